What follows belongs to an exercise in optimizing a design on an open flow for small area and few clock cycles; a production flow would make more cautious choices.
Where RTL was checked, it was by simulation tests only, not by an equivalence proof against the original.
Order is by start time. A run may have started before the one above it ended, and the first run may already hold edits.
Some runs may be left out. An edit can pass the tests and still lose a function that they never use.
Only the layout flow was run in run 3; the RTL was not checked for function there.
No driver is modelled on the clock port, so clocking that relies on it looks cheaper here than on a real chip.
Power is estimated from default activity; no workload was simulated.

`flow/constraint.sdc`:
```
create_clock -name core_clock -period 10.0 [get_ports {clk}]
set_input_delay 2.0000 -clock core_clock [delete_from_list [all_inputs] [get_ports {clk}]]
set_output_delay 2.0000 -clock core_clock [all_outputs]
set_load 0.01 [all_outputs]
```
`flow/config.mk`:
```
export PLATFORM = sky130hd
export DESIGN_NAME = ax5031_rtc
export DESIGN_NICKNAME = ax5031_rtc
export VERILOG_FILES = /design/flow/design.v
export SDC_FILE = /design/flow/constraint.sdc
export NUM_CORES = 4
export LEC_CHECK = 0
export CAP_MARGIN = 20
export CORE_MARGIN = 2
export CORE_UTILIZATION = 40
export PLACE_DENSITY = 0.6
export SLEW_MARGIN = 20
```
`flow/run.sh`:
```
#!/bin/bash
# synth_recipe.tcl (not shown) runs the flow's synth.tcl, then flattens the netlist and writes it again
# the make line also repeats each setting of config.mk as NAME=value (left out here)
make -C /OpenROAD-flow-scripts/flow DESIGN_CONFIG=/design/flow/config.mk WORK_HOME=/design/flow/orfs CLKGATE_MAP_FILE= SYNTH_SCRIPT=/design/flow/synth_recipe.tcl finish
```
`flow/design.v`:
```
module ax5031_quant (
    input  wire        clk,
    input  wire        rst,
    input  wire        start,
    input  wire [31:0] v,
    output reg         done,
    output wire [31:0] q
);
    localparam [47:0] BIAS    = 48'd46874;
    localparam [16:0] DIVISOR = 17'd31250;
    reg [47:0] nq;     
    reg [14:0] rem;    
    reg [5:0]  cnt;
    reg        run;
    wire [16:0] trial = {1'b0, rem, nq[47]} - DIVISOR;
    always @(posedge clk) begin
        if (rst) begin
            run  <= 1'b0;
            done <= 1'b0;
        end else if (start) begin
            nq   <= {v, 15'd0} + BIAS;
            rem  <= 15'd0;
            cnt  <= 6'd0;
            run  <= 1'b1;
            done <= 1'b0;
        end else if (run) begin
            if (!trial[16]) begin
                rem <= trial[14:0];
                nq  <= {nq[46:0], 1'b1};
            end else begin
                rem <= {rem[13:0], nq[47]};
                nq  <= {nq[46:0], 1'b0};
            end
            cnt <= cnt + 6'd1;
            if (cnt == 6'd47) begin
                run  <= 1'b0;
                done <= 1'b1;
            end
        end
    end
    assign q = nq[31:0];
endmodule
module ax5031_xact (
    input  wire       clk,
    input  wire       rst,
    input  wire       start,
    input  wire [6:0] addr,
    input  wire       wr,
    input  wire [7:0] wdata,
    output reg        done,      
    output reg        err,       
    output reg  [7:0] status,    
    output reg  [7:0] rdata,     
    output wire       cs_req,
    output wire       cs_high,
    input  wire       cs_ack,
    input  wire       cs_err,
    output wire       x_req,
    output wire [7:0] x_tx,
    input  wire       x_ack,
    input  wire       x_err,
    input  wire [7:0] x_rx
);
    localparam [2:0] T_IDLE = 3'd0,
                     T_CSL  = 3'd1,
                     T_XH   = 3'd2,
                     T_XL   = 3'd3,
                     T_CSH  = 3'd4,
                     T_REST = 3'd5;
    reg [2:0] state;
    reg [6:0] a_q;
    reg       wr_q;
    reg [7:0] d_q;
    assign cs_req  = (state == T_CSL) || (state == T_CSH) || (state == T_REST);
    assign cs_high = (state != T_CSL);
    assign x_req   = (state == T_XH) || (state == T_XL);
    assign x_tx    = (state == T_XH) ? {wr_q, a_q} : (wr_q ? d_q : 8'h00);
    always @(posedge clk) begin
        if (rst) begin
            state <= T_IDLE;
            done  <= 1'b0;
            err   <= 1'b0;
        end else begin
            done <= 1'b0;
            case (state)
                T_IDLE: if (start) begin
                    a_q   <= addr;
                    wr_q  <= wr;
                    d_q   <= wdata;
                    state <= T_CSL;
                end
                T_CSL: if (cs_ack) begin
                    state <= cs_err ? T_REST : T_XH;
                end
                T_XH: if (x_ack) begin
                    status <= x_rx;
                    state  <= x_err ? T_REST : T_XL;
                end
                T_XL: if (x_ack) begin
                    rdata <= x_rx;
                    state <= x_err ? T_REST : T_CSH;
                end
                T_CSH: if (cs_ack) begin
                    done  <= 1'b1;
                    err   <= cs_err;
                    state <= T_IDLE;
                end
                T_REST: if (cs_ack) begin
                    done  <= 1'b1;
                    err   <= 1'b1;
                    state <= T_IDLE;
                end
                default: state <= T_IDLE;
            endcase
        end
    end
endmodule
module ax5031_rtc (
    input  wire        clk,
    input  wire        rst,
    input  wire        cmd_valid,
    output wire        cmd_ready,
    input  wire [39:0] cmd_word,
    output reg         resp_valid,
    input  wire        resp_ready,
    output reg  [3:0]  resp_code,
    output reg         resp_sv,
    output reg  [7:0]  resp_status,
    output reg  [31:0] resp_data,
    output wire        cs_req,
    output wire        cs_high,
    input  wire        cs_ack,
    input  wire        cs_err,
    output wire        x_req,
    output wire [7:0]  x_tx,
    input  wire        x_ack,
    input  wire        x_err,
    input  wire [7:0]  x_rx
);
    localparam [7:0] OP_EXEC        = 8'h01,
                     OP_GET_SCRATCH = 8'h02,
                     OP_SET_SCRATCH = 8'h03,
                     OP_SET_PWRMODE = 8'h04,
                     OP_SET_PLLLOOP = 8'h05,
                     OP_SET_FREQ    = 8'h06,
                     OP_GET_FREQ    = 8'h07,
                     OP_SET_TXPWR   = 8'h08,
                     OP_SET_TXRATE  = 8'h09,
                     OP_SET_MOD     = 8'h0A,
                     OP_GET_MOD     = 8'h0B,
                     OP_SET_FRAMING = 8'h0C,
                     OP_SET_ENCODING= 8'h0D,
                     OP_SET_LED     = 8'h0E,
                     OP_GET_PINCFG1 = 8'h0F,
                     OP_GET_PINCFG2 = 8'h10,
                     OP_TX_BYTE     = 8'h11,
                     OP_AUTORANGE   = 8'h12;
    localparam [3:0] R_OK          = 4'd0,
                     R_BUSFAULT    = 4'd1,
                     R_AR_TIMEOUT  = 4'd2,
                     R_AR_ERROR    = 4'd3,
                     R_UNSUPPORTED = 4'd4,
                     R_UNRECOG     = 4'd5,
                     R_ILLEGAL     = 4'd6;
    localparam [11:0] POLL_LIMIT = 12'd3000;
    localparam [2:0] S_IDLE  = 3'd0,
                     S_DEC   = 3'd1,
                     S_QUANT = 3'd2,
                     S_TXN   = 3'd3,
                     S_WAIT  = 3'd4;
    reg  [2:0]  state;
    reg  [39:0] cmd;
    reg  [1:0]  tidx;      
    reg  [11:0] poll;      
    reg  [31:0] word;      
    wire [7:0]  op   = cmd[39:32];
    wire [31:0] opnd = cmd[31:0];
    reg legal;
    reg unsupported;
    always @(*) begin
        legal       = 1'b0;
        unsupported = 1'b0;
        case (op)
            OP_EXEC:
                legal = (opnd[31:16] == 16'd0) && (opnd[15] || opnd[7:0] == 8'd0);
            OP_GET_SCRATCH, OP_GET_FREQ, OP_SET_TXPWR, OP_GET_MOD,
            OP_GET_PINCFG1, OP_GET_PINCFG2, OP_AUTORANGE:
                legal = (opnd == 32'd0);
            OP_SET_SCRATCH, OP_TX_BYTE:
                legal = (opnd[31:8] == 24'd0);
            OP_SET_PWRMODE:
                legal = (opnd[31:4] == 28'd0) &&
                        (opnd[3:0] == 4'h0 || opnd[3:0] == 4'h4 || opnd[3:0] == 4'h5 ||
                         opnd[3:0] == 4'hC || opnd[3:0] == 4'hD);
            OP_SET_PLLLOOP:
                legal = (opnd[31:6] == 26'd0);
            OP_SET_FREQ, OP_SET_TXRATE:
                legal = 1'b1;
            OP_SET_MOD, OP_SET_FRAMING, OP_SET_ENCODING: begin
                legal       = (opnd[31:8] == 24'd0);
                unsupported = (opnd[7:0] != 8'd0);
            end
            OP_SET_LED:
                legal = (opnd[31:1] == 31'd0);
            default:
                legal = 1'b0;
        endcase
    end
    reg [6:0] t_addr;
    reg       t_wr;
    reg [7:0] t_data;
    always @(*) begin
        t_addr = 7'h00;
        t_wr   = 1'b1;
        t_data = 8'h00;
        case (op)
            OP_EXEC:        begin t_addr = opnd[14:8]; t_wr = opnd[15]; t_data = opnd[7:0]; end
            OP_GET_SCRATCH: begin t_addr = 7'h01; t_wr = 1'b0; end
            OP_SET_SCRATCH: begin t_addr = 7'h01; t_data = opnd[7:0]; end
            OP_SET_PWRMODE: begin t_addr = 7'h02; t_data = {4'h0, opnd[3:0]}; end
            OP_SET_PLLLOOP: begin t_addr = 7'h2C; t_data = {2'b00, opnd[5:0]}; end
            OP_SET_FREQ:    begin t_addr = 7'h20 + {5'd0, tidx}; t_data = word[31:24]; end
            OP_GET_FREQ:    begin t_addr = 7'h20 + {5'd0, tidx}; t_wr = 1'b0; end
            OP_SET_TXPWR:   begin t_addr = 7'h30; t_data = 8'h0F; end
            OP_SET_TXRATE:  begin t_addr = 7'h31 + {5'd0, tidx}; t_data = word[31:24]; end
            OP_SET_MOD:     begin t_addr = 7'h10; end
            OP_GET_MOD:     begin t_addr = 7'h10; t_wr = 1'b0; end
            OP_SET_FRAMING: begin t_addr = 7'h12; end
            OP_SET_ENCODING:begin t_addr = 7'h11; end
            OP_SET_LED:     begin t_addr = 7'h0C; t_data = {7'd0, opnd[0]}; end
            OP_GET_PINCFG1: begin t_addr = 7'h0C; t_wr = 1'b0; end
            OP_GET_PINCFG2: begin t_addr = 7'h0D; t_wr = 1'b0; end
            OP_TX_BYTE:     begin t_addr = 7'h05; t_data = opnd[7:0]; end
            OP_AUTORANGE:   begin t_addr = 7'h2D; t_wr = (tidx == 2'd0); t_data = (tidx == 2'd0) ? 8'h08 : 8'h00; end
            default: ;
        endcase
    end
    wire        q_done;
    wire [31:0] q_word;
    reg         q_start;
    ax5031_quant u_quant (
        .clk   (clk),
        .rst   (rst),
        .start (q_start),
        .v     (opnd),
        .done  (q_done),
        .q     (q_word)
    );
    wire       t_done;
    wire       t_err;
    wire [7:0] t_status;
    wire [7:0] t_rdata;
    reg        t_start;
    ax5031_xact u_xact (
        .clk     (clk),
        .rst     (rst),
        .start   (t_start),
        .addr    (t_addr),
        .wr      (t_wr),
        .wdata   (t_data),
        .done    (t_done),
        .err     (t_err),
        .status  (t_status),
        .rdata   (t_rdata),
        .cs_req  (cs_req),
        .cs_high (cs_high),
        .cs_ack  (cs_ack),
        .cs_err  (cs_err),
        .x_req   (x_req),
        .x_tx    (x_tx),
        .x_ack   (x_ack),
        .x_err   (x_err),
        .x_rx    (x_rx)
    );
    assign cmd_ready = (state == S_IDLE) && !resp_valid;
    task respond(input [3:0] code, input sv, input [7:0] st, input [31:0] data);
        begin
            resp_valid  <= 1'b1;
            resp_code   <= code;
            resp_sv     <= sv;
            resp_status <= st;
            resp_data   <= data;
            state       <= S_IDLE;
        end
    endtask
    always @(posedge clk) begin
        if (rst) begin
            state      <= S_IDLE;
            resp_valid <= 1'b0;
            q_start    <= 1'b0;
            t_start    <= 1'b0;
        end else begin
            q_start <= 1'b0;
            t_start <= 1'b0;
            if (resp_valid && resp_ready)
                resp_valid <= 1'b0;
            case (state)
                S_IDLE: if (cmd_valid && cmd_ready) begin
                    cmd   <= cmd_word;
                    state <= S_DEC;
                end
                S_DEC: begin
                    tidx <= 2'd0;
                    poll <= 12'd0;
                    word <= 32'd0;
                    if (!legal)
                        respond(R_ILLEGAL, 1'b0, 8'h00, 32'd0);
                    else if (unsupported)
                        respond(R_UNSUPPORTED, 1'b0, 8'h00, 32'd0);
                    else if (op == OP_SET_FREQ || op == OP_SET_TXRATE) begin
                        q_start <= 1'b1;
                        state   <= S_QUANT;
                    end else begin
                        t_start <= 1'b1;
                        state   <= S_WAIT;
                    end
                end
                S_QUANT: if (q_done && !q_start) begin
                    word  <= (op == OP_SET_FREQ) ? q_word : {q_word[23:0], 8'h00};
                    state <= S_TXN;
                end
                S_TXN: begin
                    t_start <= 1'b1;
                    state   <= S_WAIT;
                end
                S_WAIT: if (t_done) begin
                    if (t_err)
                        respond(R_BUSFAULT, 1'b0, 8'h00, 32'd0);
                    else case (op)
                        OP_EXEC:
                            respond(R_OK, 1'b1, t_status, {24'd0, t_rdata});
                        OP_GET_SCRATCH, OP_GET_PINCFG1, OP_GET_PINCFG2:
                            respond(R_OK, 1'b0, 8'h00, {24'd0, t_rdata});
                        OP_TX_BYTE:
                            respond(R_OK, 1'b1, t_status, 32'd0);
                        OP_GET_MOD:
                            if (t_rdata == 8'h00)
                                respond(R_OK, 1'b0, 8'h00, 32'd0);
                            else
                                respond(R_UNRECOG, 1'b0, 8'h00, {24'd0, t_rdata});
                        OP_SET_FREQ, OP_SET_TXRATE: begin
                            if ((op == OP_SET_FREQ && tidx == 2'd3) ||
                                (op == OP_SET_TXRATE && tidx == 2'd2))
                                respond(R_OK, 1'b0, 8'h00, 32'd0);
                            else begin
                                word  <= {word[23:0], 8'h00};
                                tidx  <= tidx + 2'd1;
                                state <= S_TXN;
                            end
                        end
                        OP_GET_FREQ: begin
                            if (tidx == 2'd3)
                                respond(R_OK, 1'b0, 8'h00, {word[23:0], t_rdata});
                            else begin
                                word  <= {word[23:0], t_rdata};
                                tidx  <= tidx + 2'd1;
                                state <= S_TXN;
                            end
                        end
                        OP_AUTORANGE: begin
                            if (tidx == 2'd0) begin
                                tidx  <= 2'd1;
                                state <= S_TXN;
                            end else if (t_rdata[4]) begin
                                if (poll == POLL_LIMIT - 12'd1)
                                    respond(R_AR_TIMEOUT, 1'b0, 8'h00, 32'd0);
                                else begin
                                    poll  <= poll + 12'd1;
                                    state <= S_TXN;
                                end
                            end else if (t_rdata[5])
                                respond(R_AR_ERROR, 1'b0, 8'h00, 32'd0);
                            else
                                respond(R_OK, 1'b0, 8'h00, {20'd0, poll});
                        end
                        default:
                            respond(R_OK, 1'b0, 8'h00, 32'd0);
                    endcase
                end
                default: state <= S_IDLE;
            endcase
        end
    end
endmodule
```
==> impl_metrics.py, run 1 <==
metrics = {
    "cts": {
        "cts_sinks": 244,
        "cts_tree": "built",
        "ctsHoldBuffers": 0,
        "post_cts_buffers": 0,
        "h-tree-depth": 1,
        "cts_root_buf": "clkbuf_16",
        "clkTransAtPathRegs_ns": 0.06,
        "cts_resized": 0,
        "clkLatencyLatePin_ns": 0.52,
        "clk_path_buf_depth": 3,
        "numCtsBuffers": 26,
    },
    "grt": {
        "grt_max_degree": 104,
        "grt_pass1_wl_um": 41030,
        "grt_overflow": 0,
        "antenna_found_initial": 0,
        "top_usage_layer": "met2",
        "use_met1_pct": 23.60,
        "grt_pass1_vias": 7394,
        "grtUsageMet3_pct": 2.719,
        "grt.total_usage_pct": 17.07,
        "grt_use_met2_pct": 27.94,
    },
    "timing": {
        "fin_crit_sh_pct": 45.30,
        "fin_crit_ns": 4.530,
        "tightest_slew_ns": 1.016,
        "hold_ws_ns": 0.4556,
        "max_freq_mhz": 220.8,
        "slew_headroom_pct": 31.73,
        "rsz0062_at_grt": "false",
        "drv_slew": 0,
        "finalSetupViolCount": 0,
        "skew_ns": 0.01258,
        "setup_tns_ns": 0,
        "hold_viol": 0,
    },
    "synthesis": {
        "synth_cells": 973,
        "yosysWarningCount": 3,
        "synth_area_um2": 11540,
        "synth_edf_count": 231,
        "synthMostInstantiatedCell": "edfxtp_1",
        "synth_nets": 1038,
        "ys_seq_area_share_pct": 62.38,
        "synth_cell_types": 78,
        "ys.flop_type": "edfxtp_1",
        "synth_area_leaders": "edfxtp_1 (60%), nor2_1 (4.2%), nand2_1 (2.6%)",
        "yosys.area.top_type": "edfxtp_1",
        "avgSynthCellArea_um2": 11.86,
        "ys_ff_latch": 244,
        "async_flop_share_pct": 0,
        "synth_top_area_share_pct": 60.12,
        "synthTopCellsByCount": "edfxtp_1 (231), nor2_1 (130), nand2_1 (79)",
    },
    "detailed_routing": {
        "final_antenna_net_count": 0,
        "firstDrtPassIters": 5,
        "wl_um": 26140,
        "vias_per_cell": 5.283,
        "drt_iter0_markers": 677,
        "drc_errors": 0,
        "dr_total_vias": 7803,
        "wl_per_cell_um": 17.69,
    },
    "critical_path": {
        "startpoint_type": "flop",
        "critPathCaptureType": "output port",
        "setup.worst_path.class": "flop to output port",
        "cp.required_ns": 8.00,
        "critPathArrivalTime_ns": 2.53,
        "critPathMaxFanout": 11,
    },
    "floorplanning": {
        "ios": 114,
        "die_h_um": 173.8,
        "die-area_um2": 30220,
        "initial_utilization_pct": 40.41,
        "rows": 62,
        "fp.coreArea_um2": 28550,
        "die_w_um": 173.8,
    },
    "power_and_ir_drop": {
        "switchingPower_uw": 481.8,
        "p_int_mw": 1.752,
        "sequentialPowerShare_pct": 52.3,
        "ir_drop_uv": 104.1,
        "clkPwrFrac_pct": 41.8,
        "switching_share_pct": 21.57,
        "p_per_area_nw_per_um2": 161.5,
        "p_leak_nw": 4.816,
        "comb_power_share_pct": 5.8,
    },
    "final_layout": {
        "drive_gt1_share_pct": 8.417,
        "n_fill_cell": 2643,
        "synthToLayoutAreaGrowth_pct": 19.89,
        "diodes": 0,
        "nets": 1138,
    },
    "placed_design": {
        "dp_hpwl_um": 18150,
        "gp_congestion": 0.8586,
        "io_buffers": 112,
    },
    "min_path": {
        "hp-class": "flop to flop",
    },
    "job": {
        "maxCapViolations": 0,
    },
    "run_status": {
        "outcome": "timing/DRC/antenna clean",
    },
}
-- cells in the final DEF (no fill, tap or decap), drive strengths merged, types with 14 or more instances in the layout --
cell type and instances:
a21oi 53, and3 39, clkbuf 33, clkdlybuf4s50 112, edfxtp 231, inv 20
mux2i 26, nand2 81, nand3 35, nor2 134, nor2b 14, nor3 19
nor4 14, o21ai 42, xnor2 26, xor2 31
-- logic make-up (layout without fill, tap and decap cells) --
| kind of cell | Yosys count | after routing | synth area share, % |
|---|---|---|---|
| XOR/XNOR | 57 | 57 | 4.327 |
| AO/OA/AOI/OAI | 167 | 167 | 9.207 |
| multiplexers | 28 | 28 | 2.451 |
| buffers and inverters | 67 | 187 | 2.548 |
| other | 1 | 1 | 0.03250 |
| flip-flops | 244 | 244 | 62.38 |
| AND/OR/NAND/NOR | 400 | 400 | 18.08 |
| adder cells (fa/ha/maj) | 9 | 9 | 0.9761 |
-- state kept, by name (all words and copies together), names as in the netlist, 2 cells and up --
register / count
cmd: 40
u_xact.status: 8
resp_status: 8
poll: 12
state: 3
u_xact.a_q: 7
tidx: 2
u_xact.rdata: 8
word: 32
resp_code: 3
resp_data: 32
u_xact.state: 3
u_quant.nq: 48
u_quant.rem: 15
u_xact.d_q: 8
u_quant.cnt: 6
-- layout make-up --
cell class	instances	area (um2)	share of cell area (%)
clock buffer	33	698.2	5.047
clock inverter	15	128.9	0.9317
inverter	20	75.07	0.5427
multi-input combinational	662	4078	29.48
sequential	244	7198	52.04
tap	384	480.5	3.474
timing repair buffer	119	1174	8.485
-- critical path, cell delays in order, from the launching register on --
cell	delay [ns]
dfxtp_1	0.51
inv_1	0.17
nor3_1	0.59
nand2_1	0.13
nand2_1	0.08
clkdlybuf4s50_1	0.53
-- metal layers --
layer | part of all wire [%] | wire length (um)
met1 | 45 | 11650
met2 | 48 | 12480
met3 | 5.3 | 1388
met4 | 2.4 | 620
met5 | 0 | 0
-- stage by stage --
step	utilization [%]	setup WS, ns	power, mW	instance area (um2)	cells
finish	48.45	5.470	2.234	13830	1477
global route	48.45	5.292	2.314	13830	1477
CTS	48.45	5.430	2.260	13830	1477
detailed placement	45.55	5.994	1.321	13000	1429
global placement	45.53	6.047	1.319	13000	1429
floorplan	-	3.965	1.251	11540	973
-- worst paths after layout --
path | cells after the start | startpoint | slack [ns] | endpoint
setup / recovery | 5 | u_xact.state[1]$_SDFFE_PP0P_ | 5.47 | x_tx[3]
hold / removal | 2 | u_quant.run$_SDFF_PP0_ | 0.46 | u_quant.done$_SDFFE_PP0P_
setup reg to reg | 8 | cmd[35]$_DFFE_PP_ | 6.50 | resp_data[17]$_SDFFCE_PP0P_
hold reg to reg | 2 | u_quant.run$_SDFF_PP0_ | 0.46 | u_quant.done$_SDFFE_PP0P_
-- power by group through the flow --
stage	clock (mW)	sequential, mW	combinational [mW]
2_1_floorplan	0	1.18	0.0737
3_3_place_gp	0	1.19	0.130
3_5_place_dp	0	1.19	0.131
4_1_cts	0.960	1.17	0.131
5_1_grt	1.00	1.17	0.141
6_report	0.934	1.17	0.130
Testbench counts, summed over its fixed seeds: cycles 138,399.
==> run 2: changes to the inputs <==
==> flow/design.v (replaced) <==
module ax5031_quant (
    input  wire [13:0] rem,      
    input  wire        bin,      
    output wire        qbit,     
    output wire [13:0] rem_n     
);
    localparam [14:0] DIVISOR = 15'd15625;
    wire [14:0] t = {rem, bin};
    wire [15:0] d = {1'b0, t} - {1'b0, DIVISOR};
    assign qbit  = ~d[15];
    assign rem_n = qbit ? d[13:0] : t[13:0];
endmodule
module ax5031_rtc (
    input  wire        clk,
    input  wire        rst,
    input  wire        cmd_valid,
    output wire        cmd_ready,
    input  wire [39:0] cmd_word,
    output reg         resp_valid,
    input  wire        resp_ready,
    output wire [3:0]  resp_code,
    output reg         resp_sv,
    output reg  [7:0]  resp_status,
    output reg  [31:0] resp_data,
    output wire        cs_req,
    output wire        cs_high,
    input  wire        cs_ack,
    input  wire        cs_err,
    output wire        x_req,
    output wire [7:0]  x_tx,
    input  wire        x_ack,
    input  wire        x_err,
    input  wire [7:0]  x_rx
);
    localparam [2:0] P_IDLE = 3'b000,
                     P_XH   = 3'b010,
                     P_XL   = 3'b011,
                     P_CSL  = 3'b100,
                     P_CSH  = 3'b101,
                     P_REST = 3'b111;
    localparam [2:0] R_OK          = 3'd0,
                     R_BUSFAULT    = 3'd1,
                     R_AR_TIMEOUT  = 3'd2,
                     R_AR_ERROR    = 3'd3,
                     R_UNSUPPORTED = 3'd4,
                     R_UNRECOG     = 3'd5,
                     R_ILLEGAL     = 3'd6;
    reg  [2:0]  ph;
    reg  [2:0]  code;
    reg  [6:0]  a_q;       
    reg         wr_q;      
    reg  [7:0]  d_q;       
    reg         f_quant;   
    reg         f_multi;   
    reg         f_cap;     
    reg         f_mod;     
    reg         f_ar;      
    reg         f_fin;     
    reg  [13:0] rem;       
    reg  [5:0]  k;         
    assign resp_code = {1'b0, code};
    wire [7:0]  op   = cmd_word[39:32];
    wire [31:0] o    = cmd_word[31:0];
    wire z_hi  = (o[31:16] == 16'd0);
    wire z_mid = (o[15:8] == 8'd0);
    wire z8    = z_hi & z_mid;
    wire z0    = z8 & (o[7:0] == 8'd0);
    wire op_exec = (op == 8'h01), op_gscr = (op == 8'h02), op_sscr = (op == 8'h03),
         op_pwr  = (op == 8'h04), op_pll  = (op == 8'h05), op_sfrq = (op == 8'h06),
         op_gfrq = (op == 8'h07), op_txp  = (op == 8'h08), op_rate = (op == 8'h09),
         op_smod = (op == 8'h0A), op_gmod = (op == 8'h0B), op_frm  = (op == 8'h0C),
         op_enc  = (op == 8'h0D), op_led  = (op == 8'h0E), op_pc1  = (op == 8'h0F),
         op_pc2  = (op == 8'h10), op_txb  = (op == 8'h11), op_ar   = (op == 8'h12);
    wire pwr_ok = (o[3:0] == 4'h0) || (o[3:0] == 4'h4) || (o[3:0] == 4'h5) ||
                  (o[3:0] == 4'hC) || (o[3:0] == 4'hD);
    wire legal =
        (op_exec & z_hi & (o[15] | (o[7:0] == 8'd0))) |
        ((op_gscr | op_gfrq | op_txp | op_gmod | op_pc1 | op_pc2 | op_ar) & z0) |
        ((op_sscr | op_txb | op_smod | op_frm | op_enc) & z8) |
        (op_pwr & z8 & (o[7:4] == 4'd0) & pwr_ok) |
        (op_pll & z8 & (o[7:6] == 2'd0)) |
        op_sfrq | op_rate |
        (op_led & z8 & (o[7:1] == 7'd0));
    wire unsup = (op_smod | op_frm | op_enc) & (o[7:0] != 8'd0);
    wire go    = legal & ~unsup;
    wire [6:0] c_addr =
        (op_exec ? o[14:8] : 7'h00) |
        ((op_gscr | op_sscr) ? 7'h01 : 7'h00) |
        (op_pwr  ? 7'h02 : 7'h00) | (op_pll ? 7'h2C : 7'h00) |
        ((op_sfrq | op_gfrq) ? 7'h20 : 7'h00) | (op_txp ? 7'h30 : 7'h00) |
        (op_rate ? 7'h31 : 7'h00) | ((op_smod | op_gmod) ? 7'h10 : 7'h00) |
        (op_frm  ? 7'h12 : 7'h00) | (op_enc ? 7'h11 : 7'h00) |
        ((op_led | op_pc1) ? 7'h0C : 7'h00) | (op_pc2 ? 7'h0D : 7'h00) |
        (op_txb  ? 7'h05 : 7'h00) | (op_ar ? 7'h2D : 7'h00);
    wire       c_wr = op_exec ? o[15] : ~(op_gscr | op_gfrq | op_gmod | op_pc1 | op_pc2);
    wire [7:0] c_data = o[7:0] | (op_txp ? 8'h0F : 8'h00) | (op_ar ? 8'h08 : 8'h00);
    localparam [13:0] BIAS_LO = 14'd7053;
    wire       v_bit = resp_data[31] ^ (|resp_data[30:0]);
    reg        c_bit;
    always @(*) begin
        c_bit = 1'b0;
        if (k >= 6'd19 && k <= 6'd32) c_bit = BIAS_LO[6'd32 - k];
    end
    wire        q_bit;
    wire [13:0] q_rem;
    ax5031_quant u_quant (.rem(rem), .bin(v_bit | c_bit), .qbit(q_bit), .rem_n(q_rem));
    wire [5:0] k_need  = {1'b0, a_q[1:0], 3'b000} + 6'd9;
    wire       q_ready = (k >= k_need);
    assign cmd_ready = (ph == P_IDLE) & (~resp_valid | resp_ready);
    assign cs_req    = ph[2];
    assign cs_high   = ph[0];
    assign x_req     = ~ph[2] & ph[1] & (~ph[0] | ~f_quant | q_ready);
    assign x_tx      = ph[0] ? d_q : {wr_q, a_q};
    wire xl_ack = (ph == P_XL) & x_ack;
    wire step   = f_quant & (~q_ready | xl_ack);
    always @(posedge clk) begin
        if (rst) begin
            ph         <= P_IDLE;
            resp_valid <= 1'b0;
        end else begin
            if (resp_valid && resp_ready)
                resp_valid <= 1'b0;
            if (step) begin
                rem       <= q_rem;
                k         <= k + 6'd1;
                d_q       <= {d_q[6:0], q_bit};
                resp_data <= {resp_data[30:0], 1'b0};
            end
            case (ph)
                P_IDLE: if (cmd_valid && cmd_ready) begin
                    ph          <= go ? P_CSL : P_IDLE;
                    resp_valid  <= ~go;
                    code        <= ~legal ? R_ILLEGAL : unsup ? R_UNSUPPORTED : R_OK;
                    resp_sv     <= go & (op_exec | op_txb);
                    resp_status <= 8'h00;
                    resp_data   <= (op_sfrq | op_rate) ? {~o[18:0], 13'd0} : 32'd0;
                    a_q         <= c_addr;
                    wr_q        <= c_wr;
                    d_q         <= c_data;
                    f_quant     <= op_sfrq | op_rate;
                    f_multi     <= op_sfrq | op_rate | op_gfrq;
                    f_cap       <= op_exec | op_gscr | op_gfrq | op_gmod | op_pc1 | op_pc2;
                    f_mod       <= op_gmod;
                    f_ar        <= op_ar;
                    f_fin       <= 1'b0;
                    rem         <= {1'b0, o[31:19]} + {13'd0, &o[18:0]};
                    k           <= 6'd0;
                end
                P_CSL: if (cs_ack)
                    ph <= cs_err ? P_REST : P_XH;
                P_XH: if (x_ack) begin
                    if (resp_sv)
                        resp_status <= x_rx;
                    ph <= x_err ? P_REST : P_XL;
                end
                P_XL: if (x_ack) begin
                    ph <= x_err ? P_REST : P_CSH;
                    if (f_cap)
                        resp_data <= {resp_data[23:0], x_rx};
                    if (f_mod && x_rx != 8'h00)
                        code <= R_UNRECOG;
                    if (f_multi)
                        a_q[1:0] <= a_q[1:0] + 2'd1;
                    if (f_ar && !wr_q) begin
                        if (x_rx[4]) begin
                            if (resp_data[11:0] == 12'd2999) begin
                                f_fin     <= 1'b1;
                                code      <= R_AR_TIMEOUT;
                                resp_data <= 32'd0;
                            end else
                                resp_data[11:0] <= resp_data[11:0] + 12'd1;
                        end else begin
                            f_fin <= 1'b1;
                            if (x_rx[5]) begin
                                code      <= R_AR_ERROR;
                                resp_data <= 32'd0;
                            end
                        end
                    end
                end
                P_CSH: if (cs_ack) begin
                    if (!cs_err && ((f_multi && a_q[1:0] != 2'd0) || (f_ar && !f_fin))) begin
                        ph   <= P_CSL;
                        if (f_ar) begin   
                            wr_q <= 1'b0;
                            d_q  <= 8'h00;
                        end
                    end else begin
                        ph         <= P_IDLE;
                        resp_valid <= 1'b1;
                    end
                end
                P_REST: if (cs_ack) begin
                    ph         <= P_IDLE;
                    resp_valid <= 1'b1;
                end
                default: ph <= P_IDLE;
            endcase
            if (((ph == P_CSL || ph == P_CSH) && cs_ack && cs_err) ||
                ((ph == P_XH || ph == P_XL) && x_ack && x_err)) begin
                code        <= R_BUSFAULT;
                resp_sv     <= 1'b0;
                resp_status <= 8'h00;
                resp_data   <= 32'd0;
            end
        end
    end
endmodule
==> run 2 against run 1 <==
Against the previous run:
- still clean on timing, DRC and antenna
- critical path type is now input pin to output port
- sequential cell count decreased by 154
- sequential power fell by 59%
- die area shrank 38%
- critical path depth decreased by 1
- area after synthesis down 39%
- hold slack improved by 0.12 ns
- non-clock buffer count grew 2
==> impl_metrics.py, run 2 <==
metrics = {
    "critical_path": {
        "setup.worst_path.class": "input pin to output port",
        "critPathArrivalTime_ns": 3.23,
        "crit_chain": "clkdlybuf4s50_1 > nor2b_1 > nor2b_1 > clkdlybuf4s50_1",
        "critPathBufInv": 2,
        "crit_start": "resp_ready",
        "startpoint_type": "input pin",
        "critPathMaxFanout": 3,
        "cpMaxStageDelayCell": "clkdlybuf4s50_1",
        "max_stage_delay_ns": 0.56,
        "path_delay_family": "buffers and inverters",
        "critPathCaptureType": "output port",
        "cp.required_ns": 8.00,
        "rr_endpoint": "resp_data[17]$_SDFFCE_PN0N_",
        "timing.rr.start": "ph[2]$_SDFFE_PP0P_",
        "rrSetupSlack_ns": 6.13,
        "rr_worst_depth": 11,
    },
    "power_and_ir_drop": {
        "clkPwrFrac_pct": 37.0,
        "switching_share_pct": 28.61,
        "p_int_uw": 784.3,
        "switchingPower_uw": 314.3,
        "p_per_area_nw_per_um2": 128.3,
        "sequentialPowerShare_pct": 43.9,
        "ir_drop_uv": 79.84,
        "comb_power_share_pct": 19.1,
        "p_leak_nw": 3.078,
    },
    "final_layout": {
        "diodes": 0,
        "n_fill_cell": 1687,
        "fin_cells": 1160,
        "nets": 999,
        "regMostFlops": "resp_data",
        "layout_commonest_cell": "clkdlybuf4s50_1",
        "fin_area_um2": 8564,
        "multiInputGateArea_um2": 3988,
        "layout_common_cells": "clkdlybuf4s50_1 (112), nand2_1 (111), nor2_1 (105)",
        "drive_gt1_share_pct": 5.348,
        "synthToLayoutAreaGrowth_pct": 21.78,
        "reg.largest.list": "resp_data x32, rem x14",
        "largest_reg_flops": 32,
        "ff_latch_area_um2": 2663,
    },
    "detailed_routing": {
        "drt_iter0_markers": 743,
        "drc_errors": 0,
        "vias_per_cell": 5.998,
        "wl_um": 23420,
        "final_antenna_net_count": 0,
        "dr_total_vias": 6958,
        "firstDrtPassIters": 5,
        "wl_per_cell_um": 20.19,
    },
    "timing": {
        "tightest_slew_ns": 1.005,
        "hold_viol": 0,
        "fin_crit_sh_pct": 52.31,
        "drv_slew": 0,
        "slew_headroom_pct": 32.40,
        "max_freq_mhz": 191.2,
        "setup_tns_ns": 0,
        "hold_ws_ns": 0.5794,
        "rsz0062_at_grt": "false",
        "fin_crit_ns": 5.231,
        "skew_ns": 0.01596,
        "finalSetupViolCount": 0,
    },
    "cts": {
        "cts_root_buf": "clkbuf_16",
        "numCtsBuffers": 9,
        "clkLatencyLatePin_ns": 0.36,
        "cts_tree": "built",
        "cts_sinks": 90,
        "h-tree-depth": 3,
        "clkTransAtPathRegs_ns": 0.06,
        "cts_resized": 0,
        "clk_path_buf_depth": 2,
        "post_cts_buffers": 0,
        "ctsHoldBuffers": 0,
    },
    "synthesis": {
        "yosysWarningCount": 1,
        "synth_xor_area_share_pct": 4.608,
        "synth_top_area_share_pct": 36.72,
        "synth_cells": 857,
        "avgSynthCellArea_um2": 8.207,
        "synth_nets": 926,
        "yosys.area.top_type": "edfxtp_1",
        "synth_cell_types": 71,
        "ys_seq_area_share_pct": 37.86,
        "ys.flop_type": "edfxtp_1",
        "async_flop_share_pct": 0,
        "synth_area_leaders": "edfxtp_1 (37%), nand2_1 (5.9%), nor2_1 (5.7%)",
        "synth_mux_area_share_pct": 3.096,
        "synthSimpleGateAreaFrac_pct": 25.71,
        "synthMostInstantiatedCell": "nand2_1",
        "synth_comb_area_leader": "simple AND/OR/NAND/NOR gates",
        "synth_edf_count": 86,
        "synth_compound_area_share_pct": 20.81,
        "ys_ff_latch": 90,
        "synth_adder_area_share_pct": 2.313,
        "synth_area_um2": 7033,
        "synthTopCellsByCount": "nand2_1 (111), nor2_1 (106), edfxtp_1 (86)",
    },
    "job": {
        "maxCapViolations": 0,
    },
    "placed_design": {
        "placed_cells": 1144,
        "gp_congestion": 0.9492,
        "place_area_um2": 8220,
        "dp_hpwl_um": 16250,
        "io_buffers": 112,
    },
    "floorplanning": {
        "die_h_um": 136.6,
        "ios": 114,
        "fp.coreArea_um2": 17240,
        "die-area_um2": 18660,
        "initial_utilization_pct": 40.80,
        "die_w_um": 136.6,
        "rows": 48,
    },
    "grt": {
        "grt_max_degree": 35,
        "grt.total_usage_pct": 25.35,
        "grt_pass1_vias": 6324,
        "grt_pass1_wl_um": 36340,
        "grt_overflow": 0,
        "antenna_found_initial": 0,
    },
    "min_path": {
        "whs_path_depth": 3,
        "hp-class": "flop to flop",
        "hp-start": "ph[0]$_SDFFE_PP0P_",
        "worstHoldEndpoint": "ph[1]$_SDFFE_PP0P_",
    },
    "run_status": {
        "outcome": "timing/DRC/antenna clean",
    },
}
## run 2: cell count changes after synthesis, moves of 12 or more
cell and delta:
edfxtp_1 -145, nand2_1 +32, o21ai_0 +32, nor2_1 -24
and3_1 -23, buf_2 +12
## run 2: layout make-up
cell class	count	area share, %
clock buffer	9	2.630
clock inverter	7	1.359
inverter	27	1.198
multi-input combinational	681	46.56
sequential	90	31.09
tap	225	3.287
timing repair buffer	121	13.88
## run 2: power by group through the flow
stage | clock network (mW) | registers (mW) | logic [mW]
5_1_grt | 0.421 | 0.486 | 0.232
6_report | 0.406 | 0.482 | 0.210
4_1_cts | 0.409 | 0.481 | 0.209
3_5_place_dp | 0 | 0.489 | 0.208
2_1_floorplan | 0 | 0.477 | 0.124
3_3_place_gp | 0 | 0.489 | 0.207
## run 2: how the worst max path moves through the flow
stage / depth (start not counted) / endpoint / slack [ns]
after floorplan: 2 / cmd_ready / 5.75
after global placement: 4 / cmd_ready / 4.81
after detailed placement: 4 / cmd_ready / 4.79
after CTS: 4 / cmd_ready / 4.78
after global routing: 4 / cmd_ready / 4.67
final: 4 / cmd_ready / 4.77
## run 2: per-layer routing
metal,GRT usage [%],routed length [um]
met1,38.62,10940
met2,36.36,10010
met3,3.481,1908
met4,8.796,559
met5,0,0
## run 2: kinds of logic (layout without fill, tap and decap cells)
kind of cell / count (synthesis) / after routing
adder cells (fa/ha/maj): 13 / 13
AO/OA/AOI/OAI: 233 / 233
flip-flops: 90 / 90
buffers and inverters: 86 / 164
other: 1 / 1
AND/OR/NAND/NOR: 376 / 376
XOR/XNOR: 37 / 37
multiplexers: 21 / 21
## run 2: per-stage QoR
| stage | setup slack, ns | util (%) | power, mW |
|---|---|---|---|
| 2_1_floorplan | 5.751 | - | 0.6010 |
| 3_3_place_gp | 4.809 | 47.69 | 0.6963 |
| 3_5_place_dp | 4.794 | 47.69 | 0.6972 |
| 4_1_cts | 4.781 | 49.67 | 1.100 |
| 5_1_grt | 4.673 | 49.69 | 1.139 |
| 6_report | 4.769 | 49.69 | 1.099 |
## run 2: worst min-delay path: cells and delay by family, from the launching register on
kind                   cells  cell delay (ns)
AO/OA/AOI/OAI              1             0.05
buffers and inverters      1             0.08
flip-flops                 1             0.33
AND/OR/NAND/NOR            1             0.07
Testbench counts for the RTL of run 2, summed over its fixed seeds: cycles 89,736.
==> run 3: changes to the inputs <==
--- a/flow/design.v
+++ b/flow/design.v
@@ -22,3 +22,3 @@
     output reg         resp_sv,
-    output reg  [7:0]  resp_status,
+    output wire [7:0]  resp_status,
     output reg  [31:0] resp_data,
@@ -60,3 +60,4 @@
     reg  [5:0]  k;         
-    assign resp_code = {1'b0, code};
+    assign resp_code   = {1'b0, code};
+    assign resp_status = resp_sv ? {wr_q, a_q} : 8'h00;
     wire [7:0]  op   = cmd_word[39:32];
@@ -134,3 +135,2 @@
                     resp_sv     <= go & (op_exec | op_txb);
-                    resp_status <= 8'h00;
                     resp_data   <= (op_sfrq | op_rate) ? {~o[18:0], 13'd0} : 32'd0;
@@ -152,3 +152,3 @@
                     if (resp_sv)
-                        resp_status <= x_rx;
+                        {wr_q, a_q} <= x_rx;
                     ph <= x_err ? P_REST : P_XL;
@@ -202,3 +202,2 @@
                 resp_sv     <= 1'b0;
-                resp_status <= 8'h00;
                 resp_data   <= 32'd0;
==> run 3 against run 2 <==
Against the previous run:
- still clean on timing, DRC and antenna
- count of clock-buffer cells in the layout is the same
- clock power decreased by 9.6%
- non-clock buffer count is the same
- utilization rose by 0.75 points
- via count up 0.47%
- total power rose by 11%
- sequential cell count fell by 8
- clock skew fell by 0.0060 ns
- synthesized cell count up 2.2%
- combinational power is 68% higher
- area after synthesis down 2.3%
==> impl_metrics.py, run 3 <==
metrics = {
    "cts": {
        "numCtsBuffers": 9,
        "cts_resized": 0,
        "post_cts_buffers": 0,
        "clkTransAtPathRegs_ns": 0.06,
        "clk_path_buf_depth": 2,
        "cts_sinks": 82,
        "h-tree-depth": 3,
        "cts_tree": "built",
        "cts_root_buf": "clkbuf_16",
        "ctsHoldBuffers": 0,
        "clkLatencyLatePin_ns": 0.36,
    },
    "floorplanning": {
        "ios": 114,
        "die-area_um2": 18240,
        "die_h_um": 135.0,
        "rows": 47,
        "fp.coreArea_um2": 16700,
        "die_w_um": 135.0,
        "initial_utilization_pct": 41.13,
    },
    "timing": {
        "finalSetupViolCount": 0,
        "fin_crit_ns": 5.263,
        "slew_headroom_pct": 28.69,
        "tightest_slew_ns": 1.070,
        "skew_ns": 0.009935,
        "setup_tns_ns": 0,
        "drv_slew": 0,
        "fin_crit_sh_pct": 52.63,
        "rsz0062_at_grt": "false",
        "hold_viol": 0,
        "max_freq_mhz": 190.0,
    },
    "synthesis": {
        "synth_edf_count": 78,
        "synthTopCellsByCount": "nand2_1 (136), nor2_1 (106), edfxtp_1 (78)",
        "yosysWarningCount": 1,
        "synth_cells": 876,
        "ys_seq_area_share_pct": 35.26,
        "synth_top_area_share_pct": 34.10,
        "async_flop_share_pct": 0,
        "synthMostInstantiatedCell": "nand2_1",
        "synth_nets": 945,
        "yosys.area.top_type": "edfxtp_1",
        "synth_area_leaders": "edfxtp_1 (34%), nand2_1 (7.4%), nor2_1 (5.8%)",
        "avgSynthCellArea_um2": 7.841,
        "ys.flop_type": "edfxtp_1",
        "synth_area_um2": 6869,
        "synth_cell_types": 66,
        "ys_ff_latch": 82,
    },
    "detailed_routing": {
        "wl_um": 23110,
        "vias_per_cell": 5.960,
        "dr_total_vias": 6991,
        "drt_iter0_markers": 736,
        "firstDrtPassIters": 5,
        "drc_errors": 0,
        "final_antenna_net_count": 0,
        "wl_per_cell_um": 19.70,
    },
    "final_layout": {
        "reg.largest.list": "resp_data x32, rem x14, d_q x8",
        "drive_gt1_share_pct": 4.827,
        "layout_common_cells": "nand2_1 (136), clkdlybuf4s50_1 (112), nor2_1 (106)",
        "fin_cells": 1173,
        "largest_reg_flops": 32,
        "nets": 1017,
        "layout_commonest_cell": "nand2_1",
        "regMostFlops": "resp_data",
        "fin_area_um2": 8424,
        "synthToLayoutAreaGrowth_pct": 22.64,
        "diodes": 0,
    },
    "power_and_ir_drop": {
        "ir_drop_uv": 88.50,
        "switchingPower_uw": 404.6,
        "comb_power_share_pct": 29.0,
        "clkPwrFrac_pct": 30.2,
        "p_int_uw": 811.5,
        "sequentialPowerShare_pct": 40.8,
        "p_per_area_nw_per_um2": 144.4,
        "switching_share_pct": 33.27,
        "p_leak_nw": 2.984,
    },
    "critical_path": {
        "critPathArrivalTime_ns": 3.26,
        "crit_start": "resp_ready",
        "timing.rr.start": "ph[1]$_SDFFE_PP0P_",
        "rr_worst_depth": 8,
        "cp.required_ns": 8.00,
        "startpoint_type": "input pin",
        "rr_endpoint": "resp_data[2]$_SDFFCE_PP0N_",
        "setup.worst_path.class": "input pin to output port",
        "rrSetupSlack_ns": 6.24,
        "critPathMaxFanout": 3,
        "critPathCaptureType": "output port",
    },
    "placed_design": {
        "placed_cells": 1157,
        "dp_hpwl_um": 16200,
        "place_area_um2": 8105,
        "gp_congestion": 0.8537,
        "io_buffers": 112,
    },
    "grt": {
        "grt.total_usage_pct": 25.47,
        "grt_pass1_vias": 6333,
        "grt_overflow": 0,
        "grt_max_degree": 61,
        "antenna_found_initial": 0,
        "grt_pass1_wl_um": 36230,
    },
    "min_path": {
        "hp-start": "resp_valid$_SDFF_PP0_",
        "worstHoldEndpoint": "resp_valid$_SDFF_PP0_",
        "hp-class": "flop to flop",
        "whs_path_depth": 2,
    },
    "job": {
        "maxCapViolations": 0,
    },
    "run_status": {
        "outcome": "timing/DRC/antenna clean",
    },
}
## run 3: cell count changes in the layout (fill, tap and decap cells not counted), moves of 7 or more
cell / delta
nand2_1: +25
a311oi_1: +24
mux2i_1: +13
and3_1: -9
a211oi_1: -8
a21oi_1: +8
and2_1: -8
edfxtp_1: -8
nand3_1: -7
## run 3: worst max path at each step
stage | slack, ns | depth (start not counted) | end
floorplan | 5.40 | 4 | a_q[0]$_DFFE_PP_
global placement | 4.72 | 9 | resp_data[2]$_SDFFCE_PP0N_
detailed placement | 4.61 | 9 | resp_data[2]$_SDFFCE_PP0N_
CTS | 4.72 | 4 | cmd_ready
global route | 4.63 | 9 | resp_data[2]$_SDFFCE_PP0N_
finish | 4.74 | 4 | cmd_ready
## run 3: power groups by stage
| stage | registers, mW | clock network [mW] | logic (mW) |
|---|---|---|---|
| final | 0.496 | 0.367 | 0.353 |
| after global routing | 0.502 | 0.388 | 0.392 |
| after CTS | 0.495 | 0.373 | 0.353 |
| after detailed placement | 0.501 | 0 | 0.351 |
| after global placement | 0.502 | 0 | 0.349 |
| after floorplan | 0.477 | 0 | 0.232 |
## run 3: kinds of logic after synthesis
logic type      share of synthesized area, %
simple gates                           26.03
buf+inv                                5.300
compound gates                         21.68
xor+xnor                               4.080
other cells                          0.05459
fa+ha+maj                              2.368
mux                                    5.228
flops                                  35.26
## run 3: cell type report
cell class / count / area, um2
Clock buffer: 9 / 225.2
Clock inverter: 7 / 93.84
Tap cell: 220 / 275.3
Multi-Input combinational cell: 703 / 4103
Sequential cell: 82 / 2422
Fill cell: 1619 / 8277
Inverter: 31 / 116.4
Timing Repair Buffer: 121 / 1189
## run 3: per-stage QoR
stage,setup slack [ns],power (mW),hold slack [ns],utilization (%)
floorplan,5.402,0.7085,0.5345,-
detailed placement,4.611,0.8525,0.5539,48.53
finish,4.737,1.216,0.5526,50.44
CTS,4.725,1.220,0.5619,50.44
global route,4.635,1.282,0.5914,50.44
global placement,4.723,0.8513,0.5314,48.51
## run 3: per-layer routing
metal | up-vias | track usage [%] | share of wire [%]
met1 | 3288 | 37.27 | 45
li1 | 3342 | - | -
met5 | - | 0 | 0
met3 | 37 | 4.092 | 7.6
met4 | 0 | 8.623 | 2.3
met2 | 324 | 38.18 | 45
## run 3: worst max-delay path, cell delays in order
cell and delay (ns):
clkdlybuf4s50_1 0.45, nand2b_1 0.13, and2_1 0.15, clkdlybuf4s50_1 0.53
==> run 4: changes to the inputs <==
--- a/flow/design.v
+++ b/flow/design.v
@@ -18,3 +18,3 @@
     input  wire [39:0] cmd_word,
-    output reg         resp_valid,
+    output wire        resp_valid,
     input  wire        resp_ready,
@@ -35,2 +35,3 @@
     localparam [2:0] P_IDLE = 3'b000,
+                     P_RESP = 3'b001,    
                      P_XH   = 3'b010,
@@ -52,11 +53,12 @@
     reg  [7:0]  d_q;       
-    reg         f_quant;   
-    reg         f_multi;   
-    reg         f_cap;     
-    reg         f_mod;     
-    reg         f_ar;      
-    reg         f_fin;     
-    reg  [13:0] rem;       
+    reg         rem13;     
     reg  [5:0]  k;         
     assign resp_code   = {1'b0, code};
+    wire a_2x    = (a_q[6:2] == 5'b01000);
+    wire a_3x    = (a_q[6:2] == 5'b01100) & (a_q[1:0] != 2'd0);
+    wire f_quant = ~resp_sv & wr_q & (a_2x | a_3x);
+    wire f_multi = ~resp_sv & (a_2x | (wr_q & a_3x));
+    wire f_mod   = ~resp_sv & ~wr_q & (a_q == 7'h10);
+    wire f_ar    = ~resp_sv & (a_q[6:1] == 6'b010110) & (~wr_q | a_q[0]);
+    wire f_cap   = resp_sv ? ~k[0] : (~wr_q & ~f_ar);
     assign resp_status = resp_sv ? {wr_q, a_q} : 8'h00;
@@ -98,3 +100,5 @@
     localparam [13:0] BIAS_LO = 14'd7053;
-    wire       v_bit = resp_data[31] ^ (|resp_data[30:0]);
+    wire       v_bit = resp_data[31] ^ (|resp_data[30:13]);
+    wire [13:0] rem  = {rem13, resp_data[12:0]};
+    wire [13:0] rem0 = {1'b0, o[31:19]} + {13'd0, &o[18:0]};    
     reg        c_bit;
@@ -102,3 +106,3 @@
         c_bit = 1'b0;
-        if (k >= 6'd19 && k <= 6'd32) c_bit = BIAS_LO[6'd32 - k];
+        if (k >= 6'd42 && k <= 6'd55) c_bit = BIAS_LO[6'd55 - k];
     end
@@ -107,5 +111,5 @@
     ax5031_quant u_quant (.rem(rem), .bin(v_bit | c_bit), .qbit(q_bit), .rem_n(q_rem));
-    wire [5:0] k_need  = {1'b0, a_q[1:0], 3'b000} + 6'd9;
-    wire       q_ready = (k >= k_need);
-    assign cmd_ready = (ph == P_IDLE) & (~resp_valid | resp_ready);
+    wire       q_ready = k[5] & (k[4:3] >= a_q[1:0]);
+    assign cmd_ready  = (ph == P_IDLE) | ((ph == P_RESP) & resp_ready);
+    assign resp_valid = (ph == P_RESP);
     assign cs_req    = ph[2];
@@ -115,23 +119,21 @@
     wire xl_ack = (ph == P_XL) & x_ack;
-    wire step   = f_quant & (~q_ready | xl_ack);
+    wire live   = ph[2] ^ ph[1];     
+    wire step   = live & f_quant & (~q_ready | xl_ack);
     always @(posedge clk) begin
         if (rst) begin
-            ph         <= P_IDLE;
-            resp_valid <= 1'b0;
+            ph <= P_IDLE;
         end else begin
-            if (resp_valid && resp_ready)
-                resp_valid <= 1'b0;
             if (step) begin
-                rem       <= q_rem;
+                {rem13, resp_data[12:0]} <= q_rem;
                 k         <= k + 6'd1;
                 d_q       <= {d_q[6:0], q_bit};
-                resp_data <= {resp_data[30:0], 1'b0};
+                resp_data[31:13] <= {resp_data[30:13], 1'b0};
             end
             case (ph)
-                P_IDLE: if (cmd_valid && cmd_ready) begin
-                    ph          <= go ? P_CSL : P_IDLE;
-                    resp_valid  <= ~go;
+                P_IDLE, P_RESP: if (cmd_valid && cmd_ready) begin
+                    ph          <= go ? P_CSL : P_RESP;
                     code        <= ~legal ? R_ILLEGAL : unsup ? R_UNSUPPORTED : R_OK;
                     resp_sv     <= go & (op_exec | op_txb);
-                    resp_data   <= (op_sfrq | op_rate) ? {~o[18:0], 13'd0} : 32'd0;
+                    resp_data   <= (op_sfrq | op_rate) ? {~o[18:0], rem0[12:0]} : 32'd0;
+                    rem13       <= rem0[13];
                     a_q         <= c_addr;
@@ -139,11 +141,5 @@
                     d_q         <= c_data;
-                    f_quant     <= op_sfrq | op_rate;
-                    f_multi     <= op_sfrq | op_rate | op_gfrq;
-                    f_cap       <= op_exec | op_gscr | op_gfrq | op_gmod | op_pc1 | op_pc2;
-                    f_mod       <= op_gmod;
-                    f_ar        <= op_ar;
-                    f_fin       <= 1'b0;
-                    rem         <= {1'b0, o[31:19]} + {13'd0, &o[18:0]};
-                    k           <= 6'd0;
-                end
+                    k           <= {5'b01011, ~op_exec};
+                end else if (resp_ready)
+                    ph <= P_IDLE;
                 P_CSL: if (cs_ack)
@@ -166,3 +162,3 @@
                             if (resp_data[11:0] == 12'd2999) begin
-                                f_fin     <= 1'b1;
+                                a_q[0]    <= 1'b0;
                                 code      <= R_AR_TIMEOUT;
@@ -172,3 +168,3 @@
                         end else begin
-                            f_fin <= 1'b1;
+                            a_q[0] <= 1'b0;
                             if (x_rx[5]) begin
@@ -181,3 +177,3 @@
                 P_CSH: if (cs_ack) begin
-                    if (!cs_err && ((f_multi && a_q[1:0] != 2'd0) || (f_ar && !f_fin))) begin
+                    if (!cs_err && ((f_multi && a_q[1:0] != 2'd0) || (f_ar && a_q[0]))) begin
                         ph   <= P_CSL;
@@ -188,4 +184,5 @@
                     end else begin
-                        ph         <= P_IDLE;
-                        resp_valid <= 1'b1;
+                        ph <= P_RESP;
+                        if (wr_q && !resp_sv)
+                            resp_data[12:0] <= 13'd0;
                     end
@@ -193,4 +190,3 @@
                 P_REST: if (cs_ack) begin
-                    ph         <= P_IDLE;
-                    resp_valid <= 1'b1;
+                    ph <= P_RESP;
                 end
==> flow/flow/run.sh (new file) <==
#!/bin/bash
# Layout flow: the standard ORFS flow, with two changes that leave the
# design and its registers as the standard synthesis makes them:
#  1. after the standard synthesis, the combinational logic between the
#     registers is mapped again with an area-oriented ABC script
#     (remap.abc, run with a few random seeds; the smallest result is kept);
#     flip-flops (names, cell types), tie cells and ports are kept as they are;
#  2. the port buffers are the smallest buffer cell (buf_1).
# Each tool writes its full output to a log file in this folder.
set -euo pipefail
HERE=$PWD
RES=$HERE/orfs/results/${FLOW_PLATFORM:-sky130hd}/ax5031_rtc/base
LIB=$FLOW_HOME/platforms/sky130hd/lib/sky130_fd_sc_hd__tt_025C_1v80.lib
YOSYS=$(command -v yosys || echo "$FLOW_HOME/../tools/install/yosys/bin/yosys")
export BUFFER_PORTS_ARGS="-buffer_cell sky130_fd_sc_hd__buf_1"

# 1. standard synthesis
bash standard.sh "$RES/1_2_yosys.v" > standard_synth.log 2>&1

# 2. re-map the combinational logic
cp "$RES/1_2_yosys.v" "$HERE/1_2_yosys_standard.v"
KEEP=$(grep -o 'sky130_fd_sc_hd__[a-z0-9_]*' "$HERE/1_2_yosys_standard.v" | sort -u | grep -E '__(e?df|sdf|sedf|dl|conb)' | tr '\n' ' ')
for S in 1 2 3 4; do
  sed "s/@SEED@/$S/" "$HERE/flow/remap.abc" > "remap_$S.abc"
  cat > "remap_$S.ys" <<EOS
read_liberty -ignore_miss_func $LIB
blackbox $KEEP
read_verilog $HERE/1_2_yosys_standard.v
hierarchy -top $FLOW_TOP
flatten
opt_clean -purge
abc -script $HERE/remap_$S.abc -liberty $LIB -dont_use sky130_fd_sc_hd__lpflow_* -dont_use sky130_fd_sc_hd__probe_p_8 -dont_use sky130_fd_sc_hd__probec_p_8
splitnets
opt_clean -purge
hilomap -singleton -hicell sky130_fd_sc_hd__conb_1 HI -locell sky130_fd_sc_hd__conb_1 LO
insbuf -buf sky130_fd_sc_hd__buf_4 A X
opt_clean -purge
read_liberty -lib -ignore_miss_func $LIB
hierarchy -check -top $FLOW_TOP
check -assert
tee -o $HERE/remap_$S.area stat -liberty $LIB
write_verilog -noattr $HERE/1_2_yosys_remap_$S.v
EOS
  "$YOSYS" -s "remap_$S.ys" > "remap_$S.log" 2>&1 &
done
wait || true
BEST=""; BESTA=""
for S in 1 2 3 4; do
  A=$(grep -o "Chip area for module .*: [0-9.]*" "remap_$S.area" 2>/dev/null | awk '{print $NF}')
  [[ -n "$A" && -f "1_2_yosys_remap_$S.v" ]] || continue
  echo "seed $S: $A" >> remap_summary.log
  if [[ -z "$BESTA" ]] || awk "BEGIN{exit !($A < $BESTA)}"; then BEST=$S; BESTA=$A; fi
done
echo "kept seed $BEST ($BESTA)" >> remap_summary.log
[[ -n "$BEST" ]]
cp "1_2_yosys_remap_$BEST.v" "$RES/1_2_yosys.v"

# 3. the rest of the standard flow
bash standard.sh > standard.log 2>&1
==> flow/flow/remap.abc (new file) <==
strash
&get -n
&deepsyn -T 30 -S @SEED@
&put
dch -f
amap
topo
==> flow/standard.sh (new file) <==
#!/bin/bash
# synth_recipe.tcl (not shown) runs the flow's synth.tcl, then flattens the netlist and writes it again
# the make line also repeats each setting of config.mk as NAME=value (left out here)
make -C /OpenROAD-flow-scripts/flow DESIGN_CONFIG=/design/flow/config.mk WORK_HOME=/design/flow/orfs CLKGATE_MAP_FILE= SYNTH_SCRIPT=/design/flow/synth_recipe.tcl "${@:-finish}"
removed: flow/run.sh
==> run 4 against run 3 <==
Against the previous run:
- still clean
- routed wire length decreased by 23%
- critical path depth rose by 8
- clock power is 9.3% higher
- total power down 30%
- critical path type is now input pin to flop
- critical endpoint is now resp_data[3]$_SDFFCE_PP0N_
==> impl_metrics.py, run 4 <==
metrics = {
    "run_status": {
        "outcome": "timing/DRC/antenna clean",
    },
    "cts": {
        "cts_tree": "built",
        "h-tree-depth": 3,
        "cts_resized": 0,
        "post_cts_buffers": 0,
        "clk_path_buf_depth": 2,
        "ctsHoldBuffers": 0,
        "numCtsBuffers": 9,
        "cts_root_buf": "clkbuf_16",
        "clkTransAtPathRegs_ns": 0.06,
        "cts_sinks": 62,
        "clkLatencyLatePin_ns": 0.35,
    },
    "timing": {
        "drv_slew": 0,
        "skew_ns": 0.008220,
        "finalSetupViolCount": 0,
        "hold_viol": 0,
        "max_freq_mhz": 192.4,
        "rsz0062_at_grt": "false",
        "tightest_slew_ns": 0.7873,
        "setup_tns_ns": 0,
        "slew_headroom_pct": 46.16,
        "fin_crit_ns": 5.197,
        "fin_crit_sh_pct": 51.97,
    },
    "power_and_ir_drop": {
        "ir_drop_uv": 65.83,
        "p_leak_nw": 1.782,
        "p_per_area_nw_per_um2": 151.8,
    },
    "placed_design": {
        "dp_hpwl_um": 13930,
        "gp_congestion": 0.9757,
        "io_buffers": 112,
    },
    "detailed_routing": {
        "wl_per_cell_um": 20.39,
        "firstDrtPassIters": 5,
        "vias_per_cell": 6.088,
        "drt_iter0_markers": 670,
        "dr_total_vias": 5333,
        "final_antenna_net_count": 0,
        "drc_errors": 0,
        "wl_um": 17860,
    },
    "critical_path": {
        "critPathMaxFanout": 24,
        "setup.worst_path.class": "input pin to flop",
        "timing.rr.start": "resp_data[18]$_SDFFCE_PP0N_",
        "rr_endpoint": "resp_data[7]$_SDFFCE_PP0N_",
        "cp.required_ns": 10.17,
        "critPathCaptureType": "flop",
        "rr_worst_depth": 22,
        "startpoint_type": "input pin",
        "rrSetupSlack_ns": 5.04,
        "crit_start": "cmd_word[39]",
        "critPathArrivalTime_ns": 5.36,
    },
    "final_layout": {
        "nets": 780,
        "utilization_pct": 47.11,
        "layout_common_cells": "buf_1 (112), nor2_1 (108), clkinv_1 (106)",
        "synthToLayoutAreaGrowth_pct": 15.22,
        "diodes": 0,
        "layout_commonest_cell": "buf_1",
        "drive_gt1_share_pct": 3.155,
        "n_fill_cell": 1234,
        "multiInputGateArea_um2": 2390,
        "reg.largest.list": "resp_data x32, d_q x8, a_q x7",
        "regMostFlops": "resp_data",
        "largest_reg_flops": 32,
        "ff_latch_area_um2": 1832,
    },
    "synthesis": {
        "synth_nets": 688,
        "yosysWarningCount": 1,
        "synth_cells": 632,
        "synth_area_um2": 4891,
        "avgSynthCellArea_um2": 7.739,
    },
    "floorplanning": {
        "initial_utilization_pct": 40.89,
        "ios": 114,
        "die_w_um": 114.6,
        "fp.coreArea_um2": 11960,
        "die_h_um": 114.6,
        "rows": 40,
        "die-area_um2": 13130,
    },
    "grt": {
        "grt.total_usage_pct": 27.11,
        "grt_max_degree": 51,
        "grt_overflow": 0,
        "grt_pass1_wl_um": 26980,
        "antenna_found_initial": 0,
        "grt_pass1_vias": 4788,
    },
    "min_path": {
        "hp-start": "d_q[1]$_DFFE_PN_",
        "whs_path_depth": 2,
        "hp-class": "flop to flop",
        "worstHoldEndpoint": "d_q[2]$_DFFE_PN_",
    },
    "job": {
        "maxCapViolations": 0,
    },
}
==> run 4: cell count changes in the layout (fill, tap and decap cells not counted), moves of 30 or more <==
| cell | before | now |
|---|---|---|
| a21oi_1 | 72 | 27 |
| buf_1 | 0 | 112 |
| clkdlybuf4s50_1 | 112 | 0 |
| clkinv_1 | 1 | 106 |
| inv_1 | 30 | 0 |
| nand2_1 | 136 | 51 |
==> run 4: layer usage <==
metal	up-vias	wire length, um	share of wire, %	global-route usage, %
met5	-	0	0	0
met1	2500	7723	43	37.44
met4	0	322	1.8	7.886
met2	293	8303	46	43.12
li1	2513	-	-	-
met3	27	1511	8.5	5.347
==> run 4: how the worst max path moves through the flow <==
stage | to | slack [ns] | cells after the start
floorplan | resp_data[3]$_SDFFCE_PP0N_ | 5.52 | 11
global placement | resp_data[3]$_SDFFCE_PP0N_ | 4.60 | 12
detailed placement | resp_data[3]$_SDFFCE_PP0N_ | 4.53 | 12
CTS | resp_data[3]$_SDFFCE_PP0N_ | 4.86 | 12
global route | resp_data[7]$_SDFFCE_PP0N_ | 4.31 | 22
finish | resp_data[3]$_SDFFCE_PP0N_ | 4.80 | 12
==> run 4: report_power, final <==
part / total [mW] / switching, mW / internal [mW] / leakage (nW)
clock: 0.401 / 0.130 / 0.270 / 0.176
sequential: 0.328 / 0.0220 / 0.306 / 0.597
combinational: 0.127 / 0.0878 / 0.0392 / 1.01
==> run 4: final cells by class <==
| type | instances | share of cell area (%) |
|---|---|---|
| Multi-Input combinational cell | 427 | 42.41 |
| Clock buffer | 9 | 3.996 |
| Clock inverter | 7 | 2.575 |
| Tap cell | 147 | 3.264 |
| Inverter | 107 | 7.127 |
| Timing Repair Buffer | 117 | 8.126 |
| Sequential cell | 62 | 32.50 |
==> run 4: stage by stage <==
stage | area (um2) | cells | power, mW | hold slack, ns | setup slack [ns]
after floorplan | 4891 | 632 | 0.4110 | 0.5399 | 5.517
after global placement | 5265 | 860 | 0.4578 | 0.5550 | 4.601
after detailed placement | 5265 | 860 | 0.4580 | 0.5586 | 4.528
after CTS | 5635 | 876 | 0.8575 | 0.5736 | 4.864
after global routing | 5635 | 876 | 0.8853 | 0.6179 | 4.311
final | 5635 | 876 | 0.8553 | 0.5705 | 4.803
==> run 4: worst max-delay path: stages <==
cell,delay [ns]
buf_1,0.07
nor3_1,0.28
clkinv_1,0.13
nor2_1,0.25
clkinv_1,0.18
o21ai_0,0.33
o21ai_0,0.25
nor2_1,0.45
clkinv_1,0.74
a211oi_1,0.47
a221oi_1,0.09
o221ai_1,0.11
Testbench counts for the RTL of run 4, summed over its fixed seeds: cycles 89,736.
==> run 5: changes to the inputs <==
--- a/flow/config.mk
+++ b/flow/config.mk
@@ -10,2 +10,3 @@
 export CORE_UTILIZATION = 40
+export CTS_BUF_LIST = sky130_fd_sc_hd__clkbuf_8
 export PLACE_DENSITY = 0.6
==> run 5 against run 4 <==
Against the previous run:
- still clean on timing, DRC and antenna
- sequential cell count did not move
- hold slack better by 0.0046 ns
- total power is 10% lower
- critical path type unchanged
==> impl_metrics.py, run 5 <==
metrics = {
    "run_status": {
        "outcome": "timing/DRC/antenna clean",
    },
    "power_and_ir_drop": {
        "p_per_area_nw_per_um2": 138.6,
        "p_leak_nw": 1.736,
        "ir_drop_uv": 59.59,
    },
    "timing": {
        "skew_ns": 0.01475,
        "tightest_slew_ns": 0.7593,
        "hold_viol": 0,
        "setup_tns_ns": 0,
        "finalSetupViolCount": 0,
        "slew_headroom_pct": 48.07,
        "fin_crit_sh_pct": 51.45,
        "rsz0062_at_grt": "false",
        "drv_slew": 0,
        "max_freq_mhz": 194.4,
        "fin_crit_ns": 5.145,
        "setup_ws_ns": 4.855,
    },
    "job": {
        "maxCapViolations": 0,
    },
    "floorplanning": {
        "initial_utilization_pct": 40.89,
        "fp.coreArea_um2": 11960,
        "rows": 40,
        "die-area_um2": 13130,
        "ios": 114,
        "die_w_um": 114.6,
        "die_h_um": 114.6,
    },
    "cts": {
        "cts_sinks": 62,
        "clkTransAtPathRegs_ns": 0.08,
        "post_cts_buffers": 0,
        "cts_resized": 0,
        "clkLatencyLatePin_ns": 0.38,
        "cts_tree": "built",
        "ctsHoldBuffers": 0,
        "numCtsBuffers": 9,
        "h-tree-depth": 3,
        "clk_path_buf_depth": 2,
        "cts_root_buf": "clkbuf_8",
    },
    "grt": {
        "top_usage_layer": "met2",
        "grt_use_met2_pct": 42.92,
        "grt_max_degree": 51,
        "grt.total_usage_pct": 26.98,
        "grtUsageMet3_pct": 5.135,
        "grt_overflow": 0,
        "grt_pass1_wl_um": 26860,
        "use_met1_pct": 37.42,
        "grt_pass1_vias": 4781,
        "antenna_found_initial": 0,
    },
    "final_layout": {
        "utilization_pct": 46.27,
        "nets": 780,
        "largest_reg_flops": 32,
        "layout_commonest_cell": "buf_1",
        "diodes": 0,
        "reg.largest.list": "resp_data x32, d_q x8, a_q x7",
        "layout_common_cells": "buf_1 (112), nor2_1 (108), clkinv_1 (106)",
        "drive_gt1_share_pct": 3.155,
        "regMostFlops": "resp_data",
        "synthToLayoutAreaGrowth_pct": 13.15,
        "n_fill_cell": 1248,
        "fin_cells": 876,
    },
    "critical_path": {
        "setup.worst_path.class": "input pin to flop",
        "cp.required_ns": 10.20,
        "timing.rr.start": "resp_data[26]$_SDFFCE_PP0N_",
        "cp_common_cell": "clkinv_1",
        "rr_endpoint": "resp_data[7]$_SDFFCE_PP0N_",
        "cpMaxStageDelayCell": "clkinv_1",
        "crit_chain": "buf_1 > nor3_1 > clkinv_1 > nor2_1 > clkinv_1 > o21ai_0 > o21ai_0 > nor2_1 > clkinv_1 > a211oi_1 > a221oi_1 > o221ai_1",
        "critPathArrivalTime_ns": 5.34,
        "rrSetupSlack_ns": 5.05,
        "critPathCaptureType": "flop",
        "startpoint_type": "input pin",
        "rr_worst_depth": 22,
        "max_stage_delay_ns": 0.73,
        "critPathMaxFanout": 24,
    },
    "detailed_routing": {
        "drt_iter0_markers": 610,
        "wl_um": 17870,
        "vias_per_cell": 6.043,
        "dr_total_vias": 5294,
        "drc_errors": 0,
        "final_antenna_net_count": 0,
        "firstDrtPassIters": 6,
        "wl_per_cell_um": 20.40,
    },
    "min_path": {
        "hp-start": "d_q[1]$_DFFE_PN_",
        "worstHoldEndpoint": "d_q[2]$_DFFE_PN_",
        "whs_path_depth": 2,
        "hp-class": "flop to flop",
    },
    "placed_design": {
        "io_buffers": 112,
        "gp_congestion": 0.9757,
        "pre_cts_slack_ns": 4.528,
        "placed_cells": 860,
        "dp_hpwl_um": 13930,
    },
    "synthesis": {
        "synth_cells": 632,
        "yosysWarningCount": 1,
        "avgSynthCellArea_um2": 7.739,
        "synth_nets": 688,
        "synth_area_um2": 4891,
    },
}
-- run 5: metrics by stage --
stage,power (mW),area (um2),hold slack [ns]
finish,0.7673,5534,0.5750
global route,0.7941,5534,0.6230
CTS,0.7677,5534,0.5784
detailed placement,0.4580,5265,0.5586
global placement,0.4578,5265,0.5550
floorplan,0.4110,4891,0.5399
-- run 5: how the worst max path moves through the flow --
stage                                           start                    endpoint  slack [ns]  depth (start not counted)
after detailed placement                 cmd_word[39]  resp_data[3]$_SDFFCE_PP0N_        4.53                         12
final                                    cmd_word[39]  resp_data[3]$_SDFFCE_PP0N_        4.85                         12
after CTS                                cmd_word[39]  resp_data[3]$_SDFFCE_PP0N_        4.90                         12
after floorplan                          cmd_word[39]  resp_data[3]$_SDFFCE_PP0N_        5.52                         11
after global placement                   cmd_word[39]  resp_data[3]$_SDFFCE_PP0N_        4.60                         12
after global routing      resp_data[13]$_SDFFCE_PP0N_  resp_data[7]$_SDFFCE_PP0N_        4.32                         22
-- run 5: worst max-delay path, delay by kind of cell --
kind	cells	cell delay [ns]
simple gates	3	0.98
compound gates	5	1.24
buf+inv	4	1.11
-- run 5: power breakdown --
| part | leakage [nW] | switching [mW] | total (mW) | internal (mW) |
|---|---|---|---|---|
| logic | 1.01 | 0.0878 | 0.127 | 0.0392 |
| clock network | 0.130 | 0.121 | 0.313 | 0.192 |
| registers | 0.597 | 0.0220 | 0.327 | 0.305 |
-- run 5: layout make-up --
type                            instances  area, um2  share of cell area [%]
Timing Repair Buffer                  117      457.9                   8.275
Sequential cell                        62       1832                   33.10
Clock buffer                            9      123.9                   2.238
Multi-Input combinational cell        427       2390                   43.18
Clock inverter                          7      145.1                   2.623
Tap cell                              147      183.9                   3.324
Inverter                              107      401.6                   7.258
-- run 5: routing by layer --
metal | vias to the layer above | part of all wire (%)
met5 | - | 0
met4 | 0 | 1.7
met3 | 21 | 8.9
met2 | 306 | 47
met1 | 2455 | 43
li1 | 2512 | -
==> run 6: changes to the inputs <==
--- a/flow/flow/run.sh
+++ b/flow/flow/run.sh
@@ -7,3 +7,5 @@
 #     flip-flops (names, cell types), tie cells and ports are kept as they are;
-#  2. the port buffers are the smallest buffer cell (buf_1).
+#  2. the port buffers are the smallest buffer cell (buf_1);
+#  3. clock tree synthesis without dummy loads, with the arguments in
+#     cts_args.txt.
 # Each tool writes its full output to a log file in this folder.
@@ -15,2 +17,6 @@
 export BUFFER_PORTS_ARGS="-buffer_cell sky130_fd_sc_hd__buf_1"
+if [[ -f "$HERE/flow/cts_args.txt" ]]; then
+  CTS_ARGS=$(tr '\n' ' ' < "$HERE/flow/cts_args.txt")
+  export CTS_ARGS
+fi
 
==> flow/flow/cts_args.txt (new file) <==
-sink_clustering_enable -repair_clock_nets -dont_use_dummy_load -buf_list {sky130_fd_sc_hd__clkbuf_4 sky130_fd_sc_hd__clkbuf_8} -sink_clustering_size 20
--- a/flow/config.mk
+++ b/flow/config.mk
@@ -10,3 +10,2 @@
 export CORE_UTILIZATION = 40
-export CTS_BUF_LIST = sky130_fd_sc_hd__clkbuf_8
 export PLACE_DENSITY = 0.6
==> run 6 against run 5 <==
Against the previous run:
- maximum frequency fell by 0.49%
- critical path depth unchanged
- still clean on timing, DRC and antenna
- non-clock buffer count unchanged
- critical endpoint unchanged
- hold slack lost 0.0039 ns
- utilization shrank 1.2 points
- die area did not move
- routed wire length down 0.43%
- worst setup slack got worse by 0.025 ns
- sequential share of layout area up 0.89 points
- via count fell by 0.13%
- count of clock-buffer cells in the layout stayed put
- register-to-register slack about the same
==> impl_metrics.py, run 6 <==
metrics = {
    "run_status": {
        "outcome": "timing/DRC/antenna clean",
    },
    "floorplanning": {
        "die_w_um": 114.6,
        "fp.coreArea_um2": 11960,
        "ios": 114,
        "die_h_um": 114.6,
        "die-area_um2": 13130,
        "initial_utilization_pct": 40.89,
        "rows": 40,
    },
    "power_and_ir_drop": {
        "ir_drop_uv": 59.38,
        "p_per_area_nw_per_um2": 117.3,
        "totalPowerFinal_uw": 631.9,
        "p_leak_nw": 1.670,
    },
    "final_layout": {
        "diodes": 0,
        "layout_commonest_cell": "buf_1",
        "reg.largest.list": "resp_data x32, d_q x8, a_q x7",
        "utilization_pct": 45.05,
        "largest_reg_flops": 32,
        "nets": 780,
        "layout_common_cells": "buf_1 (112), nor2_1 (108), clkinv_1 (106)",
        "drive_gt1_share_pct": 2.216,
        "regMostFlops": "resp_data",
        "synthToLayoutAreaGrowth_pct": 10.18,
        "n_fill_cell": 1265,
    },
    "timing": {
        "drv_slew": 0,
        "finalSetupViolCount": 0,
        "tightest_slew_ns": 0.7594,
        "rsz0062_at_grt": "false",
        "max_freq_mhz": 193.4,
        "setup_ws_ns": 4.830,
        "fin_crit_sh_pct": 51.71,
        "fin_crit_ns": 5.171,
        "hold_viol": 0,
        "skew_ns": 0.03053,
        "slew_headroom_pct": 48.84,
        "setup_tns_ns": 0,
    },
    "placed_design": {
        "dp_hpwl_um": 13930,
        "gp_congestion": 0.9757,
        "pre_cts_slack_ns": 4.528,
        "io_buffers": 112,
    },
    "cts": {
        "numCtsBuffers": 9,
        "clkTransAtPathRegs_ns": 0.06,
        "cts_root_buf": "clkbuf_8",
        "cts_sinks": 62,
        "cts_resized": 0,
        "cts_tree": "built",
        "h-tree-depth": 3,
        "clk_path_buf_depth": 2,
        "ctsHoldBuffers": 0,
        "post_cts_buffers": 0,
        "clkLatencyLatePin_ns": 0.38,
    },
    "detailed_routing": {
        "drt_iter0_markers": 721,
        "final_antenna_net_count": 0,
        "drc_errors": 0,
        "vias_per_cell": 6.084,
        "dr_total_vias": 5287,
        "firstDrtPassIters": 6,
        "wl_per_cell_um": 20.48,
        "wl_um": 17800,
    },
    "critical_path": {
        "rrSetupSlack_ns": 5.06,
        "critPathCaptureType": "flop",
        "critPathMaxFanout": 24,
        "startpoint_type": "input pin",
        "critPathArrivalTime_ns": 5.34,
        "cp.required_ns": 10.17,
        "setup.worst_path.class": "input pin to flop",
    },
    "synthesis": {
        "synth_nets": 688,
        "synth_area_um2": 4891,
        "avgSynthCellArea_um2": 7.739,
        "synth_cells": 632,
        "yosysWarningCount": 1,
    },
    "job": {
        "maxCapViolations": 0,
    },
    "grt": {
        "antenna_found_initial": 0,
        "grt_pass1_vias": 4769,
        "grt_overflow": 0,
        "grt_pass1_wl_um": 26850,
        "grt.total_usage_pct": 27.00,
        "grt_max_degree": 51,
    },
    "min_path": {
        "hp-class": "flop to flop",
    },
}
-- run 6: changes by cell type in the layout (fill, tap and decap cells not counted), sizes merged --
cell,previous run,this run
bufinv,4,0
clkinv,107,106
clkinvlp,1,0
inv,2,1
-- run 6: through the flow --
stage	hold WS [ns]	instance area, um2	instances
6_report	0.5711	5389	869
5_1_grt	0.6191	5389	869
4_1_cts	0.5740	5389	869
3_5_place_dp	0.5586	5265	860
3_3_place_gp	0.5550	5265	860
2_1_floorplan	0.5399	4891	632
-- run 6: area by class of cell --
type                            instances  area, um2  area share [%]
Clock buffer                            9      123.9           2.299
Inverter                              107      401.6           7.453
Multi-Input combinational cell        427       2390           44.35
Sequential cell                        62       1832           33.99
Tap cell                              147      183.9           3.413
Timing Repair Buffer                  117      457.9           8.498
-- run 6: where the power goes --
group          total, mW  internal [mW]  switching [mW]
sequential         0.327          0.306          0.0218
clock              0.178         0.0801          0.0974
combinational      0.127         0.0392          0.0877
-- run 6: final timing paths --
kind / from / endpoint / cells past startpoint
max: cmd_word[39] / resp_data[3]$_SDFFCE_PP0N_ / 12
min: d_q[1]$_DFFE_PN_ / d_q[2]$_DFFE_PN_ / 2
max reg2reg: resp_data[26]$_SDFFCE_PP0N_ / resp_data[7]$_SDFFCE_PP0N_ / 22
min reg2reg: d_q[1]$_DFFE_PN_ / d_q[2]$_DFFE_PN_ / 2
-- run 6: routing by layer --
metal / GRT usage [%] / vias up / wire length (um)
met1: 37.42 / 2448 / 7636
met2: 42.88 / 311 / 8260
met4: 7.480 / 0 / 281
met3: 5.453 / 24 / 1620
met5: 0 / - / 0
li1: - / 2504 / -
-- run 6: critical path: stages --
cell and delay (ns):
buf_1 0.07, nor3_1 0.28, clkinv_1 0.13, nor2_1 0.25, clkinv_1 0.18, o21ai_0 0.32
o21ai_0 0.25, nor2_1 0.45, clkinv_1 0.73, a211oi_1 0.47, a221oi_1 0.09, o221ai_1 0.12
==> run 7: changes to the inputs <==
==> flow/flow/cts_args.txt (replaced) <==
-sink_clustering_enable -repair_clock_nets -dont_use_dummy_load -buf_list sky130_fd_sc_hd__clkbuf_8 -sink_clustering_size 40 -sink_clustering_max_diameter 200
==> run 7 against run 6 <==
Against the previous run:
- register-to-register slack improved by 0.61 ns
- routed wire length up 2.8%
- clock skew down 0.015 ns
- worst setup slack better by 0.14 ns
- critical endpoint is now resp_data[12]$_SDFFCE_PP0N_
- non-clock buffer count is the same
- die area about the same
- total power decreased by 1.9%
==> impl_metrics.py, run 7 <==
metrics = {
    "cts": {
        "cts_resized": 0,
        "ctsHoldBuffers": 0,
        "numCtsBuffers": 9,
        "cts_root_buf": "clkbuf_8",
        "clkLatencyLatePin_ns": 0.37,
        "h-tree-depth": 3,
        "cts_tree": "built",
        "clk_path_buf_depth": 2,
        "cts_sinks": 62,
        "post_cts_buffers": 0,
        "clkTransAtPathRegs_ns": 0.07,
    },
    "timing": {
        "fin_crit_ns": 5.027,
        "tightest_slew_ns": 1.011,
        "skew_ns": 0.01539,
        "setup_ws_ns": 4.974,
        "hold_viol": 0,
        "drv_slew": 0,
        "rsz0062_at_grt": "false",
        "finalSetupViolCount": 0,
        "max_freq_mhz": 198.9,
        "setup_tns_ns": 0,
        "fin_crit_sh_pct": 50.27,
        "slew_headroom_pct": 31.72,
    },
    "grt": {
        "grt_pass1_wl_um": 27130,
        "grt_max_degree": 50,
        "grt.total_usage_pct": 27.50,
        "grt_overflow": 0,
        "antenna_found_initial": 0,
        "grt_pass1_vias": 4874,
    },
    "critical_path": {
        "critPathCaptureType": "flop",
        "setup.worst_path.class": "input pin to flop",
        "startpoint_type": "input pin",
        "max_stage_delay_ns": 0.43,
        "cp_common_cell": "and3_1",
        "critPathArrivalTime_ns": 5.15,
        "cp.required_ns": 10.13,
        "critPathMaxFanout": 6,
        "cpMaxStageDelayCell": "o311ai_0",
        "crit_chain": "buf_1 > nand4_1 > nor2_1 > nand4_1 > nor3_1 > and3_1 > nand2_1 > clkinv_1 > nand2_1 > clkinv_1 > and3_1 > nand2_1 > clkinv_1 > and3_1 > and2_0 > and3_1 > nor2_1 > o311ai_0",
    },
    "detailed_routing": {
        "vias_per_cell": 6.035,
        "wl_per_cell_um": 20.50,
        "wl_um": 18290,
        "dr_total_vias": 5383,
        "final_antenna_net_count": 0,
        "drt_iter0_markers": 520,
        "drc_errors": 0,
        "firstDrtPassIters": 5,
    },
    "floorplanning": {
        "ios": 114,
        "die_w_um": 114.6,
        "die-area_um2": 13140,
        "fp.coreArea_um2": 11960,
        "initial_utilization_pct": 40.92,
        "rows": 40,
        "die_h_um": 114.6,
    },
    "synthesis": {
        "synth_nets": 711,
        "synth_cells": 655,
        "yosysWarningCount": 1,
        "avgSynthCellArea_um2": 7.473,
        "synth_area_um2": 4895,
    },
    "final_layout": {
        "synthToLayoutAreaGrowth_pct": 10.12,
        "nets": 803,
        "drive_gt1_share_pct": 1.879,
        "layout_common_cells": "nor2_1 (121), buf_1 (112), clkinv_1 (101)",
        "layout_commonest_cell": "nor2_1",
        "diodes": 0,
        "reg.largest.list": "resp_data x32, d_q x8, a_q x7",
        "fin_area_um2": 5390,
        "largest_reg_flops": 32,
        "fin_cells": 892,
        "regMostFlops": "resp_data",
    },
    "placed_design": {
        "gp_congestion": 0.9632,
        "placed_cells": 883,
        "dp_hpwl_um": 14300,
        "pre_cts_slack_ns": 4.695,
        "io_buffers": 112,
        "place_area_um2": 5266,
    },
    "power_and_ir_drop": {
        "p_leak_nw": 1.723,
        "ir_drop_uv": 90.79,
        "p_per_area_nw_per_um2": 115.0,
        "totalPowerFinal_uw": 619.7,
    },
    "min_path": {
        "hp-class": "flop to flop",
    },
    "run_status": {
        "outcome": "timing/DRC/antenna clean",
    },
    "job": {
        "maxCapViolations": 0,
    },
}
[run 7: cell count changes in the layout (fill, tap and decap cells not counted), sizes merged, moves of 5 or more]
cell	delta
nand2	+8
o22ai	+15
a22oi	-13
nor2	+12
clkinv	-5
o21ai	+8
a21oi	+18
o221ai	-22
[run 7: path summary, 6_finish.rpt]
kind,slack [ns],start,cells past startpoint,endpoint
hold reg to reg,0.57,d_q[1]$_DFFE_PN_,2,d_q[2]$_DFFE_PN_
setup reg to reg,5.67,resp_data[29]$_SDFFCE_PP0N_,17,resp_data[7]$_SDFFCE_PP0N_
setup / recovery,4.97,cmd_word[2],18,resp_data[12]$_SDFFCE_PP0N_
hold / removal,0.57,d_q[1]$_DFFE_PN_,2,d_q[2]$_DFFE_PN_
[run 7: routing by layer]
layer	part of all wire, %	global-route usage [%]	vias up
li1	-	-	2536
met1	43	36.17	2557
met2	48	45.72	257
met3	7.1	4.976	33
met4	2.0	9.024	0
met5	0	0	-
[run 7: power breakdown]
group | internal (mW) | switching [mW] | leakage, nW
logic | 0.0369 | 0.0842 | 1.06
registers | 0.303 | 0.0167 | 0.599
clock network | 0.0802 | 0.0985 | 0.0647
total | 0.420 | 0.199 | 1.72
[run 7: per-stage QoR]
stage / hold slack [ns] / util [%]
after floorplan: 0.5421 / -
after global placement: 0.5597 / 44.03
after detailed placement: 0.5666 / 44.03
after CTS: 0.5721 / 45.06
after global routing: 0.6073 / 45.06
final: 0.5679 / 45.06
[run 7: cell type report]
| cell class | count | area (um2) |
|---|---|---|
| tap | 147 | 183.9 |
| fill | 1269 | 6571 |
| clock buffer | 9 | 123.9 |
| multi-input combinational | 456 | 2414 |
| timing repair buffer | 117 | 457.9 |
| sequential | 62 | 1832 |
| inverter | 101 | 379.1 |
[run 7: worst max-delay path: cells and delay by family]
kind | cells | cell delay [ns]
AO/OA/AOI/OAI | 1 | 0.43
buffers and inverters | 4 | 0.55
AND/OR/NAND/NOR | 13 | 2.18
==> run 8: changes to the inputs <==
--- a/flow/flow/run.sh
+++ b/flow/flow/run.sh
@@ -8,4 +8,6 @@
 #  2. the port buffers are the smallest buffer cell (buf_1);
-#  3. clock tree synthesis without dummy loads, with the arguments in
-#     cts_args.txt.
+#  3. the clock tree is built by pre_cts.tcl (run as ORFS's PRE_CTS_TCL
+#     hook): four clock buffers, each at the centroid of a quarter of the
+#     flip-flops; TritonCTS then finds the clock already buffered and adds
+#     nothing.  The rest of the CTS step (timing repair) runs as usual.
 # Each tool writes its full output to a log file in this folder.
@@ -17,6 +19,4 @@
 export BUFFER_PORTS_ARGS="-buffer_cell sky130_fd_sc_hd__buf_1"
-if [[ -f "$HERE/flow/cts_args.txt" ]]; then
-  CTS_ARGS=$(tr '\n' ' ' < "$HERE/flow/cts_args.txt")
-  export CTS_ARGS
-fi
+export PRE_CTS_TCL="$HERE/flow/pre_cts.tcl"
+export CTS_ARGS="-dont_use_dummy_load -clk_nets clk"
 
==> flow/flow/pre_cts.tcl (new file) <==
# Clock tree: the flip-flops are split into $K groups by position (halves
# along x, then along y); one clock buffer at each group's centroid drives
# the group's clock pins.  The clock port drives only these K buffers.
set K 4
set BUF sky130_fd_sc_hd__clkbuf_8
set dbu [[ord::get_db_tech] getDbUnitsPerMicron]
set ffs {}
foreach inst [[ord::get_db_block] getInsts] {
  foreach it [$inst getITerms] {
    if {[[$it getMTerm] getSigType] == "CLOCK" || [[$it getMTerm] getName] == "CLK"} {
      set bb [$inst getBBox]
      lappend ffs [list [$inst getName] [expr {([$bb xMin] + [$bb xMax]) / 2.0 / $dbu}] [expr {([$bb yMin] + [$bb yMax]) / 2.0 / $dbu}] [[$it getMTerm] getName]]
    }
  }
}
proc split_groups {ffs k} {
  if {$k <= 1} { return [list $ffs] }
  set xs [lsort -real [lmap f $ffs {lindex $f 1}]]
  set ys [lsort -real [lmap f $ffs {lindex $f 2}]]
  set dx [expr {[lindex $xs end] - [lindex $xs 0]}]
  set dy [expr {[lindex $ys end] - [lindex $ys 0]}]
  set idx [expr {$dx >= $dy ? 1 : 2}]
  set s [lsort -real -index $idx $ffs]
  set h [expr {[llength $s] / 2}]
  return [concat [split_groups [lrange $s 0 [expr {$h - 1}]] [expr {$k / 2}]] [split_groups [lrange $s $h end] [expr {$k / 2}]]]
}
set g 0
foreach grp [split_groups $ffs $K] {
  set sx 0; set sy 0; set pins {}
  foreach f $grp {
    set sx [expr {$sx + [lindex $f 1]}]; set sy [expr {$sy + [lindex $f 2]}]
    lappend pins [get_pins "[lindex $f 0]/[lindex $f 3]"]
  }
  set n [llength $grp]
  puts "clock group $g: $n flip-flops, buffer at [expr {$sx / $n}] [expr {$sy / $n}]"
  insert_buffer -buffer_cell $BUF -net clk -load_pins $pins -location [list [expr {$sx / $n}] [expr {$sy / $n}]] -buffer_name clkbuf_g$g -net_name clknet_g$g
  incr g
}
--- a/flow/config.mk
+++ b/flow/config.mk
@@ -9,4 +9,4 @@
 export CORE_MARGIN = 2
-export CORE_UTILIZATION = 40
-export PLACE_DENSITY = 0.6
+export CORE_UTILIZATION = 60
+export PLACE_DENSITY = 0.75
 export SLEW_MARGIN = 20
removed: flow/flow/cts_args.txt
==> run 8 against run 7 <==
Against the previous run:
- still clean
- critical path depth decreased by 8
- hold slack improved by 0.036 ns
- combinational power increased by 3%
- critical path type unchanged
- largest cell class unchanged
==> impl_metrics.py, run 8 <==
metrics = {
    "final_layout": {
        "reg.largest.list": "resp_data x32, d_q x8, a_q x7",
        "diodes": 0,
        "n_fill_cell": 681,
        "drive_gt1_share_pct": 1.255,
        "fin_cells": 819,
        "layout_common_cells": "buf_1 (112), nor2_1 (109), clkinv_1 (107)",
        "nets": 775,
        "layout_commonest_cell": "buf_1",
        "ff_latch_area_um2": 1832,
        "regMostFlops": "resp_data",
        "multiInputGateArea_um2": 2387,
        "largest_reg_flops": 32,
        "synthToLayoutAreaGrowth_pct": 7.572,
    },
    "critical_path": {
        "critPathArrivalTime_ns": 5.34,
        "cp.required_ns": 9.95,
        "setup.worst_path.class": "input pin to flop",
        "rr_worst_depth": 22,
        "max_stage_delay_ns": 0.73,
        "critPathCaptureType": "flop",
        "cpMaxStageDelayCell": "clkinv_1",
        "path_delay_family": "compound AO/OA/AOI/OAI gates",
        "crit_chain": "buf_1 > nor3_1 > clkinv_1 > nor2_1 > clkinv_1 > o21ai_0 > o21ai_0 > nor2_1 > clkinv_1 > o311ai_0",
        "crit_cells": 10,
        "critPathBufInv": 4,
        "cp_common_cell": "clkinv_1",
        "startpoint_type": "input pin",
        "critPathMaxFanout": 24,
    },
    "timing": {
        "tightest_slew_ns": 0.8337,
        "setup_ws_ns": 4.609,
        "hold_viol": 0,
        "setup_tns_ns": 0,
        "fin_crit_sh_pct": 53.91,
        "finalSetupViolCount": 0,
        "slew_headroom_pct": 43.91,
        "max_freq_mhz": 185.5,
        "fin_crit_ns": 5.391,
        "hold_ws_ns": 0.6035,
        "skew_ns": 0.01887,
        "rsz0062_at_grt": "false",
        "drv_slew": 0,
    },
    "run_status": {
        "outcome": "timing/DRC/antenna clean",
    },
    "synthesis": {
        "synth_cells": 632,
        "yosysWarningCount": 1,
        "synth_area_um2": 4891,
        "synth_nets": 688,
        "avgSynthCellArea_um2": 7.739,
    },
    "detailed_routing": {
        "drt_iter0_markers": 595,
        "wl_per_cell_um": 19.89,
        "final_antenna_net_count": 0,
        "wl_um": 16290,
        "vias_per_cell": 6.702,
        "firstDrtPassIters": 6,
        "drc_errors": 0,
        "dr_total_vias": 5489,
    },
    "power_and_ir_drop": {
        "totalPowerFinal_uw": 556.8,
        "ir_drop_uv": 98.64,
        "p_leak_nw": 1.632,
        "p_per_area_nw_per_um2": 105.8,
    },
    "floorplanning": {
        "die_w_um": 94.29,
        "die_h_um": 94.29,
        "rows": 32,
        "fp.coreArea_um2": 7807,
        "die-area_um2": 8890,
        "initial_utilization_pct": 62.64,
        "ios": 114,
    },
    "min_path": {
        "whs_path_depth": 2,
        "hp-class": "flop to flop",
    },
    "job": {
        "maxCapViolations": 0,
    },
    "placed_design": {
        "placed_cells": 815,
        "dp_hpwl_um": 12670,
        "io_buffers": 112,
        "pre_cts_slack_ns": 4.477,
        "gp_congestion": 0.9766,
    },
    "cts": {
        "ctsHoldBuffers": 0,
        "cts_resized": 0,
        "post_cts_buffers": 0,
        "clkLatencyLatePin_ns": 0.17,
        "clkTransAtPathRegs_ns": 0.11,
    },
    "grt": {
        "grt.total_usage_pct": 36.34,
        "grt_overflow": 0,
        "antenna_found_initial": 0,
        "grt_max_degree": 51,
        "grt_pass1_wl_um": 25540,
        "grt_pass1_vias": 4832,
    },
}
## run 8: tightest hold or removal path: stages, from the launching register on
cell       delay [ns]
edfxtp_1         0.37
nand2_1          0.06
o2111ai_1        0.06
## run 8: per-stage QoR
step           instance area [um2]  utilization (%)
2_1_floorplan                 4891                -
3_3_place_gp                  5206            66.68
3_5_place_dp                  5206            66.68
4_1_cts                       5261            67.39
5_1_grt                       5261            67.39
6_report                      5261            67.39
## run 8: path summary, 6_finish.rpt
check | from | endpoint | slack, ns
max | cmd_word[39] | resp_data[5]$_SDFFCE_PP0N_ | 4.61
min | d_q[1]$_DFFE_PN_ | d_q[2]$_DFFE_PN_ | 0.60
max reg2reg | resp_data[18]$_SDFFCE_PP0N_ | resp_data[7]$_SDFFCE_PP0N_ | 5.06
min reg2reg | d_q[1]$_DFFE_PN_ | d_q[2]$_DFFE_PN_ | 0.60
## run 8: cell type report, without the clock buffers
class	count	share of cell area, %
multi-input combinational	427	45.37
sequential	62	34.82
inverter	107	7.634
tap	102	2.426
timing repair buffer	117	8.704
## run 8: power by group
| group | internal, mW | switching (mW) | total, mW | leakage (nW) |
|---|---|---|---|---|
| combinational | 0.0392 | 0.0862 | 0.125 | 1.01 |
| clock | 0.0372 | 0.0677 | 0.105 | 0.0288 |
| sequential | 0.305 | 0.0212 | 0.326 | 0.597 |
## run 8: per-layer routing
metal / GRT usage (%) / share of wire (%)
met5: 0 / 0
met4: 7.850 / 2.3
met3: 2.970 / 10
met2: 62.74 / 49
met1: 50.03 / 38
==> run 9: changes to the inputs <==
--- a/flow/flow/pre_cts.tcl
+++ b/flow/flow/pre_cts.tcl
@@ -4,3 +4,3 @@
 set K 4
-set BUF sky130_fd_sc_hd__clkbuf_8
+set BUF sky130_fd_sc_hd__clkbuf_16
 set dbu [[ord::get_db_tech] getDbUnitsPerMicron]
--- a/flow/config.mk
+++ b/flow/config.mk
@@ -9,4 +9,4 @@
 export CORE_MARGIN = 2
-export CORE_UTILIZATION = 60
-export PLACE_DENSITY = 0.75
+export CORE_UTILIZATION = 40
+export PLACE_DENSITY = 0.6
 export SLEW_MARGIN = 20
==> run 9 against run 8 <==
Against the previous run:
- sequential power barely moved
- die area up 48%
- first-iteration DRC count grew 17%
- largest power group unchanged
- clock skew shrank 0.0055 ns
- hold slack lost 0.026 ns
- worst setup slack improved by 0.038 ns
==> impl_metrics.py, run 9 <==
metrics = {
    "critical_path": {
        "startpoint_type": "input pin",
        "critPathBufInv": 4,
        "cp_common_cell": "clkinv_1",
        "setup.worst_path.class": "input pin to flop",
        "cp.required_ns": 9.98,
        "crit_cells": 12,
        "crit_chain": "buf_1 > nor3_1 > clkinv_1 > nor2_1 > clkinv_1 > o21ai_0 > o21ai_0 > nor2_1 > clkinv_1 > a211oi_1 > a221oi_1 > o221ai_1",
        "critPathArrivalTime_ns": 5.33,
        "path_delay_family": "compound AO/OA/AOI/OAI gates",
        "cpMaxStageDelayCell": "clkinv_1",
        "max_stage_delay_ns": 0.72,
        "rr_worst_depth": 22,
        "critPathMaxFanout": 24,
        "timing.rr.start": "resp_data[18]$_SDFFCE_PP0N_",
        "critPathCaptureType": "flop",
        "crit_start": "cmd_word[39]",
    },
    "cts": {
        "cts_resized": 0,
        "clkLatencyLatePin_ns": 0.15,
        "ctsHoldBuffers": 0,
        "clkTransAtPathRegs_ns": 0.08,
        "post_cts_buffers": 0,
    },
    "final_layout": {
        "drive_gt1_share_pct": 1.534,
        "layout_common_cells": "buf_1 (112), nor2_1 (108), clkinv_1 (106)",
        "synthToLayoutAreaGrowth_pct": 9.696,
        "reg.largest.list": "resp_data x32, d_q x8, a_q x7",
        "fin_cells": 864,
        "regMostFlops": "resp_data",
        "layout_commonest_cell": "buf_1",
        "largest_reg_flops": 32,
        "utilization_pct": 44.85,
        "nets": 775,
        "diodes": 0,
    },
    "placed_design": {
        "pre_cts_slack_ns": 4.528,
        "dp_hpwl_um": 13930,
        "io_buffers": 112,
        "placed_cells": 860,
        "gp_congestion": 0.9757,
    },
    "detailed_routing": {
        "firstDrtPassIters": 6,
        "wl_um": 17740,
        "dr_total_vias": 5291,
        "vias_per_cell": 6.124,
        "wl_per_cell_um": 20.53,
        "final_antenna_net_count": 0,
        "drc_errors": 0,
        "drt_iter0_markers": 696,
    },
    "floorplanning": {
        "initial_utilization_pct": 40.89,
        "die-area_um2": 13130,
        "die_w_um": 114.6,
        "rows": 40,
        "fp.coreArea_um2": 11960,
        "die_h_um": 114.6,
        "ios": 114,
    },
    "grt": {
        "grt_max_degree": 51,
        "grt.total_usage_pct": 25.76,
        "grt_pass1_wl_um": 26630,
        "grt_pass1_vias": 4738,
        "antenna_found_initial": 0,
        "grt_overflow": 0,
    },
    "power_and_ir_drop": {
        "p_per_area_nw_per_um2": 112.1,
        "ir_drop_uv": 59.43,
        "totalPowerFinal_uw": 601.5,
        "p_leak_nw": 1.655,
    },
    "synthesis": {
        "yosysWarningCount": 1,
        "synth_area_um2": 4891,
        "synth_cells": 632,
        "synth_nets": 688,
        "avgSynthCellArea_um2": 7.739,
    },
    "timing": {
        "fin_crit_ns": 5.352,
        "hold_viol": 0,
        "fin_crit_sh_pct": 53.52,
        "setup_ws_ns": 4.648,
        "finalSetupViolCount": 0,
        "drv_slew": 0,
        "rsz0062_at_grt": "false",
        "slew_headroom_pct": 45.69,
        "max_freq_mhz": 186.8,
        "tightest_slew_ns": 0.7941,
        "skew_ns": 0.01337,
        "setup_tns_ns": 0,
    },
    "job": {
        "maxCapViolations": 0,
    },
    "min_path": {
        "whs_path_depth": 2,
        "hp-start": "d_q[1]$_DFFE_PN_",
        "hp-class": "flop to flop",
    },
    "run_status": {
        "outcome": "timing/DRC/antenna clean",
    },
}
==> run 9: per-stage QoR <==
step	hold slack, ns	area (um2)
finish	0.5776	5365
global route	0.6261	5365
CTS	0.5603	5365
detailed placement	0.5586	5265
global placement	0.5550	5265
floorplan	0.5399	4891
==> run 9: report_power, final <==
part           total (mW)  switching (mW)  leakage (nW)  internal, mW
Clock               0.147          0.0746        0.0493        0.0725
Combinational       0.127          0.0881          1.01        0.0392
Sequential          0.327          0.0218         0.597         0.305
Total               0.602           0.185          1.65         0.417
==> run 9: final cells by class, without the clock buffers <==
type,count,area (um2)
fill,1260,6596
multi-input combinational,427,2390
sequential,62,1832
timing repair buffer,117,457.9
inverter,107,401.6
tap,147,183.9
==> run 9: metal layers <==
metal | GRT usage [%] | part of all wire [%] | vias to the layer above
met5 | 0 | 0 | -
met3 | 2.329 | 8.8 | 21
met2 | 43.39 | 47 | 305
li1 | - | - | 2488
met1 | 36.92 | 43 | 2477
met4 | 3.415 | 1.4 | 0
==> run 9: worst paths after layout <==
kind                           endpoint  slack [ns]
max          resp_data[3]$_SDFFCE_PP0N_        4.65
min                    d_q[2]$_DFFE_PN_        0.58
max reg2reg  resp_data[7]$_SDFFCE_PP0N_        5.02
min reg2reg            d_q[2]$_DFFE_PN_        0.58
==> run 9: worst min-delay path: stages, from the launching register on <==
cell       delay (ns)
edfxtp_1         0.36
nand2_1          0.05
o2111ai_1        0.06
==> run 10: changes to the inputs <==
--- a/flow/design.v
+++ b/flow/design.v
@@ -161,3 +161,3 @@
                         if (x_rx[4]) begin
-                            if (resp_data[11:0] == 12'd2999) begin
+                            if (&(resp_data[11:0] | ~12'd2999)) begin   
                                 a_q[0]    <= 1'b0;
--- a/flow/flow/pre_cts.tcl
+++ b/flow/flow/pre_cts.tcl
@@ -4,3 +4,3 @@
 set K 4
-set BUF sky130_fd_sc_hd__clkbuf_16
+set BUF sky130_fd_sc_hd__clkbuf_8
 set dbu [[ord::get_db_tech] getDbUnitsPerMicron]
==> flow/flow/remap.abc (replaced) <==
strash
&get -n
&deepsyn -T 60 -S @SEED@
&put
dch -f
amap
topo
--- a/flow/config.mk
+++ b/flow/config.mk
@@ -9,4 +9,4 @@
 export CORE_MARGIN = 2
-export CORE_UTILIZATION = 40
-export PLACE_DENSITY = 0.6
+export CORE_UTILIZATION = 60
+export PLACE_DENSITY = 0.75
 export SLEW_MARGIN = 20
==> run 10 against run 9 <==
Against the previous run:
- maximum frequency down 5.2%
- clock power down 29%
- via count grew 3.1%
- clock skew is 0.0060 ns lower
- total power down 5.3%
- sequential share of layout area up 1.1 points
- utilization is 22 points higher
- final area decreased by 3.1%
- highest routed layer unchanged
==> impl_metrics.py, run 10 <==
metrics = {
    "run_status": {
        "outcome": "timing/DRC/antenna clean",
    },
    "final_layout": {
        "regMostFlops": "resp_data",
        "reg.largest.list": "resp_data x32, d_q x8, a_q x7",
        "layout_common_cells": "buf_1 (112), nor2_1 (102), clkinv_1 (97)",
        "largest_reg_flops": 32,
        "drive_gt1_share_pct": 1.125,
        "synthToLayoutAreaGrowth_pct": 7.390,
        "diodes": 0,
        "layout_commonest_cell": "buf_1",
        "nets": 769,
    },
    "power_and_ir_drop": {
        "sequentialPowerShare_pct": 57.9,
        "p_per_area_nw_per_um2": 109.5,
        "ir_drop_uv": 65.07,
        "clkPwrFrac_pct": 18.3,
        "p_int_uw": 386.9,
        "switching_share_pct": 32.08,
        "p_leak_nw": 1.623,
        "switchingPower_uw": 182.7,
        "totalPowerFinal_uw": 569.6,
        "comb_power_share_pct": 23.8,
    },
    "min_path": {
        "hp-class": "flop to flop",
        "worstHoldEndpoint": "d_q[0]$_DFFE_PN_",
        "whs_path_depth": 2,
        "hp-start": "d_q[0]$_DFFE_PN_",
    },
    "critical_path": {
        "timing.rr.start": "resp_data[19]$_SDFFCE_PP0N_",
        "critPathArrivalTime_ns": 5.61,
        "critPathMaxFanout": 21,
        "critPathCaptureType": "flop",
        "rr_endpoint": "resp_data[2]$_SDFFCE_PP0N_",
        "rr_worst_depth": 18,
        "startpoint_type": "input pin",
        "setup.worst_path.class": "input pin to flop",
        "cp.required_ns": 9.97,
        "rrSetupSlack_ns": 4.59,
    },
    "floorplanning": {
        "fp.coreArea_um2": 7767,
        "die_h_um": 93.84,
        "die_w_um": 93.84,
        "ios": 114,
        "die-area_um2": 8805,
        "rows": 32,
        "initial_utilization_pct": 62.34,
    },
    "placed_design": {
        "io_buffers": 112,
        "gp_congestion": 0.9904,
        "dp_hpwl_um": 12710,
    },
    "detailed_routing": {
        "wl_per_cell_um": 20.11,
        "dr_total_vias": 5455,
        "final_antenna_net_count": 0,
        "vias_per_cell": 6.710,
        "firstDrtPassIters": 6,
        "drt_iter0_markers": 851,
        "wl_um": 16350,
        "drc_errors": 0,
    },
    "timing": {
        "drv_slew": 0,
        "max_freq_mhz": 177.2,
        "fin_crit_ns": 5.644,
        "slew_headroom_pct": 43.50,
        "setup_tns_ns": 0,
        "skew_ns": 0.007377,
        "finalSetupViolCount": 0,
        "rsz0062_at_grt": "false",
        "hold_viol": 0,
        "tightest_slew_ns": 0.8444,
        "fin_crit_sh_pct": 56.44,
    },
    "grt": {
        "grt_max_degree": 49,
        "top_usage_layer": "met2",
        "grtUsageMet3_pct": 3.210,
        "use_met1_pct": 52.66,
        "grt_overflow": 0,
        "grt.total_usage_pct": 36.74,
        "grt_pass1_vias": 4902,
        "antenna_found_initial": 0,
        "grt_use_met2_pct": 60.12,
        "grt_pass1_wl_um": 25500,
    },
    "cts": {
        "clkTransAtPathRegs_ns": 0.10,
        "clkLatencyLatePin_ns": 0.16,
        "post_cts_buffers": 0,
        "cts_resized": 0,
        "ctsHoldBuffers": 0,
    },
    "synthesis": {
        "synth_area_um2": 4842,
        "yosysWarningCount": 1,
        "synth_nets": 684,
        "avgSynthCellArea_um2": 7.710,
        "synth_cells": 628,
    },
    "job": {
        "maxCapViolations": 0,
    },
}
-- run 10: power by group through the flow --
stage	combinational (mW)	sequential, mW	clock, mW
2_1_floorplan	0.0943	0.327	0
3_3_place_gp	0.128	0.334	0
3_5_place_dp	0.132	0.334	0
4_1_cts	0.132	0.335	0.0733
5_1_grt	0.149	0.332	0.112
6_report	0.135	0.330	0.104
-- run 10: worst max-delay path by stage --
| stage | from | to | slack [ns] | depth (start not counted) |
|---|---|---|---|---|
| floorplan | cmd_word[39] | resp_data[12]$_SDFFCE_PP0N_ | 5.21 | 8 |
| global route | cmd_word[39] | resp_data[12]$_SDFFCE_PP0N_ | 4.00 | 9 |
| CTS | cmd_word[39] | resp_data[12]$_SDFFCE_PP0N_ | 4.20 | 9 |
| finish | cmd_word[39] | resp_data[12]$_SDFFCE_PP0N_ | 4.36 | 9 |
| global placement | cmd_word[39] | resp_data[12]$_SDFFCE_PP0N_ | 4.29 | 9 |
| detailed placement | cmd_word[39] | resp_data[12]$_SDFFCE_PP0N_ | 4.20 | 9 |
-- run 10: cell type report, without the clock buffers --
class / instances / area (um2)
Timing Repair Buffer: 115 / 442.9
Multi-Input combinational cell: 433 / 2379
Fill cell: 738 / 2567
Tap cell: 102 / 127.6
Sequential cell: 62 / 1832
Inverter: 97 / 364.1
-- run 10: routing by layer --
| metal | routed length [um] | up-vias |
|---|---|---|
| li1 | - | 2474 |
| met1 | 6402 | 2505 |
| met2 | 7436 | 429 |
| met3 | 2012 | 47 |
| met4 | 497 | 0 |
| met5 | 0 | - |
-- run 10: per-stage QoR --
step | std cells | instance area, um2 | hold WS, ns | util [%] | setup slack [ns]
floorplan | 628 | 4842 | 0.5421 | - | 5.208
global placement | 809 | 5142 | 0.5654 | 66.20 | 4.293
CTS | 813 | 5200 | 0.5921 | 66.95 | 4.203
detailed placement | 809 | 5145 | 0.5912 | 66.24 | 4.202
finish | 813 | 5200 | 0.6154 | 66.95 | 4.356
global route | 813 | 5200 | 0.6543 | 66.95 | 3.996
-- run 10: worst max-delay path, cell delays in order --
cell and delay (ns):
buf_1 0.06, or3_1 0.41, or2_0 0.32, or2_0 0.26, o311ai_0 0.44, o21ai_0 0.21, nor2_1 0.69, clkinv_1 0.74
o311ai_0 0.47
Testbench counts for the RTL of run 10, summed over its fixed seeds: cycles 89,736.
==> run 11: changes to the inputs <==
--- a/flow/config.mk
+++ b/flow/config.mk
@@ -9,4 +9,4 @@
 export CORE_MARGIN = 2
-export CORE_UTILIZATION = 60
-export PLACE_DENSITY = 0.75
+export CORE_UTILIZATION = 70
+export PLACE_DENSITY = 0.85
 export SLEW_MARGIN = 20
==> run 11 against run 10 <==
Against the previous run:
- sequential cell count unchanged
- critical path depth stayed put
- register-to-register slack better by 0.08 ns
- combinational power is essentially flat
- hold slack better by 0.00053 ns
- via count rose by 1.2%
- highest routed layer unchanged
==> impl_metrics.py, run 11 <==
metrics = {
    "critical_path": {
        "critPathCaptureType": "flop",
        "setup.worst_path.class": "input pin to flop",
        "startpoint_type": "input pin",
        "cp.required_ns": 9.94,
        "critPathMaxFanout": 21,
        "critPathArrivalTime_ns": 5.73,
    },
    "detailed_routing": {
        "final_antenna_net_count": 0,
        "wl_um": 16200,
        "drc_errors": 0,
        "firstDrtPassIters": 8,
        "dr_total_vias": 5519,
        "wl_per_cell_um": 20.48,
        "vias_per_cell": 6.977,
        "drt_iter0_markers": 916,
    },
    "job": {
        "maxCapViolations": 0,
    },
    "timing": {
        "fin_crit_ns": 5.790,
        "drv_slew": 0,
        "setup_ws_ns": 4.210,
        "fin_crit_sh_pct": 57.90,
        "rsz0062_at_grt": "false",
        "slew_headroom_pct": 43.08,
        "hold_viol": 0,
        "max_freq_mhz": 172.7,
        "tightest_slew_ns": 0.8507,
        "finalSetupViolCount": 0,
        "skew_ns": 0.01827,
        "setup_tns_ns": 0,
    },
    "final_layout": {
        "regMostFlops": "resp_data",
        "reg.largest.list": "resp_data x32, d_q x8, a_q x7",
        "layout_common_cells": "buf_1 (112), nor2_1 (102), clkinv_1 (97)",
        "synthToLayoutAreaGrowth_pct": 6.822,
        "nets": 769,
        "fin_area_um2": 5172,
        "layout_commonest_cell": "buf_1",
        "diodes": 0,
        "utilization_pct": 76.56,
        "largest_reg_flops": 32,
        "drive_gt1_share_pct": 1.125,
    },
    "grt": {
        "grt.total_usage_pct": 41.12,
        "grt_overflow": 0,
        "antenna_found_initial": 0,
        "grt_pass1_vias": 4912,
        "grt_pass1_wl_um": 24640,
        "grt_max_degree": 49,
    },
    "cts": {
        "ctsHoldBuffers": 0,
        "clkLatencyLatePin_ns": 0.17,
        "clkTransAtPathRegs_ns": 0.10,
        "cts_resized": 0,
        "post_cts_buffers": 0,
    },
    "power_and_ir_drop": {
        "ir_drop_uv": 76.17,
        "totalPowerFinal_uw": 573.3,
        "p_per_area_nw_per_um2": 110.8,
        "p_leak_nw": 1.623,
    },
    "min_path": {
        "hp-class": "flop to flop",
    },
    "floorplanning": {
        "ios": 114,
        "die-area_um2": 7599,
        "die_h_um": 87.17,
        "rows": 30,
        "die_w_um": 87.17,
        "initial_utilization_pct": 71.67,
        "fp.coreArea_um2": 6756,
    },
    "synthesis": {
        "synth_nets": 684,
        "synth_cells": 628,
        "yosysWarningCount": 1,
        "synth_area_um2": 4842,
        "avgSynthCellArea_um2": 7.710,
    },
    "placed_design": {
        "io_buffers": 112,
        "pre_cts_slack_ns": 4.166,
        "dp_hpwl_um": 12230,
        "gp_congestion": 1.018,
        "place_area_um2": 5117,
    },
    "run_status": {
        "outcome": "timing/DRC/antenna clean",
    },
}
-- run 11: layer usage --
metal	up-vias	share of wire (%)	GRT usage, %
met5	-	0	0
met4	0	3.8	11.19
met3	73	14	6.919
met2	480	46	66.76
met1	2490	37	57.33
li1	2476	-	-
-- run 11: through the flow --
stage / std cells / hold WS, ns
after floorplan: 628 / 0.5421
after global routing: 791 / 0.6520
after global placement: 787 / 0.5656
after detailed placement: 787 / 0.5893
after CTS: 791 / 0.5923
final: 791 / 0.6159
-- run 11: area by class of cell, without the clock buffers --
type                            count  area [um2]
Multi-Input combinational cell    433        2379
Sequential cell                    62        1832
Inverter                           97       364.1
Timing Repair Buffer              115       442.9
Fill cell                         533        1584
Tap cell                           80       100.1
-- run 11: worst paths after layout --
| check | startpoint | to | slack (ns) | cells after the start |
|---|---|---|---|---|
| setup / recovery | cmd_word[39] | resp_data[12]$_SDFFCE_PP0N_ | 4.21 | 9 |
| hold / removal | d_q[0]$_DFFE_PN_ | d_q[0]$_DFFE_PN_ | 0.62 | 2 |
| setup reg to reg | resp_data[19]$_SDFFCE_PP0N_ | resp_data[2]$_SDFFCE_PP0N_ | 4.67 | 18 |
| hold reg to reg | d_q[0]$_DFFE_PN_ | d_q[0]$_DFFE_PN_ | 0.62 | 2 |
-- run 11: where the power goes --
part / switching, mW / total [mW] / internal (mW)
combinational: 0.0924 / 0.135 / 0.0427
clock: 0.0706 / 0.108 / 0.0373
sequential: 0.0233 / 0.330 / 0.307
total: 0.186 / 0.573 / 0.387
-- run 11: critical path, cell delays in order --
cell and delay, ns:
buf_1 0.07, or3_1 0.41, or2_0 0.30, or2_0 0.25
o311ai_0 0.49, o21ai_0 0.23, nor2_1 0.70, clkinv_1 0.72
o311ai_0 0.54
==> run 12: changes to the inputs <==
==> flow/flow/remap.abc (replaced) <==
strash
&get -n
&deepsyn -T 90 -S @SEED@
&put
dch -f
amap
topo
--- a/flow/config.mk
+++ b/flow/config.mk
@@ -9,4 +9,4 @@
 export CORE_MARGIN = 2
-export CORE_UTILIZATION = 70
-export PLACE_DENSITY = 0.85
+export CORE_UTILIZATION = 60
+export PLACE_DENSITY = 0.75
 export SLEW_MARGIN = 20
==> run 12 against run 11 <==
Against the previous run:
- utilization down 9.6 points
- final area up 0.53%
- hold slack worse by 0.00053 ns
- die area up 16%
- cell count up 2.8%
- largest power group unchanged
==> impl_metrics.py, run 12 <==
metrics = {
    "detailed_routing": {
        "wl_per_cell_um": 20.11,
        "drc_errors": 0,
        "drt_iter0_markers": 851,
        "firstDrtPassIters": 6,
        "final_antenna_net_count": 0,
        "wl_um": 16350,
        "vias_per_cell": 6.710,
        "dr_total_vias": 5455,
    },
    "final_layout": {
        "layout_commonest_cell": "buf_1",
        "regMostFlops": "resp_data",
        "n_fill_cell": 738,
        "ff_latch_area_um2": 1832,
        "largest_reg_flops": 32,
        "synthToLayoutAreaGrowth_pct": 7.390,
        "multiInputGateArea_um2": 2379,
        "diodes": 0,
        "reg.largest.list": "resp_data x32, d_q x8, a_q x7",
        "nets": 769,
        "layout_common_cells": "buf_1 (112), nor2_1 (102), clkinv_1 (97)",
        "drive_gt1_share_pct": 1.125,
    },
    "grt": {
        "grt_max_degree": 49,
        "grt.total_usage_pct": 36.74,
        "grt_overflow": 0,
        "grt_pass1_wl_um": 25500,
        "grt_pass1_vias": 4902,
        "antenna_found_initial": 0,
    },
    "critical_path": {
        "timing.rr.start": "resp_data[19]$_SDFFCE_PP0N_",
        "cpMaxStageDelayCell": "clkinv_1",
        "crit_start": "cmd_word[39]",
        "cp.required_ns": 9.97,
        "critPathCaptureType": "flop",
        "crit_chain": "buf_1 > or3_1 > or2_0 > or2_0 > o311ai_0 > o21ai_0 > nor2_1 > clkinv_1 > o311ai_0",
        "critPathMaxFanout": 21,
        "critPathArrivalTime_ns": 5.61,
        "critPathBufInv": 2,
        "path_delay_family": "simple AND/OR/NAND/NOR gates",
        "max_stage_delay_ns": 0.74,
        "setup.worst_path.class": "input pin to flop",
        "startpoint_type": "input pin",
    },
    "timing": {
        "setup_ws_ns": 4.356,
        "fin_crit_sh_pct": 56.44,
        "max_freq_mhz": 177.2,
        "hold_viol": 0,
        "slew_headroom_pct": 43.50,
        "drv_slew": 0,
        "fin_crit_ns": 5.644,
        "rsz0062_at_grt": "false",
        "tightest_slew_ns": 0.8444,
        "setup_tns_ns": 0,
        "skew_ns": 0.007377,
        "finalSetupViolCount": 0,
    },
    "floorplanning": {
        "ios": 114,
        "die_h_um": 93.84,
        "die_w_um": 93.84,
        "rows": 32,
        "fp.coreArea_um2": 7767,
        "die-area_um2": 8805,
        "initial_utilization_pct": 62.34,
    },
    "power_and_ir_drop": {
        "p_leak_nw": 1.623,
        "ir_drop_uv": 65.07,
        "p_per_area_nw_per_um2": 109.5,
    },
    "cts": {
        "clkTransAtPathRegs_ns": 0.10,
        "clkLatencyLatePin_ns": 0.16,
        "ctsHoldBuffers": 0,
        "post_cts_buffers": 0,
        "cts_resized": 0,
    },
    "placed_design": {
        "io_buffers": 112,
        "dp_hpwl_um": 12710,
        "gp_congestion": 0.9904,
        "pre_cts_slack_ns": 4.202,
    },
    "synthesis": {
        "avgSynthCellArea_um2": 7.710,
        "synth_area_um2": 4842,
        "synth_cells": 628,
        "synth_nets": 684,
        "yosysWarningCount": 1,
    },
    "run_status": {
        "outcome": "timing/DRC/antenna clean",
    },
    "min_path": {
        "hp-start": "d_q[0]$_DFFE_PN_",
        "hp-class": "flop to flop",
    },
    "job": {
        "maxCapViolations": 0,
    },
}
[run 12: cell counts in the layout (fill, tap and decap cells not counted)]
No cell type changed its count.
[run 12: metrics by stage]
| stage | utilization, % | cell area (um2) | cells | total power [mW] | hold WS [ns] |
|---|---|---|---|---|---|
| 2_1_floorplan | - | 4842 | 628 | 0.4210 | 0.5421 |
| 3_3_place_gp | 66.20 | 5142 | 809 | 0.4620 | 0.5654 |
| 3_5_place_dp | 66.24 | 5145 | 809 | 0.4658 | 0.5912 |
| 4_1_cts | 66.95 | 5200 | 813 | 0.5400 | 0.5921 |
| 5_1_grt | 66.95 | 5200 | 813 | 0.5928 | 0.6543 |
| 6_report | 66.95 | 5200 | 813 | 0.5696 | 0.6154 |
[run 12: path summary, 6_finish.rpt]
kind                            endpoint  cells past startpoint  slack [ns]
max          resp_data[12]$_SDFFCE_PP0N_                      9        4.36
min                     d_q[0]$_DFFE_PN_                      2        0.62
max reg2reg   resp_data[2]$_SDFFCE_PP0N_                     18        4.59
min reg2reg             d_q[0]$_DFFE_PN_                      2        0.62
[run 12: per-layer routing]
layer  wire [um]  track usage [%]
met1        6402            52.66
met2        7436            60.12
met3        2012            3.210
met4         497            9.541
met5           0                0
[run 12: worst register-to-register path, cell delays in order (launching register included)]
cell and delay (ns):
edfxtp_1 0.47, or4_1 0.57, nor2_1 0.10, nand3_1 0.09, nor4_1 0.36, o221ai_1 0.38
nor3_1 0.31, nor2_1 0.09, or3_1 0.37, nor3_1 0.27, nor2_1 0.11, nor2_1 0.22
nor2_1 0.13, nor2_1 0.61, nor2_1 0.16, nand2_1 0.15, o21ai_0 0.09, a222oi_1 0.46
o21ai_0 0.19
[run 12: area by class of cell, without the clock buffers]
type / instances / share of cell area [%]
tap: 102 / 2.454
multi-input combinational: 433 / 45.74
timing repair buffer: 115 / 8.518
sequential: 62 / 35.23
inverter: 97 / 7.002
[run 12: power breakdown]
group	internal (mW)	leakage, nW	total [mW]	switching (mW)
registers	0.307	0.599	0.330	0.0228
logic	0.0427	0.995	0.135	0.0927
clock network	0.0372	0.0288	0.104	0.0673
total	0.387	1.62	0.570	0.183
==> run 13: changes to the inputs <==
--- a/flow/flow/run.sh
+++ b/flow/flow/run.sh
@@ -5,3 +5,4 @@
 #     registers is mapped again with an area-oriented ABC script
-#     (remap.abc, run with a few random seeds; the smallest result is kept);
+#     (remap.abc and remap_nf.abc: ABC's deepsyn, then two mappers, each
+#     run with a few random seeds; the smallest result is kept);
 #     flip-flops (names, cell types), tie cells and ports are kept as they are;
@@ -28,4 +29,6 @@
 KEEP=$(grep -o 'sky130_fd_sc_hd__[a-z0-9_]*' "$HERE/1_2_yosys_standard.v" | sort -u | grep -E '__(e?df|sdf|sedf|dl|conb)' | tr '\n' ' ')
-for S in 1 2 3 4; do
-  sed "s/@SEED@/$S/" "$HERE/flow/remap.abc" > "remap_$S.abc"
+RUNS="1 2 3 4 5 6 7 8"
+for S in $RUNS; do
+  if (( S <= 4 )); then SRC=remap.abc; SEED=$S; else SRC=remap_nf.abc; SEED=$((S - 4)); fi
+  sed "s/@SEED@/$SEED/" "$HERE/flow/$SRC" > "remap_$S.abc"
   cat > "remap_$S.ys" <<EOS
@@ -53,3 +56,3 @@
 BEST=""; BESTA=""
-for S in 1 2 3 4; do
+for S in $RUNS; do
   A=$(grep -o "Chip area for module .*: [0-9.]*" "remap_$S.area" 2>/dev/null | awk '{print $NF}')
==> flow/flow/remap.abc (replaced) <==
strash
&get -n
&deepsyn -T 60 -S @SEED@
&put
dch -f
amap
topo
==> flow/flow/remap_nf.abc (new file) <==
strash
&get -n
&deepsyn -T 60 -S @SEED@
&dch -f
&nf -a -R 1000
&put
topo
==> run 13 against run 12 <==
Against the previous run:
- maximum frequency up 12%
- clock skew up 0.011 ns
- still clean
- hold slack better by 0.0024 ns
- critical endpoint unchanged
- synthesized cell count down 11%
- routed wire length down 5.3%
- combinational power down 7%
- via count down 5.6%
- highest routed layer unchanged
- total power down 0.27%
- sequential cell count unchanged
==> impl_metrics.py, run 13 <==
metrics = {
    "run_status": {
        "outcome": "timing/DRC/antenna clean",
    },
    "detailed_routing": {
        "drt_iter0_markers": 703,
        "firstDrtPassIters": 9,
        "wl_per_cell_um": 20.81,
        "final_antenna_net_count": 0,
        "wl_um": 15480,
        "vias_per_cell": 6.921,
        "drc_errors": 0,
        "dr_total_vias": 5149,
    },
    "timing": {
        "setup_ws_ns": 4.975,
        "max_freq_mhz": 199.0,
        "rsz0062_at_grt": "false",
        "drv_slew": 0,
        "slew_headroom_pct": 28.88,
        "hold_viol": 0,
        "tightest_slew_ns": 1.066,
        "setup_tns_ns": 0,
        "finalSetupViolCount": 0,
        "fin_crit_sh_pct": 50.25,
        "skew_ns": 0.01876,
        "fin_crit_ns": 5.025,
    },
    "placed_design": {
        "io_buffers": 112,
        "gp_congestion": 0.9635,
        "pre_cts_slack_ns": 4.785,
        "dp_hpwl_um": 11570,
    },
    "power_and_ir_drop": {
        "ir_drop_uv": 107.0,
        "p_leak_nw": 1.651,
        "p_per_area_nw_per_um2": 111.1,
    },
    "grt": {
        "grtUsageMet3_pct": 3.743,
        "grt_use_met2_pct": 58.45,
        "top_usage_layer": "met2",
        "grt_pass1_wl_um": 24390,
        "antenna_found_initial": 0,
        "grt_max_degree": 49,
        "grt.total_usage_pct": 35.22,
        "use_met1_pct": 50.00,
        "grt_pass1_vias": 4609,
        "grt_overflow": 0,
    },
    "floorplanning": {
        "die_h_um": 92.96,
        "rows": 32,
        "initial_utilization_pct": 61.77,
        "die_w_um": 92.96,
        "ios": 114,
        "fp.coreArea_um2": 7687,
        "die-area_um2": 8642,
    },
    "cts": {
        "cts_resized": 0,
        "ctsHoldBuffers": 0,
        "clkLatencyLatePin_ns": 0.17,
        "clkTransAtPathRegs_ns": 0.12,
        "post_cts_buffers": 0,
    },
    "synthesis": {
        "yosysWarningCount": 1,
        "avgSynthCellArea_um2": 8.510,
        "synth_nets": 614,
        "synth_area_um2": 4748,
        "synth_cells": 558,
    },
    "min_path": {
        "hp-class": "flop to flop",
    },
    "critical_path": {
        "critPathBufInv": 2,
        "setup.worst_path.class": "input pin to flop",
        "path_delay_family": "simple AND/OR/NAND/NOR gates",
        "startpoint_type": "input pin",
        "crit_chain": "buf_1 > nand4_1 > nor4_1 > nand4_1 > clkinv_1 > nand3_1 > nor2_1 > and3_1 > and2_0 > and3_1 > and2_0 > and3_1 > nand3_1 > nand2_1 > nor2_1 > a211o_1",
        "critPathCaptureType": "flop",
        "cp_common_cell": "and3_1",
        "critPathMaxFanout": 5,
        "cpMaxStageDelayCell": "nor4_1",
        "cp.required_ns": 9.94,
        "max_stage_delay_ns": 0.33,
        "critPathArrivalTime_ns": 4.97,
    },
    "final_layout": {
        "synthToLayoutAreaGrowth_pct": 7.721,
        "layout_common_cells": "buf_1 (112), o21ai_0 (64), edfxtp_1 (59)",
        "reg.largest.list": "resp_data x32, d_q x8, a_q x7",
        "regMostFlops": "resp_data",
        "nets": 700,
        "layout_commonest_cell": "buf_1",
        "n_fill_cell": 678,
        "diodes": 0,
        "utilization_pct": 66.54,
        "drive_gt1_share_pct": 1.558,
        "largest_reg_flops": 32,
    },
    "job": {
        "maxCapViolations": 0,
    },
}
==> run 13: layer usage <==
layer / part of all wire, % / vias up
met5: 0 / -
met4: 2.7 / 0
met3: 12 / 48
met2: 46 / 422
met1: 39 / 2373
li1: - / 2306
==> run 13: final timing paths <==
check / startpoint / endpoint / slack (ns) / cells after the start
hold / removal: d_q[7]$_DFFE_PN_ / d_q[7]$_DFFE_PN_ / 0.62 / 2
setup reg to reg: ph[0]$_SDFFE_PP0P_ / resp_data[11]$_SDFFCE_PP0N_ / 5.63 / 9
hold reg to reg: d_q[7]$_DFFE_PN_ / d_q[7]$_DFFE_PN_ / 0.62 / 2
setup / recovery: cmd_word[7] / resp_data[12]$_SDFFCE_PP0N_ / 4.97 / 16
==> run 13: where the power goes <==
group	total, mW	switching, mW	leakage, nW	internal, mW
sequential	0.335	0.0284	0.599	0.307
combinational	0.125	0.0800	1.02	0.0454
clock	0.108	0.0704	0.0288	0.0373
total	0.568	0.179	1.65	0.389
==> run 13: stage by stage <==
step,hold WS [ns],cell area (um2),total power [mW],instances
after floorplan,0.5408,4748,0.4161,558
after global placement,0.5736,5056,0.4604,740
after detailed placement,0.5913,5056,0.4621,740
after CTS,0.5913,5111,0.5364,744
after global routing,0.6518,5115,0.5867,744
final,0.6178,5115,0.5680,744
==> run 13: cell type report, without the clock buffers <==
type / instances / area [um2] / area share, %
inverters: 21 / 78.83 / 1.541
multi-input cells: 439 / 2571 / 50.27
flip-flops and latches: 62 / 1832 / 35.81
well taps: 102 / 127.6 / 2.495
repair buffers: 116 / 450.4 / 8.806
==> run 13: tightest hold or removal path, cell delays in order, from the launching register on <==
cell	delay, ns
edfxtp_1	0.38
a222oi_1	0.09
clkinv_1	0.05
==> run 14: changes to the inputs <==
--- a/flow/flow/run.sh
+++ b/flow/flow/run.sh
@@ -11,3 +11,4 @@
 #     hook): four clock buffers, each at the centroid of a quarter of the
-#     flip-flops; TritonCTS then finds the clock already buffered and adds
+#     flip-flops (clkbuf_8, or clkbuf_16 where the estimated clock-pin slew
+#     is high); TritonCTS then finds the clock already buffered and adds
 #     nothing.  The rest of the CTS step (timing repair) runs as usual.
--- a/flow/flow/pre_cts.tcl
+++ b/flow/flow/pre_cts.tcl
@@ -35,4 +35,21 @@
   puts "clock group $g: $n flip-flops, buffer at [expr {$sx / $n}] [expr {$sy / $n}]"
-  insert_buffer -buffer_cell $BUF -net clk -load_pins $pins -location [list [expr {$sx / $n}] [expr {$sy / $n}]] -buffer_name clkbuf_g$g -net_name clknet_g$g
+  set grp_pins($g) $pins
+  set grp_buf($g) [insert_buffer -buffer_cell $BUF -net clk -load_pins $pins -location [list [expr {$sx / $n}] [expr {$sy / $n}]] -buffer_name clkbuf_g$g -net_name clknet_g$g]
   incr g
 }
+
+# A group whose clock pins would see a slow edge gets the stronger buffer.
+set_propagated_clock [all_clocks]
+estimate_parasitics -placement
+for {set i 0} {$i < $g} {incr i} {
+  set mx 0.0
+  foreach p $grp_pins($i) {
+    set s [get_property $p slew_max]
+    if {$s > $mx} { set mx $s }
+  }
+  puts "clock group $i: estimated clock pin slew $mx ns"
+  if {$mx > 0.092} {
+    puts "clock group $i: using sky130_fd_sc_hd__clkbuf_16"
+    replace_cell $grp_buf($i) sky130_fd_sc_hd__clkbuf_16
+  }
+}
==> run 14 against run 13 <==
Against the previous run:
- global-route usage increased by 0.070 points
- cell count stayed put
- register-to-register slack barely moved
- still clean on timing, DRC and antenna
- utilization grew 0.44 points
- critical path depth did not move
- die area unchanged
- sequential cell count unchanged
- hold slack lost 0.010 ns
==> impl_metrics.py, run 14 <==
metrics = {
    "final_layout": {
        "fin_cells": 744,
        "utilization_pct": 66.98,
        "nets": 700,
        "regMostFlops": "resp_data",
        "layout_commonest_cell": "buf_1",
        "layout_common_cells": "buf_1 (112), o21ai_0 (64), edfxtp_1 (59)",
        "diodes": 0,
        "synthToLayoutAreaGrowth_pct": 8.432,
        "reg.largest.list": "resp_data x32, d_q x8, a_q x7",
        "drive_gt1_share_pct": 1.558,
        "largest_reg_flops": 32,
    },
    "grt": {
        "grt.total_usage_pct": 35.29,
        "grt_pass1_vias": 4626,
        "use_met1_pct": 49.95,
        "grtUsageMet3_pct": 3.743,
        "grt_pass1_wl_um": 24430,
        "top_usage_layer": "met2",
        "grt_use_met2_pct": 58.76,
        "grt_overflow": 0,
        "antenna_found_initial": 0,
        "grt_max_degree": 49,
    },
    "timing": {
        "skew_ns": 0.01831,
        "fin_crit_sh_pct": 50.68,
        "rsz0062_at_grt": "false",
        "setup_ws_ns": 4.932,
        "drv_slew": 0,
        "setup_tns_ns": 0,
        "finalSetupViolCount": 0,
        "slew_headroom_pct": 30.89,
        "hold_viol": 0,
        "fin_crit_ns": 5.068,
        "tightest_slew_ns": 1.036,
        "max_freq_mhz": 197.3,
    },
    "cts": {
        "clkTransAtPathRegs_ns": 0.08,
        "post_cts_buffers": 0,
        "cts_resized": 0,
        "clkLatencyLatePin_ns": 0.16,
        "ctsHoldBuffers": 0,
    },
    "power_and_ir_drop": {
        "p_leak_nw": 1.667,
        "p_per_area_nw_per_um2": 115.5,
        "ir_drop_uv": 105.8,
    },
    "floorplanning": {
        "fp.coreArea_um2": 7687,
        "die-area_um2": 8642,
        "rows": 32,
        "die_h_um": 92.96,
        "die_w_um": 92.96,
        "ios": 114,
        "initial_utilization_pct": 61.77,
    },
    "placed_design": {
        "pre_cts_slack_ns": 4.785,
        "gp_congestion": 0.9635,
        "dp_hpwl_um": 11570,
        "placed_cells": 740,
        "io_buffers": 112,
    },
    "synthesis": {
        "synth_nets": 614,
        "avgSynthCellArea_um2": 8.510,
        "synth_cells": 558,
        "synth_area_um2": 4748,
        "yosysWarningCount": 1,
    },
    "detailed_routing": {
        "dr_total_vias": 5120,
        "firstDrtPassIters": 10,
        "final_antenna_net_count": 0,
        "vias_per_cell": 6.882,
        "drc_errors": 0,
        "wl_um": 15550,
        "drt_iter0_markers": 780,
        "wl_per_cell_um": 20.90,
    },
    "min_path": {
        "hp-class": "flop to flop",
    },
    "run_status": {
        "outcome": "timing/DRC/antenna clean",
    },
    "job": {
        "maxCapViolations": 0,
    },
    "critical_path": {
        "critPathMaxFanout": 5,
        "cp.required_ns": 9.91,
        "critPathArrivalTime_ns": 4.98,
        "critPathCaptureType": "flop",
        "startpoint_type": "input pin",
        "setup.worst_path.class": "input pin to flop",
    },
}
-- run 14: critical path, cell delays in order --
cell      delay (ns)
buf_1           0.23
nand4_1         0.14
nor4_1          0.32
nand4_1         0.21
clkinv_1        0.10
nand3_1         0.14
nor2_1          0.22
and3_1          0.22
and2_0          0.24
and3_1          0.21
and2_0          0.23
and3_1          0.26
nand3_1         0.12
nand2_1         0.08
nor2_1          0.04
a211o_1         0.21
-- run 14: power by group --
group / leakage, nW / switching, mW / total (mW) / internal (mW)
Sequential: 0.599 / 0.0283 / 0.335 / 0.307
Combinational: 1.02 / 0.0803 / 0.126 / 0.0454
Clock: 0.0442 / 0.0707 / 0.134 / 0.0635
-- run 14: final timing paths --
path | endpoint | cells past startpoint | slack [ns] | from
max | resp_data[12]$_SDFFCE_PP0N_ | 16 | 4.93 | cmd_word[7]
min | d_q[7]$_DFFE_PN_ | 2 | 0.61 | d_q[7]$_DFFE_PN_
max reg2reg | resp_data[11]$_SDFFCE_PP0N_ | 9 | 5.64 | ph[0]$_SDFFE_PP0P_
min reg2reg | d_q[7]$_DFFE_PN_ | 2 | 0.61 | d_q[7]$_DFFE_PN_
-- run 14: final cells by class, without the clock buffers --
| class | instances | area, um2 |
|---|---|---|
| flip-flops and latches | 62 | 1832 |
| well taps | 102 | 127.6 |
| fillers | 673 | 2539 |
| repair buffers | 116 | 450.4 |
| inverters | 21 | 78.83 |
| multi-input cells | 439 | 2571 |
-- run 14: metal layers --
| metal | routed length [um] | share of wire [%] | up-vias |
|---|---|---|---|
| met5 | 0 | 0 | - |
| met4 | 442 | 2.8 | 0 |
| met3 | 1928 | 12 | 44 |
| met2 | 7277 | 47 | 395 |
| met1 | 5901 | 38 | 2373 |
| li1 | - | - | 2308 |
-- run 14: stage by stage --
stage / power (mW) / instance area [um2] / hold WS (ns)
after floorplan: 0.4161 / 4748 / 0.5408
after global placement: 0.4604 / 5056 / 0.5736
after detailed placement: 0.4621 / 5056 / 0.5913
after CTS: 0.5879 / 5145 / 0.6080
after global routing: 0.6128 / 5149 / 0.6438
final: 0.5949 / 5149 / 0.6076
==> run 15: changes to the inputs <==
--- a/flow/design.v
+++ b/flow/design.v
@@ -54,3 +54,3 @@
     reg         rem13;     
-    reg  [5:0]  k;         
+    reg  [4:0]  k;         
     assign resp_code   = {1'b0, code};
@@ -106,3 +106,4 @@
         c_bit = 1'b0;
-        if (k >= 6'd42 && k <= 6'd55) c_bit = BIAS_LO[6'd55 - k];
+        if (k >= 5'd10 && k <= 5'd22) c_bit = BIAS_LO[5'd23 - k];
+        if (k == 5'd23 && a_q[1:0] == 2'd3) c_bit = BIAS_LO[0];
     end
@@ -111,3 +112,3 @@
     ax5031_quant u_quant (.rem(rem), .bin(v_bit | c_bit), .qbit(q_bit), .rem_n(q_rem));
-    wire       q_ready = k[5] & (k[4:3] >= a_q[1:0]);
+    wire       q_ready = (k == {a_q[1:0], 3'b000});
     assign cmd_ready  = (ph == P_IDLE) | ((ph == P_RESP) & resp_ready);
@@ -127,3 +128,3 @@
                 {rem13, resp_data[12:0]} <= q_rem;
-                k         <= k + 6'd1;
+                k         <= k + 5'd1;
                 d_q       <= {d_q[6:0], q_bit};
@@ -141,3 +142,3 @@
                     d_q         <= c_data;
-                    k           <= {5'b01011, ~op_exec};
+                    k           <= {4'b1011, ~op_exec};
                 end else if (resp_ready)
==> run 15 against run 14 <==
Against the previous run:
- first-iteration DRC count shrank 12%
- global-route usage is essentially flat
- still clean on timing, DRC and antenna
- synthesized cell count shrank 3.8%
- highest routed layer unchanged
==> impl_metrics.py, run 15 <==
metrics = {
    "run_status": {
        "outcome": "timing/DRC/antenna clean",
    },
    "final_layout": {
        "diodes": 0,
        "regMostFlops": "resp_data",
        "nets": 680,
        "layout_commonest_cell": "buf_1",
        "fin_area_um2": 5076,
        "drive_gt1_share_pct": 1.768,
        "largest_reg_flops": 32,
        "synthToLayoutAreaGrowth_pct": 8.884,
        "reg.largest.list": "resp_data x32, d_q x8, a_q x7",
        "fin_cells": 724,
        "utilization_pct": 66.73,
        "layout_common_cells": "buf_1 (112), o21ai_0 (59), edfxtp_1 (58)",
    },
    "min_path": {
        "hp-class": "flop to flop",
        "hp-start": "d_q[7]$_DFFE_PN_",
        "whs_path_depth": 2,
        "worstHoldEndpoint": "d_q[7]$_DFFE_PN_",
    },
    "grt": {
        "grt_overflow": 0,
        "grt_pass1_wl_um": 24100,
        "grt_pass1_vias": 4609,
        "grt.total_usage_pct": 35.28,
        "antenna_found_initial": 0,
        "grt_max_degree": 48,
    },
    "critical_path": {
        "critPathCaptureType": "flop",
        "path_delay_family": "simple AND/OR/NAND/NOR gates",
        "cp.required_ns": 9.90,
        "max_stage_delay_ns": 0.34,
        "cpMaxStageDelayCell": "or3_1",
        "rr_worst_depth": 15,
        "critPathArrivalTime_ns": 5.06,
        "cp_common_cell": "and3_1",
        "timing.rr.start": "resp_data[13]$_SDFFCE_PP0N_",
        "critPathMaxFanout": 5,
        "setup.worst_path.class": "input pin to flop",
        "startpoint_type": "input pin",
        "critPathBufInv": 3,
        "rr_endpoint": "resp_data[7]$_SDFFCE_PP0N_",
        "crit_chain": "buf_1 > nand4_1 > nor2_1 > nand4_1 > or3_1 > clkinv_1 > nand2_1 > clkinv_1 > and3_1 > and3_1 > and2_0 > and3_1 > and2_0 > and3_1 > and2_0 > a21oi_1 > o21ai_0 > nand3_1",
        "rrSetupSlack_ns": 5.53,
    },
    "timing": {
        "finalSetupViolCount": 0,
        "hold_viol": 0,
        "max_freq_mhz": 193.8,
        "fin_crit_sh_pct": 51.60,
        "slew_headroom_pct": 34.21,
        "hold_ws_ns": 0.5869,
        "skew_ns": 0.01579,
        "setup_tns_ns": 0,
        "rsz0062_at_grt": "false",
        "fin_crit_ns": 5.160,
        "setup_ws_ns": 4.840,
        "drv_slew": 0,
        "tightest_slew_ns": 0.9863,
    },
    "detailed_routing": {
        "wl_um": 15240,
        "vias_per_cell": 6.979,
        "wl_per_cell_um": 21.05,
        "drc_errors": 0,
        "final_antenna_net_count": 0,
        "firstDrtPassIters": 9,
        "dr_total_vias": 5053,
        "drt_iter0_markers": 689,
    },
    "cts": {
        "clkLatencyLatePin_ns": 0.15,
        "ctsHoldBuffers": 0,
        "cts_resized": 0,
        "post_cts_buffers": 0,
        "clkTransAtPathRegs_ns": 0.09,
    },
    "power_and_ir_drop": {
        "p_per_area_nw_per_um2": 113.7,
        "ir_drop_uv": 110.7,
        "totalPowerFinal_uw": 577.1,
        "p_leak_nw": 1.563,
    },
    "floorplanning": {
        "initial_utilization_pct": 61.28,
        "ios": 114,
        "rows": 32,
        "die-area_um2": 8491,
        "die_w_um": 92.15,
        "fp.coreArea_um2": 7607,
        "die_h_um": 92.15,
    },
    "synthesis": {
        "avgSynthCellArea_um2": 8.682,
        "synth_nets": 593,
        "synth_cells": 537,
        "yosysWarningCount": 1,
        "synth_area_um2": 4662,
    },
    "placed_design": {
        "dp_hpwl_um": 11300,
        "io_buffers": 112,
        "placed_cells": 720,
        "pre_cts_slack_ns": 4.573,
        "place_area_um2": 4987,
        "gp_congestion": 1.035,
    },
    "job": {
        "maxCapViolations": 0,
    },
}
run 15: worst max path at each step:
stage                 startpoint                           to  depth (start not counted)
floorplan                  x_ack  resp_data[15]$_SDFFCE_PP0N_                          7
global placement           x_ack  resp_data[25]$_SDFFCE_PP0N_                         11
detailed placement         x_ack  resp_data[16]$_SDFFCE_PP0N_                         11
CTS                        x_ack  resp_data[16]$_SDFFCE_PP0N_                         11
global route        cmd_word[16]  resp_data[12]$_SDFFCE_PP0N_                         18
finish              cmd_word[16]  resp_data[12]$_SDFFCE_PP0N_                         18
run 15: layer usage:
layer | vias to the layer above | track usage (%) | wire (um)
met5 | - | 0 | 0
met4 | 0 | 9.453 | 559
met3 | 55 | 4.519 | 1876
met2 | 424 | 56.86 | 6888
met1 | 2327 | 50.45 | 5916
li1 | 2247 | - | -
run 15: layout make-up, without the clock buffers:
cell class                      instances  area, um2
Fill cell                             673       2531
Inverter                               18      67.56
Multi-Input combinational cell        422       2532
Sequential cell                        61       1802
Tap cell                              102      127.6
Timing Repair Buffer                  117      457.9
run 15: report_power, final:
part	total (mW)	switching, mW	internal [mW]
combinational	0.117	0.0731	0.0435
clock	0.131	0.0680	0.0635
sequential	0.329	0.0282	0.301
run 15: tightest hold or removal path, stage by stage, from the launching register on:
cell      delay (ns)
edfxtp_1        0.35
a222oi_1        0.09
clkinv_1        0.05
Testbench counts for the RTL of run 15, summed over its fixed seeds: cycles 89,736.
==> run 16: changes to the inputs <==
--- a/flow/design.v
+++ b/flow/design.v
@@ -165,3 +165,3 @@
                                 code      <= R_AR_TIMEOUT;
-                                resp_data <= 32'd0;
+                                resp_data[11:0] <= 12'd0;    
                             end else
@@ -172,3 +172,3 @@
                                 code      <= R_AR_ERROR;
-                                resp_data <= 32'd0;
+                                resp_data[11:0] <= 12'd0;
                             end
==> run 16 against run 15 <==
Against the previous run:
- still clean
- area after synthesis increased by 1.7%
- via count is 0.14% higher
- hold slack better by 0.00078 ns
- final area up 2.0%
- first-iteration DRC count rose by 7.8%
- global-route usage down 0.52 points
- sequential power barely moved
- utilization is 0.62 points higher
- largest power group unchanged
==> impl_metrics.py, run 16 <==
metrics = {
    "final_layout": {
        "utilization_pct": 67.35,
        "fin_cells": 747,
        "nets": 703,
        "largest_reg_flops": 32,
        "regMostFlops": "resp_data",
        "multiInputGateArea_um2": 2611,
        "synthToLayoutAreaGrowth_pct": 9.240,
        "fin_area_um2": 5177,
        "reg.largest.list": "resp_data x32, d_q x8, a_q x7",
        "drive_gt1_share_pct": 2.016,
        "n_fill_cell": 679,
        "layout_commonest_cell": "buf_1",
        "ff_latch_area_um2": 1802,
        "layout_common_cells": "buf_1 (112), o21ai_0 (63), edfxtp_1 (58)",
        "diodes": 0,
    },
    "cts": {
        "clkTransAtPathRegs_ns": 0.08,
        "clkLatencyLatePin_ns": 0.14,
        "ctsHoldBuffers": 0,
        "post_cts_buffers": 0,
        "cts_resized": 0,
    },
    "power_and_ir_drop": {
        "p_leak_nw": 1.624,
        "p_per_area_nw_per_um2": 113.4,
        "totalPowerFinal_uw": 587.3,
        "ir_drop_uv": 86.02,
    },
    "critical_path": {
        "rr_worst_depth": 15,
        "cp.required_ns": 9.98,
        "critPathArrivalTime_ns": 5.06,
        "max_stage_delay_ns": 0.67,
        "cpMaxStageDelayCell": "nand2b_1",
        "rr_endpoint": "resp_data[7]$_SDFFCE_PP0N_",
        "critPathCaptureType": "flop",
        "critPathMaxFanout": 31,
        "startpoint_type": "input pin",
        "timing.rr.start": "resp_data[22]$_SDFFCE_PP0N_",
        "crit_chain": "buf_1 > or3_1 > nand2_1 > nor2_1 > nor4_1 > a32oi_1 > o21bai_1 > nand2b_1 > o32ai_1 > a21oi_1 > o211ai_1",
        "setup.worst_path.class": "input pin to flop",
        "rrSetupSlack_ns": 5.06,
    },
    "timing": {
        "slew_headroom_pct": 27.57,
        "fin_crit_ns": 5.081,
        "max_freq_mhz": 196.8,
        "setup_ws_ns": 4.919,
        "hold_viol": 0,
        "fin_crit_sh_pct": 50.81,
        "setup_tns_ns": 0,
        "skew_ns": 0.008236,
        "tightest_slew_ns": 1.086,
        "hold_ws_ns": 0.5877,
        "finalSetupViolCount": 0,
        "rsz0062_at_grt": "false",
        "drv_slew": 0,
    },
    "placed_design": {
        "io_buffers": 112,
        "gp_congestion": 0.9844,
        "place_area_um2": 5077,
        "dp_hpwl_um": 11420,
        "pre_cts_slack_ns": 4.828,
        "placed_cells": 743,
    },
    "floorplanning": {
        "die_h_um": 92.88,
        "ios": 114,
        "die-area_um2": 8626,
        "initial_utilization_pct": 61.65,
        "fp.coreArea_um2": 7687,
        "rows": 32,
        "die_w_um": 92.88,
    },
    "min_path": {
        "whs_path_depth": 2,
        "hp-class": "flop to flop",
        "worstHoldEndpoint": "d_q[7]$_DFFE_PN_",
        "hp-start": "d_q[7]$_DFFE_PN_",
    },
    "grt": {
        "grt_pass1_wl_um": 23950,
        "grt.total_usage_pct": 34.76,
        "antenna_found_initial": 0,
        "grt_overflow": 0,
        "grt_max_degree": 47,
        "grt_pass1_vias": 4550,
    },
    "detailed_routing": {
        "dr_total_vias": 5060,
        "vias_per_cell": 6.774,
        "final_antenna_net_count": 0,
        "wl_um": 15390,
        "drt_iter0_markers": 743,
        "firstDrtPassIters": 8,
        "drc_errors": 0,
        "wl_per_cell_um": 20.60,
    },
    "synthesis": {
        "synth_nets": 615,
        "yosysWarningCount": 1,
        "synth_cells": 559,
        "avgSynthCellArea_um2": 8.479,
        "synth_area_um2": 4740,
    },
    "job": {
        "maxCapViolations": 0,
    },
    "run_status": {
        "outcome": "timing/DRC/antenna clean",
    },
}
-- run 16: critical path: cells and delay by family --
family	cells	cell delay [ns]
compound gates	5	1.12
buf+inv	1	0.22
simple gates	5	1.71
-- run 16: cell type report, without the clock buffers --
type,count,area share (%)
multi-input combinational,443,50.43
sequential,61,34.80
timing repair buffer,118,8.990
tap,102,2.465
inverter,19,1.377
-- run 16: report_power, final --
part           total (mW)  switching (mW)  internal [mW]  leakage (nW)
combinational       0.119          0.0748         0.0437         0.984
clock               0.141          0.0683         0.0722        0.0493
sequential          0.328          0.0277          0.301         0.590
-- run 16: per-layer routing --
layer  part of all wire (%)  up-vias  track usage (%)
met5                      0        -                0
met4                    3.2        0            9.559
met3                     10       39            2.278
met2                     47      334            57.37
met1                     39     2356            49.74
li1                       -     2331                -
-- run 16: worst max-delay path by stage --
stage | start | slack (ns) | end | cells after the start
floorplan | resp_ready | 5.30 | resp_data[14]$_SDFFCE_PP0N_ | 6
global placement | cmd_word[33] | 4.97 | resp_data[7]$_SDFFCE_PP0N_ | 11
detailed placement | cmd_word[33] | 4.83 | resp_data[3]$_SDFFCE_PP0N_ | 11
CTS | cmd_word[33] | 4.97 | resp_data[3]$_SDFFCE_PP0N_ | 11
global route | cmd_word[33] | 4.63 | resp_data[3]$_SDFFCE_PP0N_ | 11
finish | cmd_word[33] | 4.92 | resp_data[3]$_SDFFCE_PP0N_ | 11
Testbench counts for the RTL of run 16, summed over its fixed seeds: cycles 89,736.
==> run 17: changes to the inputs <==
--- a/flow/design.v
+++ b/flow/design.v
@@ -165,3 +165,3 @@
                                 code      <= R_AR_TIMEOUT;
-                                resp_data[11:0] <= 12'd0;    
+                                resp_data <= 32'd0;
                             end else
@@ -172,3 +172,3 @@
                                 code      <= R_AR_ERROR;
-                                resp_data[11:0] <= 12'd0;
+                                resp_data <= 32'd0;
                             end
--- a/flow/flow/run.sh
+++ b/flow/flow/run.sh
@@ -30,5 +30,7 @@
 KEEP=$(grep -o 'sky130_fd_sc_hd__[a-z0-9_]*' "$HERE/1_2_yosys_standard.v" | sort -u | grep -E '__(e?df|sdf|sedf|dl|conb)' | tr '\n' ' ')
-RUNS="1 2 3 4 5 6 7 8"
+# 16 runs in two waves of 8: seeds 1..8, each with both mappers
+RUNS="1 2 3 4 5 6 7 8 9 10 11 12 13 14 15 16"
 for S in $RUNS; do
-  if (( S <= 4 )); then SRC=remap.abc; SEED=$S; else SRC=remap_nf.abc; SEED=$((S - 4)); fi
+  if (( S % 2 )); then SRC=remap.abc; else SRC=remap_nf.abc; fi
+  SEED=$(( (S + 1) / 2 ))
   sed "s/@SEED@/$SEED/" "$HERE/flow/$SRC" > "remap_$S.abc"
@@ -54,2 +56,3 @@
   "$YOSYS" -s "remap_$S.ys" > "remap_$S.log" 2>&1 &
+  if (( S == 8 )); then wait || true; fi
 done
==> run 17 against run 16 <==
Against the previous run:
- die area is 0.34% lower
- hold slack improved by 0.031 ns
- via count grew 3.0%
- sequential power about the same
- total power decreased by 3.6%
- maximum frequency is 3.8% lower
- cell count unchanged
- clock skew rose by 0.0071 ns
- synthesized cell count up 0.18%
- final area down 0.85%
- routed wire length increased by 3.5%
==> impl_metrics.py, run 17 <==
metrics = {
    "critical_path": {
        "cp.required_ns": 9.88,
        "critPathArrivalTime_ns": 5.16,
        "rrSetupSlack_ns": 5.25,
        "rr_endpoint": "resp_data[3]$_SDFFCE_PP0N_",
        "setup.worst_path.class": "input pin to flop",
        "critPathCaptureType": "flop",
        "setup.worst_path.end": "resp_data[12]$_SDFFCE_PP0N_",
        "crit_start": "cmd_word[1]",
        "startpoint_type": "input pin",
        "rr_worst_depth": 11,
        "critPathMaxFanout": 5,
        "timing.rr.start": "resp_sv$_SDFFCE_PP0P_",
    },
    "final_layout": {
        "regMostFlops": "resp_data",
        "drive_gt1_share_pct": 1.705,
        "ff_latch_area_um2": 1802,
        "layout_commonest_cell": "buf_1",
        "layout_common_cells": "buf_1 (112), nand2_1 (68), edfxtp_1 (58)",
        "diodes": 0,
        "largest_reg_flops": 32,
        "synthToLayoutAreaGrowth_pct": 8.717,
        "nets": 703,
        "n_fill_cell": 666,
        "reg.largest.list": "resp_data x32, d_q x8, a_q x7",
        "multiInputGateArea_um2": 2609,
        "fin_cells": 747,
    },
    "power_and_ir_drop": {
        "switchingPower_uw": 163.8,
        "comb_power_share_pct": 19.3,
        "p_int_uw": 402.3,
        "sequentialPowerShare_pct": 57.5,
        "totalPowerFinal_uw": 566.1,
        "ir_drop_uv": 65.19,
        "switching_share_pct": 28.93,
        "clkPwrFrac_pct": 23.2,
        "p_leak_nw": 1.649,
        "p_per_area_nw_per_um2": 110.3,
    },
    "grt": {
        "grt.total_usage_pct": 35.68,
        "antenna_found_initial": 0,
        "grt_pass1_wl_um": 24390,
        "grt_max_degree": 49,
        "grt_pass1_vias": 4676,
        "grt_overflow": 0,
    },
    "cts": {
        "post_cts_buffers": 0,
        "clkLatencyLatePin_ns": 0.15,
        "clkTransAtPathRegs_ns": 0.09,
        "cts_resized": 0,
        "ctsHoldBuffers": 0,
    },
    "detailed_routing": {
        "firstDrtPassIters": 6,
        "drt_iter0_markers": 747,
        "drc_errors": 0,
        "final_antenna_net_count": 0,
        "vias_per_cell": 6.979,
        "wl_um": 15930,
        "wl_per_cell_um": 21.33,
        "dr_total_vias": 5213,
    },
    "floorplanning": {
        "rows": 32,
        "die-area_um2": 8596,
        "die_h_um": 92.72,
        "initial_utilization_pct": 61.43,
        "ios": 114,
        "fp.coreArea_um2": 7687,
        "die_w_um": 92.72,
    },
    "timing": {
        "fin_crit_sh_pct": 52.82,
        "drv_slew": 0,
        "slew_headroom_pct": 29.44,
        "fin_crit_ns": 5.282,
        "skew_ns": 0.01532,
        "max_freq_mhz": 189.3,
        "setup_ws_ns": 4.718,
        "setup_tns_ns": 0,
        "rsz0062_at_grt": "false",
        "finalSetupViolCount": 0,
        "tightest_slew_ns": 1.058,
        "hold_viol": 0,
    },
    "placed_design": {
        "placed_cells": 743,
        "io_buffers": 112,
        "pre_cts_slack_ns": 4.747,
        "dp_hpwl_um": 11700,
        "gp_congestion": 0.9592,
    },
    "run_status": {
        "outcome": "timing/DRC/antenna clean",
    },
    "synthesis": {
        "avgSynthCellArea_um2": 8.432,
        "synth_area_um2": 4722,
        "synth_nets": 616,
        "yosysWarningCount": 1,
        "synth_cells": 560,
    },
    "min_path": {
        "hp-class": "flop to flop",
    },
    "job": {
        "maxCapViolations": 0,
    },
}
==> run 17: critical path: stages <==
cell and delay (ns):
buf_1 0.22, nand4_1 0.23, nor2_1 0.14, nand4_1 0.09, or3_1 0.35, nor2_1 0.24, and3_1 0.29, and3_1 0.23
and2_0 0.24, and3_1 0.22, and2_0 0.23, and3_1 0.27, a31oi_1 0.13, a21oi_1 0.18, o31ai_1 0.09
==> run 17: metal layers <==
metal	up-vias	part of all wire (%)	track usage, %
li1	2323	-	-
met1	2379	38	51.22
met2	452	46	57.36
met3	59	13	4.557
met4	0	3.2	9.804
met5	-	0	0
==> run 17: per-stage QoR <==
stage	instance area [um2]	util [%]	hold WS (ns)
3_5_place_dp	5042	65.59	0.5799
2_1_floorplan	4722	-	0.5408
5_1_grt	5134	66.78	0.6171
6_report	5134	66.78	0.6192
4_1_cts	5131	66.75	0.6038
3_3_place_gp	5042	65.59	0.5678
==> run 17: power by group through the flow <==
stage	sequential (mW)	combinational, mW	clock, mW
floorplan	0.321	0.0737	0
global placement	0.329	0.104	0
detailed placement	0.330	0.106	0
CTS	0.324	0.107	0.131
global route	0.328	0.118	0.139
finish	0.325	0.109	0.131
==> run 17: area by class of cell, without the clock buffers <==
class,instances,share of cell area (%)
inverters,13,0.9505
multi-input cells,450,50.82
flip-flops and latches,61,35.10
well taps,102,2.486
repair buffers,117,8.920
==> run 17: worst min-delay path by stage <==
stage | startpoint | end | slack [ns] | cells past startpoint
finish | d_q[7]$_DFFE_PN_ | d_q[7]$_DFFE_PN_ | 0.62 | 2
global route | d_q[7]$_DFFE_PN_ | d_q[7]$_DFFE_PN_ | 0.62 | 2
CTS | d_q[7]$_DFFE_PN_ | d_q[7]$_DFFE_PN_ | 0.60 | 2
detailed placement | d_q[7]$_DFFE_PN_ | d_q[7]$_DFFE_PN_ | 0.58 | 2
global placement | d_q[7]$_DFFE_PN_ | d_q[7]$_DFFE_PN_ | 0.57 | 2
floorplan | d_q[1]$_DFFE_PN_ | d_q[1]$_DFFE_PN_ | 0.54 | 2
Testbench counts for the RTL of run 17, summed over its fixed seeds: cycles 89,736.

## separate check: timing with driven ports
No port has a modelled driver above. Below, the same layouts with a new extraction and two added sets of constraints. Step 1 (the two cells are an assumption about what drives the block):
set clk [get_ports {clk}]
set_driving_cell -lib_cell sky130_fd_sc_hd__clkbuf_16 $clk
set_driving_cell -lib_cell sky130_fd_sc_hd__buf_2 [delete_from_list [all_inputs] $clk]
Step 2, shift: input delay + t, output delay - t, t = (earliest + latest rising clock arrival at the registers) / 2. This alone moves slack from input paths to output paths. Three values: ideal ports, drivers, drivers and shift; two values: the first two.
run	t (ns)	slack for setup (ns)	clock arrival spread, ns
run 1	0.563	5.470 / 5.425 / 5.988	0.014 / 0.014
run 2	0.402	4.769 / 4.745 / 4.745	0.016 / 0.016
run 3	0.398	4.737 / 4.715 / 4.592	0.010 / 0.010
run 4	0.385	4.803 / 4.825 / 4.440	0.008 / 0.009
run 5	0.411	4.855 / 4.871 / 4.459	0.015 / 0.015
run 6	0.396	4.830 / 4.837 / 4.440	0.030 / 0.031
run 7	0.395	4.973 / 4.983 / 4.589	0.015 / 0.015
run 8	0.224	4.609 / 4.653 / 4.430	0.019 / 0.019
run 9	0.235	4.648 / 4.720 / 4.484	0.013 / 0.013
run 10	0.231	4.356 / 4.408 / 4.176	0.007 / 0.007
run 11	0.229	4.210 / 4.253 / 4.024	0.018 / 0.018
run 12	0.231	4.356 / 4.408 / 4.176	0.007 / 0.007
run 13	0.233	4.975 / 5.018 / 4.785	0.019 / 0.019
run 14	0.228	4.932 / 4.988 / 4.760	0.019 / 0.020
run 15	0.227	4.840 / 4.902 / 4.675	0.016 / 0.016
run 16	0.223	4.919 / 4.984 / 4.761	0.008 / 0.008
run 17	0.227	4.718 / 4.775 / 4.549	0.016 / 0.015
After both steps setup and hold are still met in every run listed. For run 5, which loses most, drivers alone change the setup slack by +0.016 ns; drivers and shift together by -0.396 ns.
